Background: an optimization exercise with open tools, aiming at small area, a short achievable clock period and few clock cycles. Do not read the settings as production practice.
RTL that was checked went through simulation tests only; none was proved equivalent to the original.
Order is by start time. A run may have started before the one above it ended, and the first run may already hold edits.
Not every run is shown, and edits may drop behaviour that the tests do not exercise.
Function not checked in runs 3 and 4: the RTL went through the layout flow alone.

[flow/design.v]
module romdec (
    input  wire        clk,
    input  wire        rst,
    input  wire        start,
    input  wire [2:0]  unit,
    input  wire [15:0] maxlen,
    input  wire [15:0] in_len,
    input  wire [15:0] bias,
    output wire        busy,
    output wire        done,
    output wire [3:0]  code,
    output wire [15:0] count,
    output wire [31:0] fault_info,
    output reg         in_re,
    output reg  [15:0] in_addr,
    input  wire [7:0]  in_rdata,
    output reg         out_we,
    output reg  [15:0] out_waddr,
    output reg  [7:0]  out_wdata,
    output reg         out_re,
    output reg  [15:0] out_raddr,
    input  wire [7:0]  out_rdata
);
    localparam U_KOSA = 3'd0, U_KOSB = 3'd1, U_SAX = 3'd3, U_ENI = 3'd4, U_DCM = 3'd5;
    localparam C_NONE = 4'd0, C_OK = 4'd1, C_UNDERRUN = 4'd2, C_BADREF = 4'd3,
               C_BOUND = 4'd4, C_CEILING = 4'd5, C_BADHDR = 4'd8, C_BADCMD = 4'd9;
    localparam S_IDLE = 2'd0, S_BUSY = 2'd1, S_DONE = 2'd2;
    localparam [5:0]
        P_FETCH  = 6'd0,    
        P_FWAIT  = 6'd1,    
        K_HDR    = 6'd2,
        K_LD1    = 6'd3,    
        K_LD2    = 6'd4,    
        K_TOK    = 6'd5,
        K_BIT    = 6'd6,    
        K_D1     = 6'd7,
        K_D2     = 6'd8,
        K_I1     = 6'd9,
        K_I2     = 6'd10,
        K_IO     = 6'd11,
        K_LIT    = 6'd12,
        K_FLO    = 6'd13,
        K_FHI    = 6'd14,
        K_FN     = 6'd15,
        K_CHK    = 6'd16,
        C_RD     = 6'd17,   
        C_WR     = 6'd18,   
        S_HDR    = 6'd19,
        S_H1     = 6'd20,
        S_H2     = 6'd21,
        S_TOK    = 6'd22,
        S_DSC    = 6'd23,
        S_BIT    = 6'd24,
        S_LIT    = 6'd25,
        S_RL     = 6'd26,
        S_RH     = 6'd27,
        D_TOK    = 6'd28,
        D_LO     = 6'd29,
        D_HI     = 6'd30,
        E_HDR    = 6'd31,
        E_H1     = 6'd32,
        E_H2     = 6'd33,
        E_H3     = 6'd34,
        E_H4     = 6'd35,
        E_H5     = 6'd36,
        E_H6     = 6'd37,
        E_BITS   = 6'd38,   
        E_MLD    = 6'd39,   
        E_TOK    = 6'd40,
        E_T1     = 6'd41,
        E_TI     = 6'd42,
        E_TM     = 6'd43,
        E_IN0    = 6'd44,   
        E_IN1    = 6'd45,   
        E_IN2    = 6'd46,
        E_WH     = 6'd47,   
        E_WL     = 6'd48;   
    reg [1:0]  st;
    reg [5:0]  ph;
    reg [5:0]  fret;       
    reg [5:0]  kret;       
    reg [5:0]  lret;       
    reg [2:0]  unit_q;
    reg [15:0] maxlen_q;
    reg [15:0] in_len_q;
    reg [15:0] lim;        
    reg [15:0] ip;
    reg [15:0] wp;
    reg [7:0]  rx;         
    reg [3:0]  code_q;
    reg [15:0] count_q;
    reg [31:0] finfo_q;
    reg [15:0] kdesc;
    reg [4:0]  kleft;
    reg [1:0]  kbits;
    reg [7:0]  lo;
    reg [15:0] off;
    reg [8:0]  cnt;
    reg [15:0] src;
    reg        zfill;
    reg [7:0]  b0;
    reg [7:0]  sdesc;
    reg [3:0]  sleft;
    reg [7:0]  dacc;
    reg [3:0]  dhi;
    reg [15:0] bias_q;
    reg [7:0]  epl;
    reg [4:0]  efm;
    reg [15:0] einc;
    reg [15:0] ecmn;
    reg [7:0]  macc;
    reg [3:0]  mleft;
    reg [4:0]  ebits;      
    reg [5:0]  eret;
    reg [15:0] eacc;
    reg [15:0] eflag;
    reg [15:0] ev;         
    reg [2:0]  emode;      
    reg [4:0]  en;         
    assign busy       = (st == S_BUSY);
    assign done       = (st == S_DONE);
    assign code       = code_q;
    assign count      = count_q;
    assign fault_info = finfo_q;
    wire is_kos = (unit_q == U_KOSA) || (unit_q == U_KOSB);
    wire is_eni = (unit_q == U_ENI);
    wire [15:0] klimit   = (unit_q == U_KOSA) ? maxlen_q : 16'hFFFF;
    wire        at_limit = is_kos && (wp == klimit);
    wire [3:0]  lim_code = (unit_q == U_KOSA) ? C_BOUND : C_CEILING;
    function [8:0] dcm_delta;
        input [3:0] x;
        case (x)
            4'd0:  dcm_delta = 9'd0;
            4'd1:  dcm_delta = 9'd1;
            4'd2:  dcm_delta = 9'd2;
            4'd3:  dcm_delta = 9'd4;
            4'd4:  dcm_delta = 9'd8;
            4'd5:  dcm_delta = 9'd16;
            4'd6:  dcm_delta = 9'd32;
            4'd7:  dcm_delta = 9'd64;
            4'd8:  dcm_delta = -9'sd128;
            4'd9:  dcm_delta = -9'sd1;
            4'd10: dcm_delta = -9'sd2;
            4'd11: dcm_delta = -9'sd4;
            4'd12: dcm_delta = -9'sd8;
            4'd13: dcm_delta = -9'sd16;
            4'd14: dcm_delta = -9'sd32;
            default: dcm_delta = -9'sd64;
        endcase
    endfunction
    function [7:0] dcm_step;
        input [7:0] acc;
        input [3:0] x;
        reg [8:0] d;
        reg [9:0] sum;
        begin
            d   = dcm_delta(x);
            sum = {2'b00, acc} + {d[8], d};
            if (sum[9])
                dcm_step = 8'd0;
            else if (sum[8])
                dcm_step = 8'd255;
            else
                dcm_step = sum[7:0];
        end
    endfunction
    function [15:0] eni_flags;
        input [4:0] m;
        input [4:0] fb;
        integer i;
        reg [2:0] j;
        begin
            eni_flags = 16'd0;
            j = m[0] + m[1] + m[2] + m[3] + m[4];
            for (i = 4; i >= 0; i = i - 1) begin
                if (m[i]) begin
                    j = j - 3'd1;
                    eni_flags[11 + i] = fb[j];
                end
            end
        end
    endfunction
    wire [2:0]  efm_pop = efm[0] + efm[1] + efm[2] + efm[3] + efm[4];
    wire [15:0] eword   = ev + bias_q;
    wire [7:0] dcm_lo = dcm_step(dacc, rx[3:0]);
    wire [7:0] dcm_hi = dcm_step(dacc, dhi);
    wire [16:0] ksrc   = {1'b0, wp} + {1'b1, off};
    wire        kbad   = ksrc[16];
    wire [15:0] s_le    = {rx, b0};
    wire [15:0] s_be    = {b0, rx};
    wire [16:0] s_le2   = {1'b0, s_le} + 17'd2;
    wire [15:0] s_len   = (s_le2 <= {1'b0, in_len_q}) ? s_le : s_be;
    wire [16:0] s_end2  = {1'b0, s_len} + 17'd2;
    wire [15:0] s_send  = (s_end2 < {1'b0, in_len_q}) ? s_end2[15:0] : in_len_q;
    wire [11:0] s_base  = {rx[7:4], lo} + 12'h012;
    wire [11:0] s_dist  = s_base - wp[11:0];
    wire [16:0] s_srcx  = {1'b0, wp} + {5'd0, s_dist};    
    wire        s_zero  = (s_srcx < 17'h01000);
    wire [15:0] s_src   = s_srcx[15:0] - 16'h1000;
    always @* begin
        in_re     = 1'b0;
        in_addr   = ip;
        out_re    = 1'b0;
        out_raddr = src;
        out_we    = 1'b0;
        out_waddr = wp;
        out_wdata = 8'd0;
        if (st == S_BUSY) begin
            case (ph)
                P_FETCH: in_re = (ip < lim);
                K_LIT: begin
                    out_we    = !at_limit;
                    out_wdata = rx;
                end
                S_LIT: begin
                    out_we    = 1'b1;
                    out_wdata = rx;
                end
                C_RD: out_re = !zfill && !at_limit;
                C_WR: begin
                    out_we    = 1'b1;
                    out_wdata = zfill ? 8'd0 : out_rdata;
                end
                D_LO: begin
                    out_we    = 1'b1;
                    out_wdata = dcm_lo;
                end
                D_HI: begin
                    out_we    = 1'b1;
                    out_wdata = dcm_hi;
                end
                E_WH: begin
                    out_we    = 1'b1;
                    out_wdata = eword[15:8];
                end
                E_WL: begin
                    out_we    = 1'b1;
                    out_wdata = eword[7:0];
                end
                default: ;
            endcase
        end
    end
    task finish;
        input [3:0]  c;
        input [31:0] info;
        begin
            st      <= S_DONE;
            code_q  <= c;
            count_q <= wp;
            finfo_q <= info;
        end
    endtask
    task fetch;
        input [5:0] ret;
        begin
            ph   <= P_FETCH;
            fret <= ret;
        end
    endtask
    task kbit;
        input [5:0] ret;
        begin
            ph   <= K_BIT;
            kret <= ret;
        end
    endtask
    always @(posedge clk) begin
        if (rst) begin
            st      <= S_IDLE;
            ph      <= P_FETCH;
            code_q  <= C_NONE;
            count_q <= 16'd0;
            finfo_q <= 32'd0;
        end else if (st != S_BUSY) begin
            if (start) begin
                unit_q   <= unit;
                maxlen_q <= maxlen;
                in_len_q <= in_len;
                bias_q   <= bias;
                lim      <= in_len;
                ip       <= 16'd0;
                wp       <= 16'd0;
                code_q   <= C_NONE;
                count_q  <= 16'd0;
                finfo_q  <= 32'd0;
                dacc     <= 8'd128;
                sleft    <= 4'd0;
                st       <= S_BUSY;
                case (unit)
                    U_KOSA, U_KOSB: ph <= K_HDR;
                    U_SAX:          ph <= S_HDR;
                    U_DCM:          ph <= D_TOK;
                    U_ENI:          ph <= E_HDR;
                    default: begin
                        st      <= S_DONE;
                        code_q  <= C_BADCMD;
                        finfo_q <= {29'd0, unit};
                    end
                endcase
            end
        end else begin
            case (ph)
                P_FETCH: begin
                    if (ip >= lim) begin
                        if (is_kos || is_eni)
                            finish(C_UNDERRUN, {16'd0, ip});
                        else
                            finish(C_OK, 32'd0);
                    end else begin
                        ph <= P_FWAIT;
                    end
                end
                P_FWAIT: begin
                    rx <= in_rdata;
                    ip <= ip + 16'd1;
                    ph <= fret;
                end
                K_HDR: begin
                    lret <= K_TOK;
                    fetch(K_LD1);
                end
                K_LD1: begin
                    kdesc[7:0] <= rx;
                    fetch(K_LD2);
                end
                K_LD2: begin
                    kdesc[15:8] <= rx;
                    kleft       <= 5'd16;
                    ph          <= lret;
                end
                K_TOK: kbit(K_D1);
                K_BIT: begin
                    kbits <= {kbits[0], kdesc[0]};
                    kdesc <= {1'b0, kdesc[15:1]};
                    kleft <= kleft - 5'd1;
                    if (kleft == 5'd1) begin
                        lret <= kret;
                        fetch(K_LD1);
                    end else begin
                        ph <= kret;
                    end
                end
                K_D1: begin
                    if (kbits[0])
                        fetch(K_LIT);
                    else
                        kbit(K_D2);
                end
                K_D2: begin
                    if (kbits[0])
                        fetch(K_FLO);
                    else
                        kbit(K_I1);
                end
                K_I1: kbit(K_I2);
                K_I2: begin
                    cnt <= {7'd0, kbits} + 9'd2;
                    fetch(K_IO);
                end
                K_IO: begin
                    off <= {8'hFF, rx};
                    ph  <= K_CHK;
                end
                K_LIT: begin
                    if (at_limit) begin
                        finish(lim_code, {16'd0, wp});
                    end else begin
                        wp <= wp + 16'd1;
                        ph <= K_TOK;
                    end
                end
                K_FLO: begin
                    lo <= rx;
                    fetch(K_FHI);
                end
                K_FHI: begin
                    off <= {3'b111, rx[7:3], lo};
                    if (rx[2:0] != 3'd0) begin
                        cnt <= {6'd0, rx[2:0]} + 9'd2;
                        ph  <= K_CHK;
                    end else begin
                        fetch(K_FN);
                    end
                end
                K_FN: begin
                    if (rx == 8'd0)
                        finish(C_OK, 32'd0);
                    else if (rx == 8'd1)
                        ph <= K_TOK;
                    else begin
                        cnt <= {1'b0, rx} + 9'd1;
                        ph  <= K_CHK;
                    end
                end
                K_CHK: begin
                    if (kbad) begin
                        finish(C_BADREF, {off, wp});
                    end else begin
                        src   <= ksrc[15:0];
                        zfill <= 1'b0;
                        ph    <= C_RD;
                    end
                end
                C_RD: begin
                    if (at_limit)
                        finish(lim_code, {16'd0, wp});
                    else
                        ph <= C_WR;
                end
                C_WR: begin
                    wp  <= wp + 16'd1;
                    src <= src + 16'd1;
                    cnt <= cnt - 9'd1;
                    if (cnt == 9'd1)
                        ph <= is_kos ? K_TOK : S_TOK;
                    else
                        ph <= C_RD;
                end
                S_HDR: begin
                    if (in_len_q < 16'd2)
                        finish(C_OK, 32'd0);
                    else
                        fetch(S_H1);
                end
                S_H1: begin
                    b0 <= rx;
                    fetch(S_H2);
                end
                S_H2: begin
                    lim <= s_send;
                    ph  <= S_TOK;
                end
                S_TOK: begin
                    if (sleft == 4'd0)
                        fetch(S_DSC);
                    else
                        ph <= S_BIT;
                end
                S_DSC: begin
                    sdesc <= rx;
                    sleft <= 4'd8;
                    ph    <= S_BIT;
                end
                S_BIT: begin
                    sdesc <= {1'b0, sdesc[7:1]};
                    sleft <= sleft - 4'd1;
                    if (sdesc[0])
                        fetch(S_LIT);
                    else
                        fetch(S_RL);
                end
                S_LIT: begin
                    wp <= wp + 16'd1;
                    ph <= S_TOK;
                end
                S_RL: begin
                    lo <= rx;
                    fetch(S_RH);
                end
                S_RH: begin
                    cnt   <= {5'd0, rx[3:0]} + 9'd3;
                    src   <= s_src;
                    zfill <= s_zero;
                    ph    <= C_RD;
                end
                D_TOK: fetch(D_LO);
                D_LO: begin
                    dacc <= dcm_lo;
                    dhi  <= rx[7:4];
                    wp   <= wp + 16'd1;
                    ph   <= D_HI;
                end
                D_HI: begin
                    dacc <= dcm_hi;
                    wp   <= wp + 16'd1;
                    ph   <= D_TOK;
                end
                E_HDR: fetch(E_H1);
                E_H1: begin
                    epl <= rx;
                    fetch(E_H2);
                end
                E_H2: begin
                    efm <= rx[4:0];
                    fetch(E_H3);
                end
                E_H3: begin
                    einc[15:8] <= rx;
                    fetch(E_H4);
                end
                E_H4: begin
                    einc[7:0] <= rx;
                    fetch(E_H5);
                end
                E_H5: begin
                    ecmn[15:8] <= rx;
                    fetch(E_H6);
                end
                E_H6: begin
                    ecmn[7:0] <= rx;
                    mleft     <= 4'd0;
                    if (epl > 8'd16)
                        finish(C_BADHDR, {24'd0, epl});
                    else
                        ph <= E_TOK;
                end
                E_BITS: begin
                    if (ebits == 5'd0) begin
                        ph <= eret;
                    end else if (mleft == 4'd0) begin
                        fetch(E_MLD);
                    end else begin
                        eacc  <= {eacc[14:0], macc[mleft - 4'd1]};
                        mleft <= mleft - 4'd1;
                        ebits <= ebits - 5'd1;
                    end
                end
                E_MLD: begin
                    macc  <= rx;
                    mleft <= 4'd8;
                    ph    <= E_BITS;
                end
                E_TOK: begin
                    eacc  <= 16'd0;
                    ebits <= 5'd1;
                    eret  <= E_T1;
                    ph    <= E_BITS;
                end
                E_T1: begin
                    eacc <= 16'd0;
                    ph   <= E_BITS;
                    if (eacc[0]) begin
                        ebits <= 5'd6;
                        eret  <= E_TM;
                    end else begin
                        ebits <= 5'd5;
                        eret  <= E_TI;
                    end
                end
                E_TI: begin
                    en <= {1'b0, eacc[3:0]} + 5'd1;
                    if (eacc[4]) begin
                        emode <= 3'd1;
                        ev    <= ecmn;
                    end else begin
                        emode <= 3'd0;
                        ev    <= einc;
                    end
                    ph <= E_WH;
                end
                E_TM: begin
                    en <= {1'b0, eacc[3:0]} + 5'd1;
                    case (eacc[5:4])
                        2'd0: emode <= 3'd2;
                        2'd1: emode <= 3'd3;
                        2'd2: emode <= 3'd4;
                        default: emode <= 3'd5;
                    endcase
                    if (eacc[5:0] == 6'h3F)
                        finish(C_OK, 32'd0);
                    else
                        ph <= E_IN0;
                end
                E_IN0: begin
                    eacc  <= 16'd0;
                    ebits <= {2'd0, efm_pop};
                    eret  <= E_IN1;
                    ph    <= E_BITS;
                end
                E_IN1: begin
                    eflag <= eni_flags(efm, eacc[4:0]);
                    eacc  <= 16'd0;
                    ebits <= epl[4:0];
                    eret  <= E_IN2;
                    ph    <= E_BITS;
                end
                E_IN2: begin
                    ev <= eacc | eflag;
                    ph <= E_WH;
                end
                E_WH: begin
                    wp <= wp + 16'd1;
                    ph <= E_WL;
                end
                E_WL: begin
                    wp <= wp + 16'd1;
                    en <= en - 5'd1;
                    case (emode)
                        3'd0: begin
                            ev   <= ev + 16'd1;
                            einc <= ev + 16'd1;
                        end
                        3'd3: ev <= ev + 16'd1;
                        3'd4: ev <= ev - 16'd1;
                        default: ;
                    endcase
                    if (en == 5'd1)
                        ph <= E_TOK;
                    else if (emode == 3'd5)
                        ph <= E_IN0;
                    else
                        ph <= E_WH;
                end
                default: ph <= P_FETCH;
            endcase
        end
    end
endmodule
[flow/run.sh]
#!/bin/bash
# synth_recipe.tcl (not shown) runs the flow's synth.tcl, then flattens the netlist and writes it again
# the make line also repeats each setting of config.mk as NAME=value (left out here)
make -C /OpenROAD-flow-scripts/flow DESIGN_CONFIG=/design/flow/config.mk WORK_HOME=/design/flow/orfs CLKGATE_MAP_FILE= SYNTH_SCRIPT=/design/flow/synth_recipe.tcl finish
[flow/config.mk]
export PLATFORM = sky130hd
export DESIGN_NAME = romdec
export DESIGN_NICKNAME = romdec
export VERILOG_FILES = /design/flow/design.v
export SDC_FILE = /design/flow/constraint.sdc
export NUM_CORES = 4
export LEC_CHECK = 0
export CAP_MARGIN = 20
export CORE_MARGIN = 2
export CORE_UTILIZATION = 40
export PLACE_DENSITY = 0.6
export SLEW_MARGIN = 20
[flow/constraint.sdc]
create_clock -name core_clock -period 8.0 [get_ports {clk}]
set_input_delay 1.6000 -clock core_clock [delete_from_list [all_inputs] [get_ports {clk}]]
set_output_delay 1.6000 -clock core_clock [all_outputs]
set_load 0.01 [all_outputs]
==> reports/metrics.cfg, run 1 <==
[outcome]
status=complete, no violations

[sta]
slew_headroom_pct=26.5
tightest_slew_ns=1.10
final.setup.tns_ns=0
fmax_ghz=0.150
fin_worst_skew_ns=0.0410
min_period_over_period_pct=83.5
layout_min_cycle_time_ns=6.68
report.final.slew_viol_count=0
setup_viol=0
rsz0062_at_grt=false
hold_viol_final=0

[route]
dr.pass1.iters=6
viasPerCell=5.87
vias=21800
routed_wl_um=88200
drc=0
ant_nets=0
drt_iter0_markers=2139
wire_per_inst_um=23.7

[die]
die_h_um=259
die_area_um2=66900
rows=93
die_x_um=259
fp.coreArea_um2=64200
io_pins=183
initial_core_util_pct=40.4

[cells_and_area]
largest_reg_flops=30
drive_gt1_share_pct=6.50
final_cell_mix=edfxtp_1 (333), nand2_1 (293), nor2_1 (220), clkdlybuf4s50_1 (182), ha_1 (173)
largest-register=finfo_q
final_common_cell=edfxtp_1
area_delta_synth_final_pct=17.3
num-nets-final=3075
fin_util_pct=47.4
fillers=6045
fin_cells=3718

[clock_tree]
cts_hold_buf=0
path_clk_slew_ns=0.06
clock_latency_ns=0.62
cts_tree=done
post_cts_buffers=0
cts_buffers=48
cts-root-buf=clkbuf_16
cts.path.max_buffers=3
clock_sinks=407
h-tree-depth=2
ctsResizeCount=0

[setup_path]
cp.arrival_ns=6.96
cp-start-kind=flop
path_class=reg -> reg
critPathCaptureType=flop
critPathMaxFanout=16
critPathRequiredTime_ns=8.29

[global_routing]
grt_max_degree=71
grt_pass1_wl_um=133000
first_global_vias=21300
track_usage_pct=26.0
grt_overflow_total=0
antenna_found_initial=3

[synthesis]
synth_edf_count=333
syn-cell-area_um2=25900
synthTopCellsByArea=edfxtp_1 (39%), ha_1 (8.3%), dfxtp_1 (5.7%), nand2_1 (4.2%), xnor2_1 (4.0%)
synth.distinct_cells=82
synth_top_cell_by_area=edfxtp_1
synthCells=2681
synthFlopType=edfxtp_1
ys_seq_area_share_pct=44.3
async_reset_ff_share_pct=0
synth_top_area_share_pct=38.5
yosys_warnings=1
synth_area_per_cell_um2=9.68
synth-seq-cells=407

[place]
place_hpwl_um=65400
dp_cells=3628
gp_congestion=0.957
portBuffers=182

[min_path]
hold_path_class=reg -> reg

[run]
drv_cap=0

logic make-up (layout without fill, tap and decap cells):
group	Yosys count	after routing	synth area share, %
AO/OA/AOI/OAI	622	622	15.8
XOR/XNOR	210	210	7.09
adder cells (fa/ha/maj)	182	182	9.04
buffers and inverters	280	461	4.26
flip-flops	407	407	44.3
multiplexers	68	68	3.01
other	0	1	0
AND/OR/NAND/NOR	912	912	16.6
critical path: stages, from the launching register on:
cell	delay (ns)
edfxtp_1	0.71
ha_1	0.36
nand3_1	0.17
nor3_1	0.26
xor2_1	0.11
ha_1	0.33
nand4_1	0.16
nor4_1	0.30
nand3_1	0.11
o21ai_0	0.49
nor2_2	0.14
nor2_1	0.12
a21oi_1	0.07
inv_1	0.08
ha_1	0.28
and4_1	0.26
and3_1	0.23
nand3_1	0.14
nor2_1	0.14
xnor2_1	0.14
mux2i_1	0.13
ha_1	0.31
nand3_1	0.09
nor2_1	0.15
nand2_1	0.10
o211ai_4	0.59
mux2i_1	0.26
o21ai_0	0.11
per-layer routing:
metal,wire (um),share of wire (%),vias to the layer above,track usage (%)
li1,-,-,10100,-
met1,37500,43,10600,34.8
met2,41200,47,901,42.5
met3,5930,6.7,194,3.68
met4,3560,4.0,0,10.0
met5,0,0,-,0
path summary, 6_finish.rpt:
kind	start	endpoint	slack [ns]	cells after the start
worst max-delay path	rx[0]$_DFFE_PP_	lim[12]$_DFFE_PP_	1.32	27
worst min-delay path	kdesc[0]$_DFFE_PP_	kbits[0]$_DFFE_PP_	0.38	0
worst max register to register	rx[0]$_DFFE_PP_	lim[12]$_DFFE_PP_	1.32	27
worst min register to register	kdesc[0]$_DFFE_PP_	kbits[0]$_DFFE_PP_	0.38	0
layout make-up:
cell class | count | area [um2] | area share [%]
multi-input combinational | 1994 | 13400 | 44.1
antenna | 1 | 2.50 | 0.00822
tap | 855 | 1070 | 3.52
inverter | 134 | 503 | 1.65
clock buffer | 64 | 1340 | 4.41
sequential | 407 | 11500 | 37.7
timing repair buffer | 238 | 2240 | 7.37
clock inverter | 25 | 363 | 1.19
cell usage after synthesis (8+ instances only):
master,count
mux2_2,11
a221oi_1,15
buf_2,20
a22oi_1,26
a31oi_1,13
a211oi_1,22
o221ai_1,22
buf_1,19
edfxtp_1,333
xor2_1,91
nor4_1,16
xnor2_1,119
o21bai_1,16
or2_2,8
a21o_1,34
inv_1,134
dfxtp_1,74
o21ai_1,10
nor3_1,66
fa_1,9
nor2b_1,35
nand3_1,101
a21oi_1,165
mux2i_1,50
nand2b_1,26
nand4_1,29
or3_1,24
o21ai_0,127
a32oi_1,13
a211o_1,12
and2_1,27
o211ai_1,9
nor2_1,225
o22ai_1,21
o21a_1,16
nand2_1,293
o31ai_1,25
clkbuf_1,102
a22o_1,19
and3_1,22
ha_1,173
a2111oi_0,8
per-stage QoR:
stage | setup slack (ns) | hold slack [ns] | area [um2]
after floorplan | 2.26 | 0.400 | 25900
after global placement | 1.47 | 0.402 | 28700
after detailed placement | 1.40 | 0.412 | 28700
after CTS | 1.33 | 0.386 | 30400
after global routing | 0.697 | 0.420 | 30400
final | 1.32 | 0.384 | 30400
Testbench counts, summed over its fixed seeds: cycles 1,239,045.
Power of run 1 is not shown: the default activity estimate is doubtful for this run.
==> inputs of run 2 (changes only) <==
==> flow/design.v (replaced) <==
module romdec (
    input  wire        clk,
    input  wire        rst,
    input  wire        start,
    input  wire [2:0]  unit,
    input  wire [15:0] maxlen,
    input  wire [15:0] in_len,
    input  wire [15:0] bias,
    output wire        busy,
    output wire        done,
    output wire [3:0]  code,
    output wire [15:0] count,
    output wire [31:0] fault_info,
    output reg         in_re,
    output reg  [15:0] in_addr,
    input  wire [7:0]  in_rdata,
    output reg         out_we,
    output reg  [15:0] out_waddr,
    output reg  [7:0]  out_wdata,
    output reg         out_re,
    output reg  [15:0] out_raddr,
    input  wire [7:0]  out_rdata
);
    localparam C_NONE = 4'd0, C_OK = 4'd1, C_UNDERRUN = 4'd2, C_BADREF = 4'd3,
               C_BOUND = 4'd4, C_CEILING = 4'd5, C_BADHDR = 4'd8, C_BADCMD = 4'd9;
    localparam [5:0]
        K_INIT = 6'd0,
        K_TOK  = 6'd1,    
        K_B1   = 6'd2,    
        K_C1   = 6'd3,    
        K_C0   = 6'd4,    
        K_LIT  = 6'd5,    
        K_OFF  = 6'd6,    
        K_LO   = 6'd7,
        K_HI   = 6'd8,
        K_N    = 6'd9,
        X_CHK  = 6'd10,   
        X_RUN  = 6'd11,   
        S_INIT = 6'd12,
        S_B0   = 6'd13,
        S_B1   = 6'd14,
        S_B2   = 6'd15,
        S_TOK  = 6'd16,
        S_RH   = 6'd17,
        D_INIT = 6'd18,
        D_LO   = 6'd19,
        D_HI   = 6'd20,
        E_INIT = 6'd21,
        E_H0   = 6'd22,
        E_H1   = 6'd23,
        E_H2   = 6'd24,
        E_H3   = 6'd25,
        E_H4   = 6'd26,
        E_H5   = 6'd27,
        E_B2   = 6'd28,
        E_TOK  = 6'd29,
        E_TH   = 6'd30,
        E_FL   = 6'd31,
        E_RAW  = 6'd32,
        E_V    = 6'd33,
        E_WH   = 6'd34,
        E_WL   = 6'd35;
    reg        busy_q, done_q;
    reg [5:0]  ph;
    reg [3:0]  code_q;
    reg        kb;         
    reg        sx;         
    reg [15:0] ip;         
    reg [15:0] wp;
    reg [15:0] lim;        
    reg [15:0] aux;        
    reg [15:0] off;        
    reg [16:0] kd;         
    reg [1:0]  rl;         
    reg [8:0]  cnt;
    reg        zf;         
    reg [7:0]  dacc;
    reg [15:0] acc;
    reg [4:0]  epl;
    reg [4:0]  efm;
    reg [6:0]  fsh;
    reg [2:0]  bp;         
    reg [4:0]  nb;         
    reg        et;         
    reg [2:0]  emode;      
    assign busy  = busy_q;
    assign done  = done_q;
    assign code  = code_q;
    assign count = wp;
    wire sel_wp  = code_q[2] | (code_q[1] & code_q[0]);
    wire sel_lim = code_q[3] | (code_q[1] & ~code_q[0]);
    wire sel_off = ~code_q[3] & ~code_q[2] & code_q[1] & code_q[0];
    assign fault_info = {({16{sel_off}} & off),
                         ({16{sel_wp}} & wp) | ({16{sel_lim}} & lim)};
    wire in_end   = (ip == lim);
    wire at_limit = (wp == aux);
    wire [15:0] ip_inc = ip + 16'd1;
    wire        x_cin  = (ph == X_RUN);
    wire [16:0] x_sum  = {1'b0, wp} + {1'b0, off} + {16'd0, x_cin};
    wire        x_bad  = ~x_sum[16];       
    wire [15:0] s_x    = (ph == S_B1) ? {in_rdata, off[7:0]} : {off[7:0], off[15:8]};
    wire [16:0] s_x2   = {1'b0, s_x} + 17'd2;
    wire        s_fits = (s_x2 <= {1'b0, lim});
    wire g1 = |kd[16:2];
    wire g2 = |kd[16:3];
    wire g4 = |kd[16:5];
    wire sd_empty = ~|kd[8:1];
    function [7:0] dcm_step;
        input [7:0] a;
        input [3:0] x;
        reg [8:0] d;
        reg [9:0] s;
        begin
            case (x)
                4'd0:  d = 9'd0;
                4'd1:  d = 9'd1;
                4'd2:  d = 9'd2;
                4'd3:  d = 9'd4;
                4'd4:  d = 9'd8;
                4'd5:  d = 9'd16;
                4'd6:  d = 9'd32;
                4'd7:  d = 9'd64;
                4'd8:  d = 9'h180;
                4'd9:  d = 9'h1FF;
                4'd10: d = 9'h1FE;
                4'd11: d = 9'h1FC;
                4'd12: d = 9'h1F8;
                4'd13: d = 9'h1F0;
                4'd14: d = 9'h1E0;
                default: d = 9'h1C0;
            endcase
            s = {2'b00, a} + {d[8], d};
            if (s[9])
                dcm_step = 8'd0;
            else if (s[8])
                dcm_step = 8'd255;
            else
                dcm_step = s[7:0];
        end
    endfunction
    wire [7:0] dcm_next = dcm_step(dacc, (ph == D_HI) ? in_rdata[7:4] : in_rdata[3:0]);
    wire       ebit   = in_rdata[~bp];
    wire [2:0] efm_k  = efm[0] + efm[1] + efm[2] + efm[3] + efm[4];
    wire [1:0] fp1 = efm[0];
    wire [1:0] fp2 = efm[0] + efm[1];
    wire [2:0] fp3 = efm[0] + efm[1] + efm[2];
    wire [2:0] fp4 = efm[0] + efm[1] + efm[2] + efm[3];
    wire [4:0] eflags = {efm[4] & fsh[fp4], efm[3] & fsh[fp3], efm[2] & fsh[fp2],
                         efm[1] & fsh[fp1], efm[0] & fsh[0]};
    reg  [15:0] e_x;
    always @* begin
        case (ph)
            E_H4:    e_x = kd[15:0];
            E_B2:    e_x = off;
            default: e_x = acc | {eflags, 11'd0};
        endcase
    end
    wire [15:0] e_sum = e_x + aux;
    wire        e_dec = (emode == 3'd4);
    wire [15:0] e_step = acc + {{15{e_dec}}, 1'b1};
    reg        take, rdb;
    always @* begin
        take = 1'b0;
        rdb  = 1'b0;
        if (busy_q) begin
            if (rl != 2'd0 && ph <= K_N) begin
                take = 1'b1;
            end else begin
                case (ph)
                    K_TOK: take = kd[0] ? g1 : (kd[1] ? g2 : g4);
                    K_B1:  take = kd[0] & g1;
                    K_C0:  take = g1;
                    K_LIT, K_OFF, K_LO, K_HI, K_N: take = 1'b1;
                    S_B0, S_B1, S_RH: take = 1'b1;
                    S_TOK: take = 1'b1;
                    D_HI:  take = 1'b1;
                    E_H0, E_H1, E_H2, E_H3, E_H4, E_H5: take = 1'b1;
                    E_TOK, E_TH, E_FL, E_RAW: take = (bp == 3'd7);
                    default: ;
                endcase
            end
            case (ph)
                E_TOK, E_TH, E_FL, E_RAW: rdb = (bp == 3'd0);
                default: rdb = take;
            endcase
        end
    end
    always @* begin
        in_re     = busy_q;
        in_addr   = take ? ip_inc : ip;
        out_re    = 1'b0;
        out_raddr = x_sum[15:0];
        out_we    = 1'b0;
        out_waddr = wp;
        out_wdata = in_rdata;
        if (busy_q) begin
            case (ph)
                K_TOK: out_we = (rl == 2'd0) && kd[0] && g1 && !in_end && !at_limit;
                K_LIT: out_we = (rl == 2'd0) && !in_end && !at_limit;
                K_N:   out_re = 1'b1;
                X_CHK: out_re = 1'b1;
                X_RUN: begin
                    out_re    = (cnt != 9'd1);
                    out_we    = sx || !at_limit;
                    out_wdata = zf ? 8'd0 : out_rdata;
                end
                S_TOK: out_we = !sd_empty && kd[0] && !in_end;
                D_LO: begin
                    out_we    = zf;
                    out_wdata = dacc;
                end
                D_HI: begin
                    out_we    = 1'b1;
                    out_wdata = dacc;
                end
                E_WH: begin
                    out_we    = 1'b1;
                    out_wdata = acc[15:8];
                end
                E_WL: begin
                    out_we    = 1'b1;
                    out_wdata = acc[7:0];
                end
                default: ;
            endcase
        end
    end
    task finish;
        input [3:0] c;
        begin
            busy_q <= 1'b0;
            done_q <= 1'b1;
            code_q <= c;
        end
    endtask
    always @(posedge clk) begin
        if (rst) begin
            busy_q <= 1'b0;
            done_q <= 1'b0;
            code_q <= C_NONE;
            wp     <= 16'd0;
        end else if (!busy_q) begin
            if (start) begin
                busy_q <= 1'b1;
                done_q <= 1'b0;
                code_q <= C_NONE;
                wp     <= 16'd0;
                ip     <= 16'd0;
                lim    <= in_len;
                aux    <= (unit == 3'd4) ? bias : (unit == 3'd0) ? maxlen : 16'hFFFF;
                kb     <= unit[0];
                sx     <= (unit == 3'd3);
                rl     <= 2'd0;
                kd     <= 17'd1;
                bp     <= 3'd0;
                dacc   <= 8'd128;
                zf     <= 1'b0;
                case (unit)
                    3'd0, 3'd1: ph <= K_INIT;
                    3'd3:       ph <= S_INIT;
                    3'd4:       ph <= E_INIT;
                    3'd5:       ph <= D_INIT;
                    default: begin
                        busy_q <= 1'b0;
                        done_q <= 1'b1;
                        code_q <= C_BADCMD;
                        lim    <= {13'd0, unit};
                    end
                endcase
            end
        end else begin
            if (take)
                ip <= ip_inc;
            if (rdb && in_end && (ph <= K_N || (ph >= E_H0 && ph <= E_RAW))) begin
                finish(C_UNDERRUN);
            end else if (rl != 2'd0 && ph <= K_N) begin
                if (rl == 2'd1) begin
                    kd[7:0] <= in_rdata;
                    rl      <= 2'd2;
                end else begin
                    kd[16:8] <= {1'b1, in_rdata};
                    rl       <= 2'd0;
                end
            end else begin
                case (ph)
                K_INIT: begin
                    rl <= 2'd1;
                    ph <= K_TOK;
                end
                K_TOK: begin
                    if (kd[0]) begin
                        kd <= {1'b0, kd[16:1]};
                        if (!g1) begin
                            rl <= 2'd1;
                            ph <= K_LIT;
                        end else if (at_limit) begin
                            finish(kb ? C_CEILING : C_BOUND);
                        end else begin
                            wp <= wp + 16'd1;
                        end
                    end else if (!g1) begin
                        kd <= {1'b0, kd[16:1]};
                        rl <= 2'd1;
                        ph <= K_B1;
                    end else if (kd[1]) begin
                        kd <= {2'b0, kd[16:2]};
                        if (g2) begin
                            off[7:0] <= in_rdata;
                            ph       <= K_HI;
                        end else begin
                            rl <= 2'd1;
                            ph <= K_LO;
                        end
                    end else if (g4 || kd[4]) begin
                        kd  <= {4'b0, kd[16:4]};
                        cnt <= {6'd0, kd[2], ~kd[2], kd[3]};
                        if (g4) begin
                            off <= {8'hFF, in_rdata};
                            ph  <= X_CHK;
                        end else begin
                            rl <= 2'd1;
                            ph <= K_OFF;
                        end
                    end else begin
                        kd <= {2'b0, kd[16:2]};
                        if (!g2)
                            rl <= 2'd1;
                        ph <= K_C1;
                    end
                end
                K_B1: begin
                    kd <= {1'b0, kd[16:1]};
                    if (!g1)
                        rl <= 2'd1;
                    if (kd[0]) begin
                        if (g1) begin
                            off[7:0] <= in_rdata;
                            ph       <= K_HI;
                        end else begin
                            ph <= K_LO;
                        end
                    end else begin
                        ph <= K_C1;
                    end
                end
                K_C1: begin
                    kd  <= {1'b0, kd[16:1]};
                    cnt <= {6'd0, kd[0], ~kd[0], 1'b0};
                    if (!g1)
                        rl <= 2'd1;
                    ph <= K_C0;
                end
                K_C0: begin
                    kd     <= {1'b0, kd[16:1]};
                    cnt[0] <= kd[0];
                    if (g1) begin
                        off <= {8'hFF, in_rdata};
                        ph  <= X_CHK;
                    end else begin
                        rl <= 2'd1;
                        ph <= K_OFF;
                    end
                end
                K_LIT: begin
                    if (at_limit) begin
                        finish(kb ? C_CEILING : C_BOUND);
                    end else begin
                        wp <= wp + 16'd1;
                        ph <= K_TOK;
                    end
                end
                K_OFF: begin
                    off <= {8'hFF, in_rdata};
                    ph  <= X_CHK;
                end
                K_LO: begin
                    off[7:0] <= in_rdata;
                    ph       <= K_HI;
                end
                K_HI: begin
                    off[15:8] <= {3'b111, in_rdata[7:3]};
                    cnt       <= {6'd0, in_rdata[2:0]} + 9'd2;
                    ph        <= (in_rdata[2:0] != 3'd0) ? X_CHK : K_N;
                end
                K_N: begin
                    cnt <= {1'b0, in_rdata} + 9'd1;
                    if (in_rdata == 8'd0)
                        finish(C_OK);
                    else if (in_rdata == 8'd1)
                        ph <= K_TOK;
                    else if (x_bad)
                        finish(C_BADREF);
                    else
                        ph <= X_RUN;
                end
                X_CHK: begin
                    if (x_bad && !sx)
                        finish(C_BADREF);
                    else
                        ph <= X_RUN;
                    zf <= x_bad;
                end
                X_RUN: begin
                    if (at_limit && !sx) begin
                        finish(kb ? C_CEILING : C_BOUND);
                    end else begin
                        wp  <= wp + 16'd1;
                        cnt <= cnt - 9'd1;
                        if (cnt == 9'd1) begin
                            zf <= 1'b0;
                            ph <= sx ? S_TOK : K_TOK;
                        end
                    end
                end
                S_INIT: begin
                    if (lim[15:1] == 15'd0)
                        finish(C_OK);
                    else
                        ph <= S_B0;
                end
                S_B0: begin
                    off[7:0] <= in_rdata;
                    ph       <= S_B1;
                end
                S_B1: begin
                    off[15:8] <= in_rdata;
                    if (s_fits) begin
                        lim <= s_x2[15:0];
                        zf  <= 1'b1;
                    end
                    ph <= S_B2;
                end
                S_B2: begin
                    if (!zf && s_fits)
                        lim <= s_x2[15:0];
                    zf <= 1'b0;
                    kd <= 17'd1;
                    ph <= S_TOK;
                end
                S_TOK: begin
                    if (in_end) begin
                        finish(C_OK);
                    end else if (sd_empty) begin
                        kd <= {8'd0, 1'b1, in_rdata};
                    end else begin
                        kd <= {1'b0, kd[16:1]};
                        if (kd[0]) begin
                            wp <= wp + 16'd1;
                        end else begin
                            off[11:0] <= {4'd0, in_rdata} + 12'h012 - wp[11:0];
                            ph        <= S_RH;
                        end
                    end
                end
                S_RH: begin
                    if (in_end) begin
                        finish(C_OK);
                    end else begin
                        off[15:8] <= {4'hF, off[11:8] + in_rdata[7:4]};
                        cnt       <= {5'd0, in_rdata[3:0]} + 9'd3;
                        ph        <= X_CHK;
                    end
                end
                D_INIT: ph <= D_LO;
                D_LO: begin
                    if (zf)
                        wp <= wp + 16'd1;
                    if (in_end) begin
                        finish(C_OK);
                    end else begin
                        dacc <= dcm_next;
                        ph   <= D_HI;
                    end
                end
                D_HI: begin
                    wp   <= wp + 16'd1;
                    dacc <= dcm_next;
                    zf   <= 1'b1;
                    ph   <= D_LO;
                end
                E_INIT: ph <= E_H0;
                E_H0: begin
                    acc[7:0] <= in_rdata;
                    epl      <= in_rdata[4:0];
                    ph       <= E_H1;
                end
                E_H1: begin
                    efm <= in_rdata[4:0];
                    ph  <= E_H2;
                end
                E_H2: begin
                    kd[15:8] <= in_rdata;
                    ph       <= E_H3;
                end
                E_H3: begin
                    kd[7:0] <= in_rdata;
                    ph      <= E_H4;
                end
                E_H4: begin
                    kd[15:0]  <= e_sum;
                    off[15:8] <= in_rdata;
                    ph        <= E_H5;
                end
                E_H5: begin
                    off[7:0] <= in_rdata;
                    if (acc[7:0] > 8'd16) begin
                        lim <= {8'd0, acc[7:0]};
                        finish(C_BADHDR);
                    end else begin
                        ph <= E_B2;
                    end
                end
                E_B2: begin
                    off <= e_sum;
                    ph  <= E_TOK;
                end
                E_TOK: begin
                    et <= ebit;
                    nb <= ebit ? 5'd6 : 5'd5;
                    fsh <= 7'd0;
                    bp <= bp + 3'd1;
                    ph <= E_TH;
                end
                E_TH: begin
                    fsh <= {fsh[5:0], ebit};
                    bp  <= bp + 3'd1;
                    nb  <= nb - 5'd1;
                    if (nb == 5'd1) begin
                        cnt <= {4'd0, fsh[2:0], ebit} + 9'd1;
                        if (!et) begin
                            emode <= fsh[3] ? 3'd1 : 3'd0;
                            acc   <= fsh[3] ? off : kd[15:0];
                            ph    <= E_WH;
                        end else if (fsh[4:0] == 5'b11111 && ebit) begin
                            finish(C_OK);
                        end else begin
                            emode <= {1'b0, fsh[4:3]} + 3'd2;
                            fsh   <= 7'd0;
                            acc   <= 16'd0;
                            nb    <= (efm_k != 3'd0) ? {2'd0, efm_k} : epl;
                            ph    <= (efm_k != 3'd0) ? E_FL : (epl != 5'd0) ? E_RAW : E_V;
                        end
                    end
                end
                E_FL: begin
                    fsh <= {fsh[5:0], ebit};
                    bp  <= bp + 3'd1;
                    nb  <= nb - 5'd1;
                    if (nb == 5'd1) begin
                        nb <= epl;
                        ph <= (epl != 5'd0) ? E_RAW : E_V;
                    end
                end
                E_RAW: begin
                    acc <= {acc[14:0], ebit};
                    bp  <= bp + 3'd1;
                    nb  <= nb - 5'd1;
                    if (nb == 5'd1)
                        ph <= E_V;
                end
                E_V: begin
                    acc <= e_sum;
                    ph  <= E_WH;
                end
                E_WH: begin
                    wp <= wp + 16'd1;
                    ph <= E_WL;
                end
                E_WL: begin
                    wp  <= wp + 16'd1;
                    cnt <= cnt - 9'd1;
                    if (emode == 3'd0 || emode == 3'd3 || emode == 3'd4)
                        acc <= e_step;
                    if (cnt == 9'd1) begin
                        if (emode == 3'd0)
                            kd[15:0] <= e_step;
                        ph <= E_TOK;
                    end else if (emode == 3'd5) begin
                        fsh <= 7'd0;
                        acc <= 16'd0;
                        nb  <= (efm_k != 3'd0) ? {2'd0, efm_k} : epl;
                        ph  <= (efm_k != 3'd0) ? E_FL : (epl != 5'd0) ? E_RAW : E_V;
                    end else begin
                        ph <= E_WH;
                    end
                end
                default: ;
                endcase
            end
        end
    end
endmodule
==> run 2 against run 1 <==
  * Via count shrank 11%
  * Register-to-register slack better by 0.72 ns
  * Cell count down 21%
  * Sequential cell count down 231
  * Non-clock buffer count rose by 7
  * Synthesized cell count down 17%
  * Die area shrank 29%
  * Critical path depth decreased by 14
  * Maximum frequency down 0.80%
  * Critical path type is now reg -> out
  * Largest cell class unchanged
  * Highest routed layer unchanged
==> reports/metrics.cfg, run 2 <==
[place]
gp_congestion=0.997  ; +4.2%
portBuffers=182  ; unchanged
place_hpwl_um=63600  ; -2.7%

[clock_tree]
cts_buffers=17  ; -65%
cts-root-buf=clkbuf_16
ctsResizeCount=0  ; unchanged
post_cts_buffers=0  ; unchanged
cts.path.max_buffers=2  ; -1
cts_hold_buf=0  ; unchanged
path_clk_slew_ns=0.08  ; +0.02 ns
clock_sinks=176  ; -57%
clock_latency_ns=0.51  ; -0.11 ns
h-tree-depth=4  ; +2
cts_tree=done

[setup_path]
critPathRequiredTime_ns=6.40  ; -1.89 ns
cp-start-kind=flop
r2r-end=lim[12]$_DFFE_PP_
r2r_slack_ns=2.04  ; +0.72 ns
critPathCaptureType=output pin
r2r_start=ph[4]$_DFFE_PP_
rr_worst_depth=18  ; -33%
path_class=reg -> out
cp.arrival_ns=5.13  ; -1.83 ns
critPathMaxFanout=25  ; +9

[synthesis]
synthFlopType=edfxtp_1
synth_top_area_share_pct=25.3  ; -13 points
yosys_warnings=1  ; unchanged
synth.distinct_cells=98  ; +20%
synth-seq-cells=176  ; -57%
synth_edf_count=154  ; -54%
synth.most_common_cell=nand2_1
synthCells=2215  ; -17%
synth_area_per_cell_um2=8.24  ; -15%
synth_top_cell_by_area=edfxtp_1
async_reset_ff_share_pct=0  ; unchanged
synthTopCellsByArea=edfxtp_1 (25%), ha_1 (7.9%), xnor2_1 (5.1%), nand2_1 (4.9%), a21oi_1 (4.3%)
ys_seq_area_share_pct=27.7  ; -17 points
netlist_top_cells_count=nand2_1 (239), nor2_1 (176), a21oi_1 (158)
syn-cell-area_um2=18300  ; -30%

[global_routing]
track_usage_pct=34.7  ; +8.7 points
grt_max_degree=45  ; -37%
grt_overflow_total=0  ; unchanged
use_met3_pct=7.25  ; +3.6 points
use_met2_pct=52.5  ; +9.9 points
grt.met1_usage_pct=46.6  ; +12 points
grt_pass1_wl_um=122000  ; -8.4%
busiest_layer=met2
antenna_found_initial=1  ; -2
first_global_vias=18300  ; -14%

[sta]
slew_headroom_pct=21.1  ; -5.4 points
tightest_slew_ns=1.18  ; +0.0803 ns
rsz0062_at_grt=false
report.final.slew_viol_count=0  ; unchanged
hold_slack_ns=0.536  ; +0.152 ns
final.setup.tns_ns=0  ; unchanged
hold_viol_final=0  ; unchanged
fmax_ghz=0.149  ; -0.80%
layout_min_cycle_time_ns=6.73  ; +0.0536 ns
fin_worst_skew_ns=0.0202  ; -0.0207 ns
setup_viol=0  ; unchanged
min_period_over_period_pct=84.1  ; +0.67 points

[min_path]
min_to=code_q[1]$_SDFFE_PP0P_
whs_path_depth=2  ; +2
min_from=code_q[1]$_SDFFE_PP0P_
hold_path_class=reg -> reg

[outcome]
status=complete, no violations

[die]
die_h_um=218  ; -16%
die_area_um2=47400  ; -29%
die_x_um=218  ; -16%
io_pins=183  ; unchanged
initial_core_util_pct=40.4  ; about the same
fp.coreArea_um2=45200  ; -30%
rows=78  ; -16%

[cells_and_area]
largest_reg_flops=17  ; -43%
drive_gt1_share_pct=6.85  ; +0.36 points
largest-register=kd
fin_util_pct=47.1  ; -0.23 points
num-nets-final=2530  ; -18%
final_cell_mix=nand2_1 (239), clkdlybuf4s50_1 (182), nor2_1 (174), a21oi_1 (156), edfxtp_1 (154)
final_common_cell=nand2_1
area_delta_synth_final_pct=16.7

[route]
vias=19400  ; -11%
routed_wl_um=83200  ; -5.7%
dr.pass1.iters=7  ; +1
wire_per_inst_um=28.2  ; +19%
drc=0  ; unchanged
drt_iter0_markers=2756  ; +29%
ant_nets=0  ; unchanged
viasPerCell=6.58  ; +12%

[run]
drv_cap=0  ; unchanged

run 2: changes by cell type after synthesis, sizes merged, moves of 50 or more:
cell | previous run | this run
dfxtp | 74 | 22
edfxtp | 333 | 154
ha | 173 | 115
nand2 | 293 | 240
nor2 | 226 | 176
xor2 | 91 | 41
run 2: cells by family after synthesis:
logic type	count (synthesis)	synth area share [%]
AO/OA/AOI/OAI	671	24.8
XOR/XNOR	148	7.10
adder cells (fa/ha/maj)	124	8.87
buffers and inverters	238	5.54
flip-flops	176	27.7
multiplexers	82	4.99
AND/OR/NAND/NOR	776	20.9
run 2: routing by layer:
layer	wire (um)	vias to the layer above
li1	-	8565
met1	34200	9298
met2	36100	1300
met3	8360	248
met4	4520	0
met5	0	-
run 2: worst max-delay path, cell delays in order (launching register included):
cell             delay (ns)
edfxtp_1               0.74
or4b_2                 0.82
nor2_1                 0.28
inv_2                  0.18
fa_1                   0.47
inv_1                  0.11
fa_1                   0.23
a211oi_1               0.09
nor2_1                 0.19
o41ai_1                0.12
o21ai_0                0.47
a31oi_1                0.18
xnor2_1                0.17
clkdlybuf4s50_1        0.56
run 2: worst max-delay path by stage:
| stage | start | endpoint |
|---|---|---|
| 3_5_place_dp | in_rdata[0] | lim[11]$_DFFE_PP_ |
| 6_report | ph[4]$_DFFE_PP_ | out_raddr[14] |
| 3_3_place_gp | in_rdata[0] | lim[12]$_DFFE_PP_ |
| 2_1_floorplan | ph[0]$_DFFE_PP_ | lim[0]$_DFFE_PP_ |
| 5_1_grt | ph[4]$_DFFE_PP_ | out_raddr[14] |
| 4_1_cts | ph[5]$_SDFFCE_PN0P_ | out_raddr[14] |
run 2: area by class of cell:
| cell class | instances | area [um2] |
|---|---|---|
| Antenna cell | 1 | 2.50 |
| Clock buffer | 18 | 429 |
| Clock inverter | 14 | 151 |
| Fill cell | 4472 | 23900 |
| Inverter | 95 | 357 |
| Multi-Input combinational cell | 1801 | 12300 |
| Sequential cell | 176 | 5070 |
| Tap cell | 600 | 751 |
| Timing Repair Buffer | 245 | 2290 |
run 2: stage by stage:
step	std cells	cell area, um2	worst slack, ns
global placement	2916	20700	1.58
detailed placement	2916	20700	1.55
finish	2950	21300	1.27
floorplan	2215	18300	2.47
global route	2949	21300	0.937
CTS	2948	21300	1.32
Testbench counts for the RTL of run 2, summed over its fixed seeds: cycles 542,462.
Power of run 2 is not shown: the default activity estimate is doubtful for this run.
==> inputs of run 3 (changes only) <==
--- a/flow/design.v
+++ b/flow/design.v
@@ -67,7 +67,16 @@
     reg        sx;         
-    reg [15:0] ip;         
-    reg [15:0] wp;
+    reg [15:0] ra;         
+    reg [7:0]  hbuf;       
+    reg        tk_q;       
+    reg        iend;       
+    reg [15:0] wp;         
+    reg        we_q;
+    reg [7:0]  wd_q;
     reg [15:0] lim;        
     reg [15:0] aux;        
+    reg        dz;         
     reg [15:0] off;        
+    reg [15:0] src;        
+    reg        xbad;       
+    reg        d1;         
     reg [16:0] kd;         
@@ -94,11 +103,26 @@
                          ({16{sel_wp}} & wp) | ({16{sel_lim}} & lim)};
-    wire in_end   = (ip == lim);
-    wire at_limit = (wp == aux);
-    wire [15:0] ip_inc = ip + 16'd1;
-    wire        x_cin  = (ph == X_RUN);
-    wire [16:0] x_sum  = {1'b0, wp} + {1'b0, off} + {16'd0, x_cin};
-    wire        x_bad  = ~x_sum[16];       
-    wire [15:0] s_x    = (ph == S_B1) ? {in_rdata, off[7:0]} : {off[7:0], off[15:8]};
-    wire [16:0] s_x2   = {1'b0, s_x} + 17'd2;
-    wire        s_fits = (s_x2 <= {1'b0, lim});
+    always @* begin
+        in_re     = 1'b1;
+        in_addr   = ra;
+        out_re    = 1'b1;
+        out_raddr = src;
+        out_we    = we_q;
+        out_waddr = wp;
+        out_wdata = wd_q;
+    end
+    wire [7:0]  head   = tk_q ? in_rdata : hbuf;
+    wire [15:0] ra_inc = ra + 16'd1;
+    reg  [15:0] x_off;
+    always @* begin
+        case (ph)
+            K_HI:    x_off = {3'b111, head[7:3], off[7:0]};
+            S_RH:    x_off = {4'hF, off[11:8] + head[7:4], off[7:0]};
+            default: x_off = {8'hFF, head};
+        endcase
+    end
+    wire [16:0] x_sum = {1'b0, wp} + {1'b0, x_off} + {16'd0, we_q};
+    wire        x_one = &x_off;
+    wire [15:0] s_x    = (ph == S_B1) ? {head, off[7:0]} : {off[7:0], off[15:8]};
+    wire        s_fits = (s_x <= aux);
+    wire [11:0] s_t    = {4'd0, head} + 12'd18 + {~wp[11:0]} + {11'd0, ~we_q};
     wire g1 = |kd[16:2];
@@ -140,5 +164,6 @@
     endfunction
-    wire [7:0] dcm_next = dcm_step(dacc, (ph == D_HI) ? in_rdata[7:4] : in_rdata[3:0]);
-    wire       ebit   = in_rdata[~bp];
+    wire [7:0] dcm_next = dcm_step(dacc, (ph == D_HI) ? head[7:4] : head[3:0]);
+    wire       ebit   = head[~bp];
     wire [2:0] efm_k  = efm[0] + efm[1] + efm[2] + efm[3] + efm[4];
+    wire [4:0] efirst = (efm_k != 3'd0) ? {2'd0, efm_k} : epl;
     wire [1:0] fp1 = efm[0];
@@ -160,65 +185,20 @@
     wire [15:0] e_step = acc + {{15{e_dec}}, 1'b1};
-    reg        take, rdb;
+    wire k_ph = (ph <= K_N);
+    wire e_rd = (ph >= E_TOK) && (ph <= E_RAW);
+    reg take, rdb;
     always @* begin
         take = 1'b0;
-        rdb  = 1'b0;
-        if (busy_q) begin
-            if (rl != 2'd0 && ph <= K_N) begin
-                take = 1'b1;
-            end else begin
-                case (ph)
-                    K_TOK: take = kd[0] ? g1 : (kd[1] ? g2 : g4);
-                    K_B1:  take = kd[0] & g1;
-                    K_C0:  take = g1;
-                    K_LIT, K_OFF, K_LO, K_HI, K_N: take = 1'b1;
-                    S_B0, S_B1, S_RH: take = 1'b1;
-                    S_TOK: take = 1'b1;
-                    D_HI:  take = 1'b1;
-                    E_H0, E_H1, E_H2, E_H3, E_H4, E_H5: take = 1'b1;
-                    E_TOK, E_TH, E_FL, E_RAW: take = (bp == 3'd7);
-                    default: ;
-                endcase
-            end
-            case (ph)
-                E_TOK, E_TH, E_FL, E_RAW: rdb = (bp == 3'd0);
-                default: rdb = take;
-            endcase
-        end
-    end
-    always @* begin
-        in_re     = busy_q;
-        in_addr   = take ? ip_inc : ip;
-        out_re    = 1'b0;
-        out_raddr = x_sum[15:0];
-        out_we    = 1'b0;
-        out_waddr = wp;
-        out_wdata = in_rdata;
-        if (busy_q) begin
+        if (rl != 2'd0 && k_ph) begin
+            take = 1'b1;
+        end else begin
             case (ph)
-                K_TOK: out_we = (rl == 2'd0) && kd[0] && g1 && !in_end && !at_limit;
-                K_LIT: out_we = (rl == 2'd0) && !in_end && !at_limit;
-                K_N:   out_re = 1'b1;
-                X_CHK: out_re = 1'b1;
-                X_RUN: begin
-                    out_re    = (cnt != 9'd1);
-                    out_we    = sx || !at_limit;
-                    out_wdata = zf ? 8'd0 : out_rdata;
-                end
-                S_TOK: out_we = !sd_empty && kd[0] && !in_end;
-                D_LO: begin
-                    out_we    = zf;
-                    out_wdata = dacc;
-                end
-                D_HI: begin
-                    out_we    = 1'b1;
-                    out_wdata = dacc;
-                end
-                E_WH: begin
-                    out_we    = 1'b1;
-                    out_wdata = acc[15:8];
-                end
-                E_WL: begin
-                    out_we    = 1'b1;
-                    out_wdata = acc[7:0];
-                end
+                K_INIT, S_INIT, D_INIT, E_INIT: take = 1'b1;
+                K_TOK: take = kd[0] ? g1 : (kd[1] ? g2 : g4);
+                K_B1:  take = kd[0] & g1;
+                K_C0:  take = g1;
+                K_LIT, K_OFF, K_LO, K_HI, K_N: take = 1'b1;
+                S_B0, S_B1, S_TOK, S_RH: take = 1'b1;
+                D_HI:  take = 1'b1;
+                E_H0, E_H1, E_H2, E_H3, E_H4, E_H5: take = 1'b1;
+                E_TOK, E_TH, E_FL, E_RAW: take = (bp == 3'd7);
                 default: ;
@@ -226,2 +206,9 @@
         end
+        rdb = e_rd ? (bp == 3'd0) : take;
+        if (ph == K_INIT || ph == S_INIT || ph == D_INIT || ph == E_INIT)
+            rdb = 1'b0;
+        if (!busy_q) begin
+            take = 1'b0;
+            rdb  = 1'b0;
+        end
     end
@@ -235,3 +222,33 @@
     endtask
+    task emit;
+        input [7:0] v;
+        begin
+            we_q <= 1'b1;
+            wd_q <= v;
+        end
+    endtask
+    task kemit;
+        input [7:0] v;
+        begin
+            we_q <= 1'b1;
+            wd_q <= v;
+            aux  <= aux - 16'd1;
+            dz   <= (aux == 16'd1);
+        end
+    endtask
+    task setsrc;
+        begin
+            src  <= x_sum[15:0];
+            xbad <= ~x_sum[16];
+            d1   <= x_one;
+        end
+    endtask
     always @(posedge clk) begin
+        tk_q <= take;
+        hbuf <= head;
+        we_q <= 1'b0;
+        if (take) begin
+            ra   <= ra_inc;
+            iend <= (ra == lim);
+        end
         if (rst) begin
@@ -247,5 +264,11 @@
                 wp     <= 16'd0;
-                ip     <= 16'd0;
+                ra     <= 16'd0;
                 lim    <= in_len;
-                aux    <= (unit == 3'd4) ? bias : (unit == 3'd0) ? maxlen : 16'hFFFF;
+                case (unit)
+                    3'd0:    aux <= maxlen;
+                    3'd3:    aux <= in_len - 16'd2;
+                    3'd4:    aux <= bias;
+                    default: aux <= 16'hFFFF;
+                endcase
+                dz     <= (unit == 3'd0) && (maxlen == 16'd0);
                 kb     <= unit[0];
@@ -271,12 +294,11 @@
         end else begin
-            if (take)
-                ip <= ip_inc;
-            if (rdb && in_end && (ph <= K_N || (ph >= E_H0 && ph <= E_RAW))) begin
+            wp <= wp + {15'd0, we_q};
+            if (rdb && iend && (k_ph || (ph >= E_H0 && ph <= E_RAW))) begin
                 finish(C_UNDERRUN);
-            end else if (rl != 2'd0 && ph <= K_N) begin
+            end else if (rl != 2'd0 && k_ph) begin
                 if (rl == 2'd1) begin
-                    kd[7:0] <= in_rdata;
+                    kd[7:0] <= head;
                     rl      <= 2'd2;
                 end else begin
-                    kd[16:8] <= {1'b1, in_rdata};
+                    kd[16:8] <= {1'b1, head};
                     rl       <= 2'd0;
@@ -295,6 +317,6 @@
                             ph <= K_LIT;
-                        end else if (at_limit) begin
+                        end else if (dz) begin
                             finish(kb ? C_CEILING : C_BOUND);
                         end else begin
-                            wp <= wp + 16'd1;
+                            kemit(head);
                         end
@@ -307,3 +329,3 @@
                         if (g2) begin
-                            off[7:0] <= in_rdata;
+                            off[7:0] <= head;
                             ph       <= K_HI;
@@ -317,3 +339,4 @@
                         if (g4) begin
-                            off <= {8'hFF, in_rdata};
+                            off <= {8'hFF, head};
+                            setsrc;
                             ph  <= X_CHK;
@@ -336,3 +359,3 @@
                         if (g1) begin
-                            off[7:0] <= in_rdata;
+                            off[7:0] <= head;
                             ph       <= K_HI;
@@ -356,3 +379,4 @@
                     if (g1) begin
-                        off <= {8'hFF, in_rdata};
+                        off <= {8'hFF, head};
+                        setsrc;
                         ph  <= X_CHK;
@@ -364,6 +388,6 @@
                 K_LIT: begin
-                    if (at_limit) begin
+                    if (dz) begin
                         finish(kb ? C_CEILING : C_BOUND);
                     end else begin
-                        wp <= wp + 16'd1;
+                        kemit(head);
                         ph <= K_TOK;
@@ -372,3 +396,4 @@
                 K_OFF: begin
-                    off <= {8'hFF, in_rdata};
+                    off <= {8'hFF, head};
+                    setsrc;
                     ph  <= X_CHK;
@@ -376,3 +401,3 @@
                 K_LO: begin
-                    off[7:0] <= in_rdata;
+                    off[7:0] <= head;
                     ph       <= K_HI;
@@ -380,13 +405,15 @@
                 K_HI: begin
-                    off[15:8] <= {3'b111, in_rdata[7:3]};
-                    cnt       <= {6'd0, in_rdata[2:0]} + 9'd2;
-                    ph        <= (in_rdata[2:0] != 3'd0) ? X_CHK : K_N;
+                    off[15:8] <= {3'b111, head[7:3]};
+                    setsrc;
+                    cnt       <= {6'd0, head[2:0]} + 9'd2;
+                    ph        <= (head[2:0] != 3'd0) ? X_CHK : K_N;
                 end
                 K_N: begin
-                    cnt <= {1'b0, in_rdata} + 9'd1;
-                    if (in_rdata == 8'd0)
+                    src <= src + {15'd0, ~d1};
+                    cnt <= {1'b0, head} + 9'd1;
+                    if (head == 8'd0)
                         finish(C_OK);
-                    else if (in_rdata == 8'd1)
+                    else if (head == 8'd1)
                         ph <= K_TOK;
-                    else if (x_bad)
+                    else if (xbad)
                         finish(C_BADREF);
@@ -396,3 +423,5 @@
                 X_CHK: begin
-                    if (x_bad && !sx)
+                    src <= src + {15'd0, ~d1};
+                    zf  <= xbad;
+                    if (xbad && !sx)
                         finish(C_BADREF);
@@ -400,9 +429,9 @@
                         ph <= X_RUN;
-                    zf <= x_bad;
                 end
                 X_RUN: begin
-                    if (at_limit && !sx) begin
+                    src <= src + {15'd0, ~d1};
+                    if (!sx && dz) begin
                         finish(kb ? C_CEILING : C_BOUND);
                     end else begin
-                        wp  <= wp + 16'd1;
+                        kemit(zf ? 8'd0 : out_rdata);
                         cnt <= cnt - 9'd1;
@@ -421,3 +450,3 @@
                 S_B0: begin
-                    off[7:0] <= in_rdata;
+                    off[7:0] <= head;
                     ph       <= S_B1;
@@ -425,7 +454,6 @@
                 S_B1: begin
-                    off[15:8] <= in_rdata;
-                    if (s_fits) begin
-                        lim <= s_x2[15:0];
-                        zf  <= 1'b1;
-                    end
+                    off[15:8] <= head;
+                    zf        <= s_fits;
+                    if (s_fits)
+                        lim <= s_x + 16'd2;
                     ph <= S_B2;
@@ -433,4 +461,8 @@
                 S_B2: begin
-                    if (!zf && s_fits)
-                        lim <= s_x2[15:0];
+                    if (!zf && s_fits) begin
+                        lim  <= s_x + 16'd2;
+                        iend <= (s_x == 16'd0);
+                    end else begin
+                        iend <= (lim == 16'd2);
+                    end
                     zf <= 1'b0;
@@ -440,6 +472,6 @@
                 S_TOK: begin
-                    if (in_end) begin
+                    if (iend) begin
                         finish(C_OK);
                     end else if (sd_empty) begin
-                        kd <= {8'd0, 1'b1, in_rdata};
+                        kd <= {8'd0, 1'b1, head};
                     end else begin
@@ -447,5 +479,5 @@
                         if (kd[0]) begin
-                            wp <= wp + 16'd1;
+                            emit(head);
                         end else begin
-                            off[11:0] <= {4'd0, in_rdata} + 12'h012 - wp[11:0];
+                            off[11:0] <= s_t;
                             ph        <= S_RH;
@@ -455,8 +487,8 @@
                 S_RH: begin
-                    if (in_end) begin
+                    if (iend) begin
                         finish(C_OK);
                     end else begin
-                        off[15:8] <= {4'hF, off[11:8] + in_rdata[7:4]};
-                        cnt       <= {5'd0, in_rdata[3:0]} + 9'd3;
-                        ph        <= X_CHK;
+                        setsrc;
+                        cnt <= {5'd0, head[3:0]} + 9'd3;
+                        ph  <= X_CHK;
                     end
@@ -465,5 +497,3 @@
                 D_LO: begin
-                    if (zf)
-                        wp <= wp + 16'd1;
-                    if (in_end) begin
+                    if (iend) begin
                         finish(C_OK);
@@ -471,2 +501,3 @@
                         dacc <= dcm_next;
+                        emit(dcm_next);
                         ph   <= D_HI;
@@ -475,5 +506,4 @@
                 D_HI: begin
-                    wp   <= wp + 16'd1;
                     dacc <= dcm_next;
-                    zf   <= 1'b1;
+                    emit(dcm_next);
                     ph   <= D_LO;
@@ -482,4 +512,4 @@
                 E_H0: begin
-                    acc[7:0] <= in_rdata;
-                    epl      <= in_rdata[4:0];
+                    acc[7:0] <= head;
+                    epl      <= head[4:0];
                     ph       <= E_H1;
@@ -487,3 +517,3 @@
                 E_H1: begin
-                    efm <= in_rdata[4:0];
+                    efm <= head[4:0];
                     ph  <= E_H2;
@@ -491,3 +521,3 @@
                 E_H2: begin
-                    kd[15:8] <= in_rdata;
+                    kd[15:8] <= head;
                     ph       <= E_H3;
@@ -495,3 +525,3 @@
                 E_H3: begin
-                    kd[7:0] <= in_rdata;
+                    kd[7:0] <= head;
                     ph      <= E_H4;
@@ -500,3 +530,3 @@
                     kd[15:0]  <= e_sum;
-                    off[15:8] <= in_rdata;
+                    off[15:8] <= head;
                     ph        <= E_H5;
@@ -504,3 +534,3 @@
                 E_H5: begin
-                    off[7:0] <= in_rdata;
+                    off[7:0] <= head;
                     if (acc[7:0] > 8'd16) begin
@@ -517,7 +547,7 @@
                 E_TOK: begin
-                    et <= ebit;
-                    nb <= ebit ? 5'd6 : 5'd5;
+                    et  <= ebit;
+                    nb  <= ebit ? 5'd6 : 5'd5;
                     fsh <= 7'd0;
-                    bp <= bp + 3'd1;
-                    ph <= E_TH;
+                    bp  <= bp + 3'd1;
+                    ph  <= E_TH;
                 end
@@ -539,3 +569,3 @@
                             acc   <= 16'd0;
-                            nb    <= (efm_k != 3'd0) ? {2'd0, efm_k} : epl;
+                            nb    <= efirst;
                             ph    <= (efm_k != 3'd0) ? E_FL : (epl != 5'd0) ? E_RAW : E_V;
@@ -565,3 +595,3 @@
                 E_WH: begin
-                    wp <= wp + 16'd1;
+                    emit(acc[15:8]);
                     ph <= E_WL;
@@ -569,3 +599,3 @@
                 E_WL: begin
-                    wp  <= wp + 16'd1;
+                    emit(acc[7:0]);
                     cnt <= cnt - 9'd1;
@@ -580,3 +610,3 @@
                         acc <= 16'd0;
-                        nb  <= (efm_k != 3'd0) ? {2'd0, efm_k} : epl;
+                        nb  <= efirst;
                         ph  <= (efm_k != 3'd0) ? E_FL : (epl != 5'd0) ? E_RAW : E_V;
--- a/flow/config.mk
+++ b/flow/config.mk
@@ -9,4 +9,4 @@
 export CORE_MARGIN = 2
-export CORE_UTILIZATION = 40
-export PLACE_DENSITY = 0.6
+export CORE_UTILIZATION = 30
+export PLACE_DENSITY = 0.5
 export SLEW_MARGIN = 20
==> run 3 against run 2 <==
  * Synthesized cell count grew 7.5%
  * Sequential cell count grew 38
  * Clock skew grew 0.0042 ns
  * Register-to-register slack lost 0.21 ns
  * Sequential share of layout area grew 1.7 points
  * Setup slack gained 0.56 ns
  * Cell count grew 15%
  * Maximum frequency grew 9.1%
  * Clock-buffer cell count grew 15
  * Largest cell class unchanged
  * Highest routed layer unchanged
  * Via count grew 5.0%
==> reports/metrics.cfg, run 3 <==
[synthesis]
synth-seq-cells=214  ; +22%
synth.most_common_cell=nand2_1
syn-cell-area_um2=19600  ; +7.4%
ys_seq_area_share_pct=30.3  ; +2.5 points
synthTopCellsByArea=edfxtp_1 (25%), ha_1 (7.5%), dfxtp_1 (5.0%), nand2_1 (4.7%), a21oi_1 (4.5%)
yosys_warnings=1  ; unchanged
synth.distinct_cells=83  ; -15%
synth_top_cell_by_area=edfxtp_1
synthCells=2381  ; +7.5%
async_reset_ff_share_pct=0  ; unchanged
synth_top_area_share_pct=25.3  ; -0.054 points
synth_area_per_cell_um2=8.23  ; -0.11%
netlist_top_cells_count=nand2_1 (246), nor2_1 (227), a21oi_1 (176)
synthFlopType=edfxtp_1
synth_edf_count=165  ; +7.1%

[sta]
rsz0062_at_grt=false
report.final.slew_viol_count=0  ; unchanged
slew_headroom_pct=23.0  ; +1.9 points
hold_viol_final=0  ; unchanged
min_period_over_period_pct=77.1  ; -7.0 points
layout_min_cycle_time_ns=6.17  ; -0.561 ns
final.setup.tns_ns=0  ; unchanged
setup_viol=0  ; unchanged
tightest_slew_ns=1.15  ; -0.0282 ns
fmax_ghz=0.162  ; +9.1%
fin_worst_skew_ns=0.0244  ; +0.00417 ns

[cells_and_area]
area_delta_synth_final_pct=18.7
final_cell_mix=nand2_1 (246), nor2_1 (225), clkdlybuf4s50_1 (180), a21oi_1 (176), edfxtp_1 (165)
num-nets-final=2703  ; +6.8%
final_common_cell=nand2_1
fin_util_pct=36.0  ; -11 points
largest-register=kd
largest_reg_flops=17  ; unchanged
drive_gt1_share_pct=6.37  ; -0.48 points

[global_routing]
track_usage_pct=26.4  ; -8.3 points
grt_overflow_total=0  ; unchanged
first_global_vias=19100  ; +4.1%
grt_pass1_wl_um=133000  ; +8.8%
grt_max_degree=40  ; -11%
antenna_found_initial=2  ; +1

[route]
viasPerCell=6.02  ; -8.5%
routed_wl_um=92300  ; +11%
dr.pass1.iters=8  ; +1
wire_per_inst_um=27.3  ; -3.3%
vias=20400  ; +5.0%
drc=0  ; unchanged
drt_iter0_markers=2434  ; -12%
ant_nets=0  ; unchanged

[outcome]
status=complete, no violations

[clock_tree]
cts_hold_buf=0  ; unchanged
cts-root-buf=clkbuf_16
post_cts_buffers=0  ; unchanged
clock_sinks=214  ; +22%
clock_latency_ns=0.60  ; +0.09 ns
path_clk_slew_ns=0.06  ; -0.02 ns
cts.path.max_buffers=3  ; +1
h-tree-depth=1  ; -3
cts_tree=done
cts_buffers=28  ; +11
ctsResizeCount=0  ; unchanged

[die]
die_h_um=260  ; +19%
fp.coreArea_um2=64600  ; +43%
die_area_um2=67400  ; +42%
io_pins=183  ; unchanged
die_x_um=260  ; +19%
rows=93  ; +19%
initial_core_util_pct=30.4  ; -10 points

[setup_path]
critPathMaxFanout=18  ; -28%
cp-start-kind=flop
critPathCaptureType=flop
path_class=reg -> reg
critPathRequiredTime_ns=8.41  ; +2.01 ns
cp.arrival_ns=6.58  ; +1.45 ns

[place]
gp_congestion=0.978  ; -1.9%
place_hpwl_um=70100  ; +10%
portBuffers=180  ; -1.1%

[run]
drv_cap=0  ; unchanged

[min_path]
hold_path_class=reg -> reg

run 3: cell types whose count changed after synthesis, moves of 15 or more:
cell | before | now
xor2_1 | 41 | 69
clkbuf_1 | 95 | 110
a21oi_1 | 158 | 176
nor2_1 | 176 | 227
dfxtp_1 | 22 | 49
xnor2_1 | 107 | 91
o21bai_1 | 5 | 20
inv_1 | 89 | 104
o221ai_1 | 15 | 39
nand3_1 | 59 | 41
nor3_1 | 50 | 74
run 3: cell families (layout without fill, tap and decap cells):
logic type	count (synthesis)	count (layout)	share of synthesized area, %
muxes	72	72	4.22
DFF	214	214	30.3
buffers and inverters	255	399	5.33
adders and majority gates	127	127	8.49
AOI/OAI and AO/OA	714	714	24.0
and+or+nand+nor	837	837	20.4
other	1	3	0.0191
xor gates and xnor gates	161	161	7.26
run 3: final cells by class:
class                           instances  area, um2
Fill cell                            6662      41300
Multi-Input combinational cell       1913      12700
Sequential cell                       214       5940
Timing Repair Buffer                  241       2260
Tap cell                              855       1070
Clock buffer                           33        751
Inverter                              108        405
Clock inverter                         17        139
Antenna cell                            1       2.50
run 3: path summary, 6_finish.rpt:
path                       startpoint             endpoint  slack [ns]  cells past startpoint
setup / recovery      ph[3]$_DFFE_PP_    wd_q[7]$_DFFE_PP_        1.83                     22
hold reg to reg   done_q$_SDFFE_PP0P_  done_q$_SDFFE_PP0P_        0.50                      2
hold / removal    done_q$_SDFFE_PP0P_  done_q$_SDFFE_PP0P_        0.50                      2
setup reg to reg      ph[3]$_DFFE_PP_    wd_q[7]$_DFFE_PP_        1.83                     22
run 3: worst max-delay path, cell delays in order, from the launching register on:
cell,delay (ns)
edfxtp_1,0.65
buf_4,0.32
inv_1,0.33
nand2_1,0.16
nor2_1,0.48
nand2_1,0.42
o21ai_0,0.59
inv_1,0.17
ha_1,0.25
nor2b_1,0.13
ha_1,0.23
inv_1,0.07
fa_1,0.20
inv_1,0.05
a21oi_1,0.13
o21bai_1,0.11
a21o_1,0.19
a21o_1,0.19
a21oi_1,0.16
o21bai_1,0.09
xnor2_1,0.54
o21ai_0,0.27
o221ai_1,0.24
run 3: through the flow:
| step | instance area [um2] | std cells | hold WS (ns) | setup slack [ns] |
|---|---|---|---|---|
| floorplan | 19600 | 2382 | 0.491 | 2.87 |
| global placement | 22300 | 3330 | 0.525 | 1.95 |
| detailed placement | 22400 | 3330 | 0.506 | 1.80 |
| CTS | 23200 | 3380 | 0.516 | 1.98 |
| global route | 23300 | 3381 | 0.531 | 1.33 |
| finish | 23300 | 3382 | 0.504 | 1.83 |
run 3: routing by layer:
layer  up-vias  wire length, um  part of all wire [%]  GRT usage, %
li1       9107                -                     -             -
met3       209             7570                   8.2          3.86
met1      9984            40200                    44          36.9
met4         0             3700                   4.0          9.29
met2      1073            40800                    44          41.4
met5         -                0                     0             0
Power of run 3 is not shown: the default activity estimate is doubtful for this run.
==> inputs of run 4 (changes only) <==
--- a/flow/config.mk
+++ b/flow/config.mk
@@ -11,2 +11,3 @@
 export PLACE_DENSITY = 0.5
+export SETUP_SLACK_MARGIN = 4.5
 export SLEW_MARGIN = 20
==> run 4 against run 3 <==
  * Non-clock buffer count grew 328
  * Critical path type is now in -> reg
  * Setup slack improved by 1.9 ns
  * Synthesized cell count did not move
  * Clock-buffer cell count down 4
  * Clock skew is 0.0054 ns lower
  * Largest cell class unchanged
  * Sequential share of layout area fell by 5.3 points
  * Critical path depth shrank 3
  * Register-to-register slack improved by 2.0 ns
  * Maximum frequency increased by 43%
  * Worst hold slack improved by 0.021 ns
  * Cell count up 9.8%
==> reports/metrics.cfg, run 4 <==
[die]
fp.coreArea_um2=64600  ; unchanged
die_area_um2=67400  ; unchanged
initial_core_util_pct=30.4  ; unchanged
io_pins=183  ; unchanged
die_h_um=260  ; unchanged
die_x_um=260  ; unchanged
rows=93  ; unchanged

[outcome]
status=complete, no violations

[cells_and_area]
largest_reg_flops=17  ; unchanged
largest-register=kd
final_cell_mix=buf_4 (247), nand2_1 (222), nor2_1 (181), edfxtp_1 (165), clkdlybuf4s50_1 (133)
fillers=6182  ; -7.2%
drive_gt1_share_pct=31.2  ; +25 points
seq_area_um2=5950  ; +0.30%
final_common_cell=buf_4
area_delta_synth_final_pct=50.0
antenna_cells=0  ; -1
design_area_um2=29400  ; +26%
num-nets-final=3035  ; +12%
fin_cells=3714  ; +9.8%
multi_input_area_um2=15100  ; +19%

[setup_path]
crit_path_max_incr_delay_ns=0.33  ; -0.32 ns
path_class=in -> reg
critPathMaxFanout=4  ; -14
rr_worst_depth=20  ; -9.1%
cp.arrival_ns=4.62  ; -1.96 ns
cp-start-kind=input port
critPathRequiredTime_ns=8.31  ; -0.10 ns
worstPathCellList=buf_8 -> mux2i_4 -> inv_6 -> buf_4 -> buf_6 -> buf_8 -> ha_4 -> fa_2 -> xor2_1 -> nand2_1 -> o211ai_1 -> ha_2 -> buf_4 -> buf_6 -> nor3_2 -> nand3_2 -> a311oi_2 -> xnor2_1 -> mux2i_1
critPathCaptureType=flop
slowest_stage=fa_2

[synthesis]
synthTopCellsByArea=edfxtp_1 (25%), ha_1 (7.5%), dfxtp_1 (5.0%), nand2_1 (4.7%), a21oi_1 (4.5%)
synth_adder_area_share_pct=8.49  ; unchanged
async_reset_ff_share_pct=0  ; unchanged
synth_comb_area_leader=compound AO/OA/AOI/OAI gates
synth_compound_area_share_pct=24.0  ; unchanged
synth_top_cell_by_area=edfxtp_1
synthFlopType=edfxtp_1
netlist_top_cells_count=nand2_1 (246), nor2_1 (227), a21oi_1 (176)
yosys_warnings=1  ; unchanged
synth.area.mux_share_pct=4.22  ; unchanged
synth.most_common_cell=nand2_1
syn-cell-area_um2=19600  ; unchanged
synth-simple-area-share_pct=20.4  ; unchanged
synth_edf_count=165  ; unchanged
ys_seq_area_share_pct=30.3  ; unchanged
synth.distinct_cells=83  ; unchanged
synth_top_area_share_pct=25.3  ; unchanged
synth-seq-cells=214  ; unchanged
synthCells=2381  ; unchanged
synth_area_per_cell_um2=8.23  ; unchanged
synth-xor-area-share_pct=7.26  ; unchanged

[sta]
min_period_over_period_pct=53.9  ; -23 points
layout_min_cycle_time_ns=4.31  ; -1.86 ns
fmax_ghz=0.232  ; +43%
report.final.slew_viol_count=0  ; unchanged
setup_viol=0  ; unchanged
rsz0062_at_grt=true
hold_slack_ns=0.525  ; +0.0209 ns
fin_worst_skew_ns=0.0190  ; -0.00540 ns
final.setup.tns_ns=0  ; unchanged
tightest_slew_ns=1.08  ; -0.0716 ns
hold_viol_final=0  ; unchanged
slew_headroom_pct=27.9  ; +5.0 points

[route]
drt_iter0_markers=3021  ; +24%
vias=22600  ; +11%
wire_per_inst_um=28.1  ; +3.1%
drc=0  ; unchanged
routed_wl_um=104000  ; +13%
dr.pass1.iters=7  ; -1
viasPerCell=6.08  ; +0.87%
ant_nets=0  ; unchanged

[global_routing]
antenna_found_initial=3  ; +1
use_met2_pct=45.7  ; +4.3 points
grt.met1_usage_pct=39.3  ; +2.4 points
first_global_vias=21400  ; +12%
use_met3_pct=6.65  ; +2.8 points
busiest_layer=met2
grt_pass1_wl_um=148000  ; +12%
track_usage_pct=29.6  ; +3.2 points
grt_overflow_total=0  ; unchanged
grt_max_degree=40  ; unchanged

[clock_tree]
clock_sinks=214  ; unchanged
clock_latency_ns=0.59  ; about the same
cts-root-buf=clkbuf_16
cts_tree=done
cts_buffers=27  ; -3.6%
path_clk_slew_ns=0.07  ; about the same
h-tree-depth=1  ; unchanged
cts_hold_buf=0  ; unchanged
cts.path.max_buffers=3  ; unchanged

[place]
dp_cells=3323  ; -0.21%
gp_congestion=0.971  ; -0.74%
place_hpwl_um=70500  ; +0.60%
placed_area_um2=22700  ; +1.6%
portBuffers=180  ; unchanged

[run]
drv_cap=0  ; unchanged

[min_path]
hold_path_class=reg -> reg
whs_path_depth=2  ; unchanged

-- run 4: worst paths after layout --
path / start / to / slack, ns
setup / recovery: in_rdata[4] / src[14]$_DFFE_PP_ / 3.69
hold / removal: done_q$_SDFFE_PP0P_ / done_q$_SDFFE_PP0P_ / 0.53
setup reg to reg: ph[5]$_SDFFCE_PN0P_ / acc[15]$_DFFE_PP_ / 3.79
hold reg to reg: done_q$_SDFFE_PP0P_ / done_q$_SDFFE_PP0P_ / 0.53
-- run 4: final cells by class --
cell class                 count  share of cell area [%]
timing repair buffer         569                    19.7
tap                          855                    3.64
clock inverter                21                   0.915
inverter                     108                    1.65
sequential                   214                    20.2
clock buffer                  29                    2.36
multi-input combinational   1918                    51.5
-- run 4: per-layer routing --
layer | share of wire (%) | wire length (um)
met4 | 5.6 | 5820
met2 | 44 | 45500
met3 | 11 | 11300
met5 | 0.012 | 13
met1 | 40 | 41800
-- run 4: stage by stage --
step / setup slack [ns] / util (%)
final: 3.69 / 45.5
after global routing: 3.55 / 45.5
after CTS: 3.75 / 43.3
after detailed placement: 2.07 / 35.2
after global placement: 2.19 / 35.2
after floorplan: 3.49 / -
-- run 4: logic make-up (layout without fill, tap and decap cells) --
family                   Yosys count  count (layout)
AO/OA/AOI/OAI                    714             715
XOR/XNOR                         161             161
buffers and inverters            255             727
AND/OR/NAND/NOR                  837             841
flip-flops                       214             214
multiplexers                      72              72
adder cells (fa/ha/maj)          127             127
other                              1               2
-- run 4: repair_timing --
item | in CTS | in global routing
endpoints found under the setup margin | 351 | 283
gates resized for setup | 552 | 212
setup buffers | 244 | 76
cloned | 19 | 2
pin swaps | 181 | 132
-- run 4: worst max-delay path, delay by kind of cell --
kind / cells / cell delay, ns
adders and majority gates: 3 / 0.79
xor gates and xnor gates: 2 / 0.29
and+or+nand+nor: 3 / 0.36
muxes: 2 / 0.29
buffers and inverters: 7 / 0.80
AOI/OAI and AO/OA: 2 / 0.48
Power of run 4 is not shown: the default activity estimate is doubtful for this run.
==> inputs of run 5 (changes only) <==
--- a/flow/design.v
+++ b/flow/design.v
@@ -61,3 +61,7 @@
         E_WH   = 6'd34,
-        E_WL   = 6'd35;
+        E_WL   = 6'd35,
+        D_W    = 6'd36,
+        D_END  = 6'd37,
+        S_B3   = 6'd38,
+        E_LT   = 6'd39;
     reg        busy_q, done_q;
@@ -124,3 +128,3 @@
     wire        x_one = &x_off;
-    wire [15:0] s_x    = (ph == S_B1) ? {head, off[7:0]} : {off[7:0], off[15:8]};
+    wire [15:0] s_x    = off;
     wire        s_fits = (s_x <= aux);
@@ -164,4 +168,10 @@
     endfunction
-    wire [7:0] dcm_next = dcm_step(dacc, (ph == D_HI) ? head[7:4] : head[3:0]);
-    wire       ebit   = head[~bp];
+    wire [7:0] dcm_next = dcm_step(dacc, off[3:0]);
+    wire       eb0    = head[~bp];
+    wire       eb1    = head[~bp - 3'd1];
+    wire       et2    = (nb[4:1] != 4'd0) && (bp != 3'd7);
+    wire [4:0] nb_n   = nb - (et2 ? 5'd2 : 5'd1);
+    wire       e_last = (nb_n == 5'd0);
+    wire [6:0] fsh_n  = et2 ? {fsh[4:0], eb0, eb1} : {fsh[5:0], eb0};
+    wire [15:0] acc_n = et2 ? {acc[13:0], eb0, eb1} : {acc[14:0], eb0};
     wire [2:0] efm_k  = efm[0] + efm[1] + efm[2] + efm[3] + efm[4];
@@ -174,13 +184,7 @@
                          efm[1] & fsh[fp1], efm[0] & fsh[0]};
-    reg  [15:0] e_x;
-    always @* begin
-        case (ph)
-            E_H4:    e_x = kd[15:0];
-            E_B2:    e_x = off;
-            default: e_x = acc | {eflags, 11'd0};
-        endcase
-    end
-    wire [15:0] e_sum = e_x + aux;
-    wire        e_dec = (emode == 3'd4);
-    wire [15:0] e_step = acc + {{15{e_dec}}, 1'b1};
+    wire [15:0] e_v    = acc | {eflags, 11'd0};
+    wire [15:0] e_sum  = e_v + aux;
+    wire        e_inc  = (emode == 3'd0) || (emode == 3'd3);
+    wire        e_dec  = (emode == 3'd4);
+    wire [15:0] e_step = e_v + {{15{e_dec}}, e_inc | e_dec};
     wire k_ph = (ph <= K_N);
@@ -200,5 +204,5 @@
                 S_B0, S_B1, S_TOK, S_RH: take = 1'b1;
-                D_HI:  take = 1'b1;
+                D_W, D_HI: take = 1'b1;
                 E_H0, E_H1, E_H2, E_H3, E_H4, E_H5: take = 1'b1;
-                E_TOK, E_TH, E_FL, E_RAW: take = (bp == 3'd7);
+                E_TOK, E_TH, E_FL, E_RAW: take = (bp == 3'd7) || (et2 && bp == 3'd6);
                 default: ;
@@ -455,8 +459,12 @@
                     off[15:8] <= head;
-                    zf        <= s_fits;
+                    ph        <= S_B2;
+                end
+                S_B2: begin
+                    off <= {off[7:0], off[15:8]};
+                    zf  <= s_fits;
                     if (s_fits)
                         lim <= s_x + 16'd2;
-                    ph <= S_B2;
+                    ph <= S_B3;
                 end
-                S_B2: begin
+                S_B3: begin
                     if (!zf && s_fits) begin
@@ -495,17 +503,23 @@
                 end
-                D_INIT: ph <= D_LO;
-                D_LO: begin
-                    if (iend) begin
+                D_INIT: ph <= D_W;
+                D_W: begin
+                    off[7:0] <= head;
+                    if (iend)
                         finish(C_OK);
-                    end else begin
-                        dacc <= dcm_next;
-                        emit(dcm_next);
-                        ph   <= D_HI;
-                    end
+                    else
+                        ph <= D_LO;
+                end
+                D_LO: begin
+                    dacc     <= dcm_next;
+                    emit(dcm_next);
+                    off[3:0] <= off[7:4];
+                    ph       <= D_HI;
                 end
                 D_HI: begin
-                    dacc <= dcm_next;
+                    dacc     <= dcm_next;
                     emit(dcm_next);
-                    ph   <= D_LO;
+                    off[7:0] <= head;
+                    ph       <= iend ? D_END : D_LO;
                 end
+                D_END: finish(C_OK);
                 E_INIT: ph <= E_H0;
@@ -529,3 +543,2 @@
                 E_H4: begin
-                    kd[15:0]  <= e_sum;
                     off[15:8] <= head;
@@ -535,2 +548,4 @@
                     off[7:0] <= head;
+                    fsh      <= 7'd0;
+                    nb       <= 5'd2;
                     if (acc[7:0] > 8'd16) begin
@@ -539,34 +554,34 @@
                     end else begin
-                        ph <= E_B2;
+                        ph <= E_TOK;
                     end
                 end
-                E_B2: begin
-                    off <= e_sum;
-                    ph  <= E_TOK;
-                end
                 E_TOK: begin
-                    et  <= ebit;
-                    nb  <= ebit ? 5'd6 : 5'd5;
-                    fsh <= 7'd0;
-                    bp  <= bp + 3'd1;
-                    ph  <= E_TH;
+                    fsh <= fsh_n;
+                    bp  <= bp + (et2 ? 3'd2 : 3'd1);
+                    nb  <= nb_n;
+                    if (e_last) begin
+                        et <= fsh_n[1];
+                        nb <= fsh_n[1] ? 5'd5 : 5'd4;
+                        ph <= E_TH;
+                    end
                 end
                 E_TH: begin
-                    fsh <= {fsh[5:0], ebit};
-                    bp  <= bp + 3'd1;
-                    nb  <= nb - 5'd1;
-                    if (nb == 5'd1) begin
-                        cnt <= {4'd0, fsh[2:0], ebit} + 9'd1;
+                    fsh <= fsh_n;
+                    bp  <= bp + (et2 ? 3'd2 : 3'd1);
+                    nb  <= nb_n;
+                    if (e_last) begin
+                        cnt <= {5'd0, fsh_n[3:0]} + 9'd1;
+                        fsh <= 7'd0;
                         if (!et) begin
-                            emode <= fsh[3] ? 3'd1 : 3'd0;
-                            acc   <= fsh[3] ? off : kd[15:0];
+                            emode <= fsh_n[4] ? 3'd1 : 3'd0;
+                            acc   <= fsh_n[4] ? off : kd[15:0];
                             ph    <= E_WH;
-                        end else if (fsh[4:0] == 5'b11111 && ebit) begin
-                            finish(C_OK);
                         end else begin
-                            emode <= {1'b0, fsh[4:3]} + 3'd2;
-                            fsh   <= 7'd0;
+                            emode <= {1'b0, fsh_n[5:4]} + 3'd2;
                             acc   <= 16'd0;
                             nb    <= efirst;
-                            ph    <= (efm_k != 3'd0) ? E_FL : (epl != 5'd0) ? E_RAW : E_V;
+                            if (fsh_n[5:4] == 2'd3)
+                                ph <= E_LT;
+                            else
+                                ph <= (efm_k != 3'd0) ? E_FL : (epl != 5'd0) ? E_RAW : E_WH;
                         end
@@ -574,9 +589,15 @@
                 end
+                E_LT: begin
+                    if (cnt == 9'd16)
+                        finish(C_OK);
+                    else
+                        ph <= (efm_k != 3'd0) ? E_FL : (epl != 5'd0) ? E_RAW : E_WH;
+                end
                 E_FL: begin
-                    fsh <= {fsh[5:0], ebit};
-                    bp  <= bp + 3'd1;
-                    nb  <= nb - 5'd1;
-                    if (nb == 5'd1) begin
+                    fsh <= fsh_n;
+                    bp  <= bp + (et2 ? 3'd2 : 3'd1);
+                    nb  <= nb_n;
+                    if (e_last) begin
                         nb <= epl;
-                        ph <= (epl != 5'd0) ? E_RAW : E_V;
+                        ph <= (epl != 5'd0) ? E_RAW : E_WH;
                     end
@@ -584,14 +605,10 @@
                 E_RAW: begin
-                    acc <= {acc[14:0], ebit};
-                    bp  <= bp + 3'd1;
-                    nb  <= nb - 5'd1;
-                    if (nb == 5'd1)
-                        ph <= E_V;
-                end
-                E_V: begin
-                    acc <= e_sum;
-                    ph  <= E_WH;
+                    acc <= acc_n;
+                    bp  <= bp + (et2 ? 3'd2 : 3'd1);
+                    nb  <= nb_n;
+                    if (e_last)
+                        ph <= E_WH;
                 end
                 E_WH: begin
-                    emit(acc[15:8]);
+                    emit(e_sum[15:8]);
                     ph <= E_WL;
@@ -599,6 +616,6 @@
                 E_WL: begin
-                    emit(acc[7:0]);
+                    emit(e_sum[7:0]);
                     cnt <= cnt - 9'd1;
-                    if (emode == 3'd0 || emode == 3'd3 || emode == 3'd4)
-                        acc <= e_step;
+                    acc <= e_step;
+                    fsh <= 7'd0;
                     if (cnt == 9'd1) begin
@@ -606,8 +623,8 @@
                             kd[15:0] <= e_step;
+                        nb <= 5'd2;
                         ph <= E_TOK;
                     end else if (emode == 3'd5) begin
-                        fsh <= 7'd0;
                         acc <= 16'd0;
                         nb  <= efirst;
-                        ph  <= (efm_k != 3'd0) ? E_FL : (epl != 5'd0) ? E_RAW : E_V;
+                        ph  <= (efm_k != 3'd0) ? E_FL : (epl != 5'd0) ? E_RAW : E_WH;
                     end else begin
--- a/flow/config.mk
+++ b/flow/config.mk
@@ -9,5 +9,5 @@
 export CORE_MARGIN = 2
-export CORE_UTILIZATION = 30
-export PLACE_DENSITY = 0.5
-export SETUP_SLACK_MARGIN = 4.5
+export CORE_UTILIZATION = 40
+export PLACE_DENSITY = 0.6
+export SETUP_SLACK_MARGIN = 2.5
 export SLEW_MARGIN = 20
==> run 5 against run 4 <==
  * Setup slack lost 1.0 ns
  * Maximum frequency shrank 19%
  * Clock-buffer cell count grew 9
  * Largest cell class unchanged
  * Critical path depth shrank 5
  * Global-route usage grew 4.3 points
  * Sequential share of layout area grew 6.0 points
  * Worst hold slack lost 0.022 ns
  * Cell count shrank 14%
  * Synthesized cell count shrank 0.21%
  * Highest routed layer unchanged
  * Sequential cell count grew 8
  * Cell area shrank 21%
  * Clock skew grew 0.010 ns
==> reports/metrics.cfg, run 5 <==
[setup_path]
crit_path_max_incr_delay_ns=0.58  ; +0.25 ns
rr_worst_depth=15  ; -25%
critPathTopFamily=buffers and inverters
slowest_stage=clkinv_1
critPathRequiredTime_ns=8.31  ; about the same
cp-start-kind=input port
path_class=in -> reg
crit_buf_inv=3  ; -4
cp.arrival_ns=5.67  ; +1.05 ns
worstPathCellList=clkdlybuf4s50_1 -> mux2i_1 -> buf_4 -> clkinv_1 -> ha_1 -> a21oi_1 -> xor2_1 -> o221ai_1 -> ha_1 -> or3_1 -> a311oi_1 -> nor2_1 -> xnor2_1 -> a21oi_1
crit_cells=14  ; -5
critPathCaptureType=flop
critPathMaxFanout=10  ; +6

[min_path]
hold_path_class=reg -> reg
whs_path_depth=2  ; unchanged

[global_routing]
grt_overflow_total=0  ; unchanged
grt_max_degree=68  ; +70%
grt_pass1_wl_um=129000  ; -13%
first_global_vias=19400  ; -9.4%
track_usage_pct=33.9  ; +4.3 points
antenna_found_initial=3  ; unchanged

[cells_and_area]
drive_gt1_share_pct=6.50  ; -25 points
area_delta_synth_final_pct=17.6
largest-register=kd
final_cell_mix=nand2_1 (240), nor2_1 (234), a21oi_1 (180), clkdlybuf4s50_1 (180), edfxtp_1 (165)
largest_reg_flops=17  ; unchanged
fin_util_pct=47.6  ; +2.0 points
final_common_cell=nand2_1
num-nets-final=2703  ; -11%
antenna_cells=0  ; unchanged
fillers=4795  ; -22%

[sta]
tightest_slew_ns=1.21  ; +0.134 ns
final.setup.tns_ns=0  ; unchanged
hold_viol_final=0  ; unchanged
layout_min_cycle_time_ns=5.35  ; +1.04 ns
min_period_over_period_pct=66.9  ; +13 points
fin_worst_skew_ns=0.0290  ; +0.0100 ns
setup_ws_ns=2.65  ; -1.04 ns
setup_viol=0  ; unchanged
slew_headroom_pct=18.5  ; -9.4 points
fmax_ghz=0.187  ; -19%
hold_slack_ns=0.504  ; -0.0216 ns
rsz0062_at_grt=true
report.final.slew_viol_count=0  ; unchanged

[synthesis]
synth.most_common_cell=nand2_1
synthTopCellsByArea=edfxtp_1 (25%), ha_1 (7.6%), dfxtp_1 (5.8%), a21oi_1 (4.6%), nand2_1 (4.6%)
synthCells=2376  ; -0.21%
ys_seq_area_share_pct=30.8  ; +0.57 points
synth_top_area_share_pct=25.1  ; -0.20 points
synth_top_cell_by_area=edfxtp_1
netlist_top_cells_count=nand2_1 (240), nor2_1 (235), a21oi_1 (182)
synthFlopType=edfxtp_1
synth-simple-area-share_pct=21.2  ; +0.86 points
synth_adder_area_share_pct=8.81  ; +0.32 points
async_reset_ff_share_pct=0  ; unchanged
synth_comb_area_leader=compound AO/OA/AOI/OAI gates
synth.distinct_cells=97  ; +17%
synth_compound_area_share_pct=23.0  ; -1.0 points
syn-cell-area_um2=19800  ; +0.80%
synth_edf_count=165  ; unchanged
synth_area_per_cell_um2=8.32  ; +1.0%
synth-seq-cells=222  ; +3.7%
synth.area.mux_share_pct=4.23  ; +0.011 points
synth-xor-area-share_pct=6.74  ; -0.53 points
yosys_warnings=1  ; unchanged

[clock_tree]
ctsResizeCount=0  ; -100%
cts_tree=done
cts_hold_buf=0  ; unchanged
clock_sinks=222  ; +3.7%
h-tree-depth=1  ; unchanged
path_clk_slew_ns=0.07  ; about the same
post_cts_buffers=0  ; -100%
clock_latency_ns=0.59  ; about the same
cts-root-buf=clkbuf_16
cts.path.max_buffers=3  ; unchanged
cts_buffers=29  ; +7.4%

[place]
gp_congestion=1.03  ; +5.8%
portBuffers=180  ; unchanged
place_worst_setup_slack_ns=2.07  ; -0.00451 ns
place_hpwl_um=67700  ; -4.0%

[route]
routed_wl_um=88500  ; -15%
drc=0  ; unchanged
viasPerCell=6.44  ; +6.0%
ant_nets=0  ; unchanged
dr.pass1.iters=6  ; -1
wire_per_inst_um=27.8  ; -1.2%
vias=20500  ; -9.0%
drt_iter0_markers=2660  ; -12%

[die]
io_pins=183  ; unchanged
die_x_um=226  ; -13%
fp.coreArea_um2=48800  ; -24%
initial_core_util_pct=40.5  ; +10 points
rows=81  ; -13%
die_area_um2=51200  ; -24%
die_h_um=226  ; -13%

[outcome]
status=complete, no violations

[run]
drv_cap=0  ; unchanged

run 5: cell count changes after synthesis, sizes merged, moves of 10 or more:
cell / previous run / this run
inv: 104 / 90
o21bai: 20 / 10
o221ai: 39 / 28
nand3: 41 / 71
a22oi: 33 / 15
clkbuf: 110 / 85
xor2: 69 / 50
a31oi: 32 / 21
o22ai: 25 / 39
and3: 28 / 17
xnor2: 91 / 102
buf: 37 / 54
a222oi: 20 / 7
run 5: area by class of cell:
type	instances	area, um2	share of cell area, %
multi-input combinational	1920	12700	54.7
clock buffer	38	853	3.67
tap	664	831	3.58
clock inverter	16	185	0.797
inverter	96	364	1.57
sequential	222	6100	26.2
timing repair buffer	232	2190	9.43
run 5: per-stage QoR:
step | cells | area (um2)
after floorplan | 2377 | 19800
after global placement | 3134 | 22200
after detailed placement | 3134 | 22200
after CTS | 3188 | 23200
after global routing | 3188 | 23200
final | 3188 | 23200
run 5: final timing paths:
kind | end | start | slack (ns)
max | src[12]$_DFFE_PP_ | in_rdata[6] | 2.65
min | done_q$_SDFFE_PP0P_ | done_q$_SDFFE_PP0P_ | 0.50
max reg2reg | src[12]$_DFFE_PP_ | ph[3]$_DFFE_PP_ | 2.69
min reg2reg | done_q$_SDFFE_PP0P_ | done_q$_SDFFE_PP0P_ | 0.50
run 5: cell families (layout without fill, tap and decap cells):
logic type	Yosys count	count (layout)
AOI/OAI and AO/OA	690	690
xor gates and xnor gates	152	152
adders and majority gates	132	132
buffers and inverters	235	382
DFF	222	222
muxes	72	72
other	1	2
and+or+nand+nor	872	872
run 5: metal layers:
layer	global-route usage [%]	share of wire, %	wire, um
met1	47.6	42	37200
met2	51.9	44	38600
met3	5.22	9.7	8620
met4	13.7	4.6	4060
met5	0	0.014	12
run 5: tightest hold or removal path, stage by stage (launching register included):
cell and delay [ns]:
dfxtp_1 0.33, inv_1 0.06, a221oi_1 0.06
Testbench counts for the RTL of run 5, summed over its fixed seeds: cycles 511,377.
Power of run 5 is not shown: the default activity estimate is doubtful for this run.
==> inputs of run 6 (changes only) <==
--- a/flow/config.mk
+++ b/flow/config.mk
@@ -11,3 +11,3 @@
 export PLACE_DENSITY = 0.6
-export SETUP_SLACK_MARGIN = 2.5
+export SETUP_SLACK_MARGIN = 3.5
 export SLEW_MARGIN = 20
==> run 6 against run 5 <==
  * Global-route usage is 0.13 points lower
  * Sequential share of layout area down 0.52 points
  * First-iteration DRC count increased by 1.1%
  * Utilization rose by 0.96 points
  * Setup slack improved by 0.91 ns
  * Worst hold slack lost 0.024 ns
  * Register-to-register slack gained 0.89 ns
  * Cell count increased by 0.72%
  * Routed wire length is essentially flat
  * Via count is 0.97% higher
  * Maximum frequency increased by 21%
==> reports/metrics.cfg, run 6 <==
[global_routing]
grt_overflow_total=0  ; unchanged
antenna_found_initial=0  ; -3
busiest_layer=met2
grt_max_degree=56  ; -18%
use_met2_pct=51.5  ; -0.44 points
first_global_vias=19600  ; +0.92%
use_met3_pct=5.14  ; -0.078 points
grt.met1_usage_pct=46.7  ; -0.95 points
grt_pass1_wl_um=128000  ; -0.34%
track_usage_pct=33.7  ; -0.13 points

[sta]
setup_ws_ns=3.56  ; +0.912 ns
fmax_ghz=0.225  ; +21%
tightest_slew_ns=1.09  ; -0.119 ns
slew_headroom_pct=26.5  ; +8.0 points
setup_viol=0  ; unchanged
fin_worst_skew_ns=0.0153  ; -0.0137 ns
final.setup.tns_ns=0  ; unchanged
rsz0062_at_grt=true
min_period_over_period_pct=55.5  ; -11 points
layout_min_cycle_time_ns=4.44  ; -0.912 ns
report.final.slew_viol_count=0  ; unchanged
hold_viol_final=0  ; unchanged

[setup_path]
cp.arrival_ns=4.77  ; -0.90 ns
r2r_start=kd[3]$_SDFFCE_PN0P_
critPathCaptureType=flop
crit_path_max_incr_delay_ns=0.44  ; -0.14 ns
slowest_stage=a221o_1
r2r_slack_ns=3.58  ; +0.89 ns
crit_buf_inv=3  ; unchanged
path_class=in -> reg
worstPathCellList=clkdlybuf4s50_1 -> mux2i_2 -> buf_4 -> clkinv_4 -> a221o_1 -> ha_1 -> and3_1 -> a21oi_1 -> o211ai_1 -> and3_1 -> o21a_1 -> nor4_2 -> xnor2_1 -> a21oi_1
r2r-end=dacc[3]$_SDFFCE_PN0P_
rr_worst_depth=8  ; -7
crit_cells=14  ; unchanged
critPathTopFamily=compound AO/OA/AOI/OAI gates
critPathMaxFanout=15  ; +5
cp-start-kind=input port
critPathRequiredTime_ns=8.33  ; +0.02 ns

[synthesis]
ys_seq_area_share_pct=30.8  ; unchanged
async_reset_ff_share_pct=0  ; unchanged
syn-cell-area_um2=19800  ; unchanged
synth.most_common_cell=nand2_1
synthCells=2376  ; unchanged
synth_edf_count=165  ; unchanged
yosys_warnings=1  ; unchanged
synthTopCellsByArea=edfxtp_1 (25%), ha_1 (7.6%), dfxtp_1 (5.8%), a21oi_1 (4.6%), nand2_1 (4.6%)
synth_area_per_cell_um2=8.32  ; unchanged
synthFlopType=edfxtp_1
synth-seq-cells=222  ; unchanged
synth_top_area_share_pct=25.1  ; unchanged
netlist_top_cells_count=nand2_1 (240), nor2_1 (235), a21oi_1 (182)
synth_top_cell_by_area=edfxtp_1
synth.distinct_cells=97  ; unchanged

[die]
die_h_um=226  ; unchanged
io_pins=183  ; unchanged
die_x_um=226  ; unchanged
fp.coreArea_um2=48800  ; unchanged
die_area_um2=51200  ; unchanged
rows=81  ; unchanged
initial_core_util_pct=40.5  ; unchanged

[min_path]
whs_path_depth=2  ; unchanged
hold_path_class=reg -> reg
min_from=done_q$_SDFFE_PP0P_
min_to=done_q$_SDFFE_PP0P_

[clock_tree]
h-tree-depth=1  ; unchanged
cts.path.max_buffers=3  ; unchanged
clock_latency_ns=0.59  ; about the same
path_clk_slew_ns=0.06  ; about the same
clock_sinks=222  ; unchanged
cts_tree=done
cts-root-buf=clkbuf_16
cts_buffers=30  ; +3.4%
cts_hold_buf=0  ; unchanged

[route]
drc=0  ; unchanged
vias=20700  ; +0.97%
dr.pass1.iters=9  ; +3
viasPerCell=6.46  ; +0.25%
ant_nets=0  ; unchanged
routed_wl_um=88500  ; about the same
wire_per_inst_um=27.6  ; -0.69%
drt_iter0_markers=2689  ; +1.1%

[cells_and_area]
final_common_cell=nand2_1
largest_reg_flops=17  ; unchanged
design_area_um2=23700  ; +2.0%
antenna_cells=0  ; unchanged
fillers=4740  ; -1.1%
drive_gt1_share_pct=8.95  ; +2.5 points
num-nets-final=2725  ; +0.81%
largest-register=kd
final_cell_mix=nand2_1 (240), nor2_1 (231), clkdlybuf4s50_1 (177), a21oi_1 (173), edfxtp_1 (165)
fin_cells=3211  ; +0.72%
area_delta_synth_final_pct=19.9

[run]
drv_cap=0  ; unchanged

[outcome]
status=complete, no violations

[place]
place_hpwl_um=67200  ; -0.72%
gp_congestion=1.03  ; +0.28%
placed_area_um2=22200  ; +0.11%
portBuffers=180  ; unchanged
place_worst_setup_slack_ns=2.37  ; +0.303 ns
dp_cells=3133  ; -0.032%

run 6: area by class of cell:
type | instances | area [um2] | share of cell area (%)
flip-flops and latches | 222 | 6100 | 25.7
repair buffers | 253 | 2400 | 10.1
multi-input cells | 1920 | 13000 | 54.7
clock buffers | 39 | 836 | 3.53
well taps | 664 | 831 | 3.50
clock inverters | 17 | 173 | 0.728
inverters | 96 | 397 | 1.67
run 6: what timing repair did:
action / CTS / global route
resized for setup: 30 / 40
setup endpoints to repair: 99 / 41
pin swaps: 5 / 17
cloned: 0 / 0
setup buffers: 7 / 13
run 6: per-stage QoR:
stage / util, % / hold WS [ns]
4_1_cts: 47.9 / 0.479
3_5_place_dp: 45.5 / 0.468
2_1_floorplan: - / 0.491
5_1_grt: 48.5 / 0.501
3_3_place_gp: 45.5 / 0.468
6_report: 48.5 / 0.480
run 6: worst max-delay path by stage:
stage	to	slack (ns)	startpoint
2_1_floorplan	src[14]$_DFFE_PP_	3.52	in_rdata[0]
3_3_place_gp	src[15]$_DFFE_PP_	2.46	in_rdata[5]
3_5_place_dp	src[15]$_DFFE_PP_	2.37	in_rdata[5]
4_1_cts	src[15]$_DFFE_PP_	3.45	ph[0]$_DFFE_PP_
5_1_grt	src[15]$_DFFE_PP_	3.42	ph[2]$_DFFE_PP_
6_report	src[15]$_DFFE_PP_	3.56	in_rdata[3]
run 6: cell families after synthesis:
| logic type | share of synthesized area (%) |
|---|---|
| and+or+nand+nor | 21.2 |
| AOI/OAI and AO/OA | 23.0 |
| buffers and inverters | 5.14 |
| DFF | 30.8 |
| xor gates and xnor gates | 6.74 |
| adders and majority gates | 8.81 |
| muxes | 4.23 |
| other | 0.0190 |
run 6: worst min-delay path: stages (launching register included):
cell      delay [ns]
dfxtp_1         0.31
inv_1           0.05
a221oi_1        0.07
run 6: metal layers:
metal	wire, um	part of all wire, %
met5	0	0
met4	4780	5.4
met3	8490	9.6
met2	38600	44
met1	36700	41
Power of run 6 is not shown: the default activity estimate is doubtful for this run.
==> inputs of run 7 (changes only) <==
--- a/flow/design.v
+++ b/flow/design.v
@@ -71,5 +71,8 @@
     reg        sx;         
+    reg [2:0]  ut;         
     reg [15:0] ra;         
-    reg [7:0]  hbuf;       
-    reg        tk_q;       
+    reg [15:0] ip;         
+    reg [7:0]  hd, nd;     
+    reg        hv, nv;     
+    reg        iv;         
     reg        iend;       
@@ -84,2 +87,3 @@
     reg        xbad;       
+    reg [1:0]  xsel;       
     reg        d1;         
@@ -97,3 +101,6 @@
     reg        et;         
-    reg [2:0]  emode;      
+    reg        e_inc;      
+    reg        e_dec;      
+    reg        e_ei;       
+    reg        e_lit;      
     assign busy  = busy_q;
@@ -116,9 +123,10 @@
     end
-    wire [7:0]  head   = tk_q ? in_rdata : hbuf;
+    wire [7:0]  head   = hd;
     wire [15:0] ra_inc = ra + 16'd1;
+    wire [15:0] ip_inc = ip + 16'd1;
     reg  [15:0] x_off;
     always @* begin
-        case (ph)
-            K_HI:    x_off = {3'b111, head[7:3], off[7:0]};
-            S_RH:    x_off = {4'hF, off[11:8] + head[7:4], off[7:0]};
+        case (xsel)
+            2'd1:    x_off = {3'b111, head[7:3], off[7:0]};
+            2'd2:    x_off = {4'hF, off[11:8] + head[7:4], off[7:0]};
             default: x_off = {8'hFF, head};
@@ -173,3 +181,3 @@
     wire [4:0] nb_n   = nb - (et2 ? 5'd2 : 5'd1);
-    wire       e_last = (nb_n == 5'd0);
+    wire       e_last = et2 ? (nb == 5'd2) : (nb == 5'd1);
     wire [6:0] fsh_n  = et2 ? {fsh[4:0], eb0, eb1} : {fsh[5:0], eb0};
@@ -182,8 +190,6 @@
     wire [2:0] fp4 = efm[0] + efm[1] + efm[2] + efm[3];
-    wire [4:0] eflags = {efm[4] & fsh[fp4], efm[3] & fsh[fp3], efm[2] & fsh[fp2],
-                         efm[1] & fsh[fp1], efm[0] & fsh[0]};
-    wire [15:0] e_v    = acc | {eflags, 11'd0};
+    wire [4:0] eflags = {efm[4] & fsh_n[fp4], efm[3] & fsh_n[fp3], efm[2] & fsh_n[fp2],
+                         efm[1] & fsh_n[fp1], efm[0] & fsh_n[0]};
+    wire [15:0] e_v    = acc | {fsh[4:0], 11'd0};
     wire [15:0] e_sum  = e_v + aux;
-    wire        e_inc  = (emode == 3'd0) || (emode == 3'd3);
-    wire        e_dec  = (emode == 3'd4);
     wire [15:0] e_step = e_v + {{15{e_dec}}, e_inc | e_dec};
@@ -198,3 +204,2 @@
             case (ph)
-                K_INIT, S_INIT, D_INIT, E_INIT: take = 1'b1;
                 K_TOK: take = kd[0] ? g1 : (kd[1] ? g2 : g4);
@@ -211,4 +216,2 @@
         rdb = e_rd ? (bp == 3'd0) : take;
-        if (ph == K_INIT || ph == S_INIT || ph == D_INIT || ph == E_INIT)
-            rdb = 1'b0;
         if (!busy_q) begin
@@ -218,2 +221,29 @@
     end
+    reg [7:0] q_hd, q_nd;
+    reg       q_hv, q_nv, q_issue;
+    always @* begin
+        q_hd = hd;
+        q_hv = hv;
+        q_nd = nd;
+        q_nv = nv;
+        if (take) begin
+            q_hd = nd;
+            q_hv = nv;
+            q_nv = 1'b0;
+        end
+        if (iv) begin
+            if (!q_hv) begin
+                q_hd = in_rdata;
+                q_hv = 1'b1;
+            end else begin
+                q_nd = in_rdata;
+                q_nv = 1'b1;
+            end
+        end
+        q_issue = busy_q && !q_nv;
+        if (!busy_q) begin
+            q_hv = 1'b0;
+            q_nv = 1'b0;
+        end
+    end
     task finish;
@@ -250,15 +280,14 @@
     always @(posedge clk) begin
-        tk_q <= take;
-        hbuf <= head;
         we_q <= 1'b0;
         if (take) begin
-            ra   <= ra_inc;
-            iend <= (ra == lim);
+            ip   <= ip_inc;
+            iend <= (ip_inc == lim);
         end
-        if (rst) begin
-            busy_q <= 1'b0;
-            done_q <= 1'b0;
-            code_q <= C_NONE;
-            wp     <= 16'd0;
-        end else if (!busy_q) begin
+        ra <= ra + {15'd0, q_issue};
+        iv <= q_issue;
+        hd <= q_hd;
+        hv <= q_hv;
+        nd <= q_nd;
+        nv <= q_nv;
+        if (!busy_q) begin
             if (start) begin
@@ -269,2 +298,4 @@
                 ra     <= 16'd0;
+                ip     <= 16'd0;
+                iend   <= (in_len == 16'd0);
                 lim    <= in_len;
@@ -280,2 +311,3 @@
                 rl     <= 2'd0;
+                xsel   <= 2'd0;
                 kd     <= 17'd1;
@@ -284,7 +316,6 @@
                 zf     <= 1'b0;
+                ut     <= unit;
+                ph     <= K_INIT;
                 case (unit)
-                    3'd0, 3'd1: ph <= K_INIT;
-                    3'd3:       ph <= S_INIT;
-                    3'd4:       ph <= E_INIT;
-                    3'd5:       ph <= D_INIT;
+                    3'd0, 3'd1, 3'd3, 3'd4, 3'd5: ;
                     default: begin
@@ -312,4 +343,15 @@
                 K_INIT: begin
-                    rl <= 2'd1;
-                    ph <= K_TOK;
+                    if (sx && lim[15:1] == 15'd0) begin
+                        finish(C_OK);
+                    end else if (iv) begin
+                        case (ut)
+                            3'd3:    ph <= S_B0;
+                            3'd4:    ph <= E_H0;
+                            3'd5:    ph <= D_W;
+                            default: begin
+                                rl <= 2'd1;
+                                ph <= K_TOK;
+                            end
+                        endcase
+                    end
                 end
@@ -335,2 +377,3 @@
                             ph       <= K_HI;
+                            xsel <= 2'd1;
                         end else begin
@@ -365,2 +408,3 @@
                             ph       <= K_HI;
+                            xsel <= 2'd1;
                         end else begin
@@ -407,4 +451,6 @@
                     ph       <= K_HI;
+                    xsel <= 2'd1;
                 end
                 K_HI: begin
+                    xsel      <= 2'd0;
                     off[15:8] <= {3'b111, head[7:3]};
@@ -447,8 +493,2 @@
                 end
-                S_INIT: begin
-                    if (lim[15:1] == 15'd0)
-                        finish(C_OK);
-                    else
-                        ph <= S_B0;
-                end
                 S_B0: begin
@@ -491,2 +531,3 @@
                             ph        <= S_RH;
+                            xsel <= 2'd2;
                         end
@@ -495,2 +536,3 @@
                 S_RH: begin
+                    xsel <= 2'd0;
                     if (iend) begin
@@ -503,3 +545,2 @@
                 end
-                D_INIT: ph <= D_W;
                 D_W: begin
@@ -524,3 +565,2 @@
                 D_END: finish(C_OK);
-                E_INIT: ph <= E_H0;
                 E_H0: begin
@@ -575,3 +615,6 @@
                         if (!et) begin
-                            emode <= fsh_n[4] ? 3'd1 : 3'd0;
+                            e_inc <= !fsh_n[4];
+                            e_dec <= 1'b0;
+                            e_ei  <= !fsh_n[4];
+                            e_lit <= 1'b0;
                             acc   <= fsh_n[4] ? off : kd[15:0];
@@ -579,3 +622,6 @@
                         end else begin
-                            emode <= {1'b0, fsh_n[5:4]} + 3'd2;
+                            e_inc <= (fsh_n[5:4] == 2'd1);
+                            e_dec <= (fsh_n[5:4] == 2'd2);
+                            e_ei  <= 1'b0;
+                            e_lit <= (fsh_n[5:4] == 2'd3);
                             acc   <= 16'd0;
@@ -600,4 +646,5 @@
                     if (e_last) begin
-                        nb <= epl;
-                        ph <= (epl != 5'd0) ? E_RAW : E_WH;
+                        fsh <= {2'd0, eflags};
+                        nb  <= epl;
+                        ph  <= (epl != 5'd0) ? E_RAW : E_WH;
                     end
@@ -621,3 +668,3 @@
                     if (cnt == 9'd1) begin
-                        if (emode == 3'd0)
+                        if (e_ei)
                             kd[15:0] <= e_step;
@@ -625,3 +672,3 @@
                         ph <= E_TOK;
-                    end else if (emode == 3'd5) begin
+                    end else if (e_lit) begin
                         acc <= 16'd0;
@@ -637,2 +684,9 @@
         end
+        if (rst) begin
+            busy_q <= 1'b0;
+            done_q <= 1'b0;
+            code_q <= C_NONE;
+            wp     <= 16'd0;
+            we_q   <= 1'b0;
+        end
     end
--- a/flow/config.mk
+++ b/flow/config.mk
@@ -11,3 +11,3 @@
 export PLACE_DENSITY = 0.6
-export SETUP_SLACK_MARGIN = 3.5
+export SETUP_SLACK_MARGIN = 4.0
 export SLEW_MARGIN = 20
==> run 7 against run 6 <==
  * Sequential cell count rose by 30
  * Non-clock buffer count down 7
  * Die area grew 5.8%
  * Clock-buffer cell count rose by 4
==> reports/metrics.cfg, run 7 <==
[outcome]
status=complete, no violations

[sta]
rsz0062_at_grt=true
tightest_slew_ns=1.18  ; +0.0825 ns
report.final.slew_viol_count=0  ; unchanged
final.setup.tns_ns=0  ; unchanged
fmax_ghz=0.255  ; +13%
setup_viol=0  ; unchanged
hold_viol_final=0  ; unchanged
fin_worst_skew_ns=0.0409  ; +0.0256 ns
slew_headroom_pct=21.5  ; -5.0 points
layout_min_cycle_time_ns=3.93  ; -0.513 ns
min_period_over_period_pct=49.1  ; -6.4 points

[global_routing]
grt_overflow_total=0  ; unchanged
grt_max_degree=67  ; +20%
grt_pass1_wl_um=127000  ; -1.2%
first_global_vias=20000  ; +2.0%
antenna_found_initial=2  ; +2
track_usage_pct=30.8  ; -2.9 points

[synthesis]
synth_top_area_share_pct=25.4  ; +0.32 points
synth_edf_count=177  ; +7.3%
async_reset_ff_share_pct=0  ; unchanged
ys_seq_area_share_pct=32.6  ; +1.7 points
synth_area_per_cell_um2=8.43  ; +1.3%
synthTopCellsByArea=edfxtp_1 (25%), ha_1 (7.5%), dfxtp_1 (7.2%), nor2_1 (4.3%), nand2_1 (4.3%)
synth.distinct_cells=81  ; -16%
syn-cell-area_um2=20900  ; +5.9%
netlist_top_cells_count=nor2_1 (241), nand2_1 (240), edfxtp_1 (177)
synth-seq-cells=252  ; +14%
synth.most_common_cell=nor2_1
synth_top_cell_by_area=edfxtp_1
synthFlopType=edfxtp_1
yosys_warnings=1  ; unchanged
synthCells=2483  ; +4.5%

[die]
io_pins=183  ; unchanged
die_area_um2=54200  ; +5.8%
die_h_um=233  ; +2.9%
die_x_um=233  ; +2.9%
rows=83  ; +2.5%
initial_core_util_pct=40.6  ; +0.18 points
fp.coreArea_um2=51500  ; +5.4%

[min_path]
hold_path_class=reg -> reg

[clock_tree]
clock_latency_ns=0.61  ; +0.02 ns
cts_buffers=31  ; +3.3%
h-tree-depth=1  ; unchanged
path_clk_slew_ns=0.06  ; about the same
cts.path.max_buffers=3  ; unchanged
cts_tree=done
clock_sinks=252  ; +14%
cts-root-buf=clkbuf_16

[place]
placed_area_um2=23300  ; +5.0%
place_hpwl_um=62600  ; -6.9%
portBuffers=180  ; unchanged
dp_cells=3238  ; +3.4%
gp_congestion=0.974  ; -5.4%

[route]
viasPerCell=6.30  ; -2.4%
vias=20900  ; +0.73%
wire_per_inst_um=25.7  ; -6.7%
dr.pass1.iters=7  ; -2
ant_nets=0  ; unchanged
drc=0  ; unchanged
drt_iter0_markers=2586  ; -3.8%
routed_wl_um=85200  ; -3.8%

[setup_path]
cp-start-kind=flop
cp.arrival_ns=2.33  ; -2.44 ns
r2r_start=ph[1]$_SDFFCE_PN0P_
slowest_stage=clkdlybuf4s50_1
critPathRequiredTime_ns=6.40  ; -1.93 ns
r2r-end=wd_q[7]$_DFFE_PP_
worstPathCellList=nand2_1 -> nand2b_2 -> a22o_1 -> clkdlybuf4s50_1
r2r_slack_ns=4.09  ; +0.51 ns
endpoint=fault_info[7]
critPathCaptureType=output pin
startpoint=code_q[1]$_SDFFE_PP0P_
path_class=reg -> out
critPathMaxFanout=16  ; +1
crit_path_max_incr_delay_ns=0.54  ; +0.10 ns
rr_worst_depth=10  ; +2

[cells_and_area]
largest-register=kd
area_delta_synth_final_pct=18.4
drive_gt1_share_pct=7.86  ; -1.1 points
multi_input_area_um2=13400  ; +3.4%
fin_cells=3313  ; +3.2%
largest_reg_flops=17  ; unchanged
seq_area_um2=6820  ; +12%
antenna_cells=0  ; unchanged
num-nets-final=2817  ; +3.4%
fillers=5022  ; +5.9%
final_cell_mix=nand2_1 (237), nor2_1 (237), clkdlybuf4s50_1 (180), edfxtp_1 (177), o21ai_0 (149)
design_area_um2=24800  ; +4.6%

[run]
drv_cap=0  ; unchanged

[run 7: worst max-delay path: cells and delay by family (launching register included)]
family	cells	cell delay [ns]
buf+inv	1	0.54
simple gates	2	0.50
compound gates	1	0.23
flops	1	0.47
[run 7: cell families (layout without fill, tap and decap cells)]
family,count (synthesis),after routing,share of synthesized area [%]
other,1,2,0.0179
buffers and inverters,247,396,4.78
AOI/OAI and AO/OA,678,678,21.5
xor gates and xnor gates,180,180,7.53
DFF,252,252,32.6
adders and majority gates,137,137,8.62
muxes,64,64,3.62
and+or+nand+nor,924,924,21.3
[run 7: what timing repair did]
| action | CTS | global route |
|---|---|---|
| pin swaps | 2 | 5 |
| resized for setup | 29 | 33 |
| setup buffers | 6 | 13 |
| endpoints found under the hold margin | 0 | 0 |
| hold buffers | 0 | 0 |
| endpoints found under the setup margin | 178 | 157 |
[run 7: how the worst min path moves through the flow]
| stage | cells after the start | slack [ns] | end | startpoint |
|---|---|---|---|---|
| detailed placement | 2 | 0.48 | ip[1]$_DFF_P_ | ip[1]$_DFF_P_ |
| global placement | 2 | 0.47 | ip[1]$_DFF_P_ | ip[1]$_DFF_P_ |
| CTS | 2 | 0.49 | ip[1]$_DFF_P_ | ip[1]$_DFF_P_ |
| global route | 2 | 0.52 | ip[1]$_DFF_P_ | ip[1]$_DFF_P_ |
| floorplan | 0 | 0.45 | efm[3]$_DFFE_PP_ | hd[3]$_DFF_P_ |
| finish | 2 | 0.49 | ip[1]$_DFF_P_ | ip[1]$_DFF_P_ |
[run 7: cell type report]
| type | instances | area share, % |
|---|---|---|
| Clock buffer | 43 | 3.56 |
| Timing Repair Buffer | 246 | 9.50 |
| Clock inverter | 13 | 0.449 |
| Multi-Input combinational cell | 1985 | 54.1 |
| Inverter | 94 | 1.45 |
| Tap cell | 680 | 3.43 |
| Sequential cell | 252 | 27.5 |
[run 7: metrics by stage]
| stage | hold slack, ns | util (%) | setup slack [ns] |
|---|---|---|---|
| final | 0.489 | 48.1 | 4.07 |
| after global routing | 0.521 | 48.1 | 3.88 |
| after CTS | 0.488 | 47.6 | 4.00 |
| after detailed placement | 0.480 | 45.3 | 3.20 |
| after global placement | 0.465 | 45.3 | 3.40 |
| after floorplan | 0.450 | - | 4.06 |
[run 7: per-layer routing]
metal  GRT usage (%)  share of wire, %
met3            5.70               9.3
met1            41.1                41
met4            13.4               4.9
met2            48.7                45
met5               0                 0
Testbench counts for the RTL of run 7, summed over its fixed seeds: cycles 511,569.
Power of run 7 is not shown: the default activity estimate is doubtful for this run.
==> inputs of run 8 (changes only) <==
--- a/flow/design.v
+++ b/flow/design.v
@@ -93,3 +93,2 @@
     reg        zf;         
-    reg [7:0]  dacc;
     reg [15:0] acc;
@@ -137,3 +136,4 @@
     wire [15:0] s_x    = off;
-    wire        s_fits = (s_x <= aux);
+    wire [16:0] s_x2   = {1'b0, s_x} + 17'd2;
+    wire        s_fits = (s_x2 <= {1'b0, lim});
     wire [11:0] s_t    = {4'd0, head} + 12'd18 + {~wp[11:0]} + {11'd0, ~we_q};
@@ -176,3 +176,3 @@
     endfunction
-    wire [7:0] dcm_next = dcm_step(dacc, off[3:0]);
+    wire [7:0] dcm_next = dcm_step(acc[7:0], off[3:0]);
     wire       eb0    = head[~bp];
@@ -303,3 +303,2 @@
                     3'd0:    aux <= maxlen;
-                    3'd3:    aux <= in_len - 16'd2;
                     3'd4:    aux <= bias;
@@ -314,3 +313,3 @@
                 bp     <= 3'd0;
-                dacc   <= 8'd128;
+                acc[7:0] <= 8'd128;
                 zf     <= 1'b0;
@@ -505,3 +504,3 @@
                     if (s_fits)
-                        lim <= s_x + 16'd2;
+                        lim <= s_x2[15:0];
                     ph <= S_B3;
@@ -510,3 +509,3 @@
                     if (!zf && s_fits) begin
-                        lim  <= s_x + 16'd2;
+                        lim  <= s_x2[15:0];
                         iend <= (s_x == 16'd0);
@@ -553,3 +552,3 @@
                 D_LO: begin
-                    dacc     <= dcm_next;
+                    acc[7:0] <= dcm_next;
                     emit(dcm_next);
@@ -559,3 +558,3 @@
                 D_HI: begin
-                    dacc     <= dcm_next;
+                    acc[7:0] <= dcm_next;
                     emit(dcm_next);
--- a/flow/config.mk
+++ b/flow/config.mk
@@ -11,3 +11,3 @@
 export PLACE_DENSITY = 0.6
-export SETUP_SLACK_MARGIN = 4.0
+export SETUP_SLACK_MARGIN = 4.5
 export SLEW_MARGIN = 20
==> run 8 against run 7 <==
  * Sequential cell count is 8 lower
  * Global-route usage is 1.2 points higher
  * Worst hold slack better by 0.011 ns
  * Largest cell class unchanged
  * Routed wire length is 4.4% higher
  * Clock-buffer cell count is 7 lower
  * Clock skew is 0.020 ns lower
  * Critical path type is now reg -> reg
  * Synthesized cell count is 2.2% lower
==> reports/metrics.cfg, run 8 <==
[outcome]
status=complete, no violations

[clock_tree]
path_clk_slew_ns=0.06  ; about the same
cts_hold_buf=0  ; unchanged
cts-root-buf=clkbuf_16
clock_latency_ns=0.61  ; about the same
h-tree-depth=1  ; unchanged
cts.path.max_buffers=3  ; unchanged
clock_sinks=244  ; -3.2%
cts_tree=done
cts_buffers=31  ; unchanged

[route]
wire_per_inst_um=26.7  ; +3.9%
routed_wl_um=88900  ; +4.4%
vias=21000  ; +0.56%
dr.pass1.iters=8  ; +1
ant_nets=0  ; unchanged
drt_iter0_markers=2447  ; -5.4%
drc=0  ; unchanged
viasPerCell=6.31  ; about the same

[global_routing]
track_usage_pct=32.0  ; +1.2 points
first_global_vias=19800  ; -0.62%
grt_pass1_wl_um=129000  ; +1.3%
grt_overflow_total=0  ; unchanged
grt_max_degree=56  ; -16%
antenna_found_initial=3  ; +1

[die]
io_pins=183  ; unchanged
die_h_um=230  ; -1.1%
initial_core_util_pct=40.6  ; about the same
rows=82  ; -1.2%
die_area_um2=53000  ; -2.1%
die_x_um=230  ; -1.1%
fp.coreArea_um2=50400  ; -2.2%

[cells_and_area]
area_delta_synth_final_pct=23.8
fillers=4828  ; -3.9%
largest-register=kd
final_cell_mix=nand2_1 (215), nor2_1 (214), edfxtp_1 (169), o21ai_0 (165), a21oi_1 (165)
drive_gt1_share_pct=15.2  ; +7.3 points
final_common_cell=nand2_1
num-nets-final=2837  ; +0.71%
largest_reg_flops=17  ; unchanged

[setup_path]
cp.arrival_ns=3.95  ; +1.62 ns
critPathCaptureType=flop
slowest_stage=edfxtp_1
critPathRequiredTime_ns=8.37  ; +1.97 ns
cp-start-kind=flop
path_class=reg -> reg
critPathTopFamily=compound AO/OA/AOI/OAI gates
r2r_slack_ns=4.42  ; +0.33 ns
crit_buf_inv=1  ; unchanged
critPathMaxFanout=6  ; -10
crit_path_max_incr_delay_ns=0.50  ; -0.04 ns
worstPathCellList=ha_4 -> nor2_4 -> nor2_4 -> a22o_1 -> fa_2 -> inv_2 -> fa_2 -> nor2b_1 -> o21a_1 -> o21ai_2 -> nand2b_1 -> a31o_4 -> a311oi_4 -> nor2_2 -> a21oi_1

[synthesis]
synth_top_area_share_pct=24.8  ; -0.61 points
synth.distinct_cells=94  ; +16%
synth-seq-cells=244  ; -3.2%
yosys_warnings=1  ; unchanged
synth_area_per_cell_um2=8.43  ; about the same
synth.most_common_cell=nor2_1
async_reset_ff_share_pct=0  ; unchanged
synth_edf_count=169  ; -4.5%
synthCells=2429  ; -2.2%
netlist_top_cells_count=nor2_1 (229), nand2_1 (221), o21ai_0 (175)
synthTopCellsByArea=edfxtp_1 (25%), ha_1 (7.6%), dfxtp_1 (7.3%), o21ai_0 (4.3%), a21oi_1 (4.2%)
synthFlopType=edfxtp_1
syn-cell-area_um2=20500  ; -2.2%
ys_seq_area_share_pct=32.1  ; -0.45 points
synth_top_cell_by_area=edfxtp_1

[sta]
layout_min_cycle_time_ns=3.58  ; -0.351 ns
setup_viol=0  ; unchanged
fin_worst_skew_ns=0.0207  ; -0.0202 ns
slew_headroom_pct=18.3  ; -3.2 points
min_period_over_period_pct=44.7  ; -4.4 points
rsz0062_at_grt=true
tightest_slew_ns=1.19  ; +0.0176 ns
fmax_ghz=0.279  ; +9.8%
hold_viol_final=0  ; unchanged
final.setup.tns_ns=0  ; unchanged
report.final.slew_viol_count=0  ; unchanged

[min_path]
hold_path_class=reg -> reg

[place]
gp_congestion=0.980  ; +0.54%
place_hpwl_um=63500  ; +1.4%
portBuffers=180  ; unchanged

[run]
drv_cap=0  ; unchanged

[run 8: changes by cell type after synthesis, moves of 9 or more]
cell      previous run  this run
clkbuf_1           120       105
mux2i_1             45        54
a21oi_1            147       172
nor2_1             241       229
nand2_1            240       221
nand3_1             98        77
xor2_1              89        76
o21ai_0            152       175
a211oi_1            14        28
buf_2                1        14
o22a_1              18         5
[run 8: area by class of cell]
type / count / area [um2] / area share (%)
Antenna cell: 1 / 2.50 / 0.00988
Tap cell: 672 / 841 / 3.32
Sequential cell: 244 / 6590 / 26.0
Clock inverter: 22 / 220 / 0.869
Multi-Input combinational cell: 1933 / 13500 / 53.5
Clock buffer: 36 / 815 / 3.21
Inverter: 98 / 387 / 1.53
Timing Repair Buffer: 323 / 2940 / 11.6
[run 8: cells by family (layout without fill, tap and decap cells)]
logic type	count (synthesis)	in the layout	share of synthesized area [%]
flops	244	244	32.1
xor+xnor	167	167	7.14
other cells	1	3	0.0183
fa+ha+maj	136	136	8.75
mux	73	73	3.97
buf+inv	255	479	5.26
compound gates	705	706	22.5
simple gates	848	849	20.2
[run 8: tightest hold or removal path, delay by kind of cell (launching register included)]
| kind | cells | cell delay, ns |
|---|---|---|
| compound gates | 2 | 0.13 |
| flops | 1 | 0.32 |
[run 8: path summary, 6_finish.rpt]
kind / startpoint / endpoint / depth (start not counted)
worst min-delay path: ra[15]$_DFF_P_ / ra[15]$_DFF_P_ / 2
worst max-delay path: xsel[0]$_SDFFCE_PN0P_ / xbad$_DFFE_PP_ / 15
worst max register to register: xsel[0]$_SDFFCE_PN0P_ / xbad$_DFFE_PP_ / 15
worst min register to register: ra[15]$_DFF_P_ / ra[15]$_DFF_P_ / 2
[run 8: repair_timing]
action,in CTS,in global routing
endpoints found under the setup margin,265,201
pin swaps,13,40
gates resized for setup,178,132
gates cloned,3,3
setup buffers,49,40
[run 8: stage by stage]
step | utilization [%] | setup WS, ns | instance area (um2) | hold WS, ns | instances
after detailed placement | 45.3 | 3.40 | 22800 | 0.487 | 3175
after CTS | 49.0 | 4.43 | 24700 | 0.500 | 3285
after floorplan | - | 4.56 | 20500 | 0.450 | 2430
after global routing | 50.3 | 4.24 | 25300 | 0.538 | 3328
after global placement | 45.3 | 3.49 | 22800 | 0.471 | 3175
final | 50.3 | 4.42 | 25300 | 0.500 | 3329
[run 8: metal layers]
metal	wire (um)	GRT usage [%]
met3	7900	5.32
met5	14	0
met4	5560	15.8
met2	39200	50.9
met1	36200	42.0
Testbench counts for the RTL of run 8, summed over its fixed seeds: cycles 511,569.
Power of run 8 is not shown: the default activity estimate is doubtful for this run.
==> inputs of run 9 (changes only) <==
--- a/flow/design.v
+++ b/flow/design.v
@@ -65,3 +65,4 @@
         S_B3   = 6'd38,
-        E_LT   = 6'd39;
+        E_LT   = 6'd39,
+        S_W    = 6'd40;
     reg        busy_q, done_q;
@@ -73,3 +74,2 @@
     reg [15:0] ra;         
-    reg [15:0] ip;         
     reg [7:0]  hd, nd;     
@@ -77,3 +77,5 @@
     reg        iv;         
-    reg        iend;       
+    reg        rpe;        
+    reg        hde, nde;   
+    reg        ive;        
     reg [15:0] wp;         
@@ -108,5 +110,3 @@
     assign count = wp;
-    wire sel_wp  = code_q[2] | (code_q[1] & code_q[0]);
-    wire sel_lim = code_q[3] | (code_q[1] & ~code_q[0]);
-    wire sel_off = ~code_q[3] & ~code_q[2] & code_q[1] & code_q[0];
+    reg  sel_wp, sel_lim, sel_off;
     assign fault_info = {({16{sel_off}} & off),
@@ -124,3 +124,3 @@
     wire [15:0] ra_inc = ra + 16'd1;
-    wire [15:0] ip_inc = ip + 16'd1;
+    wire        iend   = hde;     
     reg  [15:0] x_off;
@@ -222,12 +222,15 @@
     reg [7:0] q_hd, q_nd;
-    reg       q_hv, q_nv, q_issue;
+    reg       q_hv, q_nv, q_hde, q_nde, q_issue;
     always @* begin
-        q_hd = hd;
-        q_hv = hv;
-        q_nd = nd;
-        q_nv = nv;
+        q_hd  = hd;
+        q_hv  = hv;
+        q_hde = hde;
+        q_nd  = nd;
+        q_nv  = nv;
+        q_nde = nde;
         if (take) begin
-            q_hd = nd;
-            q_hv = nv;
-            q_nv = 1'b0;
+            q_hd  = nd;
+            q_hv  = nv;
+            q_hde = nde;
+            q_nv  = 1'b0;
         end
@@ -235,7 +238,9 @@
             if (!q_hv) begin
-                q_hd = in_rdata;
-                q_hv = 1'b1;
+                q_hd  = in_rdata;
+                q_hv  = 1'b1;
+                q_hde = ive;
             end else begin
-                q_nd = in_rdata;
-                q_nv = 1'b1;
+                q_nd  = in_rdata;
+                q_nv  = 1'b1;
+                q_nde = ive;
             end
@@ -251,5 +256,8 @@
         begin
-            busy_q <= 1'b0;
-            done_q <= 1'b1;
-            code_q <= c;
+            busy_q  <= 1'b0;
+            done_q  <= 1'b1;
+            code_q  <= c;
+            sel_wp  <= c[2] | (c[1] & c[0]);
+            sel_lim <= c[3] | (c[1] & ~c[0]);
+            sel_off <= ~c[3] & ~c[2] & c[1] & c[0];
         end
@@ -281,21 +289,25 @@
         we_q <= 1'b0;
-        if (take) begin
-            ip   <= ip_inc;
-            iend <= (ip_inc == lim);
-        end
-        ra <= ra + {15'd0, q_issue};
-        iv <= q_issue;
-        hd <= q_hd;
-        hv <= q_hv;
-        nd <= q_nd;
-        nv <= q_nv;
+        if (q_issue) begin
+            ra  <= ra_inc;
+            rpe <= rpe || (ra_inc == lim);
+        end
+        iv  <= q_issue;
+        ive <= rpe;
+        hd  <= q_hd;
+        hv  <= q_hv;
+        hde <= q_hde;
+        nd  <= q_nd;
+        nv  <= q_nv;
+        nde <= q_nde;
         if (!busy_q) begin
             if (start) begin
-                busy_q <= 1'b1;
-                done_q <= 1'b0;
-                code_q <= C_NONE;
+                busy_q  <= 1'b1;
+                done_q  <= 1'b0;
+                code_q  <= C_NONE;
+                sel_wp  <= 1'b0;
+                sel_lim <= 1'b0;
+                sel_off <= 1'b0;
                 wp     <= 16'd0;
                 ra     <= 16'd0;
-                ip     <= 16'd0;
-                iend   <= (in_len == 16'd0);
+                rpe    <= (in_len == 16'd0);
                 lim    <= in_len;
@@ -320,5 +332,6 @@
                     default: begin
-                        busy_q <= 1'b0;
-                        done_q <= 1'b1;
-                        code_q <= C_BADCMD;
+                        busy_q  <= 1'b0;
+                        done_q  <= 1'b1;
+                        code_q  <= C_BADCMD;
+                        sel_lim <= 1'b1;
                         lim    <= {13'd0, unit};
@@ -509,11 +522,16 @@
                     if (!zf && s_fits) begin
-                        lim  <= s_x2[15:0];
-                        iend <= (s_x == 16'd0);
+                        lim <= s_x2[15:0];
+                        rpe <= (s_x == 16'd0);
                     end else begin
-                        iend <= (lim == 16'd2);
+                        rpe <= (lim == 16'd2);
                     end
+                    ra <= 16'd2;
+                    iv <= 1'b0;
+                    hv <= 1'b0;
+                    nv <= 1'b0;
                     zf <= 1'b0;
                     kd <= 17'd1;
-                    ph <= S_TOK;
+                    ph <= S_W;
                 end
+                S_W: if (iv) ph <= S_TOK;
                 S_TOK: begin
@@ -684,5 +702,8 @@
         if (rst) begin
-            busy_q <= 1'b0;
-            done_q <= 1'b0;
-            code_q <= C_NONE;
+            busy_q  <= 1'b0;
+            done_q  <= 1'b0;
+            code_q  <= C_NONE;
+            sel_wp  <= 1'b0;
+            sel_lim <= 1'b0;
+            sel_off <= 1'b0;
             wp     <= 16'd0;
--- a/flow/config.mk
+++ b/flow/config.mk
@@ -11,3 +11,3 @@
 export PLACE_DENSITY = 0.6
-export SETUP_SLACK_MARGIN = 4.5
+export SETUP_SLACK_MARGIN = 4.7
 export SLEW_MARGIN = 20
==> run 9 against run 8 <==
  * Still clean
  * Cell count grew 2.7%
  * Sequential share of layout area down 2.0 points
  * Die area down 0.13%
  * Largest cell class unchanged
==> reports/metrics.cfg, run 9 <==
[die]
fp.coreArea_um2=50300  ; -0.20%
die_x_um=230  ; about the same
io_pins=183  ; unchanged
initial_core_util_pct=40.7  ; about the same
die_area_um2=52900  ; -0.13%
die_h_um=230  ; about the same
rows=82  ; unchanged

[place]
place_hpwl_um=63100  ; -0.63%
portBuffers=180  ; unchanged
gp_congestion=0.982  ; +0.23%

[synthesis]
synth-simple-area-share_pct=20.5  ; +0.24 points
synth_area_per_cell_um2=8.49  ; +0.69%
yosys_warnings=1  ; unchanged
netlist_top_cells_count=nand2_1 (231), nor2_1 (218), edfxtp_1 (170)
synthCells=2409  ; -0.82%
synth_top_area_share_pct=25.0  ; +0.18 points
syn-cell-area_um2=20400  ; -0.13%
synth_top_cell_by_area=edfxtp_1
synthFlopType=edfxtp_1
synth_adder_area_share_pct=8.58  ; -0.17 points
synth_comb_area_leader=compound AO/OA/AOI/OAI gates
synth-xor-area-share_pct=6.08  ; -1.1 points
synth.distinct_cells=102  ; +8.5%
ys_seq_area_share_pct=31.2  ; -0.89 points
synth-seq-cells=234  ; -4.1%
synth.area.mux_share_pct=4.60  ; +0.63 points
async_reset_ff_share_pct=0  ; unchanged
synth_edf_count=170  ; +0.59%
synthTopCellsByArea=edfxtp_1 (25%), ha_1 (7.4%), dfxtp_1 (6.3%), nand2_1 (4.2%), a21oi_1 (4.1%)
synth_compound_area_share_pct=23.6  ; +1.1 points
synth.most_common_cell=nand2_1

[cells_and_area]
largest-register=kd
final_common_cell=buf_4
num-nets-final=2923  ; +3.0%
final_cell_mix=buf_4 (220), nand2_1 (219), nor2_1 (199), edfxtp_1 (170), clkdlybuf4s50_1 (147)
drive_gt1_share_pct=22.4  ; +7.2 points
area_delta_synth_final_pct=31.3
largest_reg_flops=17  ; unchanged

[setup_path]
cp.arrival_ns=3.86  ; -0.09 ns
critPathCaptureType=flop
path_class=reg -> reg
cp-start-kind=flop
critPathMaxFanout=6  ; unchanged
critPathRequiredTime_ns=8.35  ; -0.02 ns
r2r_start=off[4]$_DFFE_PP_
startpoint=off[4]$_DFFE_PP_

[clock_tree]
clock_sinks=234  ; -4.1%
path_clk_slew_ns=0.06  ; about the same
cts.path.max_buffers=3  ; unchanged
cts-root-buf=clkbuf_16
h-tree-depth=1  ; unchanged
cts_hold_buf=0  ; unchanged
cts_tree=done
cts_buffers=30  ; -3.2%
clock_latency_ns=0.64  ; +0.03 ns

[sta]
min_period_over_period_pct=43.9  ; -0.83 points
final.setup.tns_ns=0  ; unchanged
layout_min_cycle_time_ns=3.51  ; -0.0666 ns
rsz0062_at_grt=true
setup_viol=0  ; unchanged
tightest_slew_ns=1.20  ; +0.00945 ns
report.final.slew_viol_count=0  ; unchanged
hold_viol_final=0  ; unchanged
slew_headroom_pct=19.7  ; +1.4 points
fmax_ghz=0.285  ; +1.9%
fin_worst_skew_ns=0.0439  ; +0.0232 ns

[global_routing]
track_usage_pct=32.8  ; +0.79 points
grt_overflow_total=0  ; unchanged
grt_max_degree=53  ; -5.4%
first_global_vias=20700  ; +4.4%
grt_pass1_wl_um=132000  ; +2.8%
antenna_found_initial=2  ; -1

[route]
routed_wl_um=91600  ; +3.1%
drt_iter0_markers=2666  ; +8.9%
wire_per_inst_um=26.8  ; +0.40%
dr.pass1.iters=8  ; unchanged
ant_nets=0  ; unchanged
vias=21900  ; +4.5%
viasPerCell=6.42  ; +1.8%
drc=0  ; unchanged

[run]
drv_cap=0  ; unchanged

[min_path]
min_from=rpe$_DFF_P_
hold_path_class=reg -> reg

[outcome]
status=complete, no violations

-- run 9: what timing repair did --
item | in CTS | in global routing
pin swaps | 58 | 78
gates cloned | 0 | 4
setup buffers | 129 | 81
endpoints found under the setup margin | 353 | 226
gates resized for setup | 248 | 178
-- run 9: logic make-up after synthesis --
| logic type | after synthesis |
|---|---|
| AND/OR/NAND/NOR | 841 |
| AO/OA/AOI/OAI | 716 |
| multiplexers | 82 |
| XOR/XNOR | 142 |
| buffers and inverters | 260 |
| other | 1 |
| adder cells (fa/ha/maj) | 133 |
| flip-flops | 234 |
-- run 9: critical path: stages, from the launching register on --
cell	delay (ns)
edfxtp_1	0.40
buf_4	0.16
and3_4	0.18
and3_4	0.17
and3_4	0.18
xor2_2	0.16
ha_1	0.34
a21oi_2	0.14
o21ai_0	0.10
o21a_1	0.19
o21ai_2	0.18
a21boi_1	0.08
o21ai_1	0.18
o211ai_1	0.20
a31oi_4	0.35
clkbuf_16	0.21
-- run 9: metal layers --
| metal | vias up | global-route usage (%) | share of wire, % | routed length [um] |
|---|---|---|---|---|
| li1 | 9669 | - | - | - |
| met1 | 10500 | 43.4 | 40 | 36300 |
| met2 | 1380 | 50.8 | 44 | 39900 |
| met3 | 349 | 6.32 | 10 | 9590 |
| met4 | 0 | 16.8 | 6.3 | 5790 |
| met5 | - | 0 | 0 | 0 |
-- run 9: through the flow --
stage / instances / setup slack, ns / util, % / hold slack, ns / area [um2]
floorplan: 2410 / 4.71 / - / 0.344 / 20500
global placement: 3146 / 2.99 / 45.3 / 0.396 / 22800
detailed placement: 3146 / 2.90 / 45.3 / 0.392 / 22800
CTS: 3331 / 4.46 / 50.8 / 0.406 / 25500
global route: 3417 / 4.36 / 53.4 / 0.416 / 26900
finish: 3418 / 4.49 / 53.4 / 0.407 / 26900
-- run 9: final timing paths --
kind / slack (ns) / cells after the start / to
worst max-delay path: 4.49 / 15 / lim[13]$_DFFE_PP_
worst min-delay path: 0.41 / 0 / ive$_DFF_P_
worst max register to register: 4.49 / 15 / lim[13]$_DFFE_PP_
worst min register to register: 0.41 / 0 / ive$_DFF_P_
-- run 9: cell type report --
class,instances,area (um2)
sequential,234,6450
clock buffer,34,776
timing repair buffer,434,3870
multi-input combinational,1918,14300
antenna,2,5.00
fill,4636,23400
inverter,102,414
clock inverter,22,235
tap,672,841
Testbench counts for the RTL of run 9, summed over its fixed seeds: cycles 511,665.
Power of run 9 is not shown: the default activity estimate is doubtful for this run.
==> inputs of run 10 (changes only) <==
--- a/flow/config.mk
+++ b/flow/config.mk
@@ -11,3 +11,3 @@
 export PLACE_DENSITY = 0.6
-export SETUP_SLACK_MARGIN = 4.7
+export SETUP_SLACK_MARGIN = 4.4
 export SLEW_MARGIN = 20
==> run 10 against run 9 <==
  * Still clean on timing, DRC and antenna
  * Utilization shrank 4.1 points
  * Sequential share of layout area increased by 1.8 points
  * Worst hold slack improved by 0.041 ns
  * Setup slack lost 0.055 ns
  * Routed wire length fell by 7.8%
  * Non-clock buffer count is 141 lower
  * Sequential cell count unchanged
  * Clock-buffer cell count up 8
  * Cell count shrank 4.4%
  * Clock skew decreased by 0.021 ns
  * Maximum frequency shrank 1.5%
  * Highest routed layer is now met5
==> reports/metrics.cfg, run 10 <==
[outcome]
status=complete, no violations

[cells_and_area]
largest-register=kd
fin_util_pct=49.3  ; -4.1 points
antenna_cells=0  ; -2
seq_area_um2=6400  ; -0.87%
num-nets-final=2779  ; -4.9%
final_common_cell=nand2_1
fillers=4869  ; +5.0%
drive_gt1_share_pct=12.1  ; -10 points
multi_input_area_um2=13400  ; -5.9%
area_delta_synth_final_pct=21.2
largest_reg_flops=17  ; unchanged
final_cell_mix=nand2_1 (226), nor2_1 (207), edfxtp_1 (170), clkdlybuf4s50_1 (166), a21oi_1 (162)

[setup_path]
r2r_start=ph[2]$_SDFFCE_PN0P_
crit_buf_inv=3  ; +1
cp.arrival_ns=1.97  ; -1.89 ns
slowest_stage=clkdlybuf4s50_1
crit_path_max_incr_delay_ns=0.55  ; +0.15 ns
path_class=reg -> out
cp-start-kind=flop
critPathTopFamily=buffers and inverters
critPathMaxFanout=8  ; +2
worstPathCellList=clkinvlp_4 -> clkbuf_4 -> o21ai_0 -> clkdlybuf4s50_1
r2r_slack_ns=4.46  ; -0.03 ns
critPathRequiredTime_ns=6.40  ; -1.95 ns
r2r-end=rpe$_DFF_P_
rr_worst_depth=10  ; -5
critPathCaptureType=output pin

[die]
die_area_um2=52900  ; unchanged
die_x_um=230  ; unchanged
initial_core_util_pct=40.7  ; unchanged
io_pins=183  ; unchanged
rows=82  ; unchanged
die_h_um=230  ; unchanged
fp.coreArea_um2=50300  ; unchanged

[min_path]
min_from=ive$_DFF_P_
whs_path_depth=0  ; unchanged
min_to=nde$_DFFE_PP_
hold_path_class=reg -> reg

[synthesis]
synth_top_area_share_pct=25.0  ; unchanged
async_reset_ff_share_pct=0  ; unchanged
ys_seq_area_share_pct=31.2  ; unchanged
yosys_warnings=1  ; unchanged
synth_area_per_cell_um2=8.49  ; unchanged
synth.distinct_cells=102  ; unchanged
synth-seq-cells=234  ; unchanged
synthFlopType=edfxtp_1
syn-cell-area_um2=20400  ; unchanged
netlist_top_cells_count=nand2_1 (231), nor2_1 (218), edfxtp_1 (170)
synthTopCellsByArea=edfxtp_1 (25%), ha_1 (7.4%), dfxtp_1 (6.3%), nand2_1 (4.2%), a21oi_1 (4.1%)
synth.most_common_cell=nand2_1
synth_top_cell_by_area=edfxtp_1
synth_edf_count=170  ; unchanged
synthCells=2409  ; unchanged

[clock_tree]
cts_buffers=29  ; -3.3%
cts-root-buf=clkbuf_16
clock_sinks=234  ; unchanged
cts_hold_buf=0  ; unchanged
path_clk_slew_ns=0.06  ; about the same
h-tree-depth=1  ; unchanged
clock_latency_ns=0.59  ; -0.05 ns
cts.path.max_buffers=3  ; unchanged
cts_tree=done

[sta]
rsz0062_at_grt=true
slew_headroom_pct=28.8  ; +9.1 points
hold_viol_final=0  ; unchanged
layout_min_cycle_time_ns=3.57  ; +0.0551 ns
final.setup.tns_ns=0  ; unchanged
report.final.slew_viol_count=0  ; unchanged
min_period_over_period_pct=44.6  ; +0.69 points
fmax_ghz=0.280  ; -1.5%
fin_worst_skew_ns=0.0227  ; -0.0212 ns
tightest_slew_ns=1.04  ; -0.166 ns
setup_viol=0  ; unchanged

[route]
routed_wl_um=84500  ; -7.8%
dr.pass1.iters=8  ; unchanged
drc=0  ; unchanged
vias=20800  ; -5.4%
ant_nets=0  ; unchanged
drt_iter0_markers=2671  ; +0.19%
viasPerCell=6.35  ; -1.1%
wire_per_inst_um=25.9  ; -3.6%

[global_routing]
track_usage_pct=30.8  ; -2.0 points
first_global_vias=19700  ; -4.9%
grt_max_degree=55  ; +3.8%
grt_overflow_total=0  ; unchanged
antenna_found_initial=1  ; -1
grt_pass1_wl_um=125000  ; -5.3%

[run]
drv_cap=0  ; unchanged

[place]
place_hpwl_um=61200  ; -3.0%
portBuffers=180  ; unchanged
gp_congestion=1.04  ; +5.6%

==> run 10: cell counts after synthesis <==
No cell type changed its count.
==> run 10: logic make-up after synthesis <==
group	Yosys count	share of synthesized area, %
muxes	82	4.60
xor gates and xnor gates	142	6.08
buffers and inverters	260	5.43
other	1	0.0183
adders and majority gates	133	8.58
AOI/OAI and AO/OA	716	23.6
DFF	234	31.2
and+or+nand+nor	841	20.5
==> run 10: routing by layer <==
layer,wire length (um),global-route usage [%],part of all wire [%],vias to the layer above
li1,-,-,-,9369
met1,34300,40.7,41,10000
met2,38500,49.7,46,1146
met3,7290,4.44,8.6,239
met4,4380,14.1,5.2,2
met5,13,0,0.015,-
==> run 10: metrics by stage <==
step | setup slack (ns) | hold slack (ns) | std cells | instance area (um2)
after floorplan | 4.47 | 0.344 | 2410 | 20500
after global placement | 3.27 | 0.421 | 3148 | 22700
after detailed placement | 3.06 | 0.432 | 3148 | 22700
after CTS | 4.39 | 0.450 | 3235 | 24200
after global routing | 4.31 | 0.437 | 3269 | 24800
final | 4.43 | 0.448 | 3269 | 24800
==> run 10: worst max path at each step <==
stage	startpoint	endpoint	slack [ns]	cells past startpoint
after floorplan	kd[11]$_SDFFCE_PN0P_	src[0]$_DFFE_PP_	4.47	8
after global placement	start	acc[0]$_SDFFCE_PN0P_	3.27	6
after detailed placement	start	acc[3]$_SDFFCE_PN0P_	3.06	6
after CTS	xsel[0]$_SDFFCE_PN0P_	src[12]$_DFFE_PP_	4.39	16
after global routing	xsel[0]$_SDFFCE_PN0P_	src[14]$_DFFE_PP_	4.31	17
final	sel_lim$_SDFFE_PP0P_	fault_info[8]	4.43	4
==> run 10: layout make-up <==
class,count,area share [%]
clock buffers,42,3.42
clock inverters,10,0.550
inverters,102,1.61
multi-input cells,1916,54.1
flip-flops and latches,234,25.8
well taps,672,3.39
repair buffers,293,11.1
==> run 10: what timing repair did <==
item,in CTS,in global routing
resized for setup,60,77
pin swaps,6,16
endpoints found under the setup margin,271,178
setup buffers,35,33
==> run 10: worst reg2reg max path, delay by kind of cell, from the launching register on <==
kind	cells	cell delay [ns]
compound gates	3	0.86
flops	1	0.37
buf+inv	3	0.65
simple gates	4	1.60
Power of run 10 is not shown: the default activity estimate is doubtful for this run.
==> inputs of run 11 (changes only) <==
--- a/flow/config.mk
+++ b/flow/config.mk
@@ -9,4 +9,4 @@
 export CORE_MARGIN = 2
-export CORE_UTILIZATION = 40
-export PLACE_DENSITY = 0.6
+export CORE_UTILIZATION = 45
+export PLACE_DENSITY = 0.65
 export SETUP_SLACK_MARGIN = 4.4
==> run 11 against run 10 <==
  * Still clean
  * Non-clock buffer count fell by 3
  * Setup slack got worse by 0.046 ns
  * Register-to-register slack got worse by 0.03 ns
  * Critical path depth fell by 1
  * Cell area fell by 0.17%
  * Synthesized area did not move
  * Clock skew fell by 0.0057 ns
  * Routed wire length rose by 0.17%
  * Sequential cell count did not move
  * Highest routed layer unchanged
==> reports/metrics.cfg, run 11 <==
[global_routing]
grt_max_degree=51  ; -7.3%
grt_pass1_wl_um=124000  ; -0.80%
first_global_vias=19700  ; +0.29%
antenna_found_initial=1  ; unchanged
track_usage_pct=34.4  ; +3.6 points
grt_overflow_total=0  ; unchanged

[min_path]
min_from=ive$_DFF_P_
min_to=nde$_DFFE_PP_
hold_path_class=reg -> reg
whs_path_depth=0  ; unchanged

[synthesis]
synth.area.mux_share_pct=4.60  ; unchanged
yosys_warnings=1  ; unchanged
synth-simple-area-share_pct=20.5  ; unchanged
async_reset_ff_share_pct=0  ; unchanged
netlist_top_cells_count=nand2_1 (231), nor2_1 (218), edfxtp_1 (170)
synth_area_per_cell_um2=8.49  ; unchanged
synthFlopType=edfxtp_1
synth_adder_area_share_pct=8.58  ; unchanged
synthCells=2409  ; unchanged
synth_compound_area_share_pct=23.6  ; unchanged
synth-seq-cells=234  ; unchanged
synth.distinct_cells=102  ; unchanged
synth_top_area_share_pct=25.0  ; unchanged
synthTopCellsByArea=edfxtp_1 (25%), ha_1 (7.4%), dfxtp_1 (6.3%), nand2_1 (4.2%), a21oi_1 (4.1%)
synth_top_cell_by_area=edfxtp_1
syn-cell-area_um2=20400  ; unchanged
synth_comb_area_leader=compound AO/OA/AOI/OAI gates
synth-xor-area-share_pct=6.08  ; unchanged
ys_seq_area_share_pct=31.2  ; unchanged
synth.most_common_cell=nand2_1
synth_edf_count=170  ; unchanged

[setup_path]
r2r_start=hd[1]$_DFF_P_
critPathCaptureType=output pin
cp-start-kind=flop
cp.arrival_ns=2.01  ; +0.04 ns
rr_worst_depth=14  ; +4
path_class=reg -> out
r2r_slack_ns=4.43  ; -0.03 ns
critPathRequiredTime_ns=6.40  ; about the same
critPathMaxFanout=8  ; unchanged
r2r-end=off[11]$_DFFE_PP_

[route]
drc=0  ; unchanged
routed_wl_um=84700  ; +0.17%
wire_per_inst_um=26.4  ; +2.3%
ant_nets=0  ; unchanged
drt_iter0_markers=2647  ; -0.90%
vias=21000  ; +1.4%
dr.pass1.iters=9  ; +1
viasPerCell=6.57  ; +3.5%

[sta]
report.final.slew_viol_count=0  ; unchanged
fin_worst_skew_ns=0.0170  ; -0.00570 ns
min_period_over_period_pct=45.2  ; +0.58 points
layout_min_cycle_time_ns=3.61  ; +0.0465 ns
final.setup.tns_ns=0  ; unchanged
rsz0062_at_grt=true
fmax_ghz=0.277  ; -1.3%
tightest_slew_ns=1.16  ; +0.119 ns
hold_viol_final=0  ; unchanged
slew_headroom_pct=22.2  ; -6.6 points
setup_viol=0  ; unchanged

[die]
initial_core_util_pct=45.4  ; +4.7 points
die_x_um=217  ; -5.6%
io_pins=183  ; unchanged
die_area_um2=47200  ; -11%
rows=78  ; -4.9%
fp.coreArea_um2=45100  ; -10%
die_h_um=217  ; -5.6%

[outcome]
status=complete, no violations

[cells_and_area]
area_delta_synth_final_pct=21.0
largest-register=kd
final_cell_mix=nand2_1 (224), nor2_1 (209), clkdlybuf4s50_1 (180), edfxtp_1 (170), a21oi_1 (161)
num-nets-final=2778  ; -0.036%
drive_gt1_share_pct=12.1  ; about the same
final_common_cell=nand2_1
largest_reg_flops=17  ; unchanged

[clock_tree]
cts-root-buf=clkbuf_16
cts.path.max_buffers=3  ; unchanged
cts_buffers=30  ; +3.4%
cts_tree=done
clock_latency_ns=0.59  ; about the same
path_clk_slew_ns=0.06  ; about the same
h-tree-depth=1  ; unchanged
clock_sinks=234  ; unchanged

[place]
portBuffers=180  ; unchanged
place_hpwl_um=60400  ; -1.3%
gp_congestion=1.02  ; -1.9%

[run]
drv_cap=0  ; unchanged

## run 11: changes by cell type in the layout (fill, tap and decap cells not counted), sizes merged
cell / before / now
dlymetal6s2s: 14 / 0
inv: 99 / 97
bufbuf: 0 / 1
bufinv: 3 / 4
diode: 0 / 3
clkinv: 4 / 11
buf: 111 / 108
clkdlybuf4s50: 166 / 180
clkinvlp: 6 / 8
clkbuf: 44 / 40
## run 11: cell type report
| cell class | instances | area [um2] |
|---|---|---|
| Antenna cell | 3 | 7.51 |
| Tap cell | 600 | 751 |
| Clock inverter | 17 | 185 |
| Clock buffer | 39 | 816 |
| Fill cell | 4214 | 20300 |
| Timing Repair Buffer | 290 | 2770 |
| Multi-Input combinational cell | 1916 | 13400 |
| Timing Repair inverter | 1 | 7.51 |
| Inverter | 102 | 403 |
| Sequential cell | 234 | 6400 |
## run 11: repair_timing
item                       in CTS  in global routing
cloned                          1                  2
setup buffers                  44                 32
gates resized for setup        65                 63
pin swaps                       6                 12
setup endpoints to repair     291                236
hold buffers                    0                  0
## run 11: critical path, stage by stage, from the launching register on
cell	delay, ns
dfxtp_4	0.40
clkinvlp_4	0.20
o21ai_0	0.25
clkdlybuf4s50_1	0.57
## run 11: per-layer routing
layer	GRT usage [%]	wire, um	vias up	share of wire, %
met5	0	13	-	0.015
met4	18.7	5340	2	6.3
met3	6.19	8430	304	10
met2	54.5	37800	1329	45
met1	44.7	33100	10000	39
li1	-	-	9376	-
## run 11: worst max path at each step
stage	depth (start not counted)	endpoint	slack (ns)	start
after floorplan	8	src[0]$_DFFE_PP_	4.47	kd[11]$_SDFFCE_PN0P_
after global placement	6	aux[10]$_DFFE_PP_	3.32	start
after detailed placement	8	acc[4]$_SDFFCE_PN0P_	3.17	bp[0]$_SDFFCE_PN0P_
after CTS	9	rpe$_DFF_P_	4.37	ph[2]$_SDFFCE_PN0P_
after global routing	14	off[11]$_DFFE_PP_	4.28	hd[1]$_DFF_P_
final	3	fault_info[12]	4.39	sel_lim$_SDFFE_PP0P_
## run 11: cells by family (layout without fill, tap and decap cells)
group                      after synthesis  in the layout
xor gates and xnor gates               142            142
other                                    1              5
and+or+nand+nor                        841            841
buffers and inverters                  260            449
muxes                                   82             82
adders and majority gates              133            133
DFF                                    234            234
AOI/OAI and AO/OA                      716            716
## run 11: per-stage QoR
stage	setup WS [ns]	instances	hold slack [ns]	instance area (um2)	util (%)
floorplan	4.47	2410	0.344	20500	-
finish	4.39	3202	0.442	24700	54.9
detailed placement	3.17	3064	0.429	22600	50.0
global placement	3.32	3064	0.431	22600	50.0
CTS	4.37	3165	0.443	24200	53.6
global route	4.28	3199	0.451	24700	54.9
Power of run 11 is not shown: the default activity estimate is doubtful for this run.
==> inputs of run 12 (changes only) <==
--- a/flow/config.mk
+++ b/flow/config.mk
@@ -9,4 +9,5 @@
 export CORE_MARGIN = 2
-export CORE_UTILIZATION = 45
-export PLACE_DENSITY = 0.65
+export CORE_UTILIZATION = 40
+export CTS_BUF_LIST = sky130_fd_sc_hd__clkbuf_8
+export PLACE_DENSITY = 0.6
 export SETUP_SLACK_MARGIN = 4.4
==> run 12 against run 11 <==
  * Cell area rose by 0.19%
  * Utilization fell by 5.6 points
  * First-iteration DRC count fell by 4.4%
  * Via count fell by 0.31%
  * Clock-buffer cell count rose by 14
  * Non-clock buffer count rose by 13
  * Setup slack improved by 0.043 ns
==> reports/metrics.cfg, run 12 <==
[outcome]
status=complete, no violations

[clock_tree]
clock_sinks=234  ; unchanged
cts_buffers=46  ; +53%
cts.path.max_buffers=3  ; unchanged
h-tree-depth=2  ; +1
path_clk_slew_ns=0.06  ; about the same
cts_tree=done
clock_latency_ns=0.68  ; +0.09 ns
cts-root-buf=clkbuf_8

[sta]
report.final.slew_viol_count=0  ; unchanged
final.setup.tns_ns=0  ; unchanged
tightest_slew_ns=1.17  ; +0.0140 ns
setup_viol=0  ; unchanged
hold_viol_final=0  ; unchanged
min_period_over_period_pct=44.6  ; -0.53 points
rsz0062_at_grt=true
layout_min_cycle_time_ns=3.57  ; -0.0427 ns
fmax_ghz=0.280  ; +1.2%
fin_worst_skew_ns=0.0342  ; +0.0172 ns
slew_headroom_pct=21.3  ; -0.94 points

[place]
gp_congestion=1.04  ; +1.9%
portBuffers=180  ; unchanged
dp_cells=3148  ; +2.7%
place_hpwl_um=61200  ; +1.4%

[global_routing]
track_usage_pct=31.2  ; -3.3 points
grt_pass1_wl_um=126000  ; +1.3%
grt_max_degree=55  ; +7.8%
grt_overflow_total=0  ; unchanged
antenna_found_initial=3  ; +2
first_global_vias=20000  ; +1.3%

[route]
vias=21000  ; -0.31%
routed_wl_um=85200  ; +0.58%
viasPerCell=6.33  ; -3.7%
wire_per_inst_um=25.7  ; -2.8%
dr.pass1.iters=8  ; -1
drt_iter0_markers=2530  ; -4.4%
ant_nets=0  ; unchanged
drc=0  ; unchanged

[die]
die_area_um2=52900  ; +12%
die_h_um=230  ; +6.0%
die_x_um=230  ; +6.0%
fp.coreArea_um2=50300  ; +11%
initial_core_util_pct=40.7  ; -4.7 points
rows=82  ; +5.1%
io_pins=183  ; unchanged

[setup_path]
worstPathCellList=buf_4 -> and2_1 -> clkdlybuf4s50_1
critPathMaxFanout=3  ; -5
cp.arrival_ns=1.97  ; -0.04 ns
path_class=reg -> out
critPathRequiredTime_ns=6.40  ; about the same
cp-start-kind=flop
critPathCaptureType=output pin
slowest_stage=clkdlybuf4s50_1
crit_path_max_incr_delay_ns=0.48  ; -0.09 ns

[synthesis]
synth_edf_count=170  ; unchanged
async_reset_ff_share_pct=0  ; unchanged
synthCells=2409  ; unchanged
synth_top_area_share_pct=25.0  ; unchanged
synth_area_per_cell_um2=8.49  ; unchanged
yosys_warnings=1  ; unchanged
netlist_top_cells_count=nand2_1 (231), nor2_1 (218), edfxtp_1 (170)
ys_seq_area_share_pct=31.2  ; unchanged
synthTopCellsByArea=edfxtp_1 (25%), ha_1 (7.4%), dfxtp_1 (6.3%), nand2_1 (4.2%), a21oi_1 (4.1%)
synthFlopType=edfxtp_1
syn-cell-area_um2=20400  ; unchanged
synth-seq-cells=234  ; unchanged
synth_top_cell_by_area=edfxtp_1
synth.most_common_cell=nand2_1
synth.distinct_cells=102  ; unchanged

[cells_and_area]
final_common_cell=nand2_1
fillers=4882  ; +16%
fin_util_pct=49.3  ; -5.6 points
largest_reg_flops=17  ; unchanged
drive_gt1_share_pct=13.1  ; +1.1 points
num-nets-final=2806  ; +1.0%
largest-register=kd
final_cell_mix=nand2_1 (226), nor2_1 (208), edfxtp_1 (170), a21oi_1 (162), clkdlybuf4s50_1 (160)
fin_cells=3314  ; +3.5%
area_delta_synth_final_pct=21.2

[run]
drv_cap=0  ; unchanged

[min_path]
hold_path_class=reg -> reg

[run 12: path summary, 6_finish.rpt]
check                             start           endpoint  slack, ns  depth (start not counted)
setup / recovery       off[5]$_DFFE_PP_     fault_info[21]       4.43                          3
hold reg to reg             ive$_DFF_P_      nde$_DFFE_PP_       0.46                          0
hold / removal              ive$_DFF_P_      nde$_DFFE_PP_       0.46                          0
setup reg to reg  xsel[0]$_SDFFCE_PN0P_  src[12]$_DFFE_PP_       4.48                         17
[run 12: layer usage]
metal | vias to the layer above | GRT usage [%] | share of wire (%)
met5 | - | 0 | 0.054
met4 | 6 | 15.6 | 5.3
met3 | 260 | 5.67 | 8.8
met2 | 1125 | 49.6 | 45
met1 | 10200 | 40.5 | 40
li1 | 9432 | - | -
[run 12: critical path: cells and delay by family (launching register included)]
| kind | cells | cell delay, ns |
|---|---|---|
| buffers and inverters | 2 | 0.68 |
| flip-flops | 1 | 0.45 |
| AND/OR/NAND/NOR | 1 | 0.16 |
[run 12: logic make-up after synthesis]
family                   synth area share, %
AND/OR/NAND/NOR                         20.5
AO/OA/AOI/OAI                           23.6
buffers and inverters                   5.43
flip-flops                              31.2
XOR/XNOR                                6.08
adder cells (fa/ha/maj)                 8.58
multiplexers                            4.60
other                                 0.0183
[run 12: layout make-up]
class,instances,area (um2),area share [%]
Antenna cell,1,2.50,0.0101
Clock buffer,53,729,2.94
Clock inverter,33,209,0.843
Inverter,102,399,1.61
Multi-Input combinational cell,1916,13400,54.2
Sequential cell,234,6400,25.8
Tap cell,672,841,3.39
Timing Repair Buffer,303,2780,11.2
[run 12: what timing repair did]
item	in CTS	in global routing
setup endpoints to repair	275	160
setup buffers	43	35
hold buffers	0	0
resized for setup	81	59
pin swaps	6	21
[run 12: per-stage QoR]
stage                     instance area, um2  hold WS, ns  worst slack, ns
after floorplan                        20500        0.344             4.47
after global placement                 22700        0.421             3.27
after detailed placement               22700        0.432             3.06
after CTS                              24300        0.453             4.39
after global routing                   24800        0.451             4.33
final                                  24800        0.462             4.43
Power of run 12 is not shown: the default activity estimate is doubtful for this run.
==> inputs of run 13 (changes only) <==
--- a/flow/config.mk
+++ b/flow/config.mk
@@ -10,3 +10,2 @@
 export CORE_UTILIZATION = 40
-export CTS_BUF_LIST = sky130_fd_sc_hd__clkbuf_8
 export PLACE_DENSITY = 0.6
@@ -14 +13,2 @@
 export SLEW_MARGIN = 20
+export TNS_END_PERCENT = 0
==> run 13 against run 12 <==
  * Still clean on timing, DRC and antenna
  * Clock-buffer cell count down 11
  * Clock skew down 0.011 ns
  * Register-to-register slack worse by 0.20 ns
  * Global-route usage down 0.60 points
  * Utilization down 0.74 points
  * Sequential cell count unchanged
  * Critical path type unchanged
  * Largest cell class unchanged
==> reports/metrics.cfg, run 13 <==
[cells_and_area]
largest-register=kd
drive_gt1_share_pct=10.3  ; -2.8 points
area_delta_synth_final_pct=19.4
antenna_cells=0  ; -1
final_common_cell=nand2_1
design_area_um2=24400  ; -1.5%
num-nets-final=2758  ; -1.7%
largest_reg_flops=17  ; unchanged
final_cell_mix=nand2_1 (228), nor2_1 (209), clkdlybuf4s50_1 (180), edfxtp_1 (170), a21oi_1 (162)

[sta]
slew_headroom_pct=27.7  ; +6.4 points
setup_viol=0  ; unchanged
final.setup.tns_ns=0  ; unchanged
report.final.slew_viol_count=0  ; unchanged
fin_worst_skew_ns=0.0229  ; -0.0113 ns
layout_min_cycle_time_ns=3.73  ; +0.164 ns
fmax_ghz=0.268  ; -4.4%
rsz0062_at_grt=true
hold_viol_final=0  ; unchanged
min_period_over_period_pct=46.7  ; +2.1 points
tightest_slew_ns=1.09  ; -0.0871 ns
setup_ws_ns=4.27  ; -0.164 ns

[synthesis]
netlist_top_cells_count=nand2_1 (231), nor2_1 (218), edfxtp_1 (170)
synth_top_cell_by_area=edfxtp_1
synth-seq-cells=234  ; unchanged
synthCells=2409  ; unchanged
yosys_warnings=1  ; unchanged
syn-cell-area_um2=20400  ; unchanged
synth_edf_count=170  ; unchanged
synth.most_common_cell=nand2_1
ys_seq_area_share_pct=31.2  ; unchanged
synthTopCellsByArea=edfxtp_1 (25%), ha_1 (7.4%), dfxtp_1 (6.3%), nand2_1 (4.2%), a21oi_1 (4.1%)
async_reset_ff_share_pct=0  ; unchanged
synthFlopType=edfxtp_1
synth_top_area_share_pct=25.0  ; unchanged
synth.distinct_cells=102  ; unchanged
synth_area_per_cell_um2=8.49  ; unchanged

[global_routing]
antenna_found_initial=1  ; -2
grt_overflow_total=0  ; unchanged
grt_max_degree=55  ; unchanged
grt_pass1_wl_um=124000  ; -1.2%
track_usage_pct=30.6  ; -0.60 points
first_global_vias=19500  ; -2.6%

[die]
initial_core_util_pct=40.7  ; unchanged
fp.coreArea_um2=50300  ; unchanged
die_x_um=230  ; unchanged
rows=82  ; unchanged
die_area_um2=52900  ; unchanged
die_h_um=230  ; unchanged
io_pins=183  ; unchanged

[setup_path]
rr_worst_depth=9  ; -8
r2r_start=ph[2]$_SDFFCE_PN0P_
critPathCaptureType=output pin
worstPathCellList=and2_1 -> clkdlybuf4s50_1
crit_path_max_incr_delay_ns=0.79  ; +0.31 ns
cp.arrival_ns=2.13  ; +0.16 ns
slowest_stage=edfxtp_1
path_class=reg -> out
critPathRequiredTime_ns=6.40  ; about the same
cp-start-kind=flop
critPathMaxFanout=8  ; +5
startpoint=off[12]$_DFFE_PP_

[clock_tree]
cts_tree=done
h-tree-depth=1  ; -1
clock_sinks=234  ; unchanged
clock_latency_ns=0.59  ; -0.09 ns
cts_buffers=29  ; -37%
cts-root-buf=clkbuf_16
cts.path.max_buffers=3  ; unchanged
cts_hold_buf=0  ; unchanged
path_clk_slew_ns=0.06  ; about the same

[route]
viasPerCell=6.38  ; +0.79%
met2_length_um=38000  ; -1.7%
routed_wl_um=83800  ; -1.6%
drt_iter0_markers=2588  ; +2.3%
wire_per_inst_um=25.8  ; +0.39%
drc=0  ; unchanged
wl_met3_um=7260  ; -3.5%
ant_nets=0  ; unchanged
wirelength_met1_um=34200  ; -0.70%
dr.pass1.iters=6  ; -2
vias=20700  ; -1.2%
top_layer=met5

[place]
gp_congestion=1.04  ; unchanged
place_worst_setup_slack_ns=3.06  ; unchanged
placed_area_um2=22700  ; unchanged
place_hpwl_um=61200  ; unchanged
portBuffers=180  ; unchanged

[outcome]
status=complete, no violations

[min_path]
whs_path_depth=0  ; unchanged
hold_path_class=reg -> reg
min_from=ive$_DFF_P_

[run]
drv_cap=0  ; unchanged

## run 13: cell counts after synthesis
No cell type changed its count.
## run 13: final cells by class
class / instances / area (um2)
tap: 672 / 841
timing repair buffer: 271 / 2540
fill: 4903 / 25900
clock inverter: 10 / 136
sequential: 234 / 6390
inverter: 102 / 395
multi-input combinational: 1917 / 13300
clock buffer: 42 / 847
## run 13: layer usage
metal,vias to the layer above,track usage [%]
met5,-,0
met4,2,13.5
met3,233,4.20
met2,1139,49.3
met1,10000,40.7
li1,9332,-
## run 13: cells by family (layout without fill, tap and decap cells)
kind of cell               count (synthesis)  in the layout  synth area share, %
muxes                                     82             82                 4.60
buffers and inverters                    260            425                 5.43
DFF                                      234            234                 31.2
AOI/OAI and AO/OA                        716            716                 23.6
other                                      1              2               0.0183
xor gates and xnor gates                 142            142                 6.08
and+or+nand+nor                          841            842                 20.5
adders and majority gates                133            133                 8.58
## run 13: worst paths after layout
path | endpoint | slack [ns]
worst max-delay path | fault_info[28] | 4.27
worst min-delay path | nde$_DFFE_PP_ | 0.45
worst max register to register | cnt[1]$_DFFE_PP_ | 4.28
worst min register to register | nde$_DFFE_PP_ | 0.45
## run 13: what timing repair did
item                                    in CTS  in global routing
setup buffers                               18                 28
endpoints found under the setup margin     271                262
pin swaps                                    1                  6
resized for setup                           30                 47
gates cloned                                 0                  1
hold endpoints to repair                     0                  0
## run 13: worst max-delay path, delay by kind of cell, from the launching register on
kind / cells / cell delay, ns
buf+inv: 1 / 0.55
flops: 1 / 0.79
simple gates: 1 / 0.22
## run 13: per-stage QoR
stage                     utilization [%]  instances  hold WS [ns]
after floorplan                         -       2410         0.344
after detailed placement             45.2       3148         0.432
after global routing                 48.6       3248         0.442
after CTS                            47.7       3218         0.450
after global placement               45.2       3148         0.421
final                                48.6       3248         0.449
Power of run 13 is not shown: the default activity estimate is doubtful for this run.
==> inputs of run 14 (changes only) <==
--- a/flow/config.mk
+++ b/flow/config.mk
@@ -10,5 +10,5 @@
 export CORE_UTILIZATION = 40
-export PLACE_DENSITY = 0.6
+export CTS_BUF_LIST = sky130_fd_sc_hd__clkbuf_8
+export PLACE_DENSITY = 0.5
 export SETUP_SLACK_MARGIN = 4.4
 export SLEW_MARGIN = 20
-export TNS_END_PERCENT = 0
==> run 14 against run 13 <==
  * Clock skew increased by 0.014 ns
  * Synthesized cell count unchanged
  * Global-route usage increased by 2.2 points
  * Routed wire length increased by 6.7%
  * Utilization increased by 1.4 points
  * First-iteration DRC count decreased by 11%
  * Setup slack improved by 0.15 ns
  * Synthesized area unchanged
  * Clock-buffer cell count increased by 9
==> reports/metrics.cfg, run 14 <==
[setup_path]
path_class=reg -> out
critPathRequiredTime_ns=6.40  ; about the same
crit_buf_inv=2  ; +1
critPathMaxFanout=7  ; -1
crit_path_max_incr_delay_ns=0.54  ; -0.25 ns
critPathCaptureType=output pin
cp-start-kind=flop
critPathTopFamily=buffers and inverters
worstPathCellList=buf_6 -> and2_1 -> clkdlybuf4s50_1
slowest_stage=clkdlybuf4s50_1
cp.arrival_ns=1.99  ; -0.14 ns

[global_routing]
track_usage_pct=32.8  ; +2.2 points
antenna_found_initial=0  ; -1
grt_max_degree=51  ; -7.3%
grt_overflow_total=0  ; unchanged
first_global_vias=20100  ; +3.1%
grt_pass1_wl_um=131000  ; +5.3%

[synthesis]
synth_area_per_cell_um2=8.49  ; unchanged
async_reset_ff_share_pct=0  ; unchanged
synthTopCellsByArea=edfxtp_1 (25%), ha_1 (7.4%), dfxtp_1 (6.3%), nand2_1 (4.2%), a21oi_1 (4.1%)
syn-cell-area_um2=20400  ; unchanged
ys_seq_area_share_pct=31.2  ; unchanged
yosys_warnings=1  ; unchanged
synth_top_cell_by_area=edfxtp_1
synth.most_common_cell=nand2_1
synthCells=2409  ; unchanged
synth_top_area_share_pct=25.0  ; unchanged
synth.distinct_cells=102  ; unchanged
synth_edf_count=170  ; unchanged
netlist_top_cells_count=nand2_1 (231), nor2_1 (218), edfxtp_1 (170)
synth-seq-cells=234  ; unchanged
synthFlopType=edfxtp_1

[route]
viasPerCell=6.31  ; -1.1%
routed_wl_um=89400  ; +6.7%
wire_per_inst_um=26.8  ; +4.1%
drc=0  ; unchanged
drt_iter0_markers=2299  ; -11%
vias=21000  ; +1.4%
ant_nets=0  ; unchanged
dr.pass1.iters=7  ; +1

[sta]
min_period_over_period_pct=44.9  ; -1.8 points
report.final.slew_viol_count=0  ; unchanged
hold_viol_final=0  ; unchanged
tightest_slew_ns=1.10  ; +0.0133 ns
fin_worst_skew_ns=0.0369  ; +0.0140 ns
fmax_ghz=0.279  ; +4.1%
setup_viol=0  ; unchanged
layout_min_cycle_time_ns=3.59  ; -0.146 ns
slew_headroom_pct=26.8  ; -0.88 points
final.setup.tns_ns=0  ; unchanged
rsz0062_at_grt=true

[die]
die_x_um=230  ; unchanged
die_h_um=230  ; unchanged
rows=82  ; unchanged
fp.coreArea_um2=50300  ; unchanged
io_pins=183  ; unchanged
initial_core_util_pct=40.7  ; unchanged
die_area_um2=52900  ; unchanged

[min_path]
hold_path_class=reg -> reg

[clock_tree]
clock_sinks=234  ; unchanged
cts_hold_buf=0  ; unchanged
cts_tree=done
h-tree-depth=2  ; +1
cts.path.max_buffers=3  ; unchanged
clock_latency_ns=0.66  ; +0.07 ns
cts-root-buf=clkbuf_8
path_clk_slew_ns=0.06  ; about the same
cts_buffers=45  ; +55%

[cells_and_area]
final_common_cell=nand2_1
largest_reg_flops=17  ; unchanged
largest-register=kd
num-nets-final=2823  ; +2.4%
drive_gt1_share_pct=14.4  ; +4.1 points
fin_util_pct=50.0  ; +1.4 points
area_delta_synth_final_pct=22.9
final_cell_mix=nand2_1 (225), nor2_1 (206), edfxtp_1 (170), clkdlybuf4s50_1 (165), a21oi_1 (158)

[outcome]
status=complete, no violations

[place]
gp_congestion=0.995  ; -4.1%
place_hpwl_um=63800  ; +4.2%
portBuffers=180  ; unchanged

[run]
drv_cap=0  ; unchanged

-- run 14: cell types whose count changed in the layout (fill, tap and decap cells not counted), moves of 8 or more --
cell	previous run	this run
inv_1	96	111
clkbuf_16	31	1
clkbuf_8	3	52
buf_4	83	116
clkdlybuf4s50_1	180	165
clkbuf_1	8	0
dlygate4sd2_1	0	13
-- run 14: kinds of logic after synthesis --
group,after synthesis,share of synthesized area (%)
simple gates,841,20.5
compound gates,716,23.6
buf+inv,260,5.43
flops,234,31.2
xor+xnor,142,6.08
fa+ha+maj,133,8.58
mux,82,4.60
other cells,1,0.0183
-- run 14: final cells by class --
type,count,area [um2]
Fill cell,4886,25100
Multi-Input combinational cell,1916,13600
Sequential cell,234,6400
Timing Repair Buffer,321,3040
Tap cell,672,841
Clock buffer,51,702
Inverter,102,407
Clock inverter,33,170
Antenna cell,1,2.50
-- run 14: metrics by stage --
stage / hold WS (ns) / area [um2] / std cells / worst slack [ns]
after floorplan: 0.344 / 20500 / 2410 / 4.47
after global placement: 0.380 / 22700 / 3145 / 3.02
after detailed placement: 0.378 / 22700 / 3145 / 3.13
after CTS: 0.396 / 24400 / 3291 / 4.30
after global routing: 0.402 / 25100 / 3329 / 4.29
final: 0.395 / 25100 / 3330 / 4.41
-- run 14: worst reg2reg max path, stage by stage (launching register included) --
cell and delay [ns]:
edfxtp_1 0.48, buf_6 0.17, ha_4 0.16, nor2_4 0.12
nor2_4 0.05, buf_4 0.14, buf_4 0.14, a22o_1 0.20
ha_1 0.33, nor2b_1 0.15, o21a_1 0.19, o21ai_2 0.15
nand2b_1 0.10, a31o_4 0.25, a311oi_4 0.34, nor2_2 0.09
xnor2_1 0.19, a21oi_1 0.08
-- run 14: final timing paths --
check	depth (start not counted)	startpoint	to	slack (ns)
setup / recovery	3	off[8]$_DFFE_PP_	fault_info[24]	4.41
hold / removal	0	rpe$_DFF_P_	ive$_DFF_P_	0.39
setup reg to reg	17	xsel[0]$_SDFFCE_PN0P_	src[12]$_DFFE_PP_	4.43
hold reg to reg	0	rpe$_DFF_P_	ive$_DFF_P_	0.39
-- run 14: metal layers --
layer	wire [um]	GRT usage, %	vias up	part of all wire (%)
met5	0	0	-	0
met4	5080	15.9	0	5.7
met3	7860	6.87	267	8.8
met2	40100	52.2	1096	45
met1	36400	42.2	10200	41
li1	-	-	9468	-
-- run 14: repair_timing --
| item | 4_1_cts | 5_1_grt |
|---|---|---|
| endpoints found under the hold margin | 0 | 0 |
| setup endpoints to repair | 282 | 181 |
| gates cloned | 0 | 1 |
| gates resized for setup | 99 | 92 |
| pin swaps | 11 | 35 |
| setup buffers | 62 | 37 |
Power of run 14 is not shown: the default activity estimate is doubtful for this run.
==> inputs of run 15 (changes only) <==
--- a/flow/config.mk
+++ b/flow/config.mk
@@ -11,3 +11,3 @@
 export CTS_BUF_LIST = sky130_fd_sc_hd__clkbuf_8
-export PLACE_DENSITY = 0.5
+export PLACE_DENSITY = 0.7
 export SETUP_SLACK_MARGIN = 4.4
==> run 15 against run 14 <==
  * Still clean on timing, DRC and antenna
  * Utilization decreased by 0.46 points
  * Sequential share of layout area up 0.23 points
  * Cell count down 0.27%
  * First-iteration DRC count grew 19%
  * Routed wire length decreased by 2.6%
  * Maximum frequency is 0.98% lower
  * Via count up 2.6%
==> reports/metrics.cfg, run 15 <==
[die]
fp.coreArea_um2=50300  ; unchanged
io_pins=183  ; unchanged
die_x_um=230  ; unchanged
die_h_um=230  ; unchanged
initial_core_util_pct=40.7  ; unchanged
rows=82  ; unchanged
die_area_um2=52900  ; unchanged

[route]
wire_per_inst_um=26.2  ; -2.3%
viasPerCell=6.49  ; +2.9%
drc=0  ; unchanged
vias=21600  ; +2.6%
ant_nets=0  ; unchanged
dr.pass1.iters=8  ; +1
drt_iter0_markers=2747  ; +19%
routed_wl_um=87100  ; -2.6%

[global_routing]
track_usage_pct=31.4  ; -1.4 points
grt_pass1_wl_um=127000  ; -2.8%
first_global_vias=20400  ; +1.3%
grt_overflow_total=0  ; unchanged
antenna_found_initial=1  ; +1
grt_max_degree=63  ; +24%

[sta]
min_period_over_period_pct=45.3  ; +0.45 points
fin_worst_skew_ns=0.0498  ; +0.0129 ns
final.setup.tns_ns=0  ; unchanged
setup_viol=0  ; unchanged
slew_headroom_pct=29.8  ; +3.0 points
report.final.slew_viol_count=0  ; unchanged
fmax_ghz=0.276  ; -0.98%
layout_min_cycle_time_ns=3.63  ; +0.0357 ns
hold_viol_final=0  ; unchanged
tightest_slew_ns=1.05  ; -0.0448 ns
rsz0062_at_grt=true

[clock_tree]
cts-root-buf=clkbuf_8
h-tree-depth=2  ; unchanged
cts_buffers=45  ; unchanged
clock_latency_ns=0.67  ; about the same
cts_hold_buf=0  ; unchanged
path_clk_slew_ns=0.07  ; about the same
cts.path.max_buffers=3  ; unchanged
cts_tree=done
clock_sinks=234  ; unchanged

[setup_path]
path_class=reg -> out
cp.arrival_ns=2.03  ; +0.04 ns
critPathCaptureType=output pin
cp-start-kind=flop
critPathRequiredTime_ns=6.40  ; about the same
slowest_stage=clkdlybuf4s50_1
worstPathCellList=buf_4 -> and2_1 -> clkdlybuf4s50_1
critPathMaxFanout=2  ; -5
crit_path_max_incr_delay_ns=0.55  ; about the same

[synthesis]
synthFlopType=edfxtp_1
netlist_top_cells_count=nand2_1 (231), nor2_1 (218), edfxtp_1 (170)
ys_seq_area_share_pct=31.2  ; unchanged
synth.most_common_cell=nand2_1
synth-seq-cells=234  ; unchanged
synth.distinct_cells=102  ; unchanged
synth_top_area_share_pct=25.0  ; unchanged
yosys_warnings=1  ; unchanged
synthCells=2409  ; unchanged
synth_area_per_cell_um2=8.49  ; unchanged
syn-cell-area_um2=20400  ; unchanged
synthTopCellsByArea=edfxtp_1 (25%), ha_1 (7.4%), dfxtp_1 (6.3%), nand2_1 (4.2%), a21oi_1 (4.1%)
synth_top_cell_by_area=edfxtp_1
synth_edf_count=170  ; unchanged
async_reset_ff_share_pct=0  ; unchanged

[place]
place_hpwl_um=60800  ; -4.6%
gp_congestion=1.02  ; +2.3%
portBuffers=180  ; unchanged
placed_area_um2=22700  ; about the same

[outcome]
status=complete, no violations

[cells_and_area]
num-nets-final=2814  ; -0.32%
largest_reg_flops=17  ; unchanged
area_delta_synth_final_pct=21.8
fin_util_pct=49.5  ; -0.46 points
largest-register=kd
final_common_cell=nand2_1
final_cell_mix=nand2_1 (225), nor2_1 (206), edfxtp_1 (170), clkdlybuf4s50_1 (165), a21oi_1 (163)
drive_gt1_share_pct=14.1  ; -0.33 points
design_area_um2=24900  ; -0.92%

[run]
drv_cap=0  ; unchanged

[min_path]
hold_path_class=reg -> reg

-- run 15: per-layer routing --
layer	share of wire, %	wire length (um)	up-vias	GRT usage (%)
met3	12	10200	378	7.73
met2	44	38300	1459	48.8
met1	38	33100	10300	39.9
li1	-	-	9462	-
met4	6.3	5450	4	17.3
met5	0.065	57	-	0.551
-- run 15: final cells by class --
class / instances / area [um2]
antenna: 1 / 2.50
clock buffer: 50 / 688
clock inverter: 34 / 259
fill: 4737 / 25400
inverter: 102 / 410
multi-input combinational: 1918 / 13500
sequential: 234 / 6400
tap: 672 / 841
timing repair buffer: 309 / 2790
timing repair inverter: 1 / 5.00
-- run 15: path summary, 6_finish.rpt --
check | from | to | slack [ns] | cells past startpoint
max | off[9]$_DFFE_PP_ | fault_info[25] | 4.37 | 3
min | ive$_DFF_P_ | nde$_DFFE_PP_ | 0.44 | 0
max reg2reg | ph[0]$_SDFFCE_PN0P_ | wd_q[7]$_DFFE_PP_ | 4.38 | 7
min reg2reg | ive$_DFF_P_ | nde$_DFFE_PP_ | 0.44 | 0
-- run 15: cell families after synthesis --
group                    synth area share, %
multiplexers                            4.60
XOR/XNOR                                6.08
AO/OA/AOI/OAI                           23.6
AND/OR/NAND/NOR                         20.5
buffers and inverters                   5.43
flip-flops                              31.2
adder cells (fa/ha/maj)                 8.58
other                                 0.0183
-- run 15: what timing repair did --
action | 4_1_cts | 5_1_grt
pin swaps | 6 | 36
cloned | 0 | 3
hold endpoints to repair | 0 | 0
setup endpoints to repair | 282 | 149
resized for setup | 94 | 76
setup buffers | 52 | 38
-- run 15: per-stage QoR --
| stage | hold slack [ns] | instances | setup slack, ns |
|---|---|---|---|
| 2_1_floorplan | 0.344 | 2410 | 4.47 |
| 3_3_place_gp | 0.420 | 3143 | 3.18 |
| 3_5_place_dp | 0.421 | 3143 | 3.15 |
| 4_1_cts | 0.436 | 3279 | 4.38 |
| 5_1_grt | 0.439 | 3320 | 4.28 |
| 6_report | 0.436 | 3321 | 4.37 |
-- run 15: critical path, delay by kind of cell (launching register included) --
kind                   cells  cell delay, ns
buffers and inverters      2            0.75
AND/OR/NAND/NOR            1            0.16
flip-flops                 1            0.45
Power of run 15 is not shown: the default activity estimate is doubtful for this run.
==> inputs of run 16 (changes only) <==
--- a/flow/design.v
+++ b/flow/design.v
@@ -95,3 +95,3 @@
     reg        zf;         
-    reg [15:0] acc;
+    reg [15:0] acc;        
     reg [4:0]  epl;
--- a/flow/config.mk
+++ b/flow/config.mk
@@ -11,3 +11,3 @@
 export CTS_BUF_LIST = sky130_fd_sc_hd__clkbuf_8
-export PLACE_DENSITY = 0.7
+export PLACE_DENSITY = 0.6
 export SETUP_SLACK_MARGIN = 4.4
==> run 16 against run 15 <==
  * Synthesized cell count did not move
  * Routed wire length fell by 2.2%
  * Clock skew fell by 0.016 ns
  * Worst hold slack improved by 0.025 ns
  * Cell count fell by 0.21%
  * Maximum frequency rose by 1.5%
  * Setup slack improved by 0.054 ns
  * First-iteration DRC count fell by 7.9%
  * Cell area fell by 0.47%
  * Still clean
  * Via count fell by 2.7%
==> reports/metrics.cfg, run 16 <==
[outcome]
status=complete, no violations

[die]
die_h_um=230  ; unchanged
io_pins=183  ; unchanged
rows=82  ; unchanged
die_area_um2=52900  ; unchanged
fp.coreArea_um2=50300  ; unchanged
initial_core_util_pct=40.7  ; unchanged
die_x_um=230  ; unchanged

[synthesis]
synth_edf_count=170  ; unchanged
async_reset_ff_share_pct=0  ; unchanged
netlist_top_cells_count=nand2_1 (231), nor2_1 (218), edfxtp_1 (170)
synth_area_per_cell_um2=8.49  ; unchanged
synth-seq-cells=234  ; unchanged
syn-cell-area_um2=20400  ; unchanged
synth_top_area_share_pct=25.0  ; unchanged
synthTopCellsByArea=edfxtp_1 (25%), ha_1 (7.4%), dfxtp_1 (6.3%), nand2_1 (4.2%), a21oi_1 (4.1%)
synth.most_common_cell=nand2_1
yosys_warnings=1  ; unchanged
synthCells=2409  ; unchanged
ys_seq_area_share_pct=31.2  ; unchanged
synth.distinct_cells=102  ; unchanged
synth_top_cell_by_area=edfxtp_1
synthFlopType=edfxtp_1

[setup_path]
cp-start-kind=flop
endpoint=fault_info[21]
path_class=reg -> out
r2r-end=src[12]$_DFFE_PP_
critPathCaptureType=output pin
cp.arrival_ns=1.97  ; -0.06 ns
critPathMaxFanout=3  ; +1
r2r_start=xsel[0]$_SDFFCE_PN0P_
critPathRequiredTime_ns=6.40  ; about the same
startpoint=off[5]$_DFFE_PP_
rr_worst_depth=17  ; +10
r2r_slack_ns=4.48  ; +0.10 ns

[cells_and_area]
largest-register=kd
largest_reg_flops=17  ; unchanged
fillers=4882  ; +3.1%
final_cell_mix=nand2_1 (226), nor2_1 (208), edfxtp_1 (170), a21oi_1 (162), clkdlybuf4s50_1 (160)
design_area_um2=24800  ; -0.47%
num-nets-final=2806  ; -0.28%
fin_cells=3314  ; -0.21%
final_common_cell=nand2_1
area_delta_synth_final_pct=21.2
drive_gt1_share_pct=13.1  ; -0.95 points

[sta]
fmax_ghz=0.280  ; +1.5%
report.final.slew_viol_count=0  ; unchanged
hold_viol_final=0  ; unchanged
layout_min_cycle_time_ns=3.57  ; -0.0543 ns
fin_worst_skew_ns=0.0342  ; -0.0156 ns
setup_viol=0  ; unchanged
final.setup.tns_ns=0  ; unchanged
slew_headroom_pct=21.3  ; -8.5 points
min_period_over_period_pct=44.6  ; -0.68 points
tightest_slew_ns=1.17  ; +0.119 ns
rsz0062_at_grt=true

[min_path]
hold_path_class=reg -> reg
min_from=ive$_DFF_P_

[place]
gp_congestion=1.04  ; +1.9%
place_hpwl_um=61200  ; +0.59%
placed_area_um2=22700  ; +0.18%
portBuffers=180  ; unchanged
dp_cells=3148  ; +0.16%

[clock_tree]
cts_buffers=46  ; +2.2%
h-tree-depth=2  ; unchanged
cts_tree=done
cts.path.max_buffers=3  ; unchanged
cts_hold_buf=0  ; unchanged
cts-root-buf=clkbuf_8
clock_sinks=234  ; unchanged
path_clk_slew_ns=0.06  ; about the same
clock_latency_ns=0.68  ; about the same

[route]
routed_wl_um=85200  ; -2.2%
dr.pass1.iters=8  ; unchanged
vias=21000  ; -2.7%
viasPerCell=6.33  ; -2.5%
wire_per_inst_um=25.7  ; -2.0%
drc=0  ; unchanged
ant_nets=0  ; unchanged
drt_iter0_markers=2530  ; -7.9%

[global_routing]
antenna_found_initial=3  ; +2
first_global_vias=20000  ; -1.8%
grt_pass1_wl_um=126000  ; -0.99%
track_usage_pct=31.2  ; -0.24 points
grt_max_degree=55  ; -13%
grt_overflow_total=0  ; unchanged

[run]
drv_cap=0  ; unchanged

run 16: cell count changes in the layout (fill, tap and decap cells not counted), moves of 3 or more:
cell,change
clkinv_1,-4
dlygate4sd2_1,+5
buf_4,-9
clkinvlp_4,-4
inv_1,+6
dlymetal6s2s_1,+3
clkbuf_2,-3
clkbuf_8,+4
clkdlybuf4s50_1,-5
nor2b_1,+3
run 16: worst min path at each step:
stage	end	cells past startpoint	slack (ns)
5_1_grt	nde$_DFFE_PP_	0	0.45
6_report	nde$_DFFE_PP_	0	0.46
3_3_place_gp	nde$_DFFE_PP_	0	0.42
4_1_cts	nde$_DFFE_PP_	0	0.45
2_1_floorplan	ive$_DFF_P_	0	0.34
3_5_place_dp	nde$_DFFE_PP_	0	0.43
run 16: critical path, cell delays in order (launching register included):
cell             delay, ns
edfxtp_1              0.45
buf_4                 0.20
and2_1                0.16
clkdlybuf4s50_1       0.48
run 16: timing repair:
item,CTS,global route
pin swaps,6,21
setup buffers,43,35
resized for setup,81,59
endpoints found under the hold margin,0,0
endpoints found under the setup margin,275,160
run 16: logic make-up (layout without fill, tap and decap cells):
logic type	after synthesis	after routing	share of synthesized area [%]
simple gates	841	841	20.5
compound gates	716	716	23.6
buf+inv	260	491	5.43
flops	234	234	31.2
xor+xnor	142	142	6.08
fa+ha+maj	133	133	8.58
mux	82	82	4.60
other cells	1	3	0.0183
run 16: metal layers:
metal	GRT usage, %	part of all wire [%]
met1	40.5	40
met2	49.6	45
met3	5.67	8.8
met4	15.6	5.3
met5	0	0.054
run 16: layout make-up:
cell class                      instances  area [um2]  area share (%)
Antenna cell                            1        2.50          0.0101
Clock buffer                           53         729            2.94
Clock inverter                         33         209           0.843
Inverter                              102         399            1.61
Multi-Input combinational cell       1916       13400            54.2
Sequential cell                       234        6400            25.8
Tap cell                              672         841            3.39
Timing Repair Buffer                  303        2780            11.2
run 16: metrics by stage:
| stage | util (%) | setup WS (ns) | hold WS [ns] |
|---|---|---|---|
| final | 49.3 | 4.43 | 0.462 |
| after floorplan | - | 4.47 | 0.344 |
| after global routing | 49.3 | 4.33 | 0.451 |
| after detailed placement | 45.2 | 3.06 | 0.432 |
| after global placement | 45.2 | 3.27 | 0.421 |
| after CTS | 48.3 | 4.39 | 0.453 |
Testbench counts for the RTL of run 16, summed over its fixed seeds: cycles 511,665.
Power of run 16 is not shown: the default activity estimate is doubtful for this run.

[re-timing with driven ports]
The flow's constraints put no driver on any port. The routed layouts listed below were extracted and timed again, unchanged, in two steps.
Step 1 sets driving cells, clkbuf_16 on the clock port and buf_2 on the other inputs (assumed; they add their load-dependent delay and slew).
Step 2 moves the port delays by t, midway between the first and last clock arrival at a register: inputs arrive t later, outputs are due t later. That takes back most of the time a late clock gives input paths.
Three values: ideal ports, drivers, drivers and shift; two values: the first two.
run	shift t [ns]	setup slack, ns	hold slack, ns	slew at the worst register clock pin (ns)	pins driven straight from the clock port
run 1	0.659	1.324 / 1.324 / 1.324	0.384 / 0.384 / 0.384	0.07 / 0.07	1
run 2	0.552	1.270 / 1.215 / 1.417	0.536 / 0.536 / 0.536	0.08 / 0.08	1
run 3	0.647	1.832 / 1.832 / 1.696	0.504 / 0.504 / 0.504	0.07 / 0.07	1
run 4	0.637	3.689 / 3.708 / 3.071	0.525 / 0.525 / 0.525	0.07 / 0.07	1
run 5	0.629	2.645 / 2.680 / 2.051	0.504 / 0.504 / 0.504	0.07 / 0.07	1
run 6	0.638	3.558 / 3.557 / 2.952	0.480 / 0.480 / 0.480	0.06 / 0.06	1
run 7	0.653	4.071 / 4.010 / 3.637	0.489 / 0.489 / 0.489	0.07 / 0.07	1
run 8	0.655	4.421 / 4.421 / 3.981	0.500 / 0.500 / 0.500	0.07 / 0.07	1
run 9	0.680	4.488 / 4.488 / 4.150	0.407 / 0.407 / 0.407	0.07 / 0.07	1
run 10	0.645	4.433 / 4.371 / 3.860	0.448 / 0.448 / 0.448	0.07 / 0.07	1
run 11	0.647	4.386 / 4.324 / 3.841	0.442 / 0.442 / 0.442	0.07 / 0.07	1
run 12	0.718	4.429 / 4.370 / 3.812	0.462 / 0.462 / 0.462	0.08 / 0.08	1
run 13	0.633	4.265 / 4.209 / 3.724	0.449 / 0.449 / 0.449	0.07 / 0.07	1
run 14	0.699	4.411 / 4.354 / 3.837	0.395 / 0.395 / 0.395	0.07 / 0.07	1
run 15	0.698	4.375 / 4.320 / 3.847	0.436 / 0.436 / 0.436	0.07 / 0.07	1
run 16	0.718	4.429 / 4.370 / 3.812	0.462 / 0.462 / 0.462	0.08 / 0.08	1
After both steps every run listed still meets setup and hold. The setup slack of run 4, which loses most, moves by +0.019 ns with the drivers and by -0.618 ns with both steps.
